Source: an optimization exercise on an open RTL-to-GDS flow (aim: small area, a short achievable clock period and few clock cycles). Production flows keep margins and buffers that such runs may drop. Function was checked by simulation only, so behaviour that the tests miss may differ from the original. Runs are listed by start time; runs that overlapped did not see each other's results, and the first one shown may already differ from the original design. Some runs may be left out. An edit can pass the tests and still lose a function that they never use.

[flow/config.mk]
export PLATFORM = sky130hd
export DESIGN_NAME = biquad_bank
export DESIGN_NICKNAME = biquad_bank
export VERILOG_FILES = /design/flow/design.v
export SDC_FILE = /design/flow/constraint.sdc
export NUM_CORES = 4
export LEC_CHECK = 0
export CAP_MARGIN = 20
export CORE_MARGIN = 2
export CORE_UTILIZATION = 30
export PLACE_DENSITY = 0.45
export SLEW_MARGIN = 20
[flow/constraint.sdc]
create_clock -name core_clock -period 24.0 [get_ports {clk}]
set_input_delay 4.8000 -clock core_clock [delete_from_list [all_inputs] [get_ports {clk}]]
set_output_delay 4.8000 -clock core_clock [all_outputs]
set_load 0.01 [all_outputs]
[flow/design.v]
module fp32_round (
    input  wire              sign,
    input  wire signed [11:0] e,
    input  wire       [47:0] m,
    output reg        [31:0] result
);
    reg [5:0]         lz;
    reg [47:0]        mn;
    reg signed [11:0] e1;
    reg [47:0]        ms;
    reg [11:0]        rsh;
    reg               sticky;
    reg [7:0]         efield;
    reg               round_up;
    reg [30:0]        mag;
    integer i;
    always @* begin
        lz = 6'd48;
        for (i = 0; i < 48; i = i + 1)
            if (m[i]) lz = 6'd47 - i[5:0];
        mn = m << lz;
        e1 = e + 12'sd1 - $signed({6'd0, lz});
        if (e1 <= 0) begin
            rsh    = 12'd1 - e1;
            efield = 8'd0;
        end else begin
            rsh    = 12'd0;
            efield = e1[7:0];
        end
        if (rsh >= 12'd48) begin
            ms     = 48'd0;
            sticky = |mn;
        end else begin
            ms     = mn >> rsh[5:0];
            sticky = |(mn & ~({48{1'b1}} << rsh[5:0]));
        end
        sticky   = sticky | (|ms[22:0]);
        round_up = ms[23] & (sticky | ms[24]);
        mag      = {efield, ms[46:24]} + {30'd0, round_up};
        if (m == 48'd0)
            result = {sign, 31'd0};
        else if (e1 >= 12'sd255)
            result = {sign, 8'hFF, 23'd0};
        else
            result = {sign, mag};
    end
endmodule
module fp32_mul (
    input  wire [31:0] a,
    input  wire [31:0] b,
    output reg  [31:0] y
);
    wire        sa = a[31], sb = b[31];
    wire [7:0]  ea = a[30:23], eb = b[30:23];
    wire [22:0] fa = a[22:0],  fb = b[22:0];
    wire a_nan = (ea == 8'hFF) && (fa != 0);
    wire b_nan = (eb == 8'hFF) && (fb != 0);
    wire a_inf = (ea == 8'hFF) && (fa == 0);
    wire b_inf = (eb == 8'hFF) && (fb == 0);
    wire a_zero = (ea == 8'h00) && (fa == 0);
    wire b_zero = (eb == 8'h00) && (fb == 0);
    wire [23:0] ma = {ea != 8'h00, fa};
    wire [23:0] mb = {eb != 8'h00, fb};
    wire [7:0]  ea1 = (ea == 8'h00) ? 8'd1 : ea;
    wire [7:0]  eb1 = (eb == 8'h00) ? 8'd1 : eb;
    wire        s = sa ^ sb;
    wire [47:0] prod = ma * mb;
    wire signed [11:0] e = $signed({4'd0, ea1}) + $signed({4'd0, eb1}) - 12'sd127;
    wire [31:0] rounded;
    fp32_round u_round (.sign(s), .e(e), .m(prod), .result(rounded));
    always @* begin
        if (a_nan || b_nan || (a_inf && b_zero) || (b_inf && a_zero))
            y = 32'h7FC00000;
        else if (a_inf || b_inf)
            y = {s, 8'hFF, 23'd0};
        else
            y = rounded;
    end
endmodule
module fp32_add (
    input  wire [31:0] a,
    input  wire [31:0] b,
    input  wire        sub,
    output reg  [31:0] y
);
    wire        sa = a[31];
    wire        sb = b[31] ^ sub;
    wire [7:0]  ea = a[30:23], eb = b[30:23];
    wire [22:0] fa = a[22:0],  fb = b[22:0];
    wire a_nan = (ea == 8'hFF) && (fa != 0);
    wire b_nan = (eb == 8'hFF) && (fb != 0);
    wire a_inf = (ea == 8'hFF) && (fa == 0);
    wire b_inf = (eb == 8'hFF) && (fb == 0);
    wire        swap = b[30:0] > a[30:0];
    wire        sx = swap ? sb : sa;
    wire        sy = swap ? sa : sb;
    wire [7:0]  ex = swap ? eb : ea;
    wire [7:0]  ey = swap ? ea : eb;
    wire [22:0] fx = swap ? fb : fa;
    wire [22:0] fy = swap ? fa : fb;
    wire [23:0] mx = {ex != 8'h00, fx};
    wire [23:0] my = {ey != 8'h00, fy};
    wire [7:0]  ex1 = (ex == 8'h00) ? 8'd1 : ex;
    wire [7:0]  ey1 = (ey == 8'h00) ? 8'd1 : ey;
    wire [7:0]  d = ex1 - ey1;
    reg  [47:0] ax, ay, sum;
    reg         stk;
    always @* begin
        ax  = {2'b00, mx, 22'd0};
        ay  = {2'b00, my, 22'd0};
        if (d >= 8'd48) begin
            stk = |ay;
            ay  = 48'd0;
        end else begin
            stk = |(ay & ~({48{1'b1}} << d[5:0]));
            ay  = ay >> d[5:0];
        end
        ay[0] = ay[0] | stk;
        if (sx == sy) sum = ax + ay;
        else          sum = ax - ay;
    end
    wire signed [11:0] e = $signed({4'd0, ex1}) + 12'sd1;
    wire [31:0] rounded;
    fp32_round u_round (.sign(sx), .e(e), .m(sum), .result(rounded));
    always @* begin
        if (a_nan || b_nan || (a_inf && b_inf && (sa != sb)))
            y = 32'h7FC00000;
        else if (a_inf)
            y = {sa, 8'hFF, 23'd0};
        else if (b_inf)
            y = {sb, 8'hFF, 23'd0};
        else if (sum == 48'd0)
            y = {sa & sb, 31'd0};
        else
            y = rounded;
    end
endmodule
module biquad_bank (
    input  wire        clk,
    input  wire        rst,
    input  wire        cmd_valid,
    output wire        cmd_ready,
    input  wire [1:0]  cmd_op,       
    input  wire [7:0]  cmd_motor,
    input  wire [7:0]  cmd_sel,
    input  wire [31:0] cmd_x,
    input  wire [31:0] cmd_b0,
    input  wire [31:0] cmd_b1,
    input  wire [31:0] cmd_b2,
    input  wire [31:0] cmd_a1,
    input  wire [31:0] cmd_a2,
    output reg         rsp_valid,
    output reg         rsp_ok,
    output reg  [31:0] rsp_data
);
    localparam NM = 4;
    localparam OP_INIT  = 2'd0;
    localparam OP_APPLY = 2'd1;
    localparam OP_READ  = 2'd2;
    localparam OP_ERR   = 2'd3;
    localparam S_IDLE = 4'd0;
    localparam S_M0   = 4'd1;    
    localparam S_A0   = 4'd2;    
    localparam S_M1   = 4'd3;    
    localparam S_M2   = 4'd4;    
    localparam S_A1   = 4'd5;    
    localparam S_A2   = 4'd6;    
    localparam S_M3   = 4'd7;    
    localparam S_M4   = 4'd8;    
    localparam S_A3   = 4'd9;    
    reg [31:0] f_b0 [0:NM-1];
    reg [31:0] f_b1 [0:NM-1];
    reg [31:0] f_b2 [0:NM-1];
    reg [31:0] f_a1 [0:NM-1];
    reg [31:0] f_a2 [0:NM-1];
    reg [31:0] f_s1 [0:NM-1];
    reg [31:0] f_s2 [0:NM-1];
    reg [31:0] f_in [0:NM-1];
    reg [31:0] f_out[0:NM-1];
    reg [NM-1:0] f_ready;
    reg          cmd_error;
    reg [3:0]  state;
    reg [1:0]  cur_m;
    reg [31:0] cur_x;
    reg [31:0] r_p, r_q, r_y, r_t, r_n1;
    assign cmd_ready = (state == S_IDLE);
    wire accept = cmd_valid && cmd_ready;
    wire m_ok   = (cmd_motor < NM);
    wire [1:0] m_idx = cmd_motor[1:0];
    reg  [31:0] mul_a, mul_b;
    wire [31:0] mul_y;
    always @* begin
        mul_b = cur_x;
        case (state)
            S_M0:    mul_a = f_b0[cur_m];
            S_M1:    mul_a = f_b1[cur_m];
            S_M2:    begin mul_a = f_a1[cur_m]; mul_b = r_y; end
            S_M3:    mul_a = f_b2[cur_m];
            default: begin mul_a = f_a2[cur_m]; mul_b = r_y; end
        endcase
    end
    fp32_mul u_mul (.a(mul_a), .b(mul_b), .y(mul_y));
    reg  [31:0] add_a, add_b;
    reg         add_sub;
    wire [31:0] add_y;
    always @* begin
        add_a   = r_p;
        add_b   = r_q;
        add_sub = 1'b1;
        case (state)
            S_A0: begin add_b = f_s1[cur_m]; add_sub = 1'b0; end
            S_A2: begin add_a = r_t; add_b = f_s2[cur_m]; add_sub = 1'b0; end
            default: ;
        endcase
    end
    fp32_add u_add (.a(add_a), .b(add_b), .sub(add_sub), .y(add_y));
    reg [31:0] read_val;
    always @* begin
        case (cmd_sel[3:0])
            4'd0:    read_val = f_in [m_idx];
            4'd1:    read_val = f_out[m_idx];
            4'd2:    read_val = f_s1 [m_idx];
            4'd3:    read_val = f_s2 [m_idx];
            4'd4:    read_val = f_b0 [m_idx];
            4'd5:    read_val = f_b1 [m_idx];
            4'd6:    read_val = f_b2 [m_idx];
            4'd7:    read_val = f_a1 [m_idx];
            default: read_val = f_a2 [m_idx];
        endcase
    end
    integer k;
    always @(posedge clk) begin
        if (rst) begin
            state     <= S_IDLE;
            cur_m     <= 2'd0;
            cur_x     <= 32'd0;
            r_p       <= 32'd0;
            r_q       <= 32'd0;
            r_y       <= 32'd0;
            r_t       <= 32'd0;
            r_n1      <= 32'd0;
            rsp_valid <= 1'b0;
            rsp_ok    <= 1'b0;
            rsp_data  <= 32'd0;
            cmd_error <= 1'b0;
            f_ready   <= {NM{1'b0}};
            for (k = 0; k < NM; k = k + 1) begin
                f_b0[k]  <= 32'd0;
                f_b1[k]  <= 32'd0;
                f_b2[k]  <= 32'd0;
                f_a1[k]  <= 32'd0;
                f_a2[k]  <= 32'd0;
                f_s1[k]  <= 32'd0;
                f_s2[k]  <= 32'd0;
                f_in[k]  <= 32'd0;
                f_out[k] <= 32'd0;
            end
        end else begin
            rsp_valid <= 1'b0;
            case (state)
                S_IDLE: if (accept) begin
                    case (cmd_op)
                        OP_INIT: begin
                            rsp_valid <= 1'b1;
                            rsp_data  <= 32'd0;
                            if (m_ok) begin
                                f_b0[m_idx]    <= cmd_b0;
                                f_b1[m_idx]    <= cmd_b1;
                                f_b2[m_idx]    <= cmd_b2;
                                f_a1[m_idx]    <= cmd_a1;
                                f_a2[m_idx]    <= cmd_a2;
                                f_s1[m_idx]    <= 32'd0;
                                f_s2[m_idx]    <= 32'd0;
                                f_in[m_idx]    <= 32'd0;
                                f_out[m_idx]   <= 32'd0;
                                f_ready[m_idx] <= 1'b1;
                                rsp_ok         <= 1'b1;
                            end else begin
                                rsp_ok    <= 1'b0;
                                cmd_error <= 1'b1;
                            end
                        end
                        OP_APPLY: begin
                            if (m_ok && f_ready[m_idx]) begin
                                cur_m <= m_idx;
                                cur_x <= cmd_x;
                                state <= S_M0;
                            end else begin
                                rsp_valid <= 1'b1;
                                rsp_ok    <= 1'b0;
                                rsp_data  <= 32'd0;
                                cmd_error <= 1'b1;
                            end
                        end
                        OP_READ: begin
                            rsp_valid <= 1'b1;
                            if (m_ok && cmd_sel <= 8'd8) begin
                                rsp_ok   <= 1'b1;
                                rsp_data <= read_val;
                            end else begin
                                rsp_ok    <= 1'b0;
                                rsp_data  <= 32'd0;
                                cmd_error <= 1'b1;
                            end
                        end
                        OP_ERR: begin
                            rsp_valid <= 1'b1;
                            rsp_ok    <= 1'b1;
                            rsp_data  <= {31'd0, cmd_error};
                        end
                    endcase
                end
                S_M0: begin r_p <= mul_y;  state <= S_A0; end
                S_A0: begin r_y <= add_y;  state <= S_M1; end
                S_M1: begin r_p <= mul_y;  state <= S_M2; end
                S_M2: begin r_q <= mul_y;  state <= S_A1; end
                S_A1: begin r_t <= add_y;  state <= S_A2; end
                S_A2: begin r_n1 <= add_y; state <= S_M3; end
                S_M3: begin r_p <= mul_y;  state <= S_M4; end
                S_M4: begin r_q <= mul_y;  state <= S_A3; end
                S_A3: begin
                    f_s1[cur_m]  <= r_n1;
                    f_s2[cur_m]  <= add_y;
                    f_in[cur_m]  <= cur_x;
                    f_out[cur_m] <= r_y;
                    rsp_valid    <= 1'b1;
                    rsp_ok       <= 1'b1;
                    rsp_data     <= r_y;
                    state        <= S_IDLE;
                end
                default: state <= S_IDLE;
            endcase
        end
    end
endmodule
[flow/run.sh]
#!/bin/bash
# synth_recipe.tcl (not shown) runs the flow's synth.tcl, then flattens the netlist and writes it again
# the make line also repeats each setting of config.mk as NAME=value (left out here)
make -C /OpenROAD-flow-scripts/flow DESIGN_CONFIG=/design/flow/config.mk WORK_HOME=/design/flow/orfs CLKGATE_MAP_FILE= SYNTH_SCRIPT=/design/flow/synth_recipe.tcl finish
==> notes.md, run 1 <==
* Placer Congestion at 0.956
* Reg2Reg Capture Point: f_s2[2][8]$_SDFFCE_PN0P_
* Via density at 5.95
* Most frequent cells in the layout: nor2_1 (1962), nand2_1 (1215), edfxtp_1 (1152)
* GRT Total Usage at 27.2%
* WL met3 at ~41 mm
* # nets final at 13.1k
* Kind of critical path: register to register
* RR Startpoint: state[2]$_SDFFE_PP0P_
* Setup Skew at 0.0355 ns
* Final min period at 22.10 ns
* Antenna viol nets, final at 0
* Mean post-synth cell area at approximately 9.5 µm²
* Critical path endpoint: f_s2[2][8]$_SDFFCE_PN0P_
* CP Data Required Time at 24.55 ns
* R2R setup slack at 1.90 ns
* R2R depth at between 70 and 80
* Most common cell after layout, fill and taps aside: nor2_1
* CTS tree: built
* I/O pin cnt at 248
* Die Wd at 622 µm
* # H-tree levels at 4
* Crit-path max FO at 23
* Pin count of the biggest net entering global routing at between 100 and 150
* Die Y at 622 µm
* Stages on worst setup path at 72
* Crit end category: register
* Met2 Wirelength at 246 mm
* Final Setup Violations at 0
* IO buf count at roughly 250
* CP Launch Type: register
* Row count at 226
* First-pass GRT wire length at around 770 mm
* Tightest Pin Transition at 1.27 ns
* Number of global-route vias before repair at 101k
* Synth Flop Type: edfxtp_1
* Total grt overflow at 0
* Clock-pin slew on the worst setup and hold paths at about 0.070 ns
* Slew margin rel. at approximately 15%
* Top Family by Delay on Critical Path: compound AO/OA/AOI/OAI gates
* Cell at the slowest stage of the critical path: dfxtp_1
* Die area at roughly 0.39 mm²
* Final Hold Vio Count at 0
* Number of synthesized flops with an enable pin at 1152
* Mapped Cells at 12.1k
* Hold buffers post-CTS at 0
* Core area at 0.379 mm²
* DR pass1 iterations at 8
* CTS Root Cell: clkbuf_16
* Mapped Area at about 0.11 mm²
* Hpwl dp at 399 mm
* Crit. Startpoint: state[2]$_SDFFE_PP0P_
* Tcrit/Tclk final at between 90 and 100%
* Status: complete, no violations
* Post-CTS setup buffer count at 0
* Max Cap Violations at 0
* Post-Route WL at 542 mm
* Starting density of the core at 30.2%
* Worst EP arrival at 22.65 ns
* YS warnings at 4
* Antenna violations before repair at 32
* Sequential-to-total area share from yosys stat at about a third
* M1 WL at 236 mm
* RSZ-0062 raised after global routing: no
* Fin. max-slew vios at 0
* Worst skew pair latency at 0.84 ns
* Synth Register Bits at around 1.4k
* CP Buf/Inv Count at 7
* Worst hold path type: register to register
* Setup TNS at 0 ns
* CTS Sinks at about 1.4k
* Share of cells above drive strength 1 at 12.9%
* Max Root-Sink Buffers at 3
* Synth unique cells at 134
* DR WL/cell at 31.4 µm
* Fmax at around 0.045 GHz
* Synthesized Nets at 13.1k
* Crit path largest cell delay at 0.93 ns
* Ys async rst share at 0%
* TritonCTS Buffers at 153
* Vias at between 100k and 150k
* Syn-to-layout area delta at 12.6%
* Number of remaining DRC errors at 0
* First-iteration detailed-routing DRC count at 12.5k
* Top sig layer: met5
* PostCTS Resize Cnt at 0
routing by layer:
metal  up-vias  global-route usage, %
met5         -                      0
met4        18                   8.47
met3       753                   3.48
li1      43900                      -
met1     52800                   38.5
met2      5083                   43.0
area by class of cell:
cell class                      instances  area [µm²]
Tap cell                             5016        6280
Sequential cell                      1391       39400
Fill cell                           39000      250000
Timing Repair Buffer                  671        5810
Clock inverter                         80         910
Clock buffer                          202        4140
Multi-Input combinational cell       8908       68900
Antenna cell                            8        20.0
Inverter                              961        3610
worst min path at each step:
stage	depth (start not counted)	slack, ns	endpoint	from
finish	2	0.45	r_n1[27]$_SDFFE_PP0P_	r_n1[27]$_SDFFE_PP0P_
global route	2	0.48	r_n1[27]$_SDFFE_PP0P_	r_n1[27]$_SDFFE_PP0P_
CTS	2	0.45	r_n1[27]$_SDFFE_PP0P_	r_n1[27]$_SDFFE_PP0P_
detailed placement	2	0.44	r_n1[27]$_SDFFE_PP0P_	r_n1[27]$_SDFFE_PP0P_
global placement	2	0.44	r_n1[27]$_SDFFE_PP0P_	r_n1[27]$_SDFFE_PP0P_
floorplan	2	0.42	r_p[0]$_SDFFE_PP0N_	r_p[0]$_SDFFE_PP0N_
Yosys cell counts, types with 113 or more instances:
library cell	count	area share, %
o21ai_0	358	1.6
buf_1	118	0.39
mux4_2	496	9.8
a22oi_1	222	1.5
edfxtp_1	1152	30
nor2_1	1983	6.5
nand3_1	264	1.2
a211oi_1	150	0.98
inv_1	954	3.1
a21oi_1	527	2.3
nor3_1	227	0.99
o211ai_1	132	0.87
dfxtp_1	239	4.2
ha_1	303	3.3
fa_1	487	8.5
nand2b_1	124	0.68
mux2i_1	283	2.5
nand4_1	127	0.69
clkbuf_1	605	2.0
xnor2_1	113	0.86
nand2_1	1218	4.0
worst register-to-register path: cells and delay by family, from the launching register on:
family	cells	cell delay, ns
and+or+nand+nor	25	6.82
adders and majority gates	7	2.47
buffers and inverters	7	1.68
AOI/OAI and AO/OA	30	8.61
xor gates and xnor gates	3	1.28
DFF	1	0.93
cell families (layout without fill, tap and decap cells):
logic type	after synthesis	count (layout)	share of synthesized area (%)
multiplexers	853	853	13.0
buffers and inverters	1790	1914	6.12
XOR/XNOR	178	178	1.39
other	0	8	0
AND/OR/NAND/NOR	4544	4544	17.6
adder cells (fa/ha/maj)	791	791	11.8
AO/OA/AOI/OAI	2542	2542	15.7
flip-flops	1391	1391	34.4
per-stage QoR:
step	cells	area, µm²	util, %	hold slack (ns)	worst slack [ns]
4_1_cts	17200	129000	34.0	0.451	2.46
5_1_grt	17200	129000	34.0	0.475	0.989
3_5_place_dp	16900	124000	32.7	0.443	2.53
6_report	17200	129000	34.0	0.450	1.90
2_1_floorplan	12100	115000	-	0.424	5.01
3_3_place_gp	16900	124000	32.6	0.435	2.51
Testbench counts, summed over its fixed seeds: cycles 49,200.
Power of run 1 is not shown: default switching activity piles up to over one toggle a cycle in this logic, so the estimate is an artifact.
==> inputs of run 2 (changes only) <==
==> flow/design.v (replaced) <==
module mul24_booth (
    input  wire [23:0] a,
    input  wire [23:0] b,
    output wire [47:0] p
);
    wire pp1;
    wire pp2;
    wire pp3;
    wire pp4;
    wire pp5;
    wire pp6;
    wire pp7;
    wire pp8;
    wire pp9;
    wire pp10;
    wire pp11;
    wire pp12;
    wire pp13;
    wire pp14;
    wire pp15;
    wire pp16;
    wire pp17;
    wire pp18;
    wire pp19;
    wire pp20;
    wire pp21;
    wire pp22;
    wire pp23;
    wire pp24;
    wire pp25;
    wire sn26;
    wire pp27;
    wire pp28;
    wire pp29;
    wire pp30;
    wire pp31;
    wire pp32;
    wire pp33;
    wire pp34;
    wire pp35;
    wire pp36;
    wire pp37;
    wire pp38;
    wire pp39;
    wire pp40;
    wire pp41;
    wire pp42;
    wire pp43;
    wire pp44;
    wire pp45;
    wire pp46;
    wire pp47;
    wire pp48;
    wire pp49;
    wire pp50;
    wire pp51;
    wire sn52;
    wire pp53;
    wire pp54;
    wire pp55;
    wire pp56;
    wire pp57;
    wire pp58;
    wire pp59;
    wire pp60;
    wire pp61;
    wire pp62;
    wire pp63;
    wire pp64;
    wire pp65;
    wire pp66;
    wire pp67;
    wire pp68;
    wire pp69;
    wire pp70;
    wire pp71;
    wire pp72;
    wire pp73;
    wire pp74;
    wire pp75;
    wire pp76;
    wire pp77;
    wire sn78;
    wire pp79;
    wire pp80;
    wire pp81;
    wire pp82;
    wire pp83;
    wire pp84;
    wire pp85;
    wire pp86;
    wire pp87;
    wire pp88;
    wire pp89;
    wire pp90;
    wire pp91;
    wire pp92;
    wire pp93;
    wire pp94;
    wire pp95;
    wire pp96;
    wire pp97;
    wire pp98;
    wire pp99;
    wire pp100;
    wire pp101;
    wire pp102;
    wire pp103;
    wire sn104;
    wire pp105;
    wire pp106;
    wire pp107;
    wire pp108;
    wire pp109;
    wire pp110;
    wire pp111;
    wire pp112;
    wire pp113;
    wire pp114;
    wire pp115;
    wire pp116;
    wire pp117;
    wire pp118;
    wire pp119;
    wire pp120;
    wire pp121;
    wire pp122;
    wire pp123;
    wire pp124;
    wire pp125;
    wire pp126;
    wire pp127;
    wire pp128;
    wire pp129;
    wire sn130;
    wire pp131;
    wire pp132;
    wire pp133;
    wire pp134;
    wire pp135;
    wire pp136;
    wire pp137;
    wire pp138;
    wire pp139;
    wire pp140;
    wire pp141;
    wire pp142;
    wire pp143;
    wire pp144;
    wire pp145;
    wire pp146;
    wire pp147;
    wire pp148;
    wire pp149;
    wire pp150;
    wire pp151;
    wire pp152;
    wire pp153;
    wire pp154;
    wire pp155;
    wire sn156;
    wire pp157;
    wire pp158;
    wire pp159;
    wire pp160;
    wire pp161;
    wire pp162;
    wire pp163;
    wire pp164;
    wire pp165;
    wire pp166;
    wire pp167;
    wire pp168;
    wire pp169;
    wire pp170;
    wire pp171;
    wire pp172;
    wire pp173;
    wire pp174;
    wire pp175;
    wire pp176;
    wire pp177;
    wire pp178;
    wire pp179;
    wire pp180;
    wire pp181;
    wire sn182;
    wire pp183;
    wire pp184;
    wire pp185;
    wire pp186;
    wire pp187;
    wire pp188;
    wire pp189;
    wire pp190;
    wire pp191;
    wire pp192;
    wire pp193;
    wire pp194;
    wire pp195;
    wire pp196;
    wire pp197;
    wire pp198;
    wire pp199;
    wire pp200;
    wire pp201;
    wire pp202;
    wire pp203;
    wire pp204;
    wire pp205;
    wire pp206;
    wire pp207;
    wire sn208;
    wire pp209;
    wire pp210;
    wire pp211;
    wire pp212;
    wire pp213;
    wire pp214;
    wire pp215;
    wire pp216;
    wire pp217;
    wire pp218;
    wire pp219;
    wire pp220;
    wire pp221;
    wire pp222;
    wire pp223;
    wire pp224;
    wire pp225;
    wire pp226;
    wire pp227;
    wire pp228;
    wire pp229;
    wire pp230;
    wire pp231;
    wire pp232;
    wire pp233;
    wire sn234;
    wire pp235;
    wire pp236;
    wire pp237;
    wire pp238;
    wire pp239;
    wire pp240;
    wire pp241;
    wire pp242;
    wire pp243;
    wire pp244;
    wire pp245;
    wire pp246;
    wire pp247;
    wire pp248;
    wire pp249;
    wire pp250;
    wire pp251;
    wire pp252;
    wire pp253;
    wire pp254;
    wire pp255;
    wire pp256;
    wire pp257;
    wire pp258;
    wire pp259;
    wire sn260;
    wire pp261;
    wire pp262;
    wire pp263;
    wire pp264;
    wire pp265;
    wire pp266;
    wire pp267;
    wire pp268;
    wire pp269;
    wire pp270;
    wire pp271;
    wire pp272;
    wire pp273;
    wire pp274;
    wire pp275;
    wire pp276;
    wire pp277;
    wire pp278;
    wire pp279;
    wire pp280;
    wire pp281;
    wire pp282;
    wire pp283;
    wire pp284;
    wire pp285;
    wire sn286;
    wire pp287;
    wire pp288;
    wire pp289;
    wire pp290;
    wire pp291;
    wire pp292;
    wire pp293;
    wire pp294;
    wire pp295;
    wire pp296;
    wire pp297;
    wire pp298;
    wire pp299;
    wire pp300;
    wire pp301;
    wire pp302;
    wire pp303;
    wire pp304;
    wire pp305;
    wire pp306;
    wire pp307;
    wire pp308;
    wire pp309;
    wire pp310;
    wire pp311;
    wire sn312;
    wire pp313;
    wire pp314;
    wire pp315;
    wire pp316;
    wire pp317;
    wire pp318;
    wire pp319;
    wire pp320;
    wire pp321;
    wire pp322;
    wire pp323;
    wire pp324;
    wire pp325;
    wire pp326;
    wire pp327;
    wire pp328;
    wire pp329;
    wire pp330;
    wire pp331;
    wire pp332;
    wire pp333;
    wire pp334;
    wire pp335;
    wire pp336;
    wire s337;
    wire c338;
    wire s339;
    wire c340;
    wire s341;
    wire c342;
    wire s343;
    wire c344;
    wire s345;
    wire c346;
    wire s347;
    wire c348;
    wire s349;
    wire c350;
    wire s351;
    wire c352;
    wire s353;
    wire c354;
    wire s355;
    wire c356;
    wire s357;
    wire c358;
    wire s359;
    wire c360;
    wire s361;
    wire c362;
    wire s363;
    wire c364;
    wire s365;
    wire c366;
    wire s367;
    wire c368;
    wire s369;
    wire c370;
    wire s371;
    wire c372;
    wire s373;
    wire c374;
    wire s375;
    wire c376;
    wire s377;
    wire c378;
    wire s379;
    wire c380;
    wire s381;
    wire c382;
    wire s383;
    wire c384;
    wire s385;
    wire c386;
    wire s387;
    wire c388;
    wire s389;
    wire c390;
    wire s391;
    wire c392;
    wire s393;
    wire c394;
    wire s395;
    wire c396;
    wire s397;
    wire c398;
    wire s399;
    wire c400;
    wire s401;
    wire c402;
    wire s403;
    wire c404;
    wire s405;
    wire c406;
    wire s407;
    wire c408;
    wire s409;
    wire c410;
    wire s411;
    wire c412;
    wire s413;
    wire c414;
    wire s415;
    wire c416;
    wire s417;
    wire c418;
    wire s419;
    wire c420;
    wire s421;
    wire c422;
    wire s423;
    wire c424;
    wire s425;
    wire c426;
    wire s427;
    wire c428;
    wire s429;
    wire c430;
    wire s431;
    wire c432;
    wire s433;
    wire c434;
    wire s435;
    wire c436;
    wire s437;
    wire c438;
    wire s439;
    wire c440;
    wire s441;
    wire c442;
    wire s443;
    wire c444;
    wire s445;
    wire c446;
    wire s447;
    wire c448;
    wire s449;
    wire c450;
    wire s451;
    wire c452;
    wire s453;
    wire c454;
    wire s455;
    wire c456;
    wire s457;
    wire c458;
    wire s459;
    wire c460;
    wire s461;
    wire c462;
    wire s463;
    wire c464;
    wire s465;
    wire c466;
    wire s467;
    wire c468;
    wire s469;
    wire c470;
    wire s471;
    wire c472;
    wire s473;
    wire c474;
    wire s475;
    wire c476;
    wire s477;
    wire c478;
    wire s479;
    wire c480;
    wire s481;
    wire c482;
    wire s483;
    wire c484;
    wire s485;
    wire c486;
    wire s487;
    wire c488;
    wire s489;
    wire c490;
    wire s491;
    wire c492;
    wire s493;
    wire c494;
    wire s495;
    wire c496;
    wire s497;
    wire c498;
    wire s499;
    wire c500;
    wire s501;
    wire c502;
    wire s503;
    wire c504;
    wire s505;
    wire c506;
    wire s507;
    wire c508;
    wire s509;
    wire c510;
    wire s511;
    wire c512;
    wire s513;
    wire c514;
    wire s515;
    wire c516;
    wire s517;
    wire c518;
    wire s519;
    wire c520;
    wire s521;
    wire c522;
    wire s523;
    wire c524;
    wire s525;
    wire c526;
    wire s527;
    wire c528;
    wire s529;
    wire c530;
    wire s531;
    wire c532;
    wire s533;
    wire c534;
    wire s535;
    wire c536;
    wire s537;
    wire c538;
    wire s539;
    wire c540;
    wire s541;
    wire c542;
    wire s543;
    wire c544;
    wire s545;
    wire c546;
    wire s547;
    wire c548;
    wire s549;
    wire c550;
    wire s551;
    wire c552;
    wire s553;
    wire c554;
    wire s555;
    wire c556;
    wire s557;
    wire c558;
    wire s559;
    wire c560;
    wire s561;
    wire c562;
    wire s563;
    wire c564;
    wire s565;
    wire c566;
    wire s567;
    wire c568;
    wire s569;
    wire c570;
    wire s571;
    wire c572;
    wire s573;
    wire c574;
    wire s575;
    wire c576;
    wire s577;
    wire c578;
    wire s579;
    wire c580;
    wire s581;
    wire c582;
    wire s583;
    wire c584;
    wire s585;
    wire c586;
    wire s587;
    wire c588;
    wire s589;
    wire c590;
    wire s591;
    wire c592;
    wire s593;
    wire c594;
    wire s595;
    wire c596;
    wire s597;
    wire c598;
    wire s599;
    wire c600;
    wire s601;
    wire c602;
    wire s603;
    wire c604;
    wire s605;
    wire c606;
    wire s607;
    wire c608;
    wire s609;
    wire c610;
    wire s611;
    wire c612;
    wire s613;
    wire c614;
    wire s615;
    wire c616;
    wire s617;
    wire c618;
    wire s619;
    wire c620;
    wire s621;
    wire c622;
    wire s623;
    wire c624;
    wire s625;
    wire c626;
    wire s627;
    wire c628;
    wire s629;
    wire c630;
    wire s631;
    wire c632;
    wire s633;
    wire c634;
    wire s635;
    wire c636;
    wire s637;
    wire c638;
    wire s639;
    wire c640;
    wire s641;
    wire c642;
    wire s643;
    wire c644;
    wire s645;
    wire c646;
    wire s647;
    wire c648;
    wire s649;
    wire c650;
    wire s651;
    wire c652;
    wire s653;
    wire c654;
    wire s655;
    wire c656;
    wire s657;
    wire c658;
    wire s659;
    wire c660;
    wire s661;
    wire c662;
    wire s663;
    wire c664;
    wire s665;
    wire c666;
    wire s667;
    wire c668;
    wire s669;
    wire c670;
    wire s671;
    wire c672;
    wire s673;
    wire c674;
    wire s675;
    wire c676;
    wire s677;
    wire c678;
    wire s679;
    wire c680;
    wire s681;
    wire c682;
    wire s683;
    wire c684;
    wire s685;
    wire c686;
    wire s687;
    wire c688;
    wire s689;
    wire c690;
    wire s691;
    wire c692;
    wire s693;
    wire c694;
    wire s695;
    wire c696;
    wire s697;
    wire c698;
    wire s699;
    wire c700;
    wire s701;
    wire c702;
    wire s703;
    wire c704;
    wire s705;
    wire c706;
    wire s707;
    wire c708;
    wire s709;
    wire c710;
    wire s711;
    wire c712;
    wire s713;
    wire c714;
    wire s715;
    wire c716;
    wire s717;
    wire c718;
    wire s719;
    wire c720;
    wire s721;
    wire c722;
    wire s723;
    wire c724;
    wire s725;
    wire c726;
    wire s727;
    wire c728;
    wire s729;
    wire c730;
    wire s731;
    wire c732;
    wire s733;
    wire c734;
    wire s735;
    wire c736;
    wire s737;
    wire c738;
    wire s739;
    wire c740;
    wire s741;
    wire c742;
    wire s743;
    wire c744;
    wire s745;
    wire c746;
    wire s747;
    wire c748;
    wire s749;
    wire c750;
    wire s751;
    wire c752;
    wire s753;
    wire c754;
    wire s755;
    wire c756;
    wire s757;
    wire c758;
    wire s759;
    wire c760;
    wire s761;
    wire c762;
    wire s763;
    wire c764;
    wire s765;
    wire c766;
    wire s767;
    wire c768;
    wire s769;
    wire c770;
    wire s771;
    wire c772;
    wire s773;
    wire c774;
    wire s775;
    wire c776;
    wire s777;
    wire c778;
    wire s779;
    wire c780;
    wire s781;
    wire c782;
    wire s783;
    wire c784;
    wire s785;
    wire c786;
    wire s787;
    wire c788;
    wire s789;
    wire c790;
    wire s791;
    wire c792;
    wire s793;
    wire c794;
    wire s795;
    wire c796;
    wire s797;
    wire c798;
    wire s799;
    wire c800;
    wire s801;
    wire c802;
    wire s803;
    wire c804;
    wire s805;
    wire c806;
    wire s807;
    wire c808;
    wire s809;
    wire c810;
    wire s811;
    wire c812;
    wire s813;
    wire c814;
    wire s815;
    wire c816;
    wire s817;
    wire c818;
    wire s819;
    wire c820;
    wire s821;
    wire c822;
    wire s823;
    wire c824;
    wire s825;
    wire c826;
    wire s827;
    wire c828;
    wire s829;
    wire c830;
    wire s831;
    wire c832;
    wire s833;
    wire c834;
    wire s835;
    wire c836;
    wire s837;
    wire c838;
    wire s839;
    wire c840;
    wire s841;
    wire c842;
    wire s843;
    wire c844;
    wire s845;
    wire c846;
    wire s847;
    wire c848;
    wire s849;
    wire c850;
    wire s851;
    wire c852;
    wire s853;
    wire c854;
    wire s855;
    wire c856;
    wire s857;
    wire c858;
    wire s859;
    wire c860;
    wire s861;
    wire c862;
    wire s863;
    wire c864;
    wire s865;
    wire c866;
    wire s867;
    wire c868;
    wire s869;
    wire c870;
    wire s871;
    wire c872;
    wire s873;
    wire c874;
    wire s875;
    wire c876;
    wire s877;
    wire c878;
    wire s879;
    wire c880;
    wire s881;
    wire c882;
    wire s883;
    wire c884;
    wire s885;
    wire c886;
    wire s887;
    wire c888;
    wire s889;
    wire c890;
    wire s891;
    wire c892;
    wire s893;
    wire c894;
    wire s895;
    wire c896;
    wire s897;
    wire c898;
    wire s899;
    wire c900;
    wire s901;
    wire c902;
    wire s903;
    wire c904;
    wire s905;
    wire c906;
    wire s907;
    wire c908;
    wire s909;
    wire c910;
    wire s911;
    wire c912;
    wire s913;
    wire c914;
    wire s915;
    wire c916;
    wire s917;
    wire c918;
    wire s919;
    wire c920;
    wire s921;
    wire c922;
    wire s923;
    wire c924;
    wire s925;
    wire c926;
    wire s927;
    wire c928;
    wire s929;
    wire c930;
    wire s931;
    wire c932;
    wire [26:0] bx = {2'b00, b, 1'b0};
    wire neg0 = bx[2];
    wire one0 = bx[1] ^ bx[0];
    wire two0 = (bx[2] & ~bx[1] & ~bx[0]) | (~bx[2] & bx[1] & bx[0]);
    wire neg1 = bx[4];
    wire one1 = bx[3] ^ bx[2];
    wire two1 = (bx[4] & ~bx[3] & ~bx[2]) | (~bx[4] & bx[3] & bx[2]);
    wire neg2 = bx[6];
    wire one2 = bx[5] ^ bx[4];
    wire two2 = (bx[6] & ~bx[5] & ~bx[4]) | (~bx[6] & bx[5] & bx[4]);
    wire neg3 = bx[8];
    wire one3 = bx[7] ^ bx[6];
    wire two3 = (bx[8] & ~bx[7] & ~bx[6]) | (~bx[8] & bx[7] & bx[6]);
    wire neg4 = bx[10];
    wire one4 = bx[9] ^ bx[8];
    wire two4 = (bx[10] & ~bx[9] & ~bx[8]) | (~bx[10] & bx[9] & bx[8]);
    wire neg5 = bx[12];
    wire one5 = bx[11] ^ bx[10];
    wire two5 = (bx[12] & ~bx[11] & ~bx[10]) | (~bx[12] & bx[11] & bx[10]);
    wire neg6 = bx[14];
    wire one6 = bx[13] ^ bx[12];
    wire two6 = (bx[14] & ~bx[13] & ~bx[12]) | (~bx[14] & bx[13] & bx[12]);
    wire neg7 = bx[16];
    wire one7 = bx[15] ^ bx[14];
    wire two7 = (bx[16] & ~bx[15] & ~bx[14]) | (~bx[16] & bx[15] & bx[14]);
    wire neg8 = bx[18];
    wire one8 = bx[17] ^ bx[16];
    wire two8 = (bx[18] & ~bx[17] & ~bx[16]) | (~bx[18] & bx[17] & bx[16]);
    wire neg9 = bx[20];
    wire one9 = bx[19] ^ bx[18];
    wire two9 = (bx[20] & ~bx[19] & ~bx[18]) | (~bx[20] & bx[19] & bx[18]);
    wire neg10 = bx[22];
    wire one10 = bx[21] ^ bx[20];
    wire two10 = (bx[22] & ~bx[21] & ~bx[20]) | (~bx[22] & bx[21] & bx[20]);
    wire neg11 = bx[24];
    wire one11 = bx[23] ^ bx[22];
    wire two11 = (bx[24] & ~bx[23] & ~bx[22]) | (~bx[24] & bx[23] & bx[22]);
    wire neg12 = bx[26];
    wire one12 = bx[25] ^ bx[24];
    wire two12 = (bx[26] & ~bx[25] & ~bx[24]) | (~bx[26] & bx[25] & bx[24]);
    wire [25:0] ax = {1'b0, a, 1'b0};   
    assign pp1 = ((one0 & ax[1]) | (two0 & ax[0])) ^ neg0;
    assign pp2 = ((one0 & ax[2]) | (two0 & ax[1])) ^ neg0;
    assign pp3 = ((one0 & ax[3]) | (two0 & ax[2])) ^ neg0;
    assign pp4 = ((one0 & ax[4]) | (two0 & ax[3])) ^ neg0;
    assign pp5 = ((one0 & ax[5]) | (two0 & ax[4])) ^ neg0;
    assign pp6 = ((one0 & ax[6]) | (two0 & ax[5])) ^ neg0;
    assign pp7 = ((one0 & ax[7]) | (two0 & ax[6])) ^ neg0;
    assign pp8 = ((one0 & ax[8]) | (two0 & ax[7])) ^ neg0;
    assign pp9 = ((one0 & ax[9]) | (two0 & ax[8])) ^ neg0;
    assign pp10 = ((one0 & ax[10]) | (two0 & ax[9])) ^ neg0;
    assign pp11 = ((one0 & ax[11]) | (two0 & ax[10])) ^ neg0;
    assign pp12 = ((one0 & ax[12]) | (two0 & ax[11])) ^ neg0;
    assign pp13 = ((one0 & ax[13]) | (two0 & ax[12])) ^ neg0;
    assign pp14 = ((one0 & ax[14]) | (two0 & ax[13])) ^ neg0;
    assign pp15 = ((one0 & ax[15]) | (two0 & ax[14])) ^ neg0;
    assign pp16 = ((one0 & ax[16]) | (two0 & ax[15])) ^ neg0;
    assign pp17 = ((one0 & ax[17]) | (two0 & ax[16])) ^ neg0;
    assign pp18 = ((one0 & ax[18]) | (two0 & ax[17])) ^ neg0;
    assign pp19 = ((one0 & ax[19]) | (two0 & ax[18])) ^ neg0;
    assign pp20 = ((one0 & ax[20]) | (two0 & ax[19])) ^ neg0;
    assign pp21 = ((one0 & ax[21]) | (two0 & ax[20])) ^ neg0;
    assign pp22 = ((one0 & ax[22]) | (two0 & ax[21])) ^ neg0;
    assign pp23 = ((one0 & ax[23]) | (two0 & ax[22])) ^ neg0;
    assign pp24 = ((one0 & ax[24]) | (two0 & ax[23])) ^ neg0;
    assign pp25 = ((one0 & ax[25]) | (two0 & ax[24])) ^ neg0;
    assign sn26 = ~neg0;
    assign pp27 = ((one1 & ax[1]) | (two1 & ax[0])) ^ neg1;
    assign pp28 = ((one1 & ax[2]) | (two1 & ax[1])) ^ neg1;
    assign pp29 = ((one1 & ax[3]) | (two1 & ax[2])) ^ neg1;
    assign pp30 = ((one1 & ax[4]) | (two1 & ax[3])) ^ neg1;
    assign pp31 = ((one1 & ax[5]) | (two1 & ax[4])) ^ neg1;
    assign pp32 = ((one1 & ax[6]) | (two1 & ax[5])) ^ neg1;
    assign pp33 = ((one1 & ax[7]) | (two1 & ax[6])) ^ neg1;
    assign pp34 = ((one1 & ax[8]) | (two1 & ax[7])) ^ neg1;
    assign pp35 = ((one1 & ax[9]) | (two1 & ax[8])) ^ neg1;
    assign pp36 = ((one1 & ax[10]) | (two1 & ax[9])) ^ neg1;
    assign pp37 = ((one1 & ax[11]) | (two1 & ax[10])) ^ neg1;
    assign pp38 = ((one1 & ax[12]) | (two1 & ax[11])) ^ neg1;
    assign pp39 = ((one1 & ax[13]) | (two1 & ax[12])) ^ neg1;
    assign pp40 = ((one1 & ax[14]) | (two1 & ax[13])) ^ neg1;
    assign pp41 = ((one1 & ax[15]) | (two1 & ax[14])) ^ neg1;
    assign pp42 = ((one1 & ax[16]) | (two1 & ax[15])) ^ neg1;
    assign pp43 = ((one1 & ax[17]) | (two1 & ax[16])) ^ neg1;
    assign pp44 = ((one1 & ax[18]) | (two1 & ax[17])) ^ neg1;
    assign pp45 = ((one1 & ax[19]) | (two1 & ax[18])) ^ neg1;
    assign pp46 = ((one1 & ax[20]) | (two1 & ax[19])) ^ neg1;
    assign pp47 = ((one1 & ax[21]) | (two1 & ax[20])) ^ neg1;
    assign pp48 = ((one1 & ax[22]) | (two1 & ax[21])) ^ neg1;
    assign pp49 = ((one1 & ax[23]) | (two1 & ax[22])) ^ neg1;
    assign pp50 = ((one1 & ax[24]) | (two1 & ax[23])) ^ neg1;
    assign pp51 = ((one1 & ax[25]) | (two1 & ax[24])) ^ neg1;
    assign sn52 = ~neg1;
    assign pp53 = ((one2 & ax[1]) | (two2 & ax[0])) ^ neg2;
    assign pp54 = ((one2 & ax[2]) | (two2 & ax[1])) ^ neg2;
    assign pp55 = ((one2 & ax[3]) | (two2 & ax[2])) ^ neg2;
    assign pp56 = ((one2 & ax[4]) | (two2 & ax[3])) ^ neg2;
    assign pp57 = ((one2 & ax[5]) | (two2 & ax[4])) ^ neg2;
    assign pp58 = ((one2 & ax[6]) | (two2 & ax[5])) ^ neg2;
    assign pp59 = ((one2 & ax[7]) | (two2 & ax[6])) ^ neg2;
    assign pp60 = ((one2 & ax[8]) | (two2 & ax[7])) ^ neg2;
    assign pp61 = ((one2 & ax[9]) | (two2 & ax[8])) ^ neg2;
    assign pp62 = ((one2 & ax[10]) | (two2 & ax[9])) ^ neg2;
    assign pp63 = ((one2 & ax[11]) | (two2 & ax[10])) ^ neg2;
    assign pp64 = ((one2 & ax[12]) | (two2 & ax[11])) ^ neg2;
    assign pp65 = ((one2 & ax[13]) | (two2 & ax[12])) ^ neg2;
    assign pp66 = ((one2 & ax[14]) | (two2 & ax[13])) ^ neg2;
    assign pp67 = ((one2 & ax[15]) | (two2 & ax[14])) ^ neg2;
    assign pp68 = ((one2 & ax[16]) | (two2 & ax[15])) ^ neg2;
    assign pp69 = ((one2 & ax[17]) | (two2 & ax[16])) ^ neg2;
    assign pp70 = ((one2 & ax[18]) | (two2 & ax[17])) ^ neg2;
    assign pp71 = ((one2 & ax[19]) | (two2 & ax[18])) ^ neg2;
    assign pp72 = ((one2 & ax[20]) | (two2 & ax[19])) ^ neg2;
    assign pp73 = ((one2 & ax[21]) | (two2 & ax[20])) ^ neg2;
    assign pp74 = ((one2 & ax[22]) | (two2 & ax[21])) ^ neg2;
    assign pp75 = ((one2 & ax[23]) | (two2 & ax[22])) ^ neg2;
    assign pp76 = ((one2 & ax[24]) | (two2 & ax[23])) ^ neg2;
    assign pp77 = ((one2 & ax[25]) | (two2 & ax[24])) ^ neg2;
    assign sn78 = ~neg2;
    assign pp79 = ((one3 & ax[1]) | (two3 & ax[0])) ^ neg3;
    assign pp80 = ((one3 & ax[2]) | (two3 & ax[1])) ^ neg3;
    assign pp81 = ((one3 & ax[3]) | (two3 & ax[2])) ^ neg3;
    assign pp82 = ((one3 & ax[4]) | (two3 & ax[3])) ^ neg3;
    assign pp83 = ((one3 & ax[5]) | (two3 & ax[4])) ^ neg3;
    assign pp84 = ((one3 & ax[6]) | (two3 & ax[5])) ^ neg3;
    assign pp85 = ((one3 & ax[7]) | (two3 & ax[6])) ^ neg3;
    assign pp86 = ((one3 & ax[8]) | (two3 & ax[7])) ^ neg3;
    assign pp87 = ((one3 & ax[9]) | (two3 & ax[8])) ^ neg3;
    assign pp88 = ((one3 & ax[10]) | (two3 & ax[9])) ^ neg3;
    assign pp89 = ((one3 & ax[11]) | (two3 & ax[10])) ^ neg3;
    assign pp90 = ((one3 & ax[12]) | (two3 & ax[11])) ^ neg3;
    assign pp91 = ((one3 & ax[13]) | (two3 & ax[12])) ^ neg3;
    assign pp92 = ((one3 & ax[14]) | (two3 & ax[13])) ^ neg3;
    assign pp93 = ((one3 & ax[15]) | (two3 & ax[14])) ^ neg3;
    assign pp94 = ((one3 & ax[16]) | (two3 & ax[15])) ^ neg3;
    assign pp95 = ((one3 & ax[17]) | (two3 & ax[16])) ^ neg3;
    assign pp96 = ((one3 & ax[18]) | (two3 & ax[17])) ^ neg3;
    assign pp97 = ((one3 & ax[19]) | (two3 & ax[18])) ^ neg3;
    assign pp98 = ((one3 & ax[20]) | (two3 & ax[19])) ^ neg3;
    assign pp99 = ((one3 & ax[21]) | (two3 & ax[20])) ^ neg3;
    assign pp100 = ((one3 & ax[22]) | (two3 & ax[21])) ^ neg3;
    assign pp101 = ((one3 & ax[23]) | (two3 & ax[22])) ^ neg3;
    assign pp102 = ((one3 & ax[24]) | (two3 & ax[23])) ^ neg3;
    assign pp103 = ((one3 & ax[25]) | (two3 & ax[24])) ^ neg3;
    assign sn104 = ~neg3;
    assign pp105 = ((one4 & ax[1]) | (two4 & ax[0])) ^ neg4;
    assign pp106 = ((one4 & ax[2]) | (two4 & ax[1])) ^ neg4;
    assign pp107 = ((one4 & ax[3]) | (two4 & ax[2])) ^ neg4;
    assign pp108 = ((one4 & ax[4]) | (two4 & ax[3])) ^ neg4;
    assign pp109 = ((one4 & ax[5]) | (two4 & ax[4])) ^ neg4;
    assign pp110 = ((one4 & ax[6]) | (two4 & ax[5])) ^ neg4;
    assign pp111 = ((one4 & ax[7]) | (two4 & ax[6])) ^ neg4;
    assign pp112 = ((one4 & ax[8]) | (two4 & ax[7])) ^ neg4;
    assign pp113 = ((one4 & ax[9]) | (two4 & ax[8])) ^ neg4;
    assign pp114 = ((one4 & ax[10]) | (two4 & ax[9])) ^ neg4;
    assign pp115 = ((one4 & ax[11]) | (two4 & ax[10])) ^ neg4;
    assign pp116 = ((one4 & ax[12]) | (two4 & ax[11])) ^ neg4;
    assign pp117 = ((one4 & ax[13]) | (two4 & ax[12])) ^ neg4;
    assign pp118 = ((one4 & ax[14]) | (two4 & ax[13])) ^ neg4;
    assign pp119 = ((one4 & ax[15]) | (two4 & ax[14])) ^ neg4;
    assign pp120 = ((one4 & ax[16]) | (two4 & ax[15])) ^ neg4;
    assign pp121 = ((one4 & ax[17]) | (two4 & ax[16])) ^ neg4;
    assign pp122 = ((one4 & ax[18]) | (two4 & ax[17])) ^ neg4;
    assign pp123 = ((one4 & ax[19]) | (two4 & ax[18])) ^ neg4;
    assign pp124 = ((one4 & ax[20]) | (two4 & ax[19])) ^ neg4;
    assign pp125 = ((one4 & ax[21]) | (two4 & ax[20])) ^ neg4;
    assign pp126 = ((one4 & ax[22]) | (two4 & ax[21])) ^ neg4;
    assign pp127 = ((one4 & ax[23]) | (two4 & ax[22])) ^ neg4;
    assign pp128 = ((one4 & ax[24]) | (two4 & ax[23])) ^ neg4;
    assign pp129 = ((one4 & ax[25]) | (two4 & ax[24])) ^ neg4;
    assign sn130 = ~neg4;
    assign pp131 = ((one5 & ax[1]) | (two5 & ax[0])) ^ neg5;
    assign pp132 = ((one5 & ax[2]) | (two5 & ax[1])) ^ neg5;
    assign pp133 = ((one5 & ax[3]) | (two5 & ax[2])) ^ neg5;
    assign pp134 = ((one5 & ax[4]) | (two5 & ax[3])) ^ neg5;
    assign pp135 = ((one5 & ax[5]) | (two5 & ax[4])) ^ neg5;
    assign pp136 = ((one5 & ax[6]) | (two5 & ax[5])) ^ neg5;
    assign pp137 = ((one5 & ax[7]) | (two5 & ax[6])) ^ neg5;
    assign pp138 = ((one5 & ax[8]) | (two5 & ax[7])) ^ neg5;
    assign pp139 = ((one5 & ax[9]) | (two5 & ax[8])) ^ neg5;
    assign pp140 = ((one5 & ax[10]) | (two5 & ax[9])) ^ neg5;
    assign pp141 = ((one5 & ax[11]) | (two5 & ax[10])) ^ neg5;
    assign pp142 = ((one5 & ax[12]) | (two5 & ax[11])) ^ neg5;
    assign pp143 = ((one5 & ax[13]) | (two5 & ax[12])) ^ neg5;
    assign pp144 = ((one5 & ax[14]) | (two5 & ax[13])) ^ neg5;
    assign pp145 = ((one5 & ax[15]) | (two5 & ax[14])) ^ neg5;
    assign pp146 = ((one5 & ax[16]) | (two5 & ax[15])) ^ neg5;
    assign pp147 = ((one5 & ax[17]) | (two5 & ax[16])) ^ neg5;
    assign pp148 = ((one5 & ax[18]) | (two5 & ax[17])) ^ neg5;
    assign pp149 = ((one5 & ax[19]) | (two5 & ax[18])) ^ neg5;
    assign pp150 = ((one5 & ax[20]) | (two5 & ax[19])) ^ neg5;
    assign pp151 = ((one5 & ax[21]) | (two5 & ax[20])) ^ neg5;
    assign pp152 = ((one5 & ax[22]) | (two5 & ax[21])) ^ neg5;
    assign pp153 = ((one5 & ax[23]) | (two5 & ax[22])) ^ neg5;
    assign pp154 = ((one5 & ax[24]) | (two5 & ax[23])) ^ neg5;
    assign pp155 = ((one5 & ax[25]) | (two5 & ax[24])) ^ neg5;
    assign sn156 = ~neg5;
    assign pp157 = ((one6 & ax[1]) | (two6 & ax[0])) ^ neg6;
    assign pp158 = ((one6 & ax[2]) | (two6 & ax[1])) ^ neg6;
    assign pp159 = ((one6 & ax[3]) | (two6 & ax[2])) ^ neg6;
    assign pp160 = ((one6 & ax[4]) | (two6 & ax[3])) ^ neg6;
    assign pp161 = ((one6 & ax[5]) | (two6 & ax[4])) ^ neg6;
    assign pp162 = ((one6 & ax[6]) | (two6 & ax[5])) ^ neg6;
    assign pp163 = ((one6 & ax[7]) | (two6 & ax[6])) ^ neg6;
    assign pp164 = ((one6 & ax[8]) | (two6 & ax[7])) ^ neg6;
    assign pp165 = ((one6 & ax[9]) | (two6 & ax[8])) ^ neg6;
    assign pp166 = ((one6 & ax[10]) | (two6 & ax[9])) ^ neg6;
    assign pp167 = ((one6 & ax[11]) | (two6 & ax[10])) ^ neg6;
    assign pp168 = ((one6 & ax[12]) | (two6 & ax[11])) ^ neg6;
    assign pp169 = ((one6 & ax[13]) | (two6 & ax[12])) ^ neg6;
    assign pp170 = ((one6 & ax[14]) | (two6 & ax[13])) ^ neg6;
    assign pp171 = ((one6 & ax[15]) | (two6 & ax[14])) ^ neg6;
    assign pp172 = ((one6 & ax[16]) | (two6 & ax[15])) ^ neg6;
    assign pp173 = ((one6 & ax[17]) | (two6 & ax[16])) ^ neg6;
    assign pp174 = ((one6 & ax[18]) | (two6 & ax[17])) ^ neg6;
    assign pp175 = ((one6 & ax[19]) | (two6 & ax[18])) ^ neg6;
    assign pp176 = ((one6 & ax[20]) | (two6 & ax[19])) ^ neg6;
    assign pp177 = ((one6 & ax[21]) | (two6 & ax[20])) ^ neg6;
    assign pp178 = ((one6 & ax[22]) | (two6 & ax[21])) ^ neg6;
    assign pp179 = ((one6 & ax[23]) | (two6 & ax[22])) ^ neg6;
    assign pp180 = ((one6 & ax[24]) | (two6 & ax[23])) ^ neg6;
    assign pp181 = ((one6 & ax[25]) | (two6 & ax[24])) ^ neg6;
    assign sn182 = ~neg6;
    assign pp183 = ((one7 & ax[1]) | (two7 & ax[0])) ^ neg7;
    assign pp184 = ((one7 & ax[2]) | (two7 & ax[1])) ^ neg7;
    assign pp185 = ((one7 & ax[3]) | (two7 & ax[2])) ^ neg7;
    assign pp186 = ((one7 & ax[4]) | (two7 & ax[3])) ^ neg7;
    assign pp187 = ((one7 & ax[5]) | (two7 & ax[4])) ^ neg7;
    assign pp188 = ((one7 & ax[6]) | (two7 & ax[5])) ^ neg7;
    assign pp189 = ((one7 & ax[7]) | (two7 & ax[6])) ^ neg7;
    assign pp190 = ((one7 & ax[8]) | (two7 & ax[7])) ^ neg7;
    assign pp191 = ((one7 & ax[9]) | (two7 & ax[8])) ^ neg7;
    assign pp192 = ((one7 & ax[10]) | (two7 & ax[9])) ^ neg7;
    assign pp193 = ((one7 & ax[11]) | (two7 & ax[10])) ^ neg7;
    assign pp194 = ((one7 & ax[12]) | (two7 & ax[11])) ^ neg7;
    assign pp195 = ((one7 & ax[13]) | (two7 & ax[12])) ^ neg7;
    assign pp196 = ((one7 & ax[14]) | (two7 & ax[13])) ^ neg7;
    assign pp197 = ((one7 & ax[15]) | (two7 & ax[14])) ^ neg7;
    assign pp198 = ((one7 & ax[16]) | (two7 & ax[15])) ^ neg7;
    assign pp199 = ((one7 & ax[17]) | (two7 & ax[16])) ^ neg7;
    assign pp200 = ((one7 & ax[18]) | (two7 & ax[17])) ^ neg7;
    assign pp201 = ((one7 & ax[19]) | (two7 & ax[18])) ^ neg7;
    assign pp202 = ((one7 & ax[20]) | (two7 & ax[19])) ^ neg7;
    assign pp203 = ((one7 & ax[21]) | (two7 & ax[20])) ^ neg7;
    assign pp204 = ((one7 & ax[22]) | (two7 & ax[21])) ^ neg7;
    assign pp205 = ((one7 & ax[23]) | (two7 & ax[22])) ^ neg7;
    assign pp206 = ((one7 & ax[24]) | (two7 & ax[23])) ^ neg7;
    assign pp207 = ((one7 & ax[25]) | (two7 & ax[24])) ^ neg7;
    assign sn208 = ~neg7;
    assign pp209 = ((one8 & ax[1]) | (two8 & ax[0])) ^ neg8;
    assign pp210 = ((one8 & ax[2]) | (two8 & ax[1])) ^ neg8;
    assign pp211 = ((one8 & ax[3]) | (two8 & ax[2])) ^ neg8;
    assign pp212 = ((one8 & ax[4]) | (two8 & ax[3])) ^ neg8;
    assign pp213 = ((one8 & ax[5]) | (two8 & ax[4])) ^ neg8;
    assign pp214 = ((one8 & ax[6]) | (two8 & ax[5])) ^ neg8;
    assign pp215 = ((one8 & ax[7]) | (two8 & ax[6])) ^ neg8;
    assign pp216 = ((one8 & ax[8]) | (two8 & ax[7])) ^ neg8;
    assign pp217 = ((one8 & ax[9]) | (two8 & ax[8])) ^ neg8;
    assign pp218 = ((one8 & ax[10]) | (two8 & ax[9])) ^ neg8;
    assign pp219 = ((one8 & ax[11]) | (two8 & ax[10])) ^ neg8;
    assign pp220 = ((one8 & ax[12]) | (two8 & ax[11])) ^ neg8;
    assign pp221 = ((one8 & ax[13]) | (two8 & ax[12])) ^ neg8;
    assign pp222 = ((one8 & ax[14]) | (two8 & ax[13])) ^ neg8;
    assign pp223 = ((one8 & ax[15]) | (two8 & ax[14])) ^ neg8;
    assign pp224 = ((one8 & ax[16]) | (two8 & ax[15])) ^ neg8;
    assign pp225 = ((one8 & ax[17]) | (two8 & ax[16])) ^ neg8;
    assign pp226 = ((one8 & ax[18]) | (two8 & ax[17])) ^ neg8;
    assign pp227 = ((one8 & ax[19]) | (two8 & ax[18])) ^ neg8;
    assign pp228 = ((one8 & ax[20]) | (two8 & ax[19])) ^ neg8;
    assign pp229 = ((one8 & ax[21]) | (two8 & ax[20])) ^ neg8;
    assign pp230 = ((one8 & ax[22]) | (two8 & ax[21])) ^ neg8;
    assign pp231 = ((one8 & ax[23]) | (two8 & ax[22])) ^ neg8;
    assign pp232 = ((one8 & ax[24]) | (two8 & ax[23])) ^ neg8;
    assign pp233 = ((one8 & ax[25]) | (two8 & ax[24])) ^ neg8;
    assign sn234 = ~neg8;
    assign pp235 = ((one9 & ax[1]) | (two9 & ax[0])) ^ neg9;
    assign pp236 = ((one9 & ax[2]) | (two9 & ax[1])) ^ neg9;
    assign pp237 = ((one9 & ax[3]) | (two9 & ax[2])) ^ neg9;
    assign pp238 = ((one9 & ax[4]) | (two9 & ax[3])) ^ neg9;
    assign pp239 = ((one9 & ax[5]) | (two9 & ax[4])) ^ neg9;
    assign pp240 = ((one9 & ax[6]) | (two9 & ax[5])) ^ neg9;
    assign pp241 = ((one9 & ax[7]) | (two9 & ax[6])) ^ neg9;
    assign pp242 = ((one9 & ax[8]) | (two9 & ax[7])) ^ neg9;
    assign pp243 = ((one9 & ax[9]) | (two9 & ax[8])) ^ neg9;
    assign pp244 = ((one9 & ax[10]) | (two9 & ax[9])) ^ neg9;
    assign pp245 = ((one9 & ax[11]) | (two9 & ax[10])) ^ neg9;
    assign pp246 = ((one9 & ax[12]) | (two9 & ax[11])) ^ neg9;
    assign pp247 = ((one9 & ax[13]) | (two9 & ax[12])) ^ neg9;
    assign pp248 = ((one9 & ax[14]) | (two9 & ax[13])) ^ neg9;
    assign pp249 = ((one9 & ax[15]) | (two9 & ax[14])) ^ neg9;
    assign pp250 = ((one9 & ax[16]) | (two9 & ax[15])) ^ neg9;
    assign pp251 = ((one9 & ax[17]) | (two9 & ax[16])) ^ neg9;
    assign pp252 = ((one9 & ax[18]) | (two9 & ax[17])) ^ neg9;
    assign pp253 = ((one9 & ax[19]) | (two9 & ax[18])) ^ neg9;
    assign pp254 = ((one9 & ax[20]) | (two9 & ax[19])) ^ neg9;
    assign pp255 = ((one9 & ax[21]) | (two9 & ax[20])) ^ neg9;
    assign pp256 = ((one9 & ax[22]) | (two9 & ax[21])) ^ neg9;
    assign pp257 = ((one9 & ax[23]) | (two9 & ax[22])) ^ neg9;
    assign pp258 = ((one9 & ax[24]) | (two9 & ax[23])) ^ neg9;
    assign pp259 = ((one9 & ax[25]) | (two9 & ax[24])) ^ neg9;
    assign sn260 = ~neg9;
    assign pp261 = ((one10 & ax[1]) | (two10 & ax[0])) ^ neg10;
    assign pp262 = ((one10 & ax[2]) | (two10 & ax[1])) ^ neg10;
    assign pp263 = ((one10 & ax[3]) | (two10 & ax[2])) ^ neg10;
    assign pp264 = ((one10 & ax[4]) | (two10 & ax[3])) ^ neg10;
    assign pp265 = ((one10 & ax[5]) | (two10 & ax[4])) ^ neg10;
    assign pp266 = ((one10 & ax[6]) | (two10 & ax[5])) ^ neg10;
    assign pp267 = ((one10 & ax[7]) | (two10 & ax[6])) ^ neg10;
    assign pp268 = ((one10 & ax[8]) | (two10 & ax[7])) ^ neg10;
    assign pp269 = ((one10 & ax[9]) | (two10 & ax[8])) ^ neg10;
    assign pp270 = ((one10 & ax[10]) | (two10 & ax[9])) ^ neg10;
    assign pp271 = ((one10 & ax[11]) | (two10 & ax[10])) ^ neg10;
    assign pp272 = ((one10 & ax[12]) | (two10 & ax[11])) ^ neg10;
    assign pp273 = ((one10 & ax[13]) | (two10 & ax[12])) ^ neg10;
    assign pp274 = ((one10 & ax[14]) | (two10 & ax[13])) ^ neg10;
    assign pp275 = ((one10 & ax[15]) | (two10 & ax[14])) ^ neg10;
    assign pp276 = ((one10 & ax[16]) | (two10 & ax[15])) ^ neg10;
    assign pp277 = ((one10 & ax[17]) | (two10 & ax[16])) ^ neg10;
    assign pp278 = ((one10 & ax[18]) | (two10 & ax[17])) ^ neg10;
    assign pp279 = ((one10 & ax[19]) | (two10 & ax[18])) ^ neg10;
    assign pp280 = ((one10 & ax[20]) | (two10 & ax[19])) ^ neg10;
    assign pp281 = ((one10 & ax[21]) | (two10 & ax[20])) ^ neg10;
    assign pp282 = ((one10 & ax[22]) | (two10 & ax[21])) ^ neg10;
    assign pp283 = ((one10 & ax[23]) | (two10 & ax[22])) ^ neg10;
    assign pp284 = ((one10 & ax[24]) | (two10 & ax[23])) ^ neg10;
    assign pp285 = ((one10 & ax[25]) | (two10 & ax[24])) ^ neg10;
    assign sn286 = ~neg10;
    assign pp287 = ((one11 & ax[1]) | (two11 & ax[0])) ^ neg11;
    assign pp288 = ((one11 & ax[2]) | (two11 & ax[1])) ^ neg11;
    assign pp289 = ((one11 & ax[3]) | (two11 & ax[2])) ^ neg11;
    assign pp290 = ((one11 & ax[4]) | (two11 & ax[3])) ^ neg11;
    assign pp291 = ((one11 & ax[5]) | (two11 & ax[4])) ^ neg11;
    assign pp292 = ((one11 & ax[6]) | (two11 & ax[5])) ^ neg11;
    assign pp293 = ((one11 & ax[7]) | (two11 & ax[6])) ^ neg11;
    assign pp294 = ((one11 & ax[8]) | (two11 & ax[7])) ^ neg11;
    assign pp295 = ((one11 & ax[9]) | (two11 & ax[8])) ^ neg11;
    assign pp296 = ((one11 & ax[10]) | (two11 & ax[9])) ^ neg11;
    assign pp297 = ((one11 & ax[11]) | (two11 & ax[10])) ^ neg11;
    assign pp298 = ((one11 & ax[12]) | (two11 & ax[11])) ^ neg11;
    assign pp299 = ((one11 & ax[13]) | (two11 & ax[12])) ^ neg11;
    assign pp300 = ((one11 & ax[14]) | (two11 & ax[13])) ^ neg11;
    assign pp301 = ((one11 & ax[15]) | (two11 & ax[14])) ^ neg11;
    assign pp302 = ((one11 & ax[16]) | (two11 & ax[15])) ^ neg11;
    assign pp303 = ((one11 & ax[17]) | (two11 & ax[16])) ^ neg11;
    assign pp304 = ((one11 & ax[18]) | (two11 & ax[17])) ^ neg11;
    assign pp305 = ((one11 & ax[19]) | (two11 & ax[18])) ^ neg11;
    assign pp306 = ((one11 & ax[20]) | (two11 & ax[19])) ^ neg11;
    assign pp307 = ((one11 & ax[21]) | (two11 & ax[20])) ^ neg11;
    assign pp308 = ((one11 & ax[22]) | (two11 & ax[21])) ^ neg11;
    assign pp309 = ((one11 & ax[23]) | (two11 & ax[22])) ^ neg11;
    assign pp310 = ((one11 & ax[24]) | (two11 & ax[23])) ^ neg11;
    assign pp311 = ((one11 & ax[25]) | (two11 & ax[24])) ^ neg11;
    assign sn312 = ~neg11;
    assign pp313 = one12 & a[0];
    assign pp314 = one12 & a[1];
    assign pp315 = one12 & a[2];
    assign pp316 = one12 & a[3];
    assign pp317 = one12 & a[4];
    assign pp318 = one12 & a[5];
    assign pp319 = one12 & a[6];
    assign pp320 = one12 & a[7];
    assign pp321 = one12 & a[8];
    assign pp322 = one12 & a[9];
    assign pp323 = one12 & a[10];
    assign pp324 = one12 & a[11];
    assign pp325 = one12 & a[12];
    assign pp326 = one12 & a[13];
    assign pp327 = one12 & a[14];
    assign pp328 = one12 & a[15];
    assign pp329 = one12 & a[16];
    assign pp330 = one12 & a[17];
    assign pp331 = one12 & a[18];
    assign pp332 = one12 & a[19];
    assign pp333 = one12 & a[20];
    assign pp334 = one12 & a[21];
    assign pp335 = one12 & a[22];
    assign pp336 = one12 & a[23];
    assign s337 = sn26 ^ pp50;
    assign c338 = sn26 & pp50;
    assign s339 = pp51 ^ pp75;
    assign c340 = pp51 & pp75;
    assign s341 = pp17 ^ pp41;
    assign c342 = pp17 & pp41;
    assign s343 = pp18 ^ pp42;
    assign c344 = pp18 & pp42;
    assign s345 = pp19 ^ pp43 ^ pp67;
    assign c346 = (pp19 & pp43) | (pp19 & pp67) | (pp43 & pp67);
    assign s347 = pp91 ^ pp115;
    assign c348 = pp91 & pp115;
    assign s349 = pp20 ^ pp44 ^ pp68;
    assign c350 = (pp20 & pp44) | (pp20 & pp68) | (pp44 & pp68);
    assign s351 = pp92 ^ pp116;
    assign c352 = pp92 & pp116;
    assign s353 = pp21 ^ pp45 ^ pp69;
    assign c354 = (pp21 & pp45) | (pp21 & pp69) | (pp45 & pp69);
    assign s355 = pp93 ^ pp117 ^ pp141;
    assign c356 = (pp93 & pp117) | (pp93 & pp141) | (pp117 & pp141);
    assign s357 = pp165 ^ pp189;
    assign c358 = pp165 & pp189;
    assign s359 = pp22 ^ pp46 ^ pp70;
    assign c360 = (pp22 & pp46) | (pp22 & pp70) | (pp46 & pp70);
    assign s361 = pp94 ^ pp118 ^ pp142;
    assign c362 = (pp94 & pp118) | (pp94 & pp142) | (pp118 & pp142);
    assign s363 = pp166 ^ pp190;
    assign c364 = pp166 & pp190;
    assign s365 = pp23 ^ pp47 ^ pp71;
    assign c366 = (pp23 & pp47) | (pp23 & pp71) | (pp47 & pp71);
    assign s367 = pp95 ^ pp119 ^ pp143;
    assign c368 = (pp95 & pp119) | (pp95 & pp143) | (pp119 & pp143);
    assign s369 = pp167 ^ pp191 ^ pp215;
    assign c370 = (pp167 & pp191) | (pp167 & pp215) | (pp191 & pp215);
    assign s371 = pp239 ^ pp263;
    assign c372 = pp239 & pp263;
    assign s373 = pp24 ^ pp48 ^ pp72;
    assign c374 = (pp24 & pp48) | (pp24 & pp72) | (pp48 & pp72);
    assign s375 = pp96 ^ pp120 ^ pp144;
    assign c376 = (pp96 & pp120) | (pp96 & pp144) | (pp120 & pp144);
    assign s377 = pp168 ^ pp192 ^ pp216;
    assign c378 = (pp168 & pp192) | (pp168 & pp216) | (pp192 & pp216);
    assign s379 = pp240 ^ pp264;
    assign c380 = pp240 & pp264;
    assign s381 = pp25 ^ pp49 ^ pp73;
    assign c382 = (pp25 & pp49) | (pp25 & pp73) | (pp49 & pp73);
    assign s383 = pp97 ^ pp121 ^ pp145;
    assign c384 = (pp97 & pp121) | (pp97 & pp145) | (pp121 & pp145);
    assign s385 = pp169 ^ pp193 ^ pp217;
    assign c386 = (pp169 & pp193) | (pp169 & pp217) | (pp193 & pp217);
    assign s387 = pp241 ^ pp265 ^ pp289;
    assign c388 = (pp241 & pp265) | (pp241 & pp289) | (pp265 & pp289);
    assign s389 = pp74 ^ pp98 ^ pp122;
    assign c390 = (pp74 & pp98) | (pp74 & pp122) | (pp98 & pp122);
    assign s391 = pp146 ^ pp170 ^ pp194;
    assign c392 = (pp146 & pp170) | (pp146 & pp194) | (pp170 & pp194);
    assign s393 = pp218 ^ pp242 ^ pp266;
    assign c394 = (pp218 & pp242) | (pp218 & pp266) | (pp242 & pp266);
    assign s395 = pp290 ^ pp314 ^ 1'b1;
    assign c396 = (pp290 & pp314) | (pp290 & 1'b1) | (pp314 & 1'b1);
    assign s397 = pp99 ^ pp123 ^ pp147;
    assign c398 = (pp99 & pp123) | (pp99 & pp147) | (pp123 & pp147);
    assign s399 = pp171 ^ pp195 ^ pp219;
    assign c400 = (pp171 & pp195) | (pp171 & pp219) | (pp195 & pp219);
    assign s401 = pp243 ^ pp267 ^ pp291;
    assign c402 = (pp243 & pp267) | (pp243 & pp291) | (pp267 & pp291);
    assign s403 = pp315 ^ 1'b1 ^ s339;
    assign c404 = (pp315 & 1'b1) | (pp315 & s339) | (1'b1 & s339);
    assign s405 = sn52 ^ pp76 ^ pp100;
    assign c406 = (sn52 & pp76) | (sn52 & pp100) | (pp76 & pp100);
    assign s407 = pp124 ^ pp148 ^ pp172;
    assign c408 = (pp124 & pp148) | (pp124 & pp172) | (pp148 & pp172);
    assign s409 = pp196 ^ pp220 ^ pp244;
    assign c410 = (pp196 & pp220) | (pp196 & pp244) | (pp220 & pp244);
    assign s411 = pp268 ^ pp292 ^ pp316;
    assign c412 = (pp268 & pp292) | (pp268 & pp316) | (pp292 & pp316);
    assign s413 = pp77 ^ pp101 ^ pp125;
    assign c414 = (pp77 & pp101) | (pp77 & pp125) | (pp101 & pp125);
    assign s415 = pp149 ^ pp173 ^ pp197;
    assign c416 = (pp149 & pp173) | (pp149 & pp197) | (pp173 & pp197);
    assign s417 = pp221 ^ pp245 ^ pp269;
    assign c418 = (pp221 & pp245) | (pp221 & pp269) | (pp245 & pp269);
    assign s419 = pp293 ^ pp317;
    assign c420 = pp293 & pp317;
    assign s421 = sn78 ^ pp102 ^ pp126;
    assign c422 = (sn78 & pp102) | (sn78 & pp126) | (pp102 & pp126);
    assign s423 = pp150 ^ pp174 ^ pp198;
    assign c424 = (pp150 & pp174) | (pp150 & pp198) | (pp174 & pp198);
    assign s425 = pp222 ^ pp246 ^ pp270;
    assign c426 = (pp222 & pp246) | (pp222 & pp270) | (pp246 & pp270);
    assign s427 = pp103 ^ pp127 ^ pp151;
    assign c428 = (pp103 & pp127) | (pp103 & pp151) | (pp127 & pp151);
    assign s429 = pp175 ^ pp199 ^ pp223;
    assign c430 = (pp175 & pp199) | (pp175 & pp223) | (pp199 & pp223);
    assign s431 = pp247 ^ pp271;
    assign c432 = pp247 & pp271;
    assign s433 = sn104 ^ pp128 ^ pp152;
    assign c434 = (sn104 & pp128) | (sn104 & pp152) | (pp128 & pp152);
    assign s435 = pp176 ^ pp200 ^ pp224;
    assign c436 = (pp176 & pp200) | (pp176 & pp224) | (pp200 & pp224);
    assign s437 = pp129 ^ pp153 ^ pp177;
    assign c438 = (pp129 & pp153) | (pp129 & pp177) | (pp153 & pp177);
    assign s439 = pp201 ^ pp225;
    assign c440 = pp201 & pp225;
    assign s441 = sn130 ^ pp154 ^ pp178;
    assign c442 = (sn130 & pp154) | (sn130 & pp178) | (pp154 & pp178);
    assign s443 = pp155 ^ pp179;
    assign c444 = pp155 & pp179;
    assign s445 = pp11 ^ pp35;
    assign c446 = pp11 & pp35;
    assign s447 = pp12 ^ pp36;
    assign c448 = pp12 & pp36;
    assign s449 = pp13 ^ pp37 ^ pp61;
    assign c450 = (pp13 & pp37) | (pp13 & pp61) | (pp37 & pp61);
    assign s451 = pp85 ^ pp109;
    assign c452 = pp85 & pp109;
    assign s453 = pp14 ^ pp38 ^ pp62;
    assign c454 = (pp14 & pp38) | (pp14 & pp62) | (pp38 & pp62);
    assign s455 = pp86 ^ pp110;
    assign c456 = pp86 & pp110;
    assign s457 = pp15 ^ pp39 ^ pp63;
    assign c458 = (pp15 & pp39) | (pp15 & pp63) | (pp39 & pp63);
    assign s459 = pp87 ^ pp111 ^ pp135;
    assign c460 = (pp87 & pp111) | (pp87 & pp135) | (pp111 & pp135);
    assign s461 = pp159 ^ pp183;
    assign c462 = pp159 & pp183;
    assign s463 = pp16 ^ pp40 ^ pp64;
    assign c464 = (pp16 & pp40) | (pp16 & pp64) | (pp40 & pp64);
    assign s465 = pp88 ^ pp112 ^ pp136;
    assign c466 = (pp88 & pp112) | (pp88 & pp136) | (pp112 & pp136);
    assign s467 = pp160 ^ pp184;
    assign c468 = pp160 & pp184;
    assign s469 = pp65 ^ pp89 ^ pp113;
    assign c470 = (pp65 & pp89) | (pp65 & pp113) | (pp89 & pp113);
    assign s471 = pp137 ^ pp161 ^ pp185;
    assign c472 = (pp137 & pp161) | (pp137 & pp185) | (pp161 & pp185);
    assign s473 = pp209 ^ neg8 ^ s341;
    assign c474 = (pp209 & neg8) | (pp209 & s341) | (neg8 & s341);
    assign s475 = pp66 ^ pp90 ^ pp114;
    assign c476 = (pp66 & pp90) | (pp66 & pp114) | (pp90 & pp114);
    assign s477 = pp138 ^ pp162 ^ pp186;
    assign c478 = (pp138 & pp162) | (pp138 & pp186) | (pp162 & pp186);
    assign s479 = pp210 ^ s343 ^ c342;
    assign c480 = (pp210 & s343) | (pp210 & c342) | (s343 & c342);
    assign s481 = pp139 ^ pp163 ^ pp187;
    assign c482 = (pp139 & pp163) | (pp139 & pp187) | (pp163 & pp187);
    assign s483 = pp211 ^ pp235 ^ neg9;
    assign c484 = (pp211 & pp235) | (pp211 & neg9) | (pp235 & neg9);
    assign s485 = s345 ^ s347 ^ c344;
    assign c486 = (s345 & s347) | (s345 & c344) | (s347 & c344);
    assign s487 = pp140 ^ pp164 ^ pp188;
    assign c488 = (pp140 & pp164) | (pp140 & pp188) | (pp164 & pp188);
    assign s489 = pp212 ^ pp236 ^ s349;
    assign c490 = (pp212 & pp236) | (pp212 & s349) | (pp236 & s349);
    assign s491 = s351 ^ c346 ^ c348;
    assign c492 = (s351 & c346) | (s351 & c348) | (c346 & c348);
    assign s493 = pp213 ^ pp237 ^ pp261;
    assign c494 = (pp213 & pp237) | (pp213 & pp261) | (pp237 & pp261);
    assign s495 = neg10 ^ s353 ^ s355;
    assign c496 = (neg10 & s353) | (neg10 & s355) | (s353 & s355);
    assign s497 = s357 ^ c350 ^ c352;
    assign c498 = (s357 & c350) | (s357 & c352) | (c350 & c352);
    assign s499 = pp214 ^ pp238 ^ pp262;
    assign c500 = (pp214 & pp238) | (pp214 & pp262) | (pp238 & pp262);
    assign s501 = s359 ^ s361 ^ s363;
    assign c502 = (s359 & s361) | (s359 & s363) | (s361 & s363);
    assign s503 = c354 ^ c356 ^ c358;
    assign c504 = (c354 & c356) | (c354 & c358) | (c356 & c358);
    assign s505 = pp287 ^ neg11 ^ s365;
    assign c506 = (pp287 & neg11) | (pp287 & s365) | (neg11 & s365);
    assign s507 = s367 ^ s369 ^ s371;
    assign c508 = (s367 & s369) | (s367 & s371) | (s369 & s371);
    assign s509 = c360 ^ c362 ^ c364;
    assign c510 = (c360 & c362) | (c360 & c364) | (c362 & c364);
    assign s511 = pp288 ^ s373 ^ s375;
    assign c512 = (pp288 & s373) | (pp288 & s375) | (s373 & s375);
    assign s513 = s377 ^ s379 ^ c366;
    assign c514 = (s377 & s379) | (s377 & c366) | (s379 & c366);
    assign s515 = c368 ^ c370 ^ c372;
    assign c516 = (c368 & c370) | (c368 & c372) | (c370 & c372);
    assign s517 = pp313 ^ s381 ^ s383;
    assign c518 = (pp313 & s381) | (pp313 & s383) | (s381 & s383);
    assign s519 = s385 ^ s387 ^ c374;
    assign c520 = (s385 & s387) | (s385 & c374) | (s387 & c374);
    assign s521 = c376 ^ c378 ^ c380;
    assign c522 = (c376 & c378) | (c376 & c380) | (c378 & c380);
    assign s523 = s337 ^ s389 ^ s391;
    assign c524 = (s337 & s389) | (s337 & s391) | (s389 & s391);
    assign s525 = s393 ^ s395 ^ c382;
    assign c526 = (s393 & s395) | (s393 & c382) | (s395 & c382);
    assign s527 = c384 ^ c386 ^ c388;
    assign c528 = (c384 & c386) | (c384 & c388) | (c386 & c388);
    assign s529 = c338 ^ s397 ^ s399;
    assign c530 = (c338 & s397) | (c338 & s399) | (s397 & s399);
    assign s531 = s401 ^ s403 ^ c390;
    assign c532 = (s401 & s403) | (s401 & c390) | (s403 & c390);
    assign s533 = c392 ^ c394 ^ c396;
    assign c534 = (c392 & c394) | (c392 & c396) | (c394 & c396);
    assign s535 = c340 ^ s405 ^ s407;
    assign c536 = (c340 & s405) | (c340 & s407) | (s405 & s407);
    assign s537 = s409 ^ s411 ^ c398;
    assign c538 = (s409 & s411) | (s409 & c398) | (s411 & c398);
    assign s539 = c400 ^ c402 ^ c404;
    assign c540 = (c400 & c402) | (c400 & c404) | (c402 & c404);
    assign s541 = 1'b1 ^ s413 ^ s415;
    assign c542 = (1'b1 & s413) | (1'b1 & s415) | (s413 & s415);
    assign s543 = s417 ^ s419 ^ c406;
    assign c544 = (s417 & s419) | (s417 & c406) | (s419 & c406);
    assign s545 = c408 ^ c410 ^ c412;
    assign c546 = (c408 & c410) | (c408 & c412) | (c410 & c412);
    assign s547 = pp294 ^ pp318 ^ s421;
    assign c548 = (pp294 & pp318) | (pp294 & s421) | (pp318 & s421);
    assign s549 = s423 ^ s425 ^ c414;
    assign c550 = (s423 & s425) | (s423 & c414) | (s425 & c414);
    assign s551 = c416 ^ c418 ^ c420;
    assign c552 = (c416 & c418) | (c416 & c420) | (c418 & c420);
    assign s553 = pp295 ^ pp319 ^ 1'b1;
    assign c554 = (pp295 & pp319) | (pp295 & 1'b1) | (pp319 & 1'b1);
    assign s555 = s427 ^ s429 ^ s431;
    assign c556 = (s427 & s429) | (s427 & s431) | (s429 & s431);
    assign s557 = c422 ^ c424 ^ c426;
    assign c558 = (c422 & c424) | (c422 & c426) | (c424 & c426);
    assign s559 = pp248 ^ pp272 ^ pp296;
    assign c560 = (pp248 & pp272) | (pp248 & pp296) | (pp272 & pp296);
    assign s561 = pp320 ^ s433 ^ s435;
    assign c562 = (pp320 & s433) | (pp320 & s435) | (s433 & s435);
    assign s563 = c428 ^ c430 ^ c432;
    assign c564 = (c428 & c430) | (c428 & c432) | (c430 & c432);
    assign s565 = pp249 ^ pp273 ^ pp297;
    assign c566 = (pp249 & pp273) | (pp249 & pp297) | (pp273 & pp297);
    assign s567 = pp321 ^ 1'b1 ^ s437;
    assign c568 = (pp321 & 1'b1) | (pp321 & s437) | (1'b1 & s437);
    assign s569 = s439 ^ c434 ^ c436;
    assign c570 = (s439 & c434) | (s439 & c436) | (c434 & c436);
    assign s571 = pp202 ^ pp226 ^ pp250;
    assign c572 = (pp202 & pp226) | (pp202 & pp250) | (pp226 & pp250);
    assign s573 = pp274 ^ pp298 ^ pp322;
    assign c574 = (pp274 & pp298) | (pp274 & pp322) | (pp298 & pp322);
    assign s575 = s441 ^ c438 ^ c440;
    assign c576 = (s441 & c438) | (s441 & c440) | (c438 & c440);
    assign s577 = pp203 ^ pp227 ^ pp251;
    assign c578 = (pp203 & pp227) | (pp203 & pp251) | (pp227 & pp251);
    assign s579 = pp275 ^ pp299 ^ pp323;
    assign c580 = (pp275 & pp299) | (pp275 & pp323) | (pp299 & pp323);
    assign s581 = 1'b1 ^ s443 ^ c442;
    assign c582 = (1'b1 & s443) | (1'b1 & c442) | (s443 & c442);
    assign s583 = sn156 ^ pp180 ^ pp204;
    assign c584 = (sn156 & pp180) | (sn156 & pp204) | (pp180 & pp204);
    assign s585 = pp228 ^ pp252 ^ pp276;
    assign c586 = (pp228 & pp252) | (pp228 & pp276) | (pp252 & pp276);
    assign s587 = pp300 ^ pp324 ^ c444;
    assign c588 = (pp300 & pp324) | (pp300 & c444) | (pp324 & c444);
    assign s589 = pp181 ^ pp205 ^ pp229;
    assign c590 = (pp181 & pp205) | (pp181 & pp229) | (pp205 & pp229);
    assign s591 = pp253 ^ pp277 ^ pp301;
    assign c592 = (pp253 & pp277) | (pp253 & pp301) | (pp277 & pp301);
    assign s593 = pp325 ^ 1'b1;
    assign c594 = pp325 & 1'b1;
    assign s595 = sn182 ^ pp206 ^ pp230;
    assign c596 = (sn182 & pp206) | (sn182 & pp230) | (pp206 & pp230);
    assign s597 = pp254 ^ pp278 ^ pp302;
    assign c598 = (pp254 & pp278) | (pp254 & pp302) | (pp278 & pp302);
    assign s599 = pp207 ^ pp231 ^ pp255;
    assign c600 = (pp207 & pp231) | (pp207 & pp255) | (pp231 & pp255);
    assign s601 = pp279 ^ pp303;
    assign c602 = pp279 & pp303;
    assign s603 = sn208 ^ pp232 ^ pp256;
    assign c604 = (sn208 & pp232) | (sn208 & pp256) | (pp232 & pp256);
    assign s605 = pp233 ^ pp257;
    assign c606 = pp233 & pp257;
    assign s607 = pp7 ^ pp31;
    assign c608 = pp7 & pp31;
    assign s609 = pp8 ^ pp32;
    assign c610 = pp8 & pp32;
    assign s611 = pp9 ^ pp33 ^ pp57;
    assign c612 = (pp9 & pp33) | (pp9 & pp57) | (pp33 & pp57);
    assign s613 = pp81 ^ pp105;
    assign c614 = pp81 & pp105;
    assign s615 = pp10 ^ pp34 ^ pp58;
    assign c616 = (pp10 & pp34) | (pp10 & pp58) | (pp34 & pp58);
    assign s617 = pp82 ^ pp106;
    assign c618 = pp82 & pp106;
    assign s619 = pp59 ^ pp83 ^ pp107;
    assign c620 = (pp59 & pp83) | (pp59 & pp107) | (pp83 & pp107);
    assign s621 = pp131 ^ neg5 ^ s445;
    assign c622 = (pp131 & neg5) | (pp131 & s445) | (neg5 & s445);
    assign s623 = pp60 ^ pp84 ^ pp108;
    assign c624 = (pp60 & pp84) | (pp60 & pp108) | (pp84 & pp108);
    assign s625 = pp132 ^ s447 ^ c446;
    assign c626 = (pp132 & s447) | (pp132 & c446) | (s447 & c446);
    assign s627 = pp133 ^ pp157 ^ neg6;
    assign c628 = (pp133 & pp157) | (pp133 & neg6) | (pp157 & neg6);
    assign s629 = s449 ^ s451 ^ c448;
    assign c630 = (s449 & s451) | (s449 & c448) | (s451 & c448);
    assign s631 = pp134 ^ pp158 ^ s453;
    assign c632 = (pp134 & pp158) | (pp134 & s453) | (pp158 & s453);
    assign s633 = s455 ^ c450 ^ c452;
    assign c634 = (s455 & c450) | (s455 & c452) | (c450 & c452);
    assign s635 = neg7 ^ s457 ^ s459;
    assign c636 = (neg7 & s457) | (neg7 & s459) | (s457 & s459);
    assign s637 = s461 ^ c454 ^ c456;
    assign c638 = (s461 & c454) | (s461 & c456) | (c454 & c456);
    assign s639 = s463 ^ s465 ^ s467;
    assign c640 = (s463 & s465) | (s463 & s467) | (s465 & s467);
    assign s641 = c458 ^ c460 ^ c462;
    assign c642 = (c458 & c460) | (c458 & c462) | (c460 & c462);
    assign s643 = s469 ^ s471 ^ s473;
    assign c644 = (s469 & s471) | (s469 & s473) | (s471 & s473);
    assign s645 = c464 ^ c466 ^ c468;
    assign c646 = (c464 & c466) | (c464 & c468) | (c466 & c468);
    assign s647 = s475 ^ s477 ^ s479;
    assign c648 = (s475 & s477) | (s475 & s479) | (s477 & s479);
    assign s649 = c470 ^ c472 ^ c474;
    assign c650 = (c470 & c472) | (c470 & c474) | (c472 & c474);
    assign s651 = s481 ^ s483 ^ s485;
    assign c652 = (s481 & s483) | (s481 & s485) | (s483 & s485);
    assign s653 = c476 ^ c478 ^ c480;
    assign c654 = (c476 & c478) | (c476 & c480) | (c478 & c480);
    assign s655 = s487 ^ s489 ^ s491;
    assign c656 = (s487 & s489) | (s487 & s491) | (s489 & s491);
    assign s657 = c482 ^ c484 ^ c486;
    assign c658 = (c482 & c484) | (c482 & c486) | (c484 & c486);
    assign s659 = s493 ^ s495 ^ s497;
    assign c660 = (s493 & s495) | (s493 & s497) | (s495 & s497);
    assign s661 = c488 ^ c490 ^ c492;
    assign c662 = (c488 & c490) | (c488 & c492) | (c490 & c492);
    assign s663 = s499 ^ s501 ^ s503;
    assign c664 = (s499 & s501) | (s499 & s503) | (s501 & s503);
    assign s665 = c494 ^ c496 ^ c498;
    assign c666 = (c494 & c496) | (c494 & c498) | (c496 & c498);
    assign s667 = s505 ^ s507 ^ s509;
    assign c668 = (s505 & s507) | (s505 & s509) | (s507 & s509);
    assign s669 = c500 ^ c502 ^ c504;
    assign c670 = (c500 & c502) | (c500 & c504) | (c502 & c504);
    assign s671 = s511 ^ s513 ^ s515;
    assign c672 = (s511 & s513) | (s511 & s515) | (s513 & s515);
    assign s673 = c506 ^ c508 ^ c510;
    assign c674 = (c506 & c508) | (c506 & c510) | (c508 & c510);
    assign s675 = s517 ^ s519 ^ s521;
    assign c676 = (s517 & s519) | (s517 & s521) | (s519 & s521);
    assign s677 = c512 ^ c514 ^ c516;
    assign c678 = (c512 & c514) | (c512 & c516) | (c514 & c516);
    assign s679 = s523 ^ s525 ^ s527;
    assign c680 = (s523 & s525) | (s523 & s527) | (s525 & s527);
    assign s681 = c518 ^ c520 ^ c522;
    assign c682 = (c518 & c520) | (c518 & c522) | (c520 & c522);
    assign s683 = s529 ^ s531 ^ s533;
    assign c684 = (s529 & s531) | (s529 & s533) | (s531 & s533);
    assign s685 = c524 ^ c526 ^ c528;
    assign c686 = (c524 & c526) | (c524 & c528) | (c526 & c528);
    assign s687 = s535 ^ s537 ^ s539;
    assign c688 = (s535 & s537) | (s535 & s539) | (s537 & s539);
    assign s689 = c530 ^ c532 ^ c534;
    assign c690 = (c530 & c532) | (c530 & c534) | (c532 & c534);
    assign s691 = s541 ^ s543 ^ s545;
    assign c692 = (s541 & s543) | (s541 & s545) | (s543 & s545);
    assign s693 = c536 ^ c538 ^ c540;
    assign c694 = (c536 & c538) | (c536 & c540) | (c538 & c540);
    assign s695 = s547 ^ s549 ^ s551;
    assign c696 = (s547 & s549) | (s547 & s551) | (s549 & s551);
    assign s697 = c542 ^ c544 ^ c546;
    assign c698 = (c542 & c544) | (c542 & c546) | (c544 & c546);
    assign s699 = s553 ^ s555 ^ s557;
    assign c700 = (s553 & s555) | (s553 & s557) | (s555 & s557);
    assign s701 = c548 ^ c550 ^ c552;
    assign c702 = (c548 & c550) | (c548 & c552) | (c550 & c552);
    assign s703 = s559 ^ s561 ^ s563;
    assign c704 = (s559 & s561) | (s559 & s563) | (s561 & s563);
    assign s705 = c554 ^ c556 ^ c558;
    assign c706 = (c554 & c556) | (c554 & c558) | (c556 & c558);
    assign s707 = s565 ^ s567 ^ s569;
    assign c708 = (s565 & s567) | (s565 & s569) | (s567 & s569);
    assign s709 = c560 ^ c562 ^ c564;
    assign c710 = (c560 & c562) | (c560 & c564) | (c562 & c564);
    assign s711 = s571 ^ s573 ^ s575;
    assign c712 = (s571 & s573) | (s571 & s575) | (s573 & s575);
    assign s713 = c566 ^ c568 ^ c570;
    assign c714 = (c566 & c568) | (c566 & c570) | (c568 & c570);
    assign s715 = s577 ^ s579 ^ s581;
    assign c716 = (s577 & s579) | (s577 & s581) | (s579 & s581);
    assign s717 = c572 ^ c574 ^ c576;
    assign c718 = (c572 & c574) | (c572 & c576) | (c574 & c576);
    assign s719 = s583 ^ s585 ^ s587;
    assign c720 = (s583 & s585) | (s583 & s587) | (s585 & s587);
    assign s721 = c578 ^ c580 ^ c582;
    assign c722 = (c578 & c580) | (c578 & c582) | (c580 & c582);
    assign s723 = s589 ^ s591 ^ s593;
    assign c724 = (s589 & s591) | (s589 & s593) | (s591 & s593);
    assign s725 = c584 ^ c586 ^ c588;
    assign c726 = (c584 & c586) | (c584 & c588) | (c586 & c588);
    assign s727 = pp326 ^ s595 ^ s597;
    assign c728 = (pp326 & s595) | (pp326 & s597) | (s595 & s597);
    assign s729 = c590 ^ c592 ^ c594;
    assign c730 = (c590 & c592) | (c590 & c594) | (c592 & c594);
    assign s731 = pp327 ^ 1'b1 ^ s599;
    assign c732 = (pp327 & 1'b1) | (pp327 & s599) | (1'b1 & s599);
    assign s733 = s601 ^ c596 ^ c598;
    assign c734 = (s601 & c596) | (s601 & c598) | (c596 & c598);
    assign s735 = pp280 ^ pp304 ^ pp328;
    assign c736 = (pp280 & pp304) | (pp280 & pp328) | (pp304 & pp328);
    assign s737 = s603 ^ c600 ^ c602;
    assign c738 = (s603 & c600) | (s603 & c602) | (c600 & c602);
    assign s739 = pp281 ^ pp305 ^ pp329;
    assign c740 = (pp281 & pp305) | (pp281 & pp329) | (pp305 & pp329);
    assign s741 = 1'b1 ^ s605 ^ c604;
    assign c742 = (1'b1 & s605) | (1'b1 & c604) | (s605 & c604);
    assign s743 = sn234 ^ pp258 ^ pp282;
    assign c744 = (sn234 & pp258) | (sn234 & pp282) | (pp258 & pp282);
    assign s745 = pp306 ^ pp330 ^ c606;
    assign c746 = (pp306 & pp330) | (pp306 & c606) | (pp330 & c606);
    assign s747 = pp259 ^ pp283 ^ pp307;
    assign c748 = (pp259 & pp283) | (pp259 & pp307) | (pp283 & pp307);
    assign s749 = pp331 ^ 1'b1;
    assign c750 = pp331 & 1'b1;
    assign s751 = sn260 ^ pp284 ^ pp308;
    assign c752 = (sn260 & pp284) | (sn260 & pp308) | (pp284 & pp308);
    assign s753 = pp285 ^ pp309;
    assign c754 = pp285 & pp309;
    assign s755 = pp5 ^ pp29;
    assign c756 = pp5 & pp29;
    assign s757 = pp6 ^ pp30;
    assign c758 = pp6 & pp30;
    assign s759 = pp55 ^ pp79 ^ neg3;
    assign c760 = (pp55 & pp79) | (pp55 & neg3) | (pp79 & neg3);
    assign s761 = pp56 ^ pp80 ^ s609;
    assign c762 = (pp56 & pp80) | (pp56 & s609) | (pp80 & s609);
    assign s763 = neg4 ^ s611 ^ s613;
    assign c764 = (neg4 & s611) | (neg4 & s613) | (s611 & s613);
    assign s765 = s615 ^ s617 ^ c612;
    assign c766 = (s615 & s617) | (s615 & c612) | (s617 & c612);
    assign s767 = s619 ^ s621 ^ c616;
    assign c768 = (s619 & s621) | (s619 & c616) | (s621 & c616);
    assign s769 = s623 ^ s625 ^ c620;
    assign c770 = (s623 & s625) | (s623 & c620) | (s625 & c620);
    assign s771 = s627 ^ s629 ^ c624;
    assign c772 = (s627 & s629) | (s627 & c624) | (s629 & c624);
    assign s773 = s631 ^ s633 ^ c628;
    assign c774 = (s631 & s633) | (s631 & c628) | (s633 & c628);
    assign s775 = s635 ^ s637 ^ c632;
    assign c776 = (s635 & s637) | (s635 & c632) | (s637 & c632);
    assign s777 = s639 ^ s641 ^ c636;
    assign c778 = (s639 & s641) | (s639 & c636) | (s641 & c636);
    assign s779 = s643 ^ s645 ^ c640;
    assign c780 = (s643 & s645) | (s643 & c640) | (s645 & c640);
    assign s781 = s647 ^ s649 ^ c644;
    assign c782 = (s647 & s649) | (s647 & c644) | (s649 & c644);
    assign s783 = s651 ^ s653 ^ c648;
    assign c784 = (s651 & s653) | (s651 & c648) | (s653 & c648);
    assign s785 = s655 ^ s657 ^ c652;
    assign c786 = (s655 & s657) | (s655 & c652) | (s657 & c652);
    assign s787 = s659 ^ s661 ^ c656;
    assign c788 = (s659 & s661) | (s659 & c656) | (s661 & c656);
    assign s789 = s663 ^ s665 ^ c660;
    assign c790 = (s663 & s665) | (s663 & c660) | (s665 & c660);
    assign s791 = s667 ^ s669 ^ c664;
    assign c792 = (s667 & s669) | (s667 & c664) | (s669 & c664);
    assign s793 = s671 ^ s673 ^ c668;
    assign c794 = (s671 & s673) | (s671 & c668) | (s673 & c668);
    assign s795 = s675 ^ s677 ^ c672;
    assign c796 = (s675 & s677) | (s675 & c672) | (s677 & c672);
    assign s797 = s679 ^ s681 ^ c676;
    assign c798 = (s679 & s681) | (s679 & c676) | (s681 & c676);
    assign s799 = s683 ^ s685 ^ c680;
    assign c800 = (s683 & s685) | (s683 & c680) | (s685 & c680);
    assign s801 = s687 ^ s689 ^ c684;
    assign c802 = (s687 & s689) | (s687 & c684) | (s689 & c684);
    assign s803 = s691 ^ s693 ^ c688;
    assign c804 = (s691 & s693) | (s691 & c688) | (s693 & c688);
    assign s805 = s695 ^ s697 ^ c692;
    assign c806 = (s695 & s697) | (s695 & c692) | (s697 & c692);
    assign s807 = s699 ^ s701 ^ c696;
    assign c808 = (s699 & s701) | (s699 & c696) | (s701 & c696);
    assign s809 = s703 ^ s705 ^ c700;
    assign c810 = (s703 & s705) | (s703 & c700) | (s705 & c700);
    assign s811 = s707 ^ s709 ^ c704;
    assign c812 = (s707 & s709) | (s707 & c704) | (s709 & c704);
    assign s813 = s711 ^ s713 ^ c708;
    assign c814 = (s711 & s713) | (s711 & c708) | (s713 & c708);
    assign s815 = s715 ^ s717 ^ c712;
    assign c816 = (s715 & s717) | (s715 & c712) | (s717 & c712);
    assign s817 = s719 ^ s721 ^ c716;
    assign c818 = (s719 & s721) | (s719 & c716) | (s721 & c716);
    assign s819 = s723 ^ s725 ^ c720;
    assign c820 = (s723 & s725) | (s723 & c720) | (s725 & c720);
    assign s821 = s727 ^ s729 ^ c724;
    assign c822 = (s727 & s729) | (s727 & c724) | (s729 & c724);
    assign s823 = s731 ^ s733 ^ c728;
    assign c824 = (s731 & s733) | (s731 & c728) | (s733 & c728);
    assign s825 = s735 ^ s737 ^ c732;
    assign c826 = (s735 & s737) | (s735 & c732) | (s737 & c732);
    assign s827 = s739 ^ s741 ^ c736;
    assign c828 = (s739 & s741) | (s739 & c736) | (s741 & c736);
    assign s829 = s743 ^ s745 ^ c740;
    assign c830 = (s743 & s745) | (s743 & c740) | (s745 & c740);
    assign s831 = s747 ^ s749 ^ c744;
    assign c832 = (s747 & s749) | (s747 & c744) | (s749 & c744);
    assign s833 = pp332 ^ s751 ^ c748;
    assign c834 = (pp332 & s751) | (pp332 & c748) | (s751 & c748);
    assign s835 = pp333 ^ 1'b1 ^ s753;
    assign c836 = (pp333 & 1'b1) | (pp333 & s753) | (1'b1 & s753);
    assign s837 = sn286 ^ pp310 ^ pp334;
    assign c838 = (sn286 & pp310) | (sn286 & pp334) | (pp310 & pp334);
    assign s839 = pp311 ^ pp335;
    assign c840 = pp311 & pp335;
    assign s841 = pp3 ^ pp27;
    assign c842 = pp3 & pp27;
    assign s843 = pp4 ^ pp28;
    assign c844 = pp4 & pp28;
    assign s845 = pp53 ^ neg2 ^ s755;
    assign c846 = (pp53 & neg2) | (pp53 & s755) | (neg2 & s755);
    assign s847 = pp54 ^ s757 ^ c756;
    assign c848 = (pp54 & s757) | (pp54 & c756) | (s757 & c756);
    assign s849 = s607 ^ s759 ^ c758;
    assign c850 = (s607 & s759) | (s607 & c758) | (s759 & c758);
    assign s851 = c608 ^ s761 ^ c760;
    assign c852 = (c608 & s761) | (c608 & c760) | (s761 & c760);
    assign s853 = c610 ^ s763 ^ c762;
    assign c854 = (c610 & s763) | (c610 & c762) | (s763 & c762);
    assign s855 = c614 ^ s765 ^ c764;
    assign c856 = (c614 & s765) | (c614 & c764) | (s765 & c764);
    assign s857 = c618 ^ s767 ^ c766;
    assign c858 = (c618 & s767) | (c618 & c766) | (s767 & c766);
    assign s859 = c622 ^ s769 ^ c768;
    assign c860 = (c622 & s769) | (c622 & c768) | (s769 & c768);
    assign s861 = c626 ^ s771 ^ c770;
    assign c862 = (c626 & s771) | (c626 & c770) | (s771 & c770);
    assign s863 = c630 ^ s773 ^ c772;
    assign c864 = (c630 & s773) | (c630 & c772) | (s773 & c772);
    assign s865 = c634 ^ s775 ^ c774;
    assign c866 = (c634 & s775) | (c634 & c774) | (s775 & c774);
    assign s867 = c638 ^ s777 ^ c776;
    assign c868 = (c638 & s777) | (c638 & c776) | (s777 & c776);
    assign s869 = c642 ^ s779 ^ c778;
    assign c870 = (c642 & s779) | (c642 & c778) | (s779 & c778);
    assign s871 = c646 ^ s781 ^ c780;
    assign c872 = (c646 & s781) | (c646 & c780) | (s781 & c780);
    assign s873 = c650 ^ s783 ^ c782;
    assign c874 = (c650 & s783) | (c650 & c782) | (s783 & c782);
    assign s875 = c654 ^ s785 ^ c784;
    assign c876 = (c654 & s785) | (c654 & c784) | (s785 & c784);
    assign s877 = c658 ^ s787 ^ c786;
    assign c878 = (c658 & s787) | (c658 & c786) | (s787 & c786);
    assign s879 = c662 ^ s789 ^ c788;
    assign c880 = (c662 & s789) | (c662 & c788) | (s789 & c788);
    assign s881 = c666 ^ s791 ^ c790;
    assign c882 = (c666 & s791) | (c666 & c790) | (s791 & c790);
    assign s883 = c670 ^ s793 ^ c792;
    assign c884 = (c670 & s793) | (c670 & c792) | (s793 & c792);
    assign s885 = c674 ^ s795 ^ c794;
    assign c886 = (c674 & s795) | (c674 & c794) | (s795 & c794);
    assign s887 = c678 ^ s797 ^ c796;
    assign c888 = (c678 & s797) | (c678 & c796) | (s797 & c796);
    assign s889 = c682 ^ s799 ^ c798;
    assign c890 = (c682 & s799) | (c682 & c798) | (s799 & c798);
    assign s891 = c686 ^ s801 ^ c800;
    assign c892 = (c686 & s801) | (c686 & c800) | (s801 & c800);
    assign s893 = c690 ^ s803 ^ c802;
    assign c894 = (c690 & s803) | (c690 & c802) | (s803 & c802);
    assign s895 = c694 ^ s805 ^ c804;
    assign c896 = (c694 & s805) | (c694 & c804) | (s805 & c804);
    assign s897 = c698 ^ s807 ^ c806;
    assign c898 = (c698 & s807) | (c698 & c806) | (s807 & c806);
    assign s899 = c702 ^ s809 ^ c808;
    assign c900 = (c702 & s809) | (c702 & c808) | (s809 & c808);
    assign s901 = c706 ^ s811 ^ c810;
    assign c902 = (c706 & s811) | (c706 & c810) | (s811 & c810);
    assign s903 = c710 ^ s813 ^ c812;
    assign c904 = (c710 & s813) | (c710 & c812) | (s813 & c812);
    assign s905 = c714 ^ s815 ^ c814;
    assign c906 = (c714 & s815) | (c714 & c814) | (s815 & c814);
    assign s907 = c718 ^ s817 ^ c816;
    assign c908 = (c718 & s817) | (c718 & c816) | (s817 & c816);
    assign s909 = c722 ^ s819 ^ c818;
    assign c910 = (c722 & s819) | (c722 & c818) | (s819 & c818);
    assign s911 = c726 ^ s821 ^ c820;
    assign c912 = (c726 & s821) | (c726 & c820) | (s821 & c820);
    assign s913 = c730 ^ s823 ^ c822;
    assign c914 = (c730 & s823) | (c730 & c822) | (s823 & c822);
    assign s915 = c734 ^ s825 ^ c824;
    assign c916 = (c734 & s825) | (c734 & c824) | (s825 & c824);
    assign s917 = c738 ^ s827 ^ c826;
    assign c918 = (c738 & s827) | (c738 & c826) | (s827 & c826);
    assign s919 = c742 ^ s829 ^ c828;
    assign c920 = (c742 & s829) | (c742 & c828) | (s829 & c828);
    assign s921 = c746 ^ s831 ^ c830;
    assign c922 = (c746 & s831) | (c746 & c830) | (s831 & c830);
    assign s923 = c750 ^ s833 ^ c832;
    assign c924 = (c750 & s833) | (c750 & c832) | (s833 & c832);
    assign s925 = c752 ^ s835 ^ c834;
    assign c926 = (c752 & s835) | (c752 & c834) | (s835 & c834);
    assign s927 = c754 ^ s837 ^ c836;
    assign c928 = (c754 & s837) | (c754 & c836) | (s837 & c836);
    assign s929 = 1'b1 ^ s839 ^ c838;
    assign c930 = (1'b1 & s839) | (1'b1 & c838) | (s839 & c838);
    assign s931 = sn312 ^ pp336 ^ c840;
    assign c932 = (sn312 & pp336) | (sn312 & c840) | (pp336 & c840);
    wire [47:0] ra = {s931, s929, s927, s925, s923, s921, s919, s917, s915, s913, s911, s909, s907, s905, s903, s901, s899, s897, s895, s893, s891, s889, s887, s885, s883, s881, s879, s877, s875, s873, s871, s869, s867, s865, s863, s861, s859, s857, s855, s853, s851, s849, s847, s845, s843, neg1, pp2, pp1};
    wire [47:0] rb = {c930, c928, c926, c924, c922, c920, c918, c916, c914, c912, c910, c908, c906, c904, c902, c900, c898, c896, c894, c892, c890, c888, c886, c884, c882, c880, c878, c876, c874, c872, c870, c868, c866, c864, c862, c860, c858, c856, c854, c852, c850, c848, c846, c844, c842, s841, 1'b0, neg0};
    assign p = ra + rb;
endmodule
module fp_mul_a (
    input  wire [31:0] a,
    input  wire [31:0] b,
    output wire [47:0] prod,     
    output wire [4:0]  lz,       
    output wire [9:0]  eb,       
    output wire        sgn,
    output wire        nan,
    output wire        inf,
    output wire        zero
);
    wire [7:0]  ea = a[30:23], ebb = b[30:23];
    wire [22:0] fa = a[22:0],  fb = b[22:0];
    wire a_ez = ~|ea, b_ez = ~|ebb;
    wire a_max = &ea, b_max = &ebb;
    wire a_fz = ~|fa, b_fz = ~|fb;
    wire a_inf = a_max & a_fz, b_inf = b_max & b_fz;
    wire a_zero = a_ez & a_fz, b_zero = b_ez & b_fz;
    assign nan = (a_max & ~a_fz) | (b_max & ~b_fz) | (a_inf & b_zero) | (b_inf & a_zero);
    assign inf = a_inf | b_inf;
    assign zero = a_zero | b_zero;
    assign sgn = a[31] ^ b[31];
    mul24_booth u_m (.a({~a_ez, fa}), .b({~b_ez, fb}), .p(prod));
    reg [4:0] lza, lzb;
    integer i;
    always @* begin
        lza = 5'd0;
        lzb = 5'd0;
        for (i = 0; i < 23; i = i + 1) begin
            if (fa[i]) lza = 5'd23 - i[4:0];
            if (fb[i]) lzb = 5'd23 - i[4:0];
        end
        if (!a_ez) lza = 5'd0;
        if (!b_ez) lzb = 5'd0;
    end
    assign lz = lza | lzb;
    wire [7:0] ea1 = {ea[7:1], ea[0] | a_ez};
    wire [7:0] eb1 = {ebb[7:1], ebb[0] | b_ez};
    assign eb = {2'b00, ea1} + {2'b00, eb1} - 10'd127 - {5'd0, lz};
endmodule
module fp_mul_b (
    input  wire [47:0] prod,
    input  wire [4:0]  lz,
    input  wire [9:0]  eb,
    input  wire        sgn,
    input  wire        nan,
    input  wire        inf,
    input  wire        zero,
    output wire [31:0] y
);
    wire [47:0] pl  = prod << lz;
    wire        top = pl[47];
    wire [9:0]  e1  = eb + {9'd0, top};
    wire [24:0] v   = top ? pl[47:23] : pl[46:22];
    wire        st0 = top ? |pl[22:0] : |pl[21:0];
    wire        sub_r = e1[9] | (e1 == 10'd0);        
    wire [9:0]  rsh = 10'd1 - e1;
    wire        gone = sub_r & (|rsh[9:5] | (rsh[4:0] > 5'd25));
    wire [4:0]  sh  = sub_r ? rsh[4:0] : 5'd0;
    wire [24:0] vs  = v >> sh;
    wire [24:0] lost_mask = ~({25{1'b1}} << sh);
    wire        st  = st0 | (gone ? |v : |(v & lost_mask));
    wire [24:0] w   = gone ? 25'd0 : vs;
    wire [7:0]  efield = sub_r ? 8'd0 : e1[7:0];
    wire        rnd = w[0] & (st | w[1]);
    wire [30:0] mag = {efield, w[23:1]} + {30'd0, rnd};
    wire        ovf = ~e1[9] & (e1 >= 10'd255);
    assign y = nan ? 32'h7FC00000 :
               inf ? {sgn, 8'hFF, 23'd0} :
               zero ? {sgn, 31'd0} :
               ovf ? {sgn, 8'hFF, 23'd0} :
               {sgn, mag};
endmodule
module fp_add (
    input  wire [31:0] a,
    input  wire [31:0] b,
    input  wire        sub,
    output wire [31:0] y
);
    wire        sa = a[31];
    wire        sb = b[31] ^ sub;
    wire [7:0]  ea = a[30:23], eb = b[30:23];
    wire [22:0] fa = a[22:0],  fb = b[22:0];
    wire a_max = &ea, b_max = &eb;
    wire a_fz = ~|fa, b_fz = ~|fb;
    wire a_nan = a_max & ~a_fz;
    wire b_nan = b_max & ~b_fz;
    wire a_inf = a_max & a_fz;
    wire b_inf = b_max & b_fz;
    wire        swap = b[30:0] > a[30:0];
    wire        sx = swap ? sb : sa;
    wire        eff_sub = sa ^ sb;
    wire [7:0]  ea1 = {ea[7:1], ea[0] | ~|ea};
    wire [7:0]  eb1 = {eb[7:1], eb[0] | ~|eb};
    wire [7:0]  dab = ea1 - eb1;
    wire [7:0]  dba = eb1 - ea1;
    wire [7:0]  d   = swap ? dba : dab;
    wire [7:0]  ex1 = swap ? eb1 : ea1;
    wire [23:0] mx  = swap ? {|eb, fb} : {|ea, fa};
    wire [23:0] my  = swap ? {|ea, fa} : {|eb, fb};
    wire [26:0] my0 = {my, 3'b000};
    wire        big = |d[7:5] | (d[4:0] > 5'd26);
    wire [26:0] mys = my0 >> d[4:0];
    wire [26:0] lost_mask = ~({27{1'b1}} << d[4:0]);
    wire        stk = big ? |my : |(my0 & lost_mask);
    wire [26:0] ay = big ? {26'd0, stk} : {mys[26:1], mys[0] | stk};
    wire [26:0] ax = {mx, 3'b000};
    wire [27:0] sum = eff_sub ? {1'b0, ax} - {1'b0, ay} : {1'b0, ax} + {1'b0, ay};
    wire [7:0]  lim = ex1 - 8'd1;
    wire [26:0] lim_mask = (lim > 8'd26) ? 27'd0 : (27'h4000000 >> lim[4:0]);
    wire [26:0] sz = sum[26:0] | lim_mask;
    reg  [4:0]  lz;
    integer i;
    always @* begin
        lz = 5'd26;
        for (i = 0; i < 27; i = i + 1)
            if (sz[i]) lz = 5'd26 - i[4:0];
    end
    wire [26:0] sl = sum[26:0] << lz;
    wire        cy = sum[27];
    wire [23:0] mant = cy ? sum[27:4] : sl[26:3];
    wire        g    = cy ? sum[3] : sl[2];
    wire        st   = cy ? |sum[2:0] : |sl[1:0];
    wire [7:0]  ebase = cy ? ex1 : (ex1 - 8'd1 - {3'd0, lz});
    wire        rnd = g & (st | mant[0]);
    wire [30:0] mag = {ebase, 23'd0} + {7'd0, mant} + {30'd0, rnd};
    wire        ovf = cy & (ex1 == 8'd254);
    wire zero_res = (a[30:0] == b[30:0]) & eff_sub;
    assign y = (a_nan | b_nan | (a_inf & b_inf & eff_sub)) ? 32'h7FC00000 :
               a_inf ? {sa, 8'hFF, 23'd0} :
               b_inf ? {sb, 8'hFF, 23'd0} :
               zero_res ? 32'd0 :
               ovf ? {sx, 8'hFF, 23'd0} :
               {sx, mag};
endmodule
module biquad_bank (
    input  wire        clk,
    input  wire        rst,
    input  wire        cmd_valid,
    output wire        cmd_ready,
    input  wire [1:0]  cmd_op,       
    input  wire [7:0]  cmd_motor,
    input  wire [7:0]  cmd_sel,
    input  wire [31:0] cmd_x,
    input  wire [31:0] cmd_b0,
    input  wire [31:0] cmd_b1,
    input  wire [31:0] cmd_b2,
    input  wire [31:0] cmd_a1,
    input  wire [31:0] cmd_a2,
    output reg         rsp_valid,
    output reg         rsp_ok,
    output reg  [31:0] rsp_data
);
    localparam OP_INIT  = 2'd0;
    localparam OP_APPLY = 2'd1;
    localparam OP_READ  = 2'd2;
    localparam OP_ERR   = 2'd3;
    reg [31:0] f_b0 [0:3];
    reg [31:0] f_b1 [0:3];
    reg [31:0] f_b2 [0:3];
    reg [31:0] f_a1 [0:3];
    reg [31:0] f_a2 [0:3];
    reg [31:0] f_s1 [0:3];
    reg [31:0] f_s2 [0:3];
    reg [31:0] f_in [0:3];
    reg [31:0] f_out[0:3];
    reg [3:0]  f_ready;
    reg        cmd_error;
    reg        rdy;
    reg        r1_v;
    reg [1:0]  r1_op;
    reg [1:0]  r1_m;
    reg        r1_mok;
    reg [3:0]  r1_sel;
    reg        r1_selok;
    reg [31:0] r1_x;                  
    reg [31:0] r1_b1, r1_b2, r1_a1, r1_a2;
    assign cmd_ready = rdy;
    reg [7:2] p_v, p_ok, p_ap, p_rd, p_er;
    reg [1:0] p_m   [2:7];
    reg [3:0] p_sel [2:7];
    wire r1_apply = (r1_op == OP_APPLY) & r1_mok;
    wire haz_a = r1_apply & ((p_ap[2] & (p_m[2] == r1_m)) | (p_ap[3] & (p_m[3] == r1_m)) |
                             (p_ap[4] & (p_m[4] == r1_m)) | (p_ap[5] & (p_m[5] == r1_m)));
    wire haz_i = (r1_op == OP_INIT) & (|p_v);
    wire stall = r1_v & (haz_a | haz_i);
    wire issue = r1_v & ~stall;
    wire       n1_v     = rdy ? cmd_valid : (r1_v & ~issue);
    wire [1:0] n1_op    = rdy ? cmd_op : r1_op;
    wire [1:0] n1_m     = rdy ? cmd_motor[1:0] : r1_m;
    wire       n1_mok   = rdy ? ~|cmd_motor[7:2] : r1_mok;
    wire       n1_apply = (n1_op == OP_APPLY) & n1_mok;
    wire       c_ap     = r1_apply & f_ready[r1_m];
    wire n_haz_a = n1_apply & ((issue & c_ap & (r1_m == n1_m)) |
                               (p_ap[2] & (p_m[2] == n1_m)) | (p_ap[3] & (p_m[3] == n1_m)) |
                               (p_ap[4] & (p_m[4] == n1_m)));
    wire n_haz_i = (n1_op == OP_INIT) & (issue | (|p_v[6:2]));
    wire n_stall = n1_v & (n_haz_a | n_haz_i);
    wire c_ok = (r1_op == OP_INIT)  ? r1_mok :
                (r1_op == OP_APPLY) ? (r1_mok & f_ready[r1_m]) :
                (r1_op == OP_READ)  ? (r1_mok & r1_selok) : 1'b1;
    wire init_wr = issue & (r1_op == OP_INIT) & r1_mok;
    always @(posedge clk) begin
        if (rdy) begin
            r1_op    <= cmd_op;
            r1_m     <= cmd_motor[1:0];
            r1_mok   <= ~|cmd_motor[7:2];
            r1_sel   <= cmd_sel[3:0];
            r1_selok <= (cmd_sel <= 8'd8);
            r1_x     <= cmd_op[0] ? cmd_x : cmd_b0;
            r1_b1    <= cmd_b1;
            r1_b2    <= cmd_b2;
            r1_a1    <= cmd_a1;
            r1_a2    <= cmd_a2;
        end
    end
    always @(posedge clk) begin
        if (rst) begin
            rdy  <= 1'b1;
            r1_v <= 1'b0;
            p_v  <= 6'd0;
        end else begin
            rdy  <= ~n_stall;
            r1_v <= n1_v;
            p_v  <= {p_v[6:2], issue};
        end
    end
    integer k;
    always @(posedge clk) begin
        p_ok[2] <= c_ok;
        p_ap[2] <= (r1_op == OP_APPLY) & c_ok;
        p_rd[2] <= (r1_op == OP_READ) & c_ok;
        p_er[2] <= (r1_op == OP_ERR);
        p_m[2]  <= r1_m;
        p_sel[2] <= r1_sel;
        for (k = 3; k <= 7; k = k + 1) begin
            p_ok[k]  <= p_ok[k-1];
            p_ap[k]  <= p_ap[k-1] & p_v[k-1];
            p_rd[k]  <= p_rd[k-1];
            p_er[k]  <= p_er[k-1];
            p_m[k]   <= p_m[k-1];
            p_sel[k] <= p_sel[k-1];
        end
        if (!issue) p_ap[2] <= 1'b0;
        if (rst) for (k = 2; k <= 7; k = k + 1) p_ap[k] <= 1'b0;
    end
    wire [47:0] m0_p;  wire [4:0] m0_lz;  wire [9:0] m0_e;  wire m0_s, m0_n, m0_i, m0_z;
    fp_mul_a u_m0a (.a(f_b0[r1_m]), .b(r1_x), .prod(m0_p), .lz(m0_lz), .eb(m0_e),
                    .sgn(m0_s), .nan(m0_n), .inf(m0_i), .zero(m0_z));
    reg [47:0] m0_p2;  reg [4:0] m0_lz2;  reg [9:0] m0_e2;  reg m0_s2, m0_n2, m0_i2, m0_z2;
    reg [31:0] x2, x3, x4;
    always @(posedge clk) begin
        m0_p2 <= m0_p; m0_lz2 <= m0_lz; m0_e2 <= m0_e;
        m0_s2 <= m0_s; m0_n2 <= m0_n; m0_i2 <= m0_i; m0_z2 <= m0_z;
        x2 <= r1_x; x3 <= x2; x4 <= x3;
    end
    wire [31:0] p0;
    fp_mul_b u_m0b (.prod(m0_p2), .lz(m0_lz2), .eb(m0_e2), .sgn(m0_s2), .nan(m0_n2),
                    .inf(m0_i2), .zero(m0_z2), .y(p0));
    reg [31:0] p0_3;
    always @(posedge clk) p0_3 <= p0;
    wire [31:0] y3;
    fp_add u_ay (.a(p0_3), .b(f_s1[p_m[3]]), .sub(1'b0), .y(y3));
    reg [31:0] y4;
    always @(posedge clk) y4 <= y3;
    wire [31:0] c_b1 = f_b1[p_m[4]], c_b2 = f_b2[p_m[4]], c_a1 = f_a1[p_m[4]], c_a2 = f_a2[p_m[4]];
    wire [47:0] m1_p, m2_p, m3_p, m4_p;
    wire [4:0]  m1_lz, m2_lz, m3_lz, m4_lz;
    wire [9:0]  m1_e, m2_e, m3_e, m4_e;
    wire [3:0]  mm_s, mm_n, mm_i, mm_z;
    fp_mul_a u_m1a (.a(c_b1), .b(x4), .prod(m1_p), .lz(m1_lz), .eb(m1_e),
                    .sgn(mm_s[0]), .nan(mm_n[0]), .inf(mm_i[0]), .zero(mm_z[0]));
    fp_mul_a u_m2a (.a(c_b2), .b(x4), .prod(m2_p), .lz(m2_lz), .eb(m2_e),
                    .sgn(mm_s[1]), .nan(mm_n[1]), .inf(mm_i[1]), .zero(mm_z[1]));
    fp_mul_a u_m3a (.a(c_a1), .b(y4), .prod(m3_p), .lz(m3_lz), .eb(m3_e),
                    .sgn(mm_s[2]), .nan(mm_n[2]), .inf(mm_i[2]), .zero(mm_z[2]));
    fp_mul_a u_m4a (.a(c_a2), .b(y4), .prod(m4_p), .lz(m4_lz), .eb(m4_e),
                    .sgn(mm_s[3]), .nan(mm_n[3]), .inf(mm_i[3]), .zero(mm_z[3]));
    reg [47:0] m1_p5, m2_p5, m3_p5, m4_p5;
    reg [4:0]  m1_lz5, m2_lz5, m3_lz5, m4_lz5;
    reg [9:0]  m1_e5, m2_e5, m3_e5, m4_e5;
    reg [3:0]  mm_s5, mm_n5, mm_i5, mm_z5;
    always @(posedge clk) begin
        m1_p5 <= m1_p; m2_p5 <= m2_p; m3_p5 <= m3_p; m4_p5 <= m4_p;
        m1_lz5 <= m1_lz; m2_lz5 <= m2_lz; m3_lz5 <= m3_lz; m4_lz5 <= m4_lz;
        m1_e5 <= m1_e; m2_e5 <= m2_e; m3_e5 <= m3_e; m4_e5 <= m4_e;
        mm_s5 <= mm_s; mm_n5 <= mm_n; mm_i5 <= mm_i; mm_z5 <= mm_z;
    end
    reg [31:0] rv4;
    always @* begin
        case (p_sel[4])
            4'd0:    rv4 = f_in [p_m[4]];
            4'd1:    rv4 = f_out[p_m[4]];
            4'd4:    rv4 = f_b0 [p_m[4]];
            4'd5:    rv4 = c_b1;
            4'd6:    rv4 = c_b2;
            4'd7:    rv4 = c_a1;
            default: rv4 = c_a2;
        endcase
    end
    reg [31:0] d5, d6, d7;
    always @(posedge clk) begin
        d5 <= p_rd[4] ? (f_ready[p_m[4]] ? rv4 : 32'd0) : (p_ap[4] ? y4 : 32'd0);
        d6 <= d5;
        d7 <= d6;
    end
    wire [31:0] p1, p2, q1, q2;
    fp_mul_b u_m1b (.prod(m1_p5), .lz(m1_lz5), .eb(m1_e5), .sgn(mm_s5[0]), .nan(mm_n5[0]),
                    .inf(mm_i5[0]), .zero(mm_z5[0]), .y(p1));
    fp_mul_b u_m2b (.prod(m2_p5), .lz(m2_lz5), .eb(m2_e5), .sgn(mm_s5[1]), .nan(mm_n5[1]),
                    .inf(mm_i5[1]), .zero(mm_z5[1]), .y(p2));
    fp_mul_b u_m3b (.prod(m3_p5), .lz(m3_lz5), .eb(m3_e5), .sgn(mm_s5[2]), .nan(mm_n5[2]),
                    .inf(mm_i5[2]), .zero(mm_z5[2]), .y(q1));
    fp_mul_b u_m4b (.prod(m4_p5), .lz(m4_lz5), .eb(m4_e5), .sgn(mm_s5[3]), .nan(mm_n5[3]),
                    .inf(mm_i5[3]), .zero(mm_z5[3]), .y(q2));
    reg [31:0] p1_6, p2_6, q1_6, q2_6;
    always @(posedge clk) begin
        p1_6 <= p1; p2_6 <= p2; q1_6 <= q1; q2_6 <= q2;
    end
    wire [31:0] t6, n2_6;
    fp_add u_at (.a(p1_6), .b(q1_6), .sub(1'b1), .y(t6));
    fp_add u_a2 (.a(p2_6), .b(q2_6), .sub(1'b1), .y(n2_6));
    reg [31:0] t7, n2_7;
    always @(posedge clk) begin
        t7 <= t6; n2_7 <= n2_6;
    end
    wire [31:0] s2_7 = f_s2[p_m[7]];
    wire [31:0] n1_7;
    fp_add u_a1 (.a(t7), .b(s2_7), .sub(1'b0), .y(n1_7));
    wire rd_s1 = p_rd[7] & (p_sel[7] == 4'd2);
    wire rd_s2 = p_rd[7] & (p_sel[7] == 4'd3);
    wire rdy7  = f_ready[p_m[7]];
    always @(posedge clk) begin
        if (rst) begin
            rsp_valid <= 1'b0;
            cmd_error <= 1'b0;
        end else begin
            rsp_valid <= p_v[7];
            if (p_v[7] & ~p_ok[7]) cmd_error <= 1'b1;
        end
        rsp_ok   <= p_ok[7];
        rsp_data <= ~p_ok[7] ? 32'd0 :
                    p_er[7]  ? {31'd0, cmd_error} :
                    rd_s1    ? (rdy7 ? f_s1[p_m[7]] : 32'd0) :
                    rd_s2    ? (rdy7 ? s2_7 : 32'd0) :
                    d7;
    end
    always @(posedge clk) begin
        if (rst) f_ready <= 4'd0;
        else if (init_wr) f_ready[r1_m] <= 1'b1;
        for (k = 0; k < 4; k = k + 1) begin
            if (init_wr && r1_m == k) begin
                f_b0[k] <= r1_x;
                f_b1[k] <= r1_b1;
                f_b2[k] <= r1_b2;
                f_a1[k] <= r1_a1;
                f_a2[k] <= r1_a2;
            end
            if ((init_wr && r1_m == k) || (p_v[3] && p_ap[3] && p_m[3] == k))
                f_out[k] <= init_wr ? 32'd0 : y3;
            if ((init_wr && r1_m == k) || (p_v[4] && p_ap[4] && p_m[4] == k))
                f_in[k] <= init_wr ? 32'd0 : x4;
            if ((init_wr && r1_m == k) || (p_v[7] && p_ap[7] && p_m[7] == k)) begin
                f_s1[k] <= init_wr ? 32'd0 : n1_7;
                f_s2[k] <= init_wr ? 32'd0 : n2_7;
            end
        end
    end
endmodule
--- a/flow/config.mk
+++ b/flow/config.mk
@@ -6,7 +6,8 @@
 export NUM_CORES = 4
 export LEC_CHECK = 0
+export ABC_AREA = 1
 export CAP_MARGIN = 20
 export CORE_MARGIN = 2
-export CORE_UTILIZATION = 30
-export PLACE_DENSITY = 0.45
+export CORE_UTILIZATION = 45
+export PLACE_DENSITY = 0.6
 export SLEW_MARGIN = 20
==> run 2 against run 1 <==
Still clean. Via count is 100% higher. First-iteration DRC count grew 110%. Final cell count increased by 100%. Maximum frequency is 47% higher.
==> notes.md, run 2 <==
* Status: complete, no violations
* Slew margin rel. at 10.8%
* Vias at 207k
* CTS Root Cell: clkbuf_16
* Hold buffers post-CTS at 0
* Most used cell, CP: nand2_1
* Pin count of the biggest net entering global routing at 103
* Synth Register Bits at 2212
* Die Wd at 694 µm
* Hpwl dp at 687 mm
* Row count at 253
* Crit-path max FO at between 100 and 150
* DR pass1 iterations at 10
* Kind of critical path: register to register
* Most common cell after layout, fill and taps aside: nand2_1
* Hold_ws at 0.231 ns
* I/O pin cnt at between 200 and 250
* Die area at slightly below 0.5 mm²
* Area of the multi-input gates at 0.137 mm²
* Setup Skew at 0.166 ns
* CTS Sinks at between 2k and 2.5k
* # H-tree levels at 4
* Fin. max-slew vios at 0
* CP Data Required Time at roughly 25 ns
* Synth Flop Type: edfxtp_1
* Mapped Cells at approximately 28k
* Core area at ~0.47 mm²
* Final Setup Violations at 0
* Tcrit/Tclk final at 62.8%
* Crit path largest cell delay at 1.07 ns
* PostCTS Resize Cnt at 0
* Worst skew pair latency at 1.05 ns
* Number of remaining DRC errors at 0
* Setup TNS at 0 ns
* Worst hold path type: register to register
* Die Y at roughly 690 µm
* Clock-pin slew on the worst setup and hold paths at ~0.070 ns
* Mapped Area at 0.214 mm²
* Yosys top cell area share at 18.4%
* Via density at 6.02
* TritonCTS Buffers at 242
* Share of cells above drive strength 1 at under 10%
* Antenna violations before repair at 100
* Most common cell in the netlist: nand2_1
* Crit end category: register
* Cell taking the most area after synthesis: edfxtp_1
* RSZ-0062 raised after global routing: no
* Synth unique cells at 101
* Post-CTS setup buffer count at 0
* Number of global-route vias before repair at 195k
* First-pass GRT wire length at 1320 mm
* Starting density of the core at between 40% and 50%
* Number of synthesized flops with an enable pin at 1317
* Register area at between 0.05 and 0.06 mm²
* Synthesized Nets at a little over 30k
* Max Root-Sink Buffers at 4
* Mean post-synth cell area at 7.54 µm²
* CP Buf/Inv Count at 16
* CTS tree: built
* Top Family by Delay on Critical Path: simple AND/OR/NAND/NOR gates
* First-iteration detailed-routing DRC count at about 26k
* Final min period at around 15 ns
* Placer Congestion at 1.04
* FILL cells at between 40k and 50k
* YS warnings at 25
* DR WL/cell at 26.7 µm
* Most frequent cells in the layout: nand2_1 (5494), inv_1 (3745), o21ai_0 (2074)
* Total grt overflow at 0
* Post-Route WL at 918 mm
* Top post-synthesis cells by area: edfxtp_1 (18%), fa_1 (12%), nand2_1 (9.6%)
* Syn-to-layout area delta at 8.03%
* Most frequent cells after synthesis: nand2_1 (5498), inv_1 (3752), o21ai_0 (2133)
* Sequential-to-total area share from yosys stat at between 20% and 30%
* Final Hold Vio Count at 0
* Tightest Pin Transition at about 1.3 ns
* IO buf count at ~250
* Fmax at 0.0664 GHz
* CP Launch Type: register
* Worst EP arrival at between 15 and 20 ns
* Antenna viol nets, final at 0
* GRT Total Usage at 36.8%
* Ys async rst share at 0%
* Max Cap Violations at 0
* # nets final at a little over 30k
* Cell at the slowest stage of the critical path: dfxtp_1
run 2: worst paths after layout:
path | start | to | slack, ns | cells after the start
worst max register to register | p_m[7][1]$_DFF_P_ | f_s1[3][30]$_DFFE_PP_ | 8.94 | 78
worst min register to register | d6[14]$_DFF_P_ | d7[14]$_DFF_P_ | 0.23 | 0
worst min-delay path | d6[14]$_DFF_P_ | d7[14]$_DFF_P_ | 0.23 | 0
worst max-delay path | p_m[7][1]$_DFF_P_ | f_s1[3][30]$_DFFE_PP_ | 8.94 | 78
run 2: logic make-up (layout without fill, tap and decap cells):
logic type	count (synthesis)	in the layout	synth area share, %
AOI/OAI and AO/OA	6174	6174	16.7
xor gates and xnor gates	1806	1806	7.40
adders and majority gates	2224	2224	17.4
buffers and inverters	5513	5153	10.0
DFF	2212	2212	26.8
muxes	313	313	1.48
other	0	94	0
and+or+nand+nor	10200	10200	20.2
run 2: area by class of cell:
class | count | share of cell area, %
sequential | 2212 | 24.8
inverter | 3911 | 6.35
timing repair buffer | 785 | 2.83
multi-input combinational | 20700 | 59.0
tap | 6247 | 3.37
antenna | 94 | 0.102
clock inverter | 147 | 0.681
clock buffer | 310 | 2.87
run 2: metal layers:
layer  track usage, %  routed length [µm]  vias to the layer above
met5           0.0800                 310                        -
met1             49.3              372000                    99100
met2             53.6              381000                    11900
li1                 -                   -                    94000
met4             20.8               61300                       40
met3             9.61              104000                     2273
run 2: stage by stage:
step                      worst slack (ns)  utilization (%)  instance area, µm²  std cells
after global routing                  7.50             48.8              232000      34400
after detailed placement              9.23             47.0              223000      33900
final                                 8.94             48.8              232000      34400
after floorplan                      11.25                -              214000      28500
after CTS                             9.23             48.7              231000      34300
after global placement                9.10             47.0              223000      33900
Testbench counts for the RTL of run 2, summed over its fixed seeds: cycles 6,056.
Power of run 2 is left out for the same reason.
==> inputs of run 3 (changes only) <==
--- a/flow/design.v
+++ b/flow/design.v
@@ -1917,5 +1917,7 @@
     input  wire [31:0] b,
     output wire [47:0] prod,     
-    output wire [4:0]  lz,       
+    output wire [5:0]  sh,       
+    output wire        gone,     
+    output wire        below,    
     output wire [9:0]  eb,       
     output wire        sgn,
@@ -1931,29 +1933,43 @@
     wire a_inf = a_max & a_fz, b_inf = b_max & b_fz;
     wire a_zero = a_ez & a_fz, b_zero = b_ez & b_fz;
-    assign nan = (a_max & ~a_fz) | (b_max & ~b_fz) | (a_inf & b_zero) | (b_inf & a_zero);
-    assign inf = a_inf | b_inf;
+    assign nan  = (a_max & ~a_fz) | (b_max & ~b_fz) | (a_inf & b_zero) | (b_inf & a_zero);
+    assign inf  = a_inf | b_inf;
     assign zero = a_zero | b_zero;
-    assign sgn = a[31] ^ b[31];
+    assign sgn  = a[31] ^ b[31];
     mul24_booth u_m (.a({~a_ez, fa}), .b({~b_ez, fb}), .p(prod));
-    reg [4:0] lza, lzb;
+    reg [4:0] lza, lzb, tza, tzb;
     integer i;
     always @* begin
         lza = 5'd0;
         lzb = 5'd0;
+        tza = 5'd23;
+        tzb = 5'd23;
         for (i = 0; i < 23; i = i + 1) begin
             if (fa[i]) lza = 5'd23 - i[4:0];
             if (fb[i]) lzb = 5'd23 - i[4:0];
         end
+        for (i = 22; i >= 0; i = i - 1) begin
+            if (fa[i]) tza = i[4:0];
+            if (fb[i]) tzb = i[4:0];
+        end
         if (!a_ez) lza = 5'd0;
         if (!b_ez) lzb = 5'd0;
     end
-    assign lz = lza | lzb;
+    wire [4:0] lz = lza | lzb;
     wire [7:0] ea1 = {ea[7:1], ea[0] | a_ez};
     wire [7:0] eb1 = {ebb[7:1], ebb[0] | b_ez};
     assign eb = {2'b00, ea1} + {2'b00, eb1} - 10'd127 - {5'd0, lz};
+    wire [9:0] sh_sub = 10'd24 - {5'd0, lz} - eb;
+    wire       neg = eb[9];
+    assign gone = neg & (sh_sub > 10'd49);
+    assign sh   = neg ? sh_sub[5:0] : (6'd23 - {1'b0, lz});
+    wire [5:0] tzp = {1'b0, tza} + {1'b0, tzb};
+    assign below = ({1'b0, tzp} + 7'd2) <= {1'b0, sh};
 endmodule
 module fp_mul_b (
     input  wire [47:0] prod,
-    input  wire [4:0]  lz,
+    input  wire [5:0]  sh,
+    input  wire        gone,
+    input  wire        below,
     input  wire [9:0]  eb,
     input  wire        sgn,
@@ -1963,21 +1979,17 @@
     output wire [31:0] y
 );
-    wire [47:0] pl  = prod << lz;
-    wire        top = pl[47];
-    wire [9:0]  e1  = eb + {9'd0, top};
-    wire [24:0] v   = top ? pl[47:23] : pl[46:22];
-    wire        st0 = top ? |pl[22:0] : |pl[21:0];
-    wire        sub_r = e1[9] | (e1 == 10'd0);        
-    wire [9:0]  rsh = 10'd1 - e1;
-    wire        gone = sub_r & (|rsh[9:5] | (rsh[4:0] > 5'd25));
-    wire [4:0]  sh  = sub_r ? rsh[4:0] : 5'd0;
-    wire [24:0] vs  = v >> sh;
-    wire [24:0] lost_mask = ~({25{1'b1}} << sh);
-    wire        st  = st0 | (gone ? |v : |(v & lost_mask));
-    wire [24:0] w   = gone ? 25'd0 : vs;
-    wire [7:0]  efield = sub_r ? 8'd0 : e1[7:0];
-    wire        rnd = w[0] & (st | w[1]);
-    wire [30:0] mag = {efield, w[23:1]} + {30'd0, rnd};
-    wire        ovf = ~e1[9] & (e1 >= 10'd255);
+    wire [48:0] q  = {prod, 1'b0};
+    wire [48:0] qs = q >> sh;
+    wire [25:0] w  = gone ? 26'd0 : qs[25:0];
+    wire        e0 = (eb == 10'd0);
+    wire        sel = w[25] | e0;
+    wire [23:0] mant = sel ? w[25:2] : w[24:1];
+    wire        rb   = sel ? w[1] : w[0];
+    wire        st   = (sel & w[0]) | below | gone;
+    wire [9:0]  e1   = eb + {9'd0, w[25]};
+    wire [7:0]  efield = eb[9] ? 8'd0 : e1[7:0];
+    wire        rnd = rb & (st | mant[0]);
+    wire [30:0] mag = {efield, mant[22:0]} + {30'd0, rnd};
+    wire        ovf = ~eb[9] & (e1 >= 10'd255);
     assign y = nan ? 32'h7FC00000 :
                inf ? {sgn, 8'hFF, 23'd0} :
@@ -1996,39 +2008,29 @@
     wire [7:0]  ea = a[30:23], eb = b[30:23];
     wire [22:0] fa = a[22:0],  fb = b[22:0];
+    wire a_ez = ~|ea, b_ez = ~|eb;
     wire a_max = &ea, b_max = &eb;
     wire a_fz = ~|fa, b_fz = ~|fb;
-    wire a_nan = a_max & ~a_fz;
-    wire b_nan = b_max & ~b_fz;
-    wire a_inf = a_max & a_fz;
-    wire b_inf = b_max & b_fz;
+    wire a_nan = a_max & ~a_fz, b_nan = b_max & ~b_fz;
+    wire a_inf = a_max & a_fz,  b_inf = b_max & b_fz;
+    wire eff_sub = sa ^ sb;
     wire        swap = b[30:0] > a[30:0];
     wire        sx = swap ? sb : sa;
-    wire        eff_sub = sa ^ sb;
-    wire [7:0]  ea1 = {ea[7:1], ea[0] | ~|ea};
-    wire [7:0]  eb1 = {eb[7:1], eb[0] | ~|eb};
+    wire [7:0]  ea1 = {ea[7:1], ea[0] | a_ez};
+    wire [7:0]  eb1 = {eb[7:1], eb[0] | b_ez};
     wire [7:0]  dab = ea1 - eb1;
     wire [7:0]  dba = eb1 - ea1;
     wire [7:0]  d   = swap ? dba : dab;
     wire [7:0]  ex1 = swap ? eb1 : ea1;
-    wire [23:0] mx  = swap ? {|eb, fb} : {|ea, fa};
-    wire [23:0] my  = swap ? {|ea, fa} : {|eb, fb};
-    wire [26:0] my0 = {my, 3'b000};
-    wire        big = |d[7:5] | (d[4:0] > 5'd26);
-    wire [26:0] mys = my0 >> d[4:0];
-    wire [26:0] lost_mask = ~({27{1'b1}} << d[4:0]);
-    wire        stk = big ? |my : |(my0 & lost_mask);
-    wire [26:0] ay = big ? {26'd0, stk} : {mys[26:1], mys[0] | stk};
-    wire [26:0] ax = {mx, 3'b000};
-    wire [27:0] sum = eff_sub ? {1'b0, ax} - {1'b0, ay} : {1'b0, ax} + {1'b0, ay};
+    wire [23:0] mx  = swap ? {~b_ez, fb} : {~a_ez, fa};
+    wire [23:0] my  = swap ? {~a_ez, fa} : {~b_ez, fb};
+    wire [26:0] ay;
+    align27 u_al (.m(my), .d(d), .y(ay));
+    wire [27:0] sum;
+    padd #(28) u_sum (.a({1'b0, mx, 3'b000}), .b(eff_sub ? {1'b1, ~ay} : {1'b0, ay}),
+                      .cin(eff_sub), .s(sum));
     wire [7:0]  lim = ex1 - 8'd1;
     wire [26:0] lim_mask = (lim > 8'd26) ? 27'd0 : (27'h4000000 >> lim[4:0]);
-    wire [26:0] sz = sum[26:0] | lim_mask;
-    reg  [4:0]  lz;
-    integer i;
-    always @* begin
-        lz = 5'd26;
-        for (i = 0; i < 27; i = i + 1)
-            if (sz[i]) lz = 5'd26 - i[4:0];
-    end
+    wire [4:0]  lz;
+    lzc32 u_lzc (.x({sum[26:0] | lim_mask, 5'h1F}), .n(lz));
     wire [26:0] sl = sum[26:0] << lz;
     wire        cy = sum[27];
@@ -2036,7 +2038,12 @@
     wire        g    = cy ? sum[3] : sl[2];
     wire        st   = cy ? |sum[2:0] : |sl[1:0];
-    wire [7:0]  ebase = cy ? ex1 : (ex1 - 8'd1 - {3'd0, lz});
+    wire [7:0]  e_n  = ex1 - {3'd0, lz};
+    wire [7:0]  efld = cy ? ex1 + 8'd1 : (sl[26] ? e_n : 8'd0);
+    wire [7:0]  efld1 = cy ? ex1 + 8'd2 : (sl[26] ? e_n + 8'd1 : 8'd1);
     wire        rnd = g & (st | mant[0]);
-    wire [30:0] mag = {ebase, 23'd0} + {7'd0, mant} + {30'd0, rnd};
+    wire [22:0] minc;
+    wire        mcy;
+    inc23 u_inc (.a(mant[22:0]), .cin(rnd), .s(minc), .cout(mcy));
+    wire [30:0] mag = {mcy ? efld1 : efld, minc};
     wire        ovf = cy & (ex1 == 8'd254);
     wire zero_res = (a[30:0] == b[30:0]) & eff_sub;
@@ -2048,4 +2055,88 @@
                {sx, mag};
 endmodule
+module align27 (
+    input  wire [23:0] m,
+    input  wire [7:0]  d,
+    output wire [26:0] y
+);
+    wire [26:0] m0 = {m, 3'b000};
+    wire        big = |d[7:5] | (d[4:0] > 5'd26);
+    wire [26:0] ms = m0 >> d[4:0];
+    wire [26:0] lost_mask = ~({27{1'b1}} << d[4:0]);
+    wire        stk = big ? |m : |(m0 & lost_mask);
+    assign y = big ? {26'd0, stk} : {ms[26:1], ms[0] | stk};
+endmodule
+module inc23 (
+    input  wire [22:0] a,
+    input  wire        cin,
+    output wire [22:0] s,
+    output wire        cout
+);
+    wire [23:0] c;
+    assign c[0] = cin;
+    genvar i;
+    generate for (i = 1; i <= 23; i = i + 1) begin : cc
+        assign c[i] = cin & (&a[i-1:0]);
+    end endgenerate
+    assign s = a ^ c[22:0];
+    assign cout = c[23];
+endmodule
+module lzc32 (
+    input  wire [31:0] x,
+    output wire [4:0]  n
+);
+    wire [15:0] z1;  wire [15:0] c1;
+    wire [7:0]  z2;  wire [15:0] c2;
+    wire [3:0]  z3;  wire [11:0] c3;
+    wire [1:0]  z4;  wire [7:0]  c4;
+    genvar i;
+    generate
+        for (i = 0; i < 16; i = i + 1) begin : l1
+            assign z1[i] = ~x[2*i+1] & ~x[2*i];
+            assign c1[i] = ~x[2*i+1];
+        end
+        for (i = 0; i < 8; i = i + 1) begin : l2
+            assign z2[i] = z1[2*i+1] & z1[2*i];
+            assign c2[2*i+1:2*i] = z1[2*i+1] ? {1'b1, c1[2*i]} : {1'b0, c1[2*i+1]};
+        end
+        for (i = 0; i < 4; i = i + 1) begin : l3
+            assign z3[i] = z2[2*i+1] & z2[2*i];
+            assign c3[3*i+2:3*i] = z2[2*i+1] ? {1'b1, c2[4*i+1:4*i]} : {1'b0, c2[4*i+3:4*i+2]};
+        end
+        for (i = 0; i < 2; i = i + 1) begin : l4
+            assign z4[i] = z3[2*i+1] & z3[2*i];
+            assign c4[4*i+3:4*i] = z3[2*i+1] ? {1'b1, c3[6*i+2:6*i]} : {1'b0, c3[6*i+5:6*i+3]};
+        end
+    endgenerate
+    assign n = z4[1] ? {1'b1, c4[3:0]} : {1'b0, c4[7:4]};
+endmodule
+module padd #(parameter W = 28) (
+    input  wire [W-1:0] a,
+    input  wire [W-1:0] b,
+    input  wire         cin,
+    output wire [W-1:0] s
+);
+    localparam L = (W < 2) ? 1 : (W < 4) ? 2 : (W < 8) ? 3 : (W < 16) ? 4 : (W < 32) ? 5 : 6;
+    wire [W:0] g [0:L];
+    wire [W:0] p [0:L];
+    assign g[0] = {a & b, cin};
+    assign p[0] = {a ^ b, 1'b0};
+    genvar l, i;
+    generate
+        for (l = 0; l < L; l = l + 1) begin : lv
+            for (i = 0; i <= W; i = i + 1) begin : bt
+                if (((i >> l) & 1) == 1) begin : op
+                    localparam integer J = ((i >> l) << l) - 1;
+                    assign g[l+1][i] = g[l][i] | (p[l][i] & g[l][J]);
+                    assign p[l+1][i] = p[l][i] & p[l][J];
+                end else begin : pass
+                    assign g[l+1][i] = g[l][i];
+                    assign p[l+1][i] = p[l][i];
+                end
+            end
+        end
+    endgenerate
+    assign s = (a ^ b) ^ g[L][W-1:0];
+endmodule
 module biquad_bank (
     input  wire        clk,
@@ -2070,9 +2161,10 @@
     localparam OP_READ  = 2'd2;
     localparam OP_ERR   = 2'd3;
-    reg [31:0] f_b0 [0:3];
+    reg [31:0] f_b0 [0:3];            
     reg [31:0] f_b1 [0:3];
     reg [31:0] f_b2 [0:3];
     reg [31:0] f_a1 [0:3];
     reg [31:0] f_a2 [0:3];
+    reg [1:0]  ph;                    
     reg [31:0] f_s1 [0:3];
     reg [31:0] f_s2 [0:3];
@@ -2090,13 +2182,18 @@
     reg [31:0] r1_x;                  
     reg [31:0] r1_b1, r1_b2, r1_a1, r1_a2;
+    reg [1:0]  r1_pos;                
     assign cmd_ready = rdy;
-    reg [7:2] p_v, p_ok, p_ap, p_rd, p_er;
+    reg [7:2] p_v, p_ap;
+    reg [4:2] p_ok, p_rd, p_er;
     reg [1:0] p_m   [2:7];
-    reg [3:0] p_sel [2:7];
+    reg [3:0] p_sel [2:4];
     wire r1_apply = (r1_op == OP_APPLY) & r1_mok;
     wire haz_a = r1_apply & ((p_ap[2] & (p_m[2] == r1_m)) | (p_ap[3] & (p_m[3] == r1_m)) |
                              (p_ap[4] & (p_m[4] == r1_m)) | (p_ap[5] & (p_m[5] == r1_m)));
-    wire haz_i = (r1_op == OP_INIT) & (|p_v);
-    wire stall = r1_v & (haz_a | haz_i);
+    wire r1_rds = (r1_op == OP_READ) & r1_mok & (r1_sel[3:1] == 3'd1);    
+    wire haz_r = r1_rds & ((p_ap[2] & (p_m[2] == r1_m)) | (p_ap[3] & (p_m[3] == r1_m)) |
+                           (p_ap[4] & (p_m[4] == r1_m)));
+    wire haz_i = (r1_op == OP_INIT) & ((|p_v) | (r1_mok & (r1_pos != 2'd3)));
+    wire stall = r1_v & (haz_a | haz_r | haz_i);
     wire issue = r1_v & ~stall;
     wire       n1_v     = rdy ? cmd_valid : (r1_v & ~issue);
@@ -2104,11 +2201,16 @@
     wire [1:0] n1_m     = rdy ? cmd_motor[1:0] : r1_m;
     wire       n1_mok   = rdy ? ~|cmd_motor[7:2] : r1_mok;
+    wire [3:0] n1_sel   = rdy ? cmd_sel[3:0] : r1_sel;
     wire       n1_apply = (n1_op == OP_APPLY) & n1_mok;
+    wire       n1_rds   = (n1_op == OP_READ) & n1_mok & (n1_sel[3:1] == 3'd1);
     wire       c_ap     = r1_apply & f_ready[r1_m];
     wire n_haz_a = n1_apply & ((issue & c_ap & (r1_m == n1_m)) |
                                (p_ap[2] & (p_m[2] == n1_m)) | (p_ap[3] & (p_m[3] == n1_m)) |
                                (p_ap[4] & (p_m[4] == n1_m)));
-    wire n_haz_i = (n1_op == OP_INIT) & (issue | (|p_v[6:2]));
-    wire n_stall = n1_v & (n_haz_a | n_haz_i);
+    wire n_haz_r = n1_rds & ((issue & c_ap & (r1_m == n1_m)) |
+                             (p_ap[2] & (p_m[2] == n1_m)) | (p_ap[3] & (p_m[3] == n1_m)));
+    wire [1:0] n1_pos   = rdy ? (cmd_motor[1:0] + ph + 2'd1) : (r1_pos + 2'd1);
+    wire n_haz_i = (n1_op == OP_INIT) & (issue | (|p_v[6:2]) | (n1_mok & (n1_pos != 2'd3)));
+    wire n_stall = n1_v & (n_haz_a | n_haz_r | n_haz_i);
     wire c_ok = (r1_op == OP_INIT)  ? r1_mok :
                 (r1_op == OP_APPLY) ? (r1_mok & f_ready[r1_m]) :
@@ -2116,4 +2218,5 @@
     wire init_wr = issue & (r1_op == OP_INIT) & r1_mok;
     always @(posedge clk) begin
+        r1_pos <= n1_pos;
         if (rdy) begin
             r1_op    <= cmd_op;
@@ -2130,4 +2233,8 @@
     end
     always @(posedge clk) begin
+        if (rst) ph <= 2'd0;
+        else     ph <= ph + 2'd1;
+    end
+    always @(posedge clk) begin
         if (rst) begin
             rdy  <= 1'b1;
@@ -2149,9 +2256,11 @@
         p_sel[2] <= r1_sel;
         for (k = 3; k <= 7; k = k + 1) begin
-            p_ok[k]  <= p_ok[k-1];
             p_ap[k]  <= p_ap[k-1] & p_v[k-1];
+            p_m[k]   <= p_m[k-1];
+        end
+        for (k = 3; k <= 4; k = k + 1) begin
+            p_ok[k]  <= p_ok[k-1];
             p_rd[k]  <= p_rd[k-1];
             p_er[k]  <= p_er[k-1];
-            p_m[k]   <= p_m[k-1];
             p_sel[k] <= p_sel[k-1];
         end
@@ -2159,43 +2268,53 @@
         if (rst) for (k = 2; k <= 7; k = k + 1) p_ap[k] <= 1'b0;
     end
-    wire [47:0] m0_p;  wire [4:0] m0_lz;  wire [9:0] m0_e;  wire m0_s, m0_n, m0_i, m0_z;
-    fp_mul_a u_m0a (.a(f_b0[r1_m]), .b(r1_x), .prod(m0_p), .lz(m0_lz), .eb(m0_e),
-                    .sgn(m0_s), .nan(m0_n), .inf(m0_i), .zero(m0_z));
-    reg [47:0] m0_p2;  reg [4:0] m0_lz2;  reg [9:0] m0_e2;  reg m0_s2, m0_n2, m0_i2, m0_z2;
+    wire [31:0] n1_7;
+    wire [47:0] m0_p;  wire [5:0] m0_sh;  wire [9:0] m0_e;  wire m0_g, m0_bl, m0_s, m0_n, m0_i, m0_z;
+    fp_mul_a u_m0a (.a(f_b0[r1_pos]), .b(r1_x), .prod(m0_p), .sh(m0_sh), .gone(m0_g), .below(m0_bl),
+                    .eb(m0_e), .sgn(m0_s), .nan(m0_n), .inf(m0_i), .zero(m0_z));
+    reg [47:0] m0_p2;  reg [5:0] m0_sh2;  reg [9:0] m0_e2;  reg m0_g2, m0_bl2, m0_s2, m0_n2, m0_i2, m0_z2;
     reg [31:0] x2, x3, x4;
     always @(posedge clk) begin
-        m0_p2 <= m0_p; m0_lz2 <= m0_lz; m0_e2 <= m0_e;
+        m0_p2 <= m0_p; m0_sh2 <= m0_sh; m0_e2 <= m0_e; m0_g2 <= m0_g; m0_bl2 <= m0_bl;
         m0_s2 <= m0_s; m0_n2 <= m0_n; m0_i2 <= m0_i; m0_z2 <= m0_z;
         x2 <= r1_x; x3 <= x2; x4 <= x3;
     end
     wire [31:0] p0;
-    fp_mul_b u_m0b (.prod(m0_p2), .lz(m0_lz2), .eb(m0_e2), .sgn(m0_s2), .nan(m0_n2),
+    fp_mul_b u_m0b (.prod(m0_p2), .sh(m0_sh2), .gone(m0_g2), .below(m0_bl2), .eb(m0_e2), .sgn(m0_s2), .nan(m0_n2),
                     .inf(m0_i2), .zero(m0_z2), .y(p0));
-    reg [31:0] p0_3;
-    always @(posedge clk) p0_3 <= p0;
+    wire        fwd_s1 = p_ap[7] & (p_m[7] == p_m[2]);
+    reg [31:0] p0_3, s1_3;
+    always @(posedge clk) begin
+        p0_3 <= p0;
+        s1_3 <= fwd_s1 ? n1_7 : f_s1[p_m[2]];
+    end
     wire [31:0] y3;
-    fp_add u_ay (.a(p0_3), .b(f_s1[p_m[3]]), .sub(1'b0), .y(y3));
+    fp_add u_ay (.a(p0_3), .b(s1_3), .sub(1'b0), .y(y3));
     reg [31:0] y4;
     always @(posedge clk) y4 <= y3;
-    wire [31:0] c_b1 = f_b1[p_m[4]], c_b2 = f_b2[p_m[4]], c_a1 = f_a1[p_m[4]], c_a2 = f_a2[p_m[4]];
+    reg  [1:0]  pos4;
+    always @(posedge clk) pos4 <= p_m[3] + ph + 2'd1;
+    wire [31:0] c_b1 = f_b1[pos4], c_b2 = f_b2[pos4], c_a1 = f_a1[pos4], c_a2 = f_a2[pos4];
     wire [47:0] m1_p, m2_p, m3_p, m4_p;
-    wire [4:0]  m1_lz, m2_lz, m3_lz, m4_lz;
+    wire [5:0]  m1_sh, m2_sh, m3_sh, m4_sh;
+    wire [3:0]  mm_g, mm_bl;
     wire [9:0]  m1_e, m2_e, m3_e, m4_e;
     wire [3:0]  mm_s, mm_n, mm_i, mm_z;
-    fp_mul_a u_m1a (.a(c_b1), .b(x4), .prod(m1_p), .lz(m1_lz), .eb(m1_e),
+    fp_mul_a u_m1a (.a(c_b1), .b(x4), .prod(m1_p), .sh(m1_sh), .gone(mm_g[0]), .below(mm_bl[0]), .eb(m1_e),
                     .sgn(mm_s[0]), .nan(mm_n[0]), .inf(mm_i[0]), .zero(mm_z[0]));
-    fp_mul_a u_m2a (.a(c_b2), .b(x4), .prod(m2_p), .lz(m2_lz), .eb(m2_e),
+    fp_mul_a u_m2a (.a(c_b2), .b(x4), .prod(m2_p), .sh(m2_sh), .gone(mm_g[1]), .below(mm_bl[1]), .eb(m2_e),
                     .sgn(mm_s[1]), .nan(mm_n[1]), .inf(mm_i[1]), .zero(mm_z[1]));
-    fp_mul_a u_m3a (.a(c_a1), .b(y4), .prod(m3_p), .lz(m3_lz), .eb(m3_e),
+    fp_mul_a u_m3a (.a(c_a1), .b(y4), .prod(m3_p), .sh(m3_sh), .gone(mm_g[2]), .below(mm_bl[2]), .eb(m3_e),
                     .sgn(mm_s[2]), .nan(mm_n[2]), .inf(mm_i[2]), .zero(mm_z[2]));
-    fp_mul_a u_m4a (.a(c_a2), .b(y4), .prod(m4_p), .lz(m4_lz), .eb(m4_e),
+    fp_mul_a u_m4a (.a(c_a2), .b(y4), .prod(m4_p), .sh(m4_sh), .gone(mm_g[3]), .below(mm_bl[3]), .eb(m4_e),
                     .sgn(mm_s[3]), .nan(mm_n[3]), .inf(mm_i[3]), .zero(mm_z[3]));
     reg [47:0] m1_p5, m2_p5, m3_p5, m4_p5;
-    reg [4:0]  m1_lz5, m2_lz5, m3_lz5, m4_lz5;
+    reg [5:0]  m1_sh5, m2_sh5, m3_sh5, m4_sh5;
+    reg [3:0]  mm_g5, mm_bl5;
     reg [9:0]  m1_e5, m2_e5, m3_e5, m4_e5;
     reg [3:0]  mm_s5, mm_n5, mm_i5, mm_z5;
     always @(posedge clk) begin
         m1_p5 <= m1_p; m2_p5 <= m2_p; m3_p5 <= m3_p; m4_p5 <= m4_p;
-        m1_lz5 <= m1_lz; m2_lz5 <= m2_lz; m3_lz5 <= m3_lz; m4_lz5 <= m4_lz;
+        m1_sh5 <= m1_sh; m2_sh5 <= m2_sh; m3_sh5 <= m3_sh; m4_sh5 <= m4_sh;
+        mm_g5 <= mm_g; mm_bl5 <= mm_bl;
         m1_e5 <= m1_e; m2_e5 <= m2_e; m3_e5 <= m3_e; m4_e5 <= m4_e;
         mm_s5 <= mm_s; mm_n5 <= mm_n; mm_i5 <= mm_i; mm_z5 <= mm_z;
@@ -2206,5 +2325,7 @@
             4'd0:    rv4 = f_in [p_m[4]];
             4'd1:    rv4 = f_out[p_m[4]];
-            4'd4:    rv4 = f_b0 [p_m[4]];
+            4'd2:    rv4 = f_s1 [p_m[4]];
+            4'd3:    rv4 = f_s2 [p_m[4]];
+            4'd4:    rv4 = f_b0 [pos4];
             4'd5:    rv4 = c_b1;
             4'd6:    rv4 = c_b2;
@@ -2213,18 +2334,26 @@
         endcase
     end
-    reg [31:0] d5, d6, d7;
     always @(posedge clk) begin
-        d5 <= p_rd[4] ? (f_ready[p_m[4]] ? rv4 : 32'd0) : (p_ap[4] ? y4 : 32'd0);
-        d6 <= d5;
-        d7 <= d6;
+        if (rst) begin
+            rsp_valid <= 1'b0;
+            cmd_error <= 1'b0;
+        end else begin
+            rsp_valid <= p_v[4];
+            if (p_v[4] & ~p_ok[4]) cmd_error <= 1'b1;
+        end
+        rsp_ok   <= p_ok[4];
+        rsp_data <= ~p_ok[4] ? 32'd0 :
+                    p_er[4]  ? {31'd0, cmd_error} :
+                    p_rd[4]  ? (f_ready[p_m[4]] ? rv4 : 32'd0) :
+                    p_ap[4]  ? y4 : 32'd0;
     end
     wire [31:0] p1, p2, q1, q2;
-    fp_mul_b u_m1b (.prod(m1_p5), .lz(m1_lz5), .eb(m1_e5), .sgn(mm_s5[0]), .nan(mm_n5[0]),
+    fp_mul_b u_m1b (.prod(m1_p5), .sh(m1_sh5), .gone(mm_g5[0]), .below(mm_bl5[0]), .eb(m1_e5), .sgn(mm_s5[0]), .nan(mm_n5[0]),
                     .inf(mm_i5[0]), .zero(mm_z5[0]), .y(p1));
-    fp_mul_b u_m2b (.prod(m2_p5), .lz(m2_lz5), .eb(m2_e5), .sgn(mm_s5[1]), .nan(mm_n5[1]),
+    fp_mul_b u_m2b (.prod(m2_p5), .sh(m2_sh5), .gone(mm_g5[1]), .below(mm_bl5[1]), .eb(m2_e5), .sgn(mm_s5[1]), .nan(mm_n5[1]),
                     .inf(mm_i5[1]), .zero(mm_z5[1]), .y(p2));
-    fp_mul_b u_m3b (.prod(m3_p5), .lz(m3_lz5), .eb(m3_e5), .sgn(mm_s5[2]), .nan(mm_n5[2]),
+    fp_mul_b u_m3b (.prod(m3_p5), .sh(m3_sh5), .gone(mm_g5[2]), .below(mm_bl5[2]), .eb(m3_e5), .sgn(mm_s5[2]), .nan(mm_n5[2]),
                     .inf(mm_i5[2]), .zero(mm_z5[2]), .y(q1));
-    fp_mul_b u_m4b (.prod(m4_p5), .lz(m4_lz5), .eb(m4_e5), .sgn(mm_s5[3]), .nan(mm_n5[3]),
+    fp_mul_b u_m4b (.prod(m4_p5), .sh(m4_sh5), .gone(mm_g5[3]), .below(mm_bl5[3]), .eb(m4_e5), .sgn(mm_s5[3]), .nan(mm_n5[3]),
                     .inf(mm_i5[3]), .zero(mm_z5[3]), .y(q2));
     reg [31:0] p1_6, p2_6, q1_6, q2_6;
@@ -2235,28 +2364,22 @@
     fp_add u_at (.a(p1_6), .b(q1_6), .sub(1'b1), .y(t6));
     fp_add u_a2 (.a(p2_6), .b(q2_6), .sub(1'b1), .y(n2_6));
-    reg [31:0] t7, n2_7;
+    reg [31:0] t7, n2_7, s2_7;
     always @(posedge clk) begin
-        t7 <= t6; n2_7 <= n2_6;
+        t7 <= t6; n2_7 <= n2_6; s2_7 <= f_s2[p_m[6]];
     end
-    wire [31:0] s2_7 = f_s2[p_m[7]];
-    wire [31:0] n1_7;
     fp_add u_a1 (.a(t7), .b(s2_7), .sub(1'b0), .y(n1_7));
-    wire rd_s1 = p_rd[7] & (p_sel[7] == 4'd2);
-    wire rd_s2 = p_rd[7] & (p_sel[7] == 4'd3);
-    wire rdy7  = f_ready[p_m[7]];
     always @(posedge clk) begin
-        if (rst) begin
-            rsp_valid <= 1'b0;
-            cmd_error <= 1'b0;
-        end else begin
-            rsp_valid <= p_v[7];
-            if (p_v[7] & ~p_ok[7]) cmd_error <= 1'b1;
+        f_b0[0] <= init_wr ? r1_x  : f_b0[3];
+        f_b1[0] <= init_wr ? r1_b1 : f_b1[3];
+        f_b2[0] <= init_wr ? r1_b2 : f_b2[3];
+        f_a1[0] <= init_wr ? r1_a1 : f_a1[3];
+        f_a2[0] <= init_wr ? r1_a2 : f_a2[3];
+        for (k = 1; k < 4; k = k + 1) begin
+            f_b0[k] <= f_b0[k-1];
+            f_b1[k] <= f_b1[k-1];
+            f_b2[k] <= f_b2[k-1];
+            f_a1[k] <= f_a1[k-1];
+            f_a2[k] <= f_a2[k-1];
         end
-        rsp_ok   <= p_ok[7];
-        rsp_data <= ~p_ok[7] ? 32'd0 :
-                    p_er[7]  ? {31'd0, cmd_error} :
-                    rd_s1    ? (rdy7 ? f_s1[p_m[7]] : 32'd0) :
-                    rd_s2    ? (rdy7 ? s2_7 : 32'd0) :
-                    d7;
     end
     always @(posedge clk) begin
@@ -2264,13 +2387,6 @@
         else if (init_wr) f_ready[r1_m] <= 1'b1;
         for (k = 0; k < 4; k = k + 1) begin
-            if (init_wr && r1_m == k) begin
-                f_b0[k] <= r1_x;
-                f_b1[k] <= r1_b1;
-                f_b2[k] <= r1_b2;
-                f_a1[k] <= r1_a1;
-                f_a2[k] <= r1_a2;
-            end
-            if ((init_wr && r1_m == k) || (p_v[3] && p_ap[3] && p_m[3] == k))
-                f_out[k] <= init_wr ? 32'd0 : y3;
+            if ((init_wr && r1_m == k) || (p_v[4] && p_ap[4] && p_m[4] == k))
+                f_out[k] <= init_wr ? 32'd0 : y4;
             if ((init_wr && r1_m == k) || (p_v[4] && p_ap[4] && p_m[4] == k))
                 f_in[k] <= init_wr ? 32'd0 : x4;
==> flow/flow/run.sh (new file) <==
#!/bin/bash
# Layout with the standard flow (standard.sh: standard synthesis, floorplan,
# placement, CTS, routing, at the design's clock and constraints), asking the
# resizer's timing repair for extra setup slack so that it also shortens paths
# that already meet the 24 ns clock. All make output goes to flow_make.log;
# ORFS keeps each step's own log under orfs/logs/.
set -euo pipefail
bash standard.sh SETUP_SLACK_MARGIN=14 finish > flow_make.log 2>&1
==> flow/standard.sh (new file) <==
#!/bin/bash
# synth_recipe.tcl (not shown) runs the flow's synth.tcl, then flattens the netlist and writes it again
# the make line also repeats each setting of config.mk as NAME=value (left out here)
make -C /OpenROAD-flow-scripts/flow DESIGN_CONFIG=/design/flow/config.mk WORK_HOME=/design/flow/orfs CLKGATE_MAP_FILE= SYNTH_SCRIPT=/design/flow/synth_recipe.tcl "${@:-finish}"
--- a/flow/config.mk
+++ b/flow/config.mk
@@ -9,5 +9,5 @@
 export CAP_MARGIN = 20
 export CORE_MARGIN = 2
-export CORE_UTILIZATION = 45
-export PLACE_DENSITY = 0.6
+export CORE_UTILIZATION = 40
+export PLACE_DENSITY = 0.5
 export SLEW_MARGIN = 20
removed: flow/run.sh
==> run 3 against run 2 <==
Non-clock buffer count up 174. Routed wire length up 0.88%. Final area down 2.3%. Highest routed layer unchanged.
==> notes.md, run 3 <==
* Post-Route WL at 926 mm
* Mean post-synth cell area at 7.42 µm²
* Starting density of the core at ~40%
* Crit-path max FO at 73
* Number of remaining DRC errors at 0
* Placer Congestion at ~0.97
* DR WL/cell at 27.1 µm
* Crit end category: register
* FILL cells at 51.7k
* RR Startpoint: pos4[0]$_DFF_P_
* Area of the multi-input gates at 0.136 mm²
* R2R setup slack at 14.21 ns
* Vias at 199k
* Most frequent cells after synthesis: nand2_1 (5647), inv_1 (3447), xor2_1 (1869)
* Mapped Area at a little over 0.2 mm²
* Synth Register Bits at roughly 2.2k
* Core area at 0.506 mm²
* Most frequent cells in the layout: nand2_1 (5619), inv_1 (3409), xor2_1 (1857)
* Max Root-Sink Buffers at 4
* Post-synthesis mux area share at 0.581%
* Most common cell after layout, fill and taps aside: nand2_1
* TritonCTS Buffers at between 200 and 300
* First-iteration detailed-routing DRC count at ~22k
* DR pass1 iterations at 7
* Die Y at about 720 µm
* Most common cell in the netlist: nand2_1
* Most used cell, CP: fa_1
* Number of global-route vias before repair at 189k
* Number of synthesized flops with an enable pin at 674
* Setup Skew at 0.103 ns
* Adder-Cell Fraction of Synth Area at 18.8%
* Mapped Cells at around 27k
* Hold wc startpoint: f_b1[1][14]$_DFF_P_
* Tcrit/Tclk final at 40.8%
* Fmax at 0.102 GHz
* Hpwl dp at around 680 mm
* Via density at 5.82
* Antenna viol nets, final at 0
* Final Hold Vio Count at 0
* Share of cells above drive strength 1 at 7.45%
* Yosys top cell area share at approximately 15%
* Worst skew pair latency at between 1 and 1.5 ns
* Slew margin rel. at between 10% and 20%
* Area fraction in compound gates after synthesis at 16.7%
* Largest family of logic cells by synthesized area: simple AND/OR/NAND/NOR gates
* YS warnings at 25
* RSZ-0062 raised after global routing: yes
* # nets final at 29.6k
* Pin count of the biggest net entering global routing at 104
* Synth unique cells at 91
* Post-synthesis simple-gate area fraction at 20.7%
* Worst hold path type: register to register
* Clock-pin slew on the worst setup and hold paths at 0.06 ns
* Total grt overflow at 0
* Max Cap Violations at 0
* Synthesized Nets at approximately 30k
* Row count at between 200 and 300
* Die area at slightly above 0.5 mm²
* Setup TNS at 0 ns
* Tightest Pin Transition at 1.27 ns
* Top post-synthesis cells by area: dfxtp_1 (15%), fa_1 (13%), nand2_1 (10%)
* Register area at between 0.05 and 0.06 mm²
* Crit path largest cell delay at 0.85 ns
* Ys async rst share at 0%
* Status: complete, no violations
* CP Launch Type: register
* Syn-to-layout area delta at 11.2%
* IO buf count at ~250
* Antenna violations before repair at 140
* Final Setup Violations at 0
* Worst EP arrival at roughly 11 ns
* CTS Root Cell: clkbuf_16
* Sequential-to-total area share from yosys stat at between 20% and 30%
* Kind of critical path: register to register
* Cell at the slowest stage of the critical path: o21ai_0
* Pre-CTS setup slack at around 11 ns
* Hold buffers post-CTS at 0
* Final min period at 9.79 ns
* Final WS setup at 14.21 ns
* CTS tree: built
* XOR/XNOR Fraction of Synth Area at under 10%
* First-pass GRT wire length at 1320 mm
* GRT Total Usage at 34.7%
* Cell taking the most area after synthesis: dfxtp_1
* Synth Flop Type: dfxtp_1
* # H-tree levels at 5
* CP Data Required Time at 24.80 ns
* I/O pin cnt at 248
* Fin. max-slew vios at 0
* CTS Sinks at 2179
* Die Wd at 717 µm
* Crit. Startpoint: pos4[0]$_DFF_P_
run 3: logic make-up (layout without fill, tap and decap cells):
group                    count (synthesis)  after routing
AND/OR/NAND/NOR                       9890           9918
AO/OA/AOI/OAI                         5743           5743
buffers and inverters                 5154           5006
adder cells (fa/ha/maj)               2298           2298
flip-flops                            2179           2179
XOR/XNOR                              2023           2023
multiplexers                           114            114
other                                    0            251
run 3: timing repair:
| action | in CTS | in global routing |
|---|---|---|
| gates resized for setup | 192 | 294 |
| endpoints found under the setup margin | 300 | 265 |
| setup buffers | 42 | 112 |
| pin swaps | 27 | 60 |
| gates cloned | 21 | 15 |
run 3: worst paths after layout:
kind                    endpoint  cells past startpoint
max            m1_p5[46]$_DFF_P_                     32
min          f_b1[2][14]$_DFF_P_                      0
max reg2reg    m1_p5[46]$_DFF_P_                     32
min reg2reg  f_b1[2][14]$_DFF_P_                      0
run 3: critical path: cells and delay by family, from the launching register on:
family | cells | cell delay (ns)
adders and majority gates | 6 | 2.83
AOI/OAI and AO/OA | 9 | 2.71
buffers and inverters | 7 | 1.83
and+or+nand+nor | 8 | 1.15
xor gates and xnor gates | 2 | 0.58
DFF | 1 | 0.30
run 3: stage by stage:
step | std cells | util (%) | area [µm²] | hold slack (ns)
final | 34200 | 44.7 | 226000 | 0.278
after CTS | 33900 | 44.1 | 223000 | 0.269
after detailed placement | 33300 | 42.1 | 213000 | 0.312
after global placement | 33300 | 42.1 | 213000 | 0.310
after global routing | 34200 | 44.7 | 226000 | 0.283
after floorplan | 27400 | - | 203000 | 0.310
run 3: area by class of cell:
class                      count  area share [%]
multi-input combinational  20100            60.2
sequential                  2179            22.3
inverter                    3567            5.99
tap                         6706            3.71
timing repair buffer         959            3.66
clock buffer                 354            3.29
clock inverter               123           0.598
antenna                      251           0.278
timing repair inverter         3         0.00664
run 3: metal layers:
metal  track usage (%)  share of wire [%]
met4              17.5                5.8
met1              47.3                 42
met2              52.4                 43
met3              6.68                9.1
met5            0.0280              0.040
Testbench counts for the RTL of run 3, summed over its fixed seeds: cycles 6,032.
Power of run 3 is left out for the same reason.
==> inputs of run 4 (changes only) <==
==> flow/run.sh (new file) <==
#!/bin/bash
# synth_recipe.tcl (not shown) runs the flow's synth.tcl, then flattens the netlist and writes it again
# the make line also repeats each setting of config.mk as NAME=value (left out here)
make -C /OpenROAD-flow-scripts/flow DESIGN_CONFIG=/design/flow/config.mk WORK_HOME=/design/flow/orfs CLKGATE_MAP_FILE= SYNTH_SCRIPT=/design/flow/synth_recipe.tcl finish
removed: flow/flow/run.sh
removed: flow/standard.sh
==> run 4 against run 3 <==
Maximum frequency shrank 23%. Die area is the same. Via count shrank 0.77%. Register-to-register slack lost 3.0 ns. Utilization shrank 0.71 points. Highest routed layer unchanged. Critical path type unchanged. Clock skew grew 0.0013 ns.
==> notes.md, run 4 <==
* Most common cell after layout, fill and taps aside: nand2_1
* PostCTS Resize Cnt at 0
* Syn-to-layout area delta at 9.44%
* Total grt overflow at 0
* Fin. max-slew vios at 0
* CTS Root Cell: clkbuf_16
* Hpwl dp at 684 mm
* DR WL/cell at 26.9 µm
* CP Launch Type: register
* First-iteration detailed-routing DRC count at around 22k
* Antenna violations before repair at 137
* Number of global-route vias before repair at 189k
* Die Y at 717 µm
* Max Cap Violations at 0
* Kind of critical path: register to register
* YS warnings at 25
* Die area at just over 0.5 mm²
* Number of remaining DRC errors at 0
* Via density at 5.80
* Vias at 198k
* Mean post-synth cell area at 7.42 µm²
* Most frequent cells after synthesis: nand2_1 (5647), inv_1 (3447), xor2_1 (1869)
* # nets final at between 20k and 30k
* Hold_ws at roughly 0.28 ns
* Synth Flop Type: dfxtp_1
* Crit path largest cell delay at 0.69 ns
* First-pass GRT wire length at 1320 mm
* Pin count of the biggest net entering global routing at 104
* Top post-synthesis cells by area: dfxtp_1 (15%), fa_1 (13%), nand2_1 (10%)
* TritonCTS Buffers at 262
* Share of cells above drive strength 1 at 5.89%
* Hold buffers post-CTS at 0
* Max Root-Sink Buffers at 4
* # H-tree levels at 5
* DR pass1 iterations at 8
* Core area at 0.506 mm²
* Setup TNS at 0 ns
* CTS Sinks at 2179
* RSZ-0062 raised after global routing: no
* Cell at the slowest stage of the critical path: nand3_2
* Synth unique cells at 91
* Status: complete, no violations
* Ys async rst share at 0%
* Crit-path max FO at 70
* Starting density of the core at 40.2%
* Most common cell in the netlist: nand2_1
* Synth Register Bits at 2179
* IO buf count at 247
* Worst skew pair latency at between 1 and 1.5 ns
* Row count at 261
* I/O pin cnt at 248
* GRT Total Usage at between 30% and 40%
* Final min period at 12.77 ns
* Placer Congestion at 0.970
* Number of synthesized flops with an enable pin at between 600 and 700
* Clock-pin slew on the worst setup and hold paths at 0.06 ns
* Final Hold Vio Count at 0
* Tcrit/Tclk final at 53.2%
* Synthesized Nets at 29.9k
* CP Data Required Time at 24.76 ns
* Sequential-to-total area share from yosys stat at between 20% and 30%
* Tightest Pin Transition at 1.22 ns
* Final WS setup at between 10 and 15 ns
* Mapped Cells at 27.4k
* Mapped Area at ~0.2 mm²
* Setup Skew at 0.104 ns
* Die Wd at slightly above 700 µm
* Most used cell, CP: nor2_1
* CTS tree: built
* Worst hold path type: register to register
* Worst EP arrival at about 14 ns
* Slew margin rel. at 17.4%
* Post-CTS setup buffer count at 0
* Final Setup Violations at 0
* Post-Route WL at between 900 and 1000 mm
* Cell taking the most area after synthesis: dfxtp_1
* Most frequent cells in the layout: nand2_1 (5641), inv_1 (3431), xor2_1 (1868)
* Yosys top cell area share at 14.8%
* Crit end category: register
* Pre-CTS setup slack at 11.46 ns
* Fmax at 0.0783 GHz
* Antenna viol nets, final at 0
[run 4: layout make-up]
class                           count  area, µm²
Clock buffer                      354       7430
Tap cell                         6706       8390
Fill cell                       51900     283000
Multi-Input combinational cell  20100     134000
Clock inverter                    123       1350
Sequential cell                  2179      50400
Inverter                         3567      13400
Timing Repair Buffer              800       6660
Antenna cell                      258        646
[run 4: logic make-up after synthesis]
group / count (synthesis) / synth area share (%)
AND/OR/NAND/NOR: 9890 / 20.7
AO/OA/AOI/OAI: 5743 / 16.7
buffers and inverters: 5154 / 9.80
adder cells (fa/ha/maj): 2298 / 18.8
flip-flops: 2179 / 24.8
XOR/XNOR: 2023 / 8.71
multiplexers: 114 / 0.581
[run 4: through the flow]
stage,cell area (µm²),util (%),std cells
floorplan,203000,-,27400
global placement,213000,42.1,33300
detailed placement,213000,42.1,33300
CTS,222000,43.9,33800
global route,223000,44.0,34000
finish,223000,44.0,34100
[run 4: per-layer routing]
layer	GRT usage (%)	vias to the layer above	part of all wire, %
li1	-	90400	-
met5	0.0280	-	0.045
met4	17.4	58	5.7
met3	6.78	1926	9.1
met1	47.0	95600	42
met2	52.1	9608	43
[run 4: final timing paths]
check	from	to	slack, ns	cells after the start
worst max-delay path	t7[28]$_SDFF_PP1_	f_s1[2][30]$_DFFE_PP_	11.23	56
worst min-delay path	f_b1[1][14]$_DFF_P_	f_b1[2][14]$_DFF_P_	0.28	0
worst max register to register	t7[28]$_SDFF_PP1_	f_s1[2][30]$_DFFE_PP_	11.23	56
worst min register to register	f_b1[1][14]$_DFF_P_	f_b1[2][14]$_DFF_P_	0.28	0
[run 4: worst max-delay path, delay by kind of cell (launching register included)]
kind | cells | cell delay [ns]
adder cells (fa/ha/maj) | 5 | 1.85
AO/OA/AOI/OAI | 12 | 2.75
XOR/XNOR | 4 | 1.05
flip-flops | 1 | 0.33
buffers and inverters | 7 | 1.63
AND/OR/NAND/NOR | 28 | 4.90
Power of run 4 is left out for the same reason.
==> inputs of run 5 (changes only) <==
--- a/flow/design.v
+++ b/flow/design.v
@@ -2184,7 +2184,7 @@
     reg [1:0]  r1_pos;                
     assign cmd_ready = rdy;
-    reg [7:2] p_v, p_ap;
+    reg [8:2] p_v, p_ap;
     reg [4:2] p_ok, p_rd, p_er;
-    reg [1:0] p_m   [2:7];
+    reg [1:0] p_m   [2:8];
     reg [3:0] p_sel [2:4];
     wire r1_apply = (r1_op == OP_APPLY) & r1_mok;
@@ -2193,5 +2193,5 @@
     wire r1_rds = (r1_op == OP_READ) & r1_mok & (r1_sel[3:1] == 3'd1);    
     wire haz_r = r1_rds & ((p_ap[2] & (p_m[2] == r1_m)) | (p_ap[3] & (p_m[3] == r1_m)) |
-                           (p_ap[4] & (p_m[4] == r1_m)));
+                           (p_ap[4] & (p_m[4] == r1_m)) | (p_ap[5] & (p_m[5] == r1_m)));
     wire haz_i = (r1_op == OP_INIT) & ((|p_v) | (r1_mok & (r1_pos != 2'd3)));
     wire stall = r1_v & (haz_a | haz_r | haz_i);
@@ -2209,7 +2209,8 @@
                                (p_ap[4] & (p_m[4] == n1_m)));
     wire n_haz_r = n1_rds & ((issue & c_ap & (r1_m == n1_m)) |
-                             (p_ap[2] & (p_m[2] == n1_m)) | (p_ap[3] & (p_m[3] == n1_m)));
+                             (p_ap[2] & (p_m[2] == n1_m)) | (p_ap[3] & (p_m[3] == n1_m)) |
+                             (p_ap[4] & (p_m[4] == n1_m)));
     wire [1:0] n1_pos   = rdy ? (cmd_motor[1:0] + ph + 2'd1) : (r1_pos + 2'd1);
-    wire n_haz_i = (n1_op == OP_INIT) & (issue | (|p_v[6:2]) | (n1_mok & (n1_pos != 2'd3)));
+    wire n_haz_i = (n1_op == OP_INIT) & (issue | (|p_v[7:2]) | (n1_mok & (n1_pos != 2'd3)));
     wire n_stall = n1_v & (n_haz_a | n_haz_r | n_haz_i);
     wire c_ok = (r1_op == OP_INIT)  ? r1_mok :
@@ -2240,9 +2241,9 @@
             rdy  <= 1'b1;
             r1_v <= 1'b0;
-            p_v  <= 6'd0;
+            p_v  <= 7'd0;
         end else begin
             rdy  <= ~n_stall;
             r1_v <= n1_v;
-            p_v  <= {p_v[6:2], issue};
+            p_v  <= {p_v[7:2], issue};
         end
     end
@@ -2255,5 +2256,5 @@
         p_m[2]  <= r1_m;
         p_sel[2] <= r1_sel;
-        for (k = 3; k <= 7; k = k + 1) begin
+        for (k = 3; k <= 8; k = k + 1) begin
             p_ap[k]  <= p_ap[k-1] & p_v[k-1];
             p_m[k]   <= p_m[k-1];
@@ -2266,5 +2267,5 @@
         end
         if (!issue) p_ap[2] <= 1'b0;
-        if (rst) for (k = 2; k <= 7; k = k + 1) p_ap[k] <= 1'b0;
+        if (rst) for (k = 2; k <= 8; k = k + 1) p_ap[k] <= 1'b0;
     end
     wire [31:0] n1_7;
@@ -2282,9 +2283,11 @@
     fp_mul_b u_m0b (.prod(m0_p2), .sh(m0_sh2), .gone(m0_g2), .below(m0_bl2), .eb(m0_e2), .sgn(m0_s2), .nan(m0_n2),
                     .inf(m0_i2), .zero(m0_z2), .y(p0));
-    wire        fwd_s1 = p_ap[7] & (p_m[7] == p_m[2]);
-    reg [31:0] p0_3, s1_3;
+    wire        fwd7 = p_ap[7] & (p_m[7] == p_m[2]);
+    wire        fwd8 = p_ap[8] & (p_m[8] == p_m[2]);
+    reg [31:0] p0_3, s1_3, n1_8;
     always @(posedge clk) begin
         p0_3 <= p0;
-        s1_3 <= fwd_s1 ? n1_7 : f_s1[p_m[2]];
+        s1_3 <= fwd7 ? n1_7 : fwd8 ? n1_8 : f_s1[p_m[2]];
+        n1_8 <= n1_7;
     end
     wire [31:0] y3;
@@ -2391,8 +2394,8 @@
             if ((init_wr && r1_m == k) || (p_v[4] && p_ap[4] && p_m[4] == k))
                 f_in[k] <= init_wr ? 32'd0 : x4;
-            if ((init_wr && r1_m == k) || (p_v[7] && p_ap[7] && p_m[7] == k)) begin
-                f_s1[k] <= init_wr ? 32'd0 : n1_7;
+            if ((init_wr && r1_m == k) || (p_ap[7] && p_m[7] == k))
                 f_s2[k] <= init_wr ? 32'd0 : n2_7;
-            end
+            if ((init_wr && r1_m == k) || (p_ap[8] && p_m[8] == k))
+                f_s1[k] <= init_wr ? 32'd0 : n1_8;
         end
     end
==> flow/flow/run.sh (new file) <==
#!/bin/bash
# Layout with the standard flow (standard.sh: standard synthesis, floorplan,
# placement, CTS, routing, at the design's clock and constraints), asking the
# resizer's timing repair for extra setup slack so that it also shortens paths
# that already meet the 24 ns clock. All make output goes to flow_make.log;
# ORFS keeps each step's own log under orfs/logs/.
set -euo pipefail
bash standard.sh SETUP_SLACK_MARGIN=16.5 finish > flow_make.log 2>&1
==> flow/standard.sh (new file) <==
#!/bin/bash
# synth_recipe.tcl (not shown) runs the flow's synth.tcl, then flattens the netlist and writes it again
# the make line also repeats each setting of config.mk as NAME=value (left out here)
make -C /OpenROAD-flow-scripts/flow DESIGN_CONFIG=/design/flow/config.mk WORK_HOME=/design/flow/orfs CLKGATE_MAP_FILE= SYNTH_SCRIPT=/design/flow/synth_recipe.tcl "${@:-finish}"
removed: flow/run.sh
==> run 5 against run 4 <==
Worst hold slack gained 0.038 ns. Register-to-register slack gained 4.0 ns. Worst setup slack improved by 4.0 ns. Non-clock buffer count up 1717. Final cell count is 5.7% higher. Critical path depth rose by 2. Final area is 16% higher. Via count increased by 7.6%. Sequential share of layout area is 2.9 points lower.
==> notes.md, run 5 <==
* Status: complete, no violations
* Area fraction in compound gates after synthesis at between 15 and 20%
* CTS tree: built
* Top post-synthesis cells by area: dfxtp_1 (15%), fa_1 (12%), nand2_1 (11%)
* Hold wc startpoint: f_b2[2][3]$_DFF_P_
* Synth Flop Type: dfxtp_1
* XOR/XNOR Fraction of Synth Area at 8.70%
* # H-tree levels at 5
* Largest family of logic cells by synthesized area: simple AND/OR/NAND/NOR gates
* TritonCTS Buffers at 269
* Hold Crit Endpoint: f_b2[3][3]$_DFF_P_
* Placer Congestion at between 0.9 and 1
* Die Wd at 720 µm
* DR WL/cell at 28.4 µm
* First-iteration detailed-routing DRC count at 24.2k
* Die area at 0.519 mm²
* CTS Sinks at 2215
* DR pass1 iterations at 7
* R2R depth at between 50 and 60
* Total grt overflow at 0
* Setup Skew at 0.0806 ns
* Mapped Area at 0.205 mm²
* Worst hold path type: register to register
* Crit-path max FO at 20
* Pin count of the biggest net entering global routing at 89
* Syn-to-layout area delta at 26.4%
* RSZ-0062 raised after global routing: yes
* CP Launch Type: register
* Core Util, Final at around half
* # nets final at between 30k and 40k
* Adder-Cell Fraction of Synth Area at a little under a fifth
* Max Root-Sink Buffers at 4
* Most used cell, CP: nor2_2
* Cell at the slowest stage of the critical path: ha_2
* Number of remaining DRC errors at 0
* Number of global-route vias before repair at 201k
* I/O pin cnt at 248
* Hold depth at 0
* Crit path largest cell delay at 0.40 ns
* First-pass GRT wire length at 1430 mm
* YS warnings at 25
* Via density at roughly 5.9
* IO buf count at 247
* FILL cells at between 40k and 50k
* Cell taking the most area after synthesis: dfxtp_1
* Row count at 263
* Starting density of the core at 40.1%
* Post-synthesis simple-gate area fraction at 20.8%
* Hold buffers post-CTS at 0
* Mean post-synth cell area at roughly 7.4 µm²
* Antenna viol nets, final at 0
* CP Data Required Time at 24.85 ns
* Vias at 213k
* Synth Register Bits at between 2k and 2.5k
* Max Cap Violations at 0
* Yosys top cell area share at 15.0%
* Worst skew pair latency at 1.00 ns
* Antenna violations before repair at 119
* R2R setup slack at 15.18 ns
* Share of cells above drive strength 1 at about 20%
* Area of the multi-input gates at 0.149 mm²
* Most frequent cells after synthesis: nand2_1 (5752), inv_1 (3514), xor2_1 (1870)
* Synthesized Nets at ~30k
* Most common cell in the netlist: nand2_1
* Post-Route WL at just over 1000 mm
* Crit end category: register
* Final Setup Violations at 0
* Most frequent cells in the layout: nand2_1 (5260), inv_1 (3280), xor2_1 (1793)
* Final min period at 8.82 ns
* GRT Total Usage at 37.2%
* Post-synthesis mux area share at 0.587%
* Setup TNS at 0 ns
* Most common cell after layout, fill and taps aside: nand2_1
* Ys async rst share at 0%
* Tcrit/Tclk final at 36.7%
* Final Hold Vio Count at 0
* Slew margin rel. at 7.66%
* RR Startpoint: q1_6[30]$_SDFF_PP1_
* Register area at 0.0513 mm²
* Reg2Reg Capture Point: t7[30]$_SDFF_PP1_
* Kind of critical path: register to register
* Die Y at between 700 and 800 µm
* Fmax at 0.113 GHz
* Fin. max-slew vios at 0
* Hpwl dp at 695 mm
* Mapped Cells at around 28k
* Synth unique cells at 94
* Number of synthesized flops with an enable pin at between 600 and 700
* Sequential-to-total area share from yosys stat at roughly a quarter
* Worst EP arrival at 9.67 ns
* CTS Root Cell: clkbuf_16
* Clock-pin slew on the worst setup and hold paths at 0.06 ns
* Tightest Pin Transition at 1.38 ns
* Core area at 0.512 mm²
[run 5: cell types whose count changed after synthesis, sizes merged, moves of 23 or more]
| cell | previous run | this run |
|---|---|---|
| o21ai | 1908 | 1941 |
| nor2 | 1593 | 1623 |
| nand2 | 5725 | 5821 |
| a22o | 42 | 66 |
| inv | 3524 | 3599 |
| o22ai | 1475 | 1498 |
| dfxtp | 1505 | 1541 |
| a21oi | 1319 | 1266 |
| o211ai | 131 | 154 |
[run 5: metrics by stage]
stage	setup WS (ns)	cell area, µm²	hold WS (ns)	std cells
CTS	15.47	248000	0.310	35400
finish	15.18	259000	0.317	36000
detailed placement	12.07	216000	0.312	33700
floorplan	15.70	207000	0.310	27700
global placement	12.15	216000	0.310	33700
global route	14.66	259000	0.322	36000
[run 5: logic make-up (layout without fill, tap and decap cells)]
group | Yosys count | after routing
AO/OA/AOI/OAI | 5757 | 5758
XOR/XNOR | 2037 | 2037
adder cells (fa/ha/maj) | 2296 | 2296
buffers and inverters | 5233 | 6661
other | 0 | 79
multiplexers | 116 | 116
AND/OR/NAND/NOR | 10000 | 10100
flip-flops | 2215 | 2215
[run 5: repair_timing]
| item | 4_1_cts | 5_1_grt |
|---|---|---|
| setup buffers | 1076 | 501 |
| hold endpoints to repair | 0 | 0 |
| endpoints found under the setup margin | 374 | 267 |
| pin swaps | 729 | 861 |
| gates resized for setup | 2675 | 1588 |
| cloned | 140 | 41 |
[run 5: worst max-delay path: cells and delay by family (launching register included)]
family	cells	cell delay, ns
xor+xnor	4	0.81
fa+ha+maj	4	1.30
buf+inv	10	1.05
flops	1	0.35
compound gates	12	1.79
simple gates	28	3.39
[run 5: worst max path at each step]
| stage | endpoint | startpoint |
|---|---|---|
| after floorplan | t7[29]$_SDFF_PP1_ | p1_6[27]$_SDFF_PP1_ |
| after global placement | n2_7[24]$_SDFF_PP1_ | p2_6[24]$_SDFF_PP1_ |
| after detailed placement | n2_7[29]$_SDFF_PP1_ | p2_6[24]$_SDFF_PP1_ |
| after CTS | t7[29]$_SDFF_PP1_ | q1_6[30]$_SDFF_PP1_ |
| after global routing | t7[30]$_SDFF_PP1_ | p1_6[13]$_SDFF_PP0_ |
| final | t7[30]$_SDFF_PP1_ | q1_6[30]$_SDFF_PP1_ |
[run 5: final cells by class]
type                    count  area share (%)
diodes                     79          0.0762
clock buffers             368            2.90
clock inverters           121           0.623
inverters                3641            5.52
multi-input cells       20300            57.6
flip-flops and latches   2215            19.8
well taps                6757            3.26
repair buffers           2517            10.2
repair inverters           14          0.0376
[run 5: layer usage]
metal / global-route usage [%] / part of all wire (%) / vias up
met1: 49.2 / 40 / 103000
met2: 55.2 / 42 / 11800
li1: - / - / 94800
met3: 8.82 / 11 / 2798
met5: 0 / 0.018 / -
met4: 21.7 / 7.3 / 26
Testbench counts for the RTL of run 5, summed over its fixed seeds: cycles 6,032.
Power of run 5 is left out for the same reason.
==> inputs of run 6 (changes only) <==
--- a/flow/flow/run.sh
+++ b/flow/flow/run.sh
@@ -6,3 +6,3 @@
 # ORFS keeps each step's own log under orfs/logs/.
 set -euo pipefail
-bash standard.sh SETUP_SLACK_MARGIN=16.5 finish > flow_make.log 2>&1
+bash standard.sh SETUP_SLACK_MARGIN=15 finish > flow_make.log 2>&1
==> run 6 against run 5 <==
Highest routed layer unchanged. Synthesized area unchanged. Still clean on timing, DRC and antenna. Largest cell class unchanged. First-iteration DRC count decreased by 5.7%. Synthesized cell count unchanged. Critical endpoint is now n2_7[30]$_SDFF_PP1_. Critical path depth decreased by 2. Sequential share of layout area increased by 2.0 points. Worst setup slack improved by 0.10 ns. Clock skew increased by 0.012 ns. Flip-flop and latch count unchanged. Routed wire length decreased by 7.0%. Register-to-register slack improved by 0.10 ns. Die area unchanged.
==> notes.md, run 6 <==
* Max Cap Violations at 0
* Placer Congestion at 0.974
* Share of cells above drive strength 1 at a little over a tenth
* Core area at 0.512 mm²
* Synth Flop Type: dfxtp_1
* Final Hold Vio Count at 0
* CP Buf/Inv Count at 12
* GRT Total Usage at between 30% and 40%
* Crit end category: register
* Tightest Pin Transition at 1.32 ns
* First-iteration detailed-routing DRC count at 22.8k
* Number of remaining DRC errors at 0
* Number of global-route vias before repair at slightly below 200k
* Worst skew pair latency at about 1.0 ns
* Sequential-to-total area share from yosys stat at 24.9%
* Worst EP arrival at 9.55 ns
* Synth Register Bits at 2215
* Met1 Use GR at 47.0%
* Crit-path max FO at 22
* CTS Sinks at around 2.2k
* Top post-synthesis cells by area: dfxtp_1 (15%), fa_1 (12%), nand2_1 (11%)
* Setup TNS at 0 ns
* Final WS setup at ~15 ns
* Die Y at 720 µm
* YS warnings at 25
* Via density at just under 6
* Synth unique cells at 94
* Total grt overflow at 0
* Hpwl dp at 686 mm
* Starting density of the core at 40.1%
* Fmax at 0.115 GHz
* Met2 Use GR at a little over half
* CTS tree: built
* Cell at the slowest stage of the critical path: fa_1
* Setup Skew at 0.0928 ns
* Core Util, Final at 45.9%
* # H-tree levels at 5
* Antenna violations before repair at 110
* Adder-Cell Fraction of Synth Area at 18.6%
* Routing usage on met3 at between 6 and 7%
* # nets final at between 30k and 40k
* Ys async rst share at 0%
* Die Wd at 720 µm
* Most common cell after layout, fill and taps aside: nand2_1
* Placed Area at 0.215 mm²
* Cell taking the most area after synthesis: dfxtp_1
* Post-synthesis mux area share at less than 1%
* Vias at between 200k and 250k
* CP Data Required Time at 24.84 ns
* Post-route design area at 0.235 mm²
* Post-synthesis simple-gate area fraction at 20.8%
* Final min period at 8.71 ns
* R2R setup slack at about 15 ns
* Number of synthesized flops with an enable pin at 674
* Max Root-Sink Buffers at 4
* Worst hold path type: register to register
* Pin count of the biggest net entering global routing at 110
* CP Launch Type: register
* Top Family by Delay on Critical Path: simple AND/OR/NAND/NOR gates
* Tcrit/Tclk final at 36.3%
* Final Setup Violations at 0
* Most common cell in the netlist: nand2_1
* Antenna viol nets, final at 0
* Status: complete, no violations
* Fin. max-slew vios at 0
* Pre-CTS setup slack at 11.81 ns
* DR pass1 iterations at 9
* CTS Root Cell: clkbuf_16
* RSZ-0062 raised after global routing: yes
* Largest family of logic cells by synthesized area: simple AND/OR/NAND/NOR gates
* IO buf count at 247
* Row count at 263
* Most frequent cells after synthesis: nand2_1 (5752), inv_1 (3514), xor2_1 (1870)
* TritonCTS Buffers at 270
* DR WL/cell at ~27 µm
* Crit path largest cell delay at a little under 0.5 ns
* Clock-pin slew on the worst setup and hold paths at approximately 0.060 ns
* Synthesized Nets at 30.2k
* Most frequent cells in the layout: nand2_1 (5639), inv_1 (3429), xor2_1 (1849)
* Yosys top cell area share at 15.0%
* Kind of critical path: register to register
* Mapped Area at a little over 0.2 mm²
* Post-Route WL at 951 mm
* Die area at 0.519 mm²
* First-pass GRT wire length at 1350 mm
* FILL cells at 52.1k
* Syn-to-layout area delta at 14.5%
* I/O pin cnt at 248
* Mean post-synth cell area at 7.41 µm²
* Most used cell, CP: nor2_2
* Area fraction in compound gates after synthesis at 16.6%
* XOR/XNOR Fraction of Synth Area at 8.70%
* Global route hottest layer: met2
* Mapped Cells at 27.7k
* Slew margin rel. at between 10% and 20%
## run 6: cell counts after synthesis
No cell type changed its count.
## run 6: cells by family (layout without fill, tap and decap cells)
group | Yosys count | after routing
other | 0 | 138
adder cells (fa/ha/maj) | 2296 | 2296
AO/OA/AOI/OAI | 5757 | 5760
buffers and inverters | 5233 | 5452
flip-flops | 2215 | 2215
AND/OR/NAND/NOR | 10000 | 10100
multiplexers | 116 | 116
XOR/XNOR | 2037 | 2037
## run 6: cell type report
class	instances	area (µm²)	area share [%]
clock inverter	133	1810	0.769
tap	6757	8450	3.60
clock buffer	359	7430	3.16
sequential	2215	51200	21.8
multi-input combinational	20300	140000	59.5
timing repair buffer	1313	11900	5.05
inverter	3641	14100	5.98
timing repair inverter	6	57.6	0.0245
antenna	138	345	0.147
## run 6: worst paths after layout
path | start | endpoint | cells after the start
min | f_b1[0][26]$_DFF_P_ | f_b1[1][26]$_DFF_P_ | 0
min reg2reg | f_b1[0][26]$_DFF_P_ | f_b1[1][26]$_DFF_P_ | 0
max reg2reg | p2_6[28]$_SDFF_PP1_ | n2_7[30]$_SDFF_PP1_ | 56
max | p2_6[28]$_SDFF_PP1_ | n2_7[30]$_SDFF_PP1_ | 56
## run 6: layer usage
| metal | vias up | wire (µm) |
|---|---|---|
| li1 | 92400 | - |
| met1 | 98000 | 394000 |
| met2 | 10500 | 406000 |
| met3 | 2263 | 90400 |
| met4 | 26 | 60500 |
| met5 | - | 202 |
## run 6: what timing repair did
action,4_1_cts,5_1_grt
gates resized for setup,551,837
setup buffers,196,270
pin swaps,117,292
gates cloned,42,33
hold buffers,0,0
hold endpoints to repair,0,0
endpoints found under the setup margin,256,206
## run 6: per-stage QoR
step	hold slack, ns	instances
floorplan	0.310	27700
global placement	0.310	33700
detailed placement	0.312	33700
CTS	0.282	34400
global route	0.309	34800
finish	0.315	34900
Power of run 6 is left out for the same reason.
==> inputs of run 7 (changes only) <==
--- a/flow/design.v
+++ b/flow/design.v
@@ -2014,44 +2014,67 @@
     wire a_inf = a_max & a_fz,  b_inf = b_max & b_fz;
     wire eff_sub = sa ^ sb;
-    wire        swap = b[30:0] > a[30:0];
-    wire        sx = swap ? sb : sa;
     wire [7:0]  ea1 = {ea[7:1], ea[0] | a_ez};
     wire [7:0]  eb1 = {eb[7:1], eb[0] | b_ez};
-    wire [7:0]  dab = ea1 - eb1;
-    wire [7:0]  dba = eb1 - ea1;
-    wire [7:0]  d   = swap ? dba : dab;
-    wire [7:0]  ex1 = swap ? eb1 : ea1;
-    wire [23:0] mx  = swap ? {~b_ez, fb} : {~a_ez, fa};
-    wire [23:0] my  = swap ? {~a_ez, fa} : {~b_ez, fb};
-    wire [26:0] ay;
-    align27 u_al (.m(my), .d(d), .y(ay));
-    wire [27:0] sum;
-    padd #(28) u_sum (.a({1'b0, mx, 3'b000}), .b(eff_sub ? {1'b1, ~ay} : {1'b0, ay}),
-                      .cin(eff_sub), .s(sum));
-    wire [7:0]  lim = ex1 - 8'd1;
-    wire [26:0] lim_mask = (lim > 8'd26) ? 27'd0 : (27'h4000000 >> lim[4:0]);
-    wire [4:0]  lz;
-    lzc32 u_lzc (.x({sum[26:0] | lim_mask, 5'h1F}), .n(lz));
-    wire [26:0] sl = sum[26:0] << lz;
-    wire        cy = sum[27];
-    wire [23:0] mant = cy ? sum[27:4] : sl[26:3];
-    wire        g    = cy ? sum[3] : sl[2];
-    wire        st   = cy ? |sum[2:0] : |sl[1:0];
-    wire [7:0]  e_n  = ex1 - {3'd0, lz};
-    wire [7:0]  efld = cy ? ex1 + 8'd1 : (sl[26] ? e_n : 8'd0);
-    wire [7:0]  efld1 = cy ? ex1 + 8'd2 : (sl[26] ? e_n + 8'd1 : 8'd1);
-    wire        rnd = g & (st | mant[0]);
-    wire [22:0] minc;
-    wire        mcy;
-    inc23 u_inc (.a(mant[22:0]), .cin(rnd), .s(minc), .cout(mcy));
-    wire [30:0] mag = {mcy ? efld1 : efld, minc};
-    wire        ovf = cy & (ex1 == 8'd254);
-    wire zero_res = (a[30:0] == b[30:0]) & eff_sub;
+    wire [23:0] ma = {~a_ez, fa};
+    wire [23:0] mb = {~b_ez, fb};
+    wire [8:0] dab, dba;
+    padd #(9) u_dab (.a({1'b0, ea1}), .b({1'b1, ~eb1}), .cin(1'b1), .s(dab));
+    padd #(9) u_dba (.a({1'b0, eb1}), .b({1'b1, ~ea1}), .cin(1'b1), .s(dba));
+    wire       eswap = dab[8];                   
+    wire       d0    = (ea1 == eb1);
+    wire       d1    = (dab[7:0] == 8'd1) | (dba[7:0] == 8'd1);
+    wire [7:0] ex1   = eswap ? eb1 : ea1;
+    wire       sx    = eswap ? sb : sa;
+    wire [26:0] ay_b, ay_a;
+    align27 u_alb (.m(mb), .d(dab[7:0]), .y(ay_b));
+    align27 u_ala (.m(ma), .d(dba[7:0]), .y(ay_a));
+    wire [27:0] fsa, fsb;
+    padd #(28) u_fa (.a({1'b0, ma, 3'b000}), .b(eff_sub ? {1'b1, ~ay_b} : {1'b0, ay_b}),
+                     .cin(eff_sub), .s(fsa));
+    padd #(28) u_fb (.a({1'b0, mb, 3'b000}), .b(eff_sub ? {1'b1, ~ay_a} : {1'b0, ay_a}),
+                     .cin(eff_sub), .s(fsb));
+    wire [27:0] fsum = eswap ? fsb : fsa;
+    wire [7:0]  ex1p  = ex1 + 8'd1;
+    wire [7:0]  ex1p2 = ex1 + 8'd2;
+    wire [7:0]  ex1m  = ex1 - 8'd1;
+    wire        e_one = (ex1 == 8'd1);
+    wire [22:0] iC, iN, iL;
+    wire        cC, cN, cL;
+    wire        rC = fsum[3] & ((|fsum[2:0]) | fsum[4]);
+    wire        rN = fsum[2] & ((|fsum[1:0]) | fsum[3]);
+    wire        rL = fsum[1] & (fsum[0] | fsum[2]);
+    inc23 u_iC (.a(fsum[26:4]), .cin(rC), .s(iC), .cout(cC));
+    inc23 u_iN (.a(fsum[25:3]), .cin(rN), .s(iN), .cout(cN));
+    inc23 u_iL (.a(fsum[24:2]), .cin(rL), .s(iL), .cout(cL));
+    wire [7:0]  eC = cC ? ex1p2 : ex1p;
+    wire [7:0]  eN = fsum[26] ? (cN ? ex1p : ex1) : {7'd0, cN};   
+    wire [7:0]  eL = cL ? ex1 : ex1m;
+    wire [30:0] f_mag = fsum[27] ? {eC, iC} :
+                        (fsum[26] | e_one) ? {eN, iN} : {eL, iL};
+    wire        f_ovf = fsum[27] & (ex1 == 8'd254);
+    wire [24:0] na0, na1, nb;
+    wire        ncy;
+    cadd #(25) u_na (.a({ma, 1'b0}), .b(~(d0 ? {mb, 1'b0} : {1'b0, mb})), .s0(na0), .s1(na1), .c1(ncy));
+    padd #(25) u_nb (.a({mb, 1'b0}), .b(~{1'b0, ma}), .cin(1'b1), .s(nb));
+    wire        use_b = eswap & ~d0;
+    wire [24:0] ndiff = use_b ? nb : ncy ? na1 : ~na0;
+    wire        sn = use_b ? sb : ncy ? sa : sb;
+    wire [7:0]  lim = ex1m;
+    wire [24:0] lim_mask = (lim > 8'd24) ? 25'd0 : (25'h1000000 >> lim[4:0]);
+    wire [4:0]  nlz;
+    lzc32 u_lzc (.x({ndiff | lim_mask, 7'h7F}), .n(nlz));
+    wire [24:0] nsl = ndiff << nlz;
+    wire [7:0]  n_ed = ex1 - {3'd0, nlz};
+    wire [7:0]  n_e = nsl[24] ? n_ed : 8'd0;
+    wire [30:0] n_mag = {n_e, nsl[23:1]};
+    wire use_near = eff_sub & (d0 | (d1 & ~ndiff[24]));
+    wire zero_res = eff_sub & (a[30:0] == b[30:0]);
     assign y = (a_nan | b_nan | (a_inf & b_inf & eff_sub)) ? 32'h7FC00000 :
                a_inf ? {sa, 8'hFF, 23'd0} :
                b_inf ? {sb, 8'hFF, 23'd0} :
                zero_res ? 32'd0 :
-               ovf ? {sx, 8'hFF, 23'd0} :
-               {sx, mag};
+               use_near ? {sn, n_mag} :
+               f_ovf ? {sx, 8'hFF, 23'd0} :
+               {sx, f_mag};
 endmodule
 module align27 (
@@ -2067,4 +2090,37 @@
     assign y = big ? {26'd0, stk} : {ms[26:1], ms[0] | stk};
 endmodule
+module cadd #(parameter W = 25) (
+    input  wire [W-1:0] a,
+    input  wire [W-1:0] b,
+    output wire [W-1:0] s0,
+    output wire [W-1:0] s1,
+    output wire         c1
+);
+    localparam L = (W <= 2) ? 1 : (W <= 4) ? 2 : (W <= 8) ? 3 : (W <= 16) ? 4 : (W <= 32) ? 5 : 6;
+    wire [W-1:0] g [0:L];
+    wire [W-1:0] p [0:L];
+    assign g[0] = a & b;
+    assign p[0] = a ^ b;
+    genvar l, i;
+    generate
+        for (l = 0; l < L; l = l + 1) begin : lv
+            for (i = 0; i < W; i = i + 1) begin : bt
+                if (((i >> l) & 1) == 1) begin : op
+                    localparam integer J = ((i >> l) << l) - 1;
+                    assign g[l+1][i] = g[l][i] | (p[l][i] & g[l][J]);
+                    assign p[l+1][i] = p[l][i] & p[l][J];
+                end else begin : pass
+                    assign g[l+1][i] = g[l][i];
+                    assign p[l+1][i] = p[l][i];
+                end
+            end
+        end
+    endgenerate
+    wire [W:0] cg = {g[L], 1'b0};
+    wire [W:0] cp = {p[L], 1'b1};
+    assign s0 = p[0] ^ cg[W-1:0];
+    assign s1 = p[0] ^ (cg[W-1:0] | cp[W-1:0]);
+    assign c1 = cg[W] | cp[W];
+endmodule
 module inc23 (
     input  wire [22:0] a,
==> run 7 against run 6 <==
Maximum frequency shrank 1.5%. Critical path type unchanged. Count of clock-buffer cells in the layout increased by 2. First-iteration DRC count increased by 17%. Synthesized area up 14%. Register-to-register slack got worse by 0.13 ns. Flip-flop and latch count unchanged. Synthesized cell count increased by 21%. Routed wire length increased by 23%. Largest cell class unchanged. Final cell count is 18% higher.
==> notes.md, run 7 <==
* DR WL/cell at 28.6 µm
* Cell at the slowest stage of the critical path: fa_1
* Most frequent cells after synthesis: nand2_1 (8136), inv_1 (3977), o21ai_0 (2227)
* Slew margin rel. at 16.4%
* CP Launch Type: register
* Final Setup Violations at 0
* Fin. max-slew vios at 0
* DR pass1 iterations at 7
* Die area at 0.591 mm²
* Mapped Area at 0.234 mm²
* CTS tree: built
* Most frequent cells in the layout: nand2_1 (8104), inv_1 (3939), o21ai_0 (2106)
* CP Buf/Inv Count at 5
* Row count at 280
* Yosys top cell area share at between 10% and 20%
* Vias at 242k
* Placed insts at 40.3k
* Crit-path max FO at 28
* Kind of critical path: register to register
* RSZ-0062 raised after global routing: yes
* Sequential-to-total area share from yosys stat at 21.9%
* Tightest Pin Transition at around 1.3 ns
* I/O pin cnt at 248
* Hold buffers post-CTS at 0
* Final Hold Vio Count at 0
* Total grt overflow at 0
* Number of global-route vias before repair at 230k
* Setup TNS at 0 ns
* Number of remaining DRC errors at 0
* Mapped Cells at 33.4k
* Post-synthesis simple-gate area fraction at between 20 and 25%
* Most common cell after layout, fill and taps aside: nand2_1
* Adder-Cell Fraction of Synth Area at 18.0%
* Die Y at 768 µm
* IO buf count at roughly 250
* Synthesized Nets at ~36k
* Starting density of the core at between 40% and 50%
* # nets final at 35.7k
* CTS Sinks at 2215
* Crit end category: register
* Top post-synthesis cells by area: dfxtp_1 (13%), nand2_1 (13%), fa_1 (11%)
* Syn-to-layout area delta at 9.82%
* Synth unique cells at 97
* First-pass GRT wire length at 1660 mm
* Post-Layout Cell Count at 41.0k
* Setup Skew at 0.0980 ns
* Share of cells above drive strength 1 at 6.46%
* Clock-pin slew on the worst setup and hold paths at 0.06 ns
* XOR/XNOR Fraction of Synth Area at 8.53%
* Most used cell, CP: fa_1
* YS warnings at 28
* Die Wd at 768 µm
* Post-synthesis mux area share at 0.544%
* Number of synthesized flops with an enable pin at 674
* Max Cap Violations at 0
* CTS Root Cell: clkbuf_16
* Worst skew pair latency at 1.01 ns
* Final min period at ~8.8 ns
* Area fraction in compound gates after synthesis at 16.9%
* CP Data Required Time at 24.87 ns
* Post-Route WL at about 1200 mm
* Hpwl dp at roughly 900 mm
* Top Family by Delay on Critical Path: adder cells
* Max Root-Sink Buffers at 4
* First-iteration detailed-routing DRC count at 26.7k
* Cell taking the most area after synthesis: dfxtp_1
* Worst EP arrival at 9.72 ns
* Core area at slightly below 0.6 mm²
* Pin count of the biggest net entering global routing at 100
* Worst hold path type: register to register
* Mean post-synth cell area at 7.00 µm²
* Crit path largest cell delay at ~0.56 ns
* Largest family of logic cells by synthesized area: simple AND/OR/NAND/NOR gates
* GRT Total Usage at a little under two fifths
* Ys async rst share at 0%
* Synth Register Bits at 2215
* Antenna viol nets, final at 0
* Via density at 5.90
* Synth Flop Type: dfxtp_1
* Tcrit/Tclk final at 36.9%
* Fmax at about 0.11 GHz
* Most common cell in the netlist: nand2_1
* TritonCTS Buffers at 269
* Antenna violations before repair at 104
* Placer Congestion at slightly above 1
* Status: complete, no violations
* # H-tree levels at 5
[run 7: cell count changes after synthesis, sizes merged, moves of 70 or more]
cell / previous run / this run
a21oi: 1266 / 1589
buf: 398 / 488
clkbuf: 1194 / 1289
ha: 1025 / 1229
inv: 3599 / 4075
nand2: 5821 / 8227
nand3: 1740 / 2112
nand4: 364 / 457
nor2: 1623 / 2133
nor3: 205 / 275
o21ai: 1941 / 2421
xor2: 1871 / 2044
[run 7: cell type report]
cell class / count / area (µm²)
fillers: 60800 / 325000
multi-input cells: 25300 / 162000
well taps: 7755 / 9700
repair buffers: 1049 / 8880
repair inverters: 11 / 60.1
clock inverters: 132 / 1730
inverters: 4117 / 15600
clock buffers: 361 / 7480
diodes: 54 / 135
flip-flops and latches: 2215 / 51100
[run 7: per-stage QoR]
stage	util [%]	worst slack, ns	cell area, µm²	hold slack [ns]
finish	44.1	15.15	257000	0.303
global route	44.1	14.90	257000	0.320
CTS	43.9	15.00	255000	0.288
detailed placement	42.2	13.30	246000	0.312
global placement	42.2	13.42	245000	0.310
floorplan	-	15.28	234000	0.310
[run 7: repair_timing]
item / CTS / global route
setup buffers: 10 / 69
cloned: 9 / 7
pin swaps: 5 / 16
endpoints found under the setup margin: 240 / 223
gates resized for setup: 107 / 188
[run 7: path summary, 6_finish.rpt]
path | from | to | slack (ns) | cells past startpoint
worst max-delay path | r1_pos[0]$_DFF_P_ | m0_p2[45]$_DFF_P_ | 15.15 | 28
worst min-delay path | p_sel[2][0]$_DFF_P_ | p_sel[3][0]$_DFF_P_ | 0.30 | 0
worst max register to register | r1_pos[0]$_DFF_P_ | m0_p2[45]$_DFF_P_ | 15.15 | 28
worst min register to register | p_sel[2][0]$_DFF_P_ | p_sel[3][0]$_DFF_P_ | 0.30 | 0
[run 7: cells by family (layout without fill, tap and decap cells)]
kind of cell	count (synthesis)	after routing
AOI/OAI and AO/OA	6762	6762
xor gates and xnor gates	2261	2261
adders and majority gates	2559	2559
buffers and inverters	5894	5670
DFF	2215	2215
muxes	123	123
other	0	54
and+or+nand+nor	13600	13600
[run 7: worst register-to-register path: cells and delay by family, from the launching register on]
kind                     cells  cell delay (ns)
AO/OA/AOI/OAI                6             1.85
AND/OR/NAND/NOR              8             1.26
adder cells (fa/ha/maj)      7             3.37
XOR/XNOR                     2             0.48
buffers and inverters        5             1.40
flip-flops                   1             0.34
[run 7: routing by layer]
layer,vias up,share of wire (%),global-route usage [%]
met3,2838,8.6,7.00
li1,110000,-,-
met5,-,0.019,0
met1,117000,41,49.1
met4,36,7.1,22.5
met2,12200,44,59.6
Testbench counts for the RTL of run 7, summed over its fixed seeds: cycles 6,032.
Power of run 7 is left out for the same reason.
==> inputs of run 8 (changes only) <==
==> flow/design.v: back to that of run 5 <==
--- a/flow/config.mk
+++ b/flow/config.mk
@@ -9,5 +9,5 @@
 export CAP_MARGIN = 20
 export CORE_MARGIN = 2
-export CORE_UTILIZATION = 40
-export PLACE_DENSITY = 0.5
+export CORE_UTILIZATION = 46
+export PLACE_DENSITY = 0.56
 export SLEW_MARGIN = 20
==> run 8 against run 7 <==
Synthesized area decreased by 12%. Critical endpoint is now n2_7[30]$_SDFF_PP1_. Still clean. Flip-flop and latch count unchanged. Final cell count decreased by 17%. Global-route usage increased by 0.76 points. Largest cell class unchanged. Worst setup slack improved by 0.046 ns. Critical path type unchanged.
==> notes.md, run 8 <==
* GRT Total Usage at 38.8%
* Number of global-route vias before repair at 191k
* Post-route design area at approximately 0.23 mm²
* Die Y at between 600 and 700 µm
* CTS Root Cell: clkbuf_16
* Mapped Cells at 27.7k
* Slew margin rel. at 13.3%
* Placer Congestion at 1.03
* Most frequent cells after synthesis: nand2_1 (5752), inv_1 (3514), xor2_1 (1870)
* I/O pin cnt at 248
* Most common cell in the netlist: nand2_1
* Crit-path max FO at 9
* YS warnings at 25
* Fin. max-slew vios at 0
* Final Hold Vio Count at 0
* First-pass GRT wire length at approximately 1300 mm
* Crit end category: register
* CP Launch Type: register
* Synth Register Bits at 2215
* Yosys top cell area share at 15.0%
* Pin count of the biggest net entering global routing at 104
* Most used cell, CP: nand2_1
* Ys async rst share at 0%
* Final min period at 8.80 ns
* TritonCTS Buffers at 264
* Cell at the slowest stage of the critical path: ha_2
* # H-tree levels at 5
* Antenna violations before repair at around 80
* Synth unique cells at 94
* Max Cap Violations at 0
* Row count at 245
* Number of synthesized flops with an enable pin at around 670
* Status: complete, no violations
* Fmax at 0.114 GHz
* Cell taking the most area after synthesis: dfxtp_1
* Kind of critical path: register to register
* # nets final at 30.2k
* Most common cell after layout, fill and taps aside: nand2_1
* Sequential-to-total area share from yosys stat at between 20% and 30%
* Most frequent cells in the layout: nand2_1 (5670), inv_1 (3446), xor2_1 (1852)
* Tightest Pin Transition at approximately 1.3 ns
* Starting density of the core at 46.1%
* Worst hold path type: register to register
* IO buf count at ~250
* Mapped Area at 0.205 mm²
* CP Data Required Time at 24.82 ns
* RSZ-0062 raised after global routing: yes
* Via density at 6.04
* Max Root-Sink Buffers at 4
* Hpwl dp at ~660 mm
* Share of cells above drive strength 1 at 10.1%
* Tcrit/Tclk final at between 30% and 40%
* Worst EP arrival at 9.62 ns
* Clock-pin slew on the worst setup and hold paths at ~0.06 ns
* Vias at 205k
* Worst skew pair latency at 1.01 ns
* Final Setup Violations at 0
* CTS tree: built
* Antenna viol nets, final at 0
* Post-Route WL at 918 mm
* Setup TNS at 0 ns
* Syn-to-layout area delta at 13.7%
* DR pass1 iterations at 7
* Total grt overflow at 0
* Setup Skew at about 0.13 ns
* DR WL/cell at 27.1 µm
* CTS Sinks at 2215
* Synthesized Nets at 30.2k
* Die Wd at 672 µm
* Top post-synthesis cells by area: dfxtp_1 (15%), fa_1 (12%), nand2_1 (11%)
* Number of remaining DRC errors at 0
* Placed Area at between 0.2 and 0.25 mm²
* Mean post-synth cell area at approximately 7.4 µm²
* Hold buffers post-CTS at 0
* Crit path largest cell delay at 0.44 ns
* Core area at 0.445 mm²
* Die area at 0.451 mm²
* Synth Flop Type: dfxtp_1
* First-iteration detailed-routing DRC count at 25.5k
-- run 8: cell count changes after synthesis, moves of 204 or more --
| cell | change |
|---|---|
| inv_1 | -463 |
| a21oi_1 | -320 |
| nor2_1 | -481 |
| nand3_1 | -370 |
| ha_1 | -204 |
| o21ai_0 | -457 |
| nand2_1 | -2384 |
-- run 8: timing repair --
action                                  4_1_cts  5_1_grt
endpoints found under the setup margin      258      209
pin swaps                                   104      279
setup buffers                               211      291
gates resized for setup                     505      823
endpoints found under the hold margin         0        0
cloned                                       37       40
-- run 8: final timing paths --
path              depth (start not counted)  slack, ns                  end                 from
setup / recovery                         55      15.20  n2_7[30]$_SDFF_PP1_  p2_6[30]$_SDFF_PP1_
hold reg to reg                           0       0.25       x3[26]$_DFF_P_       x2[26]$_DFF_P_
setup reg to reg                         55      15.20  n2_7[30]$_SDFF_PP1_  p2_6[30]$_SDFF_PP1_
hold / removal                            0       0.25       x3[26]$_DFF_P_       x2[26]$_DFF_P_
-- run 8: kinds of logic (layout without fill, tap and decap cells) --
group           Yosys count  count (layout)  synth area share, %
flops                  2215            2215                 24.9
xor+xnor               2037            2037                 8.70
fa+ha+maj              2296            2296                 18.6
other cells               0              45                    0
simple gates          10000           10100                 20.8
buf+inv                5233            5431                 9.81
mux                     116             116                0.587
compound gates         5757            5757                 16.6
-- run 8: critical path: cells and delay by family (launching register included) --
family                   cells  cell delay, ns
AO/OA/AOI/OAI               12            1.48
XOR/XNOR                     4            0.76
adder cells (fa/ha/maj)      4            1.41
buffers and inverters        6            0.92
flip-flops                   1            0.43
AND/OR/NAND/NOR             29            3.67
-- run 8: final cells by class --
class,count,area (µm²)
timing repair inverter,5,46.3
sequential,2215,51200
clock buffer,363,7500
inverter,3641,14100
tap,5928,7420
fill,43600,211000
timing repair buffer,1307,12000
clock inverter,115,1560
antenna,45,113
multi-input combinational,20300,139000
-- run 8: stage by stage --
| stage | util (%) | hold WS (ns) | setup slack, ns | cells |
|---|---|---|---|---|
| after floorplan | - | 0.310 | 15.00 | 27700 |
| after global placement | 48.0 | 0.310 | 12.07 | 32800 |
| after detailed placement | 48.1 | 0.312 | 12.08 | 32800 |
| after CTS | 51.0 | 0.247 | 14.90 | 33500 |
| after global routing | 52.4 | 0.258 | 14.74 | 33900 |
| final | 52.5 | 0.255 | 15.20 | 33900 |
-- run 8: metal layers --
metal	global-route usage (%)	up-vias	wire length (µm)
met5	0	-	310
met4	21.5	42	62700
met3	10.0	2577	108000
met2	56.6	12100	377000
met1	52.3	97800	370000
li1	-	92200	-
Testbench counts for the RTL of run 8, summed over its fixed seeds: cycles 6,032.
Power of run 8 is left out for the same reason.
==> inputs of run 9 (changes only) <==
--- a/flow/flow/run.sh
+++ b/flow/flow/run.sh
@@ -6,3 +6,3 @@
 # ORFS keeps each step's own log under orfs/logs/.
 set -euo pipefail
-bash standard.sh SETUP_SLACK_MARGIN=15 finish > flow_make.log 2>&1
+bash standard.sh SETUP_SLACK_MARGIN=14 finish > flow_make.log 2>&1
--- a/flow/config.mk
+++ b/flow/config.mk
@@ -9,5 +9,5 @@
 export CAP_MARGIN = 20
 export CORE_MARGIN = 2
-export CORE_UTILIZATION = 46
-export PLACE_DENSITY = 0.56
+export CORE_UTILIZATION = 40
+export PLACE_DENSITY = 0.5
 export SLEW_MARGIN = 20
==> run 9 against run 8 <==
Final cell count increased by 1.8%. Utilization shrank 7.8 points. Synthesized cell count unchanged. Flip-flop and latch count unchanged. Worst setup slack got worse by 0.88 ns. Synthesized area unchanged. Die area up 15%. Sequential share of layout area grew 0.41 points. Critical path depth shrank 22. First-iteration DRC count fell by 8.8%. Worst hold slack improved by 0.050 ns. Largest cell class unchanged.
==> notes.md, run 9 <==
* Status: complete, no violations
* RR Startpoint: pos4[1]$_DFF_P_
* Area fraction in compound gates after synthesis at 16.6%
* Hold buffers post-CTS at 0
* CP Launch Type: register
* CTS Sinks at 2215
* First-pass GRT wire length at 1340 mm
* R2R depth at 33
* I/O pin cnt at roughly 250
* Cell taking the most area after synthesis: dfxtp_1
* Setup Skew at 0.0885 ns
* Most frequent cells in the layout: nand2_1 (5727), inv_1 (3481), xor2_1 (1860)
* Pin count of the biggest net entering global routing at 110
* TritonCTS Buffers at 270
* CTS tree: built
* Share of cells above drive strength 1 at 7.60%
* Synth Flop Type: dfxtp_1
* Clock-pin slew on the worst setup and hold paths at 0.06 ns
* # H-tree levels at 5
* Crit path largest cell delay at 0.63 ns
* Crit-path max FO at 34
* Hpwl dp at 686 mm
* Syn-to-layout area delta at 11.5%
* FILL cells at 52.5k
* Adder-Cell Fraction of Synth Area at 18.6%
* Number of synthesized flops with an enable pin at 674
* Core area at just over 0.5 mm²
* Mapped Area at 0.205 mm²
* Setup TNS at 0 ns
* DR WL/cell at ~27 µm
* Post-Route WL at 937 mm
* Die area at 0.519 mm²
* Cell at the slowest stage of the critical path: inv_1
* Synthesized Nets at 30.2k
* Crit end category: register
* Final Setup Violations at 0
* Post-synthesis simple-gate area fraction at 20.8%
* Tcrit/Tclk final at about 40%
* Hold wc startpoint: f_b1[0][26]$_DFF_P_
* R2R setup slack at 14.32 ns
* Slew margin rel. at ~18%
* IO buf count at ~250
* Synth unique cells at 94
* Number of remaining DRC errors at 0
* Row count at 263
* Post-synthesis mux area share at less than 1%
* Most frequent cells after synthesis: nand2_1 (5752), inv_1 (3514), xor2_1 (1870)
* CP Data Required Time at 24.83 ns
* Reg2Reg Capture Point: m3_p5[47]$_DFF_P_
* CTS Root Cell: clkbuf_16
* Kind of critical path: register to register
* Vias at 201k
* First-iteration detailed-routing DRC count at 23.2k
* RSZ-0062 raised after global routing: yes
* Via density at 5.81
* Most common cell in the netlist: nand2_1
* Mean post-synth cell area at 7.41 µm²
* Most used cell, CP: o21ai_0
* Die Y at about 720 µm
* Hold Crit Endpoint: f_b1[1][26]$_DFF_P_
* Tightest Pin Transition at 1.23 ns
* Sequential-to-total area share from yosys stat at 24.9%
* GRT Total Usage at between 30 and 40%
* DR pass1 iterations at 7
* Antenna violations before repair at 106
* Die Wd at 720 µm
* Placer Congestion at 0.974
* Number of global-route vias before repair at 190k
* Worst hold path type: register to register
* Largest family of logic cells by synthesized area: simple AND/OR/NAND/NOR gates
* Fin. max-slew vios at 0
* Top post-synthesis cells by area: dfxtp_1 (15%), fa_1 (12%), nand2_1 (11%)
* Hold depth at 0
* Worst skew pair latency at 1.01 ns
* Final Hold Vio Count at 0
* # nets final at 29.9k
* Fmax at 0.103 GHz
* Ys async rst share at 0%
* XOR/XNOR Fraction of Synth Area at 8.70%
* Most common cell after layout, fill and taps aside: nand2_1
* Starting density of the core at 40.1%
* Antenna viol nets, final at 0
* Worst EP arrival at 10.51 ns
* Max Cap Violations at 0
* Final min period at 9.68 ns
* YS warnings at 25
* Yosys top cell area share at 15.0%
* Max Root-Sink Buffers at 4
* Mapped Cells at 27.7k
* Synth Register Bits at 2215
* Total grt overflow at 0
[run 9: cell counts after synthesis]
Identical to the previous run, type by type.
[run 9: logic make-up after synthesis]
kind of cell / after synthesis
AO/OA/AOI/OAI: 5757
XOR/XNOR: 2037
adder cells (fa/ha/maj): 2296
buffers and inverters: 5233
flip-flops: 2215
multiplexers: 116
AND/OR/NAND/NOR: 10000
[run 9: worst max-delay path: cells and delay by family (launching register included)]
family	cells	cell delay [ns]
AO/OA/AOI/OAI	16	4.17
XOR/XNOR	1	0.16
adder cells (fa/ha/maj)	5	2.32
buffers and inverters	7	1.80
flip-flops	1	0.51
AND/OR/NAND/NOR	4	0.44
[run 9: per-stage QoR]
stage	std cells	hold WS, ns	area [µm²]	worst slack [ns]	utilization (%)
2_1_floorplan	27700	0.310	205000	15.00	-
3_3_place_gp	33700	0.310	215000	11.71	42.0
3_5_place_dp	33700	0.312	215000	11.81	42.0
4_1_cts	34300	0.282	226000	14.00	44.1
5_1_grt	34500	0.309	229000	13.89	44.6
6_report	34500	0.304	229000	14.32	44.7
[run 9: repair_timing]
action                                  in CTS  in global routing
endpoints found under the setup margin     197                186
resized for setup                          211                286
setup buffers                               58                123
gates cloned                                21                 21
pin swaps                                   34                 65
[run 9: worst max path at each step]
stage / endpoint / depth (start not counted) / start / slack [ns]
floorplan: y4[29]$_SDFF_PP1_ / 63 / s1_3[25]$_DFF_P_ / 15.00
finish: m3_p5[47]$_DFF_P_ / 33 / pos4[1]$_DFF_P_ / 14.32
global placement: s1_3[29]$_DFF_P_ / 54 / t7[30]$_SDFF_PP1_ / 11.71
global route: t7[29]$_SDFF_PP1_ / 67 / q1_6[24]$_SDFF_PP1_ / 13.89
detailed placement: s1_3[29]$_DFF_P_ / 54 / t7[24]$_SDFF_PP1_ / 11.81
CTS: t7[28]$_SDFF_PP1_ / 63 / q1_6[24]$_SDFF_PP1_ / 14.00
[run 9: final cells by class]
class,instances,area [µm²],area share (%)
clock buffers,359,7430,3.25
flip-flops and latches,2215,51100,22.4
multi-input cells,20300,137000,60.0
repair inverters,2,10.0,0.00438
diodes,131,328,0.143
repair buffers,1007,8550,3.74
inverters,3641,13900,6.07
well taps,6757,8450,3.70
clock inverters,133,1810,0.791
[run 9: routing by layer]
| metal | up-vias | track usage, % | routed length [µm] | part of all wire, % |
|---|---|---|---|---|
| li1 | 91700 | - | - | - |
| met1 | 96600 | 46.7 | 390000 | 42 |
| met2 | 10300 | 52.7 | 401000 | 43 |
| met3 | 2073 | 6.62 | 89000 | 9.5 |
| met4 | 32 | 18.0 | 57100 | 6.1 |
| met5 | - | 0 | 213 | 0.023 |
Power of run 9 is left out for the same reason.
==> inputs of run 10 (changes only) <==
--- a/flow/flow/run.sh
+++ b/flow/flow/run.sh
@@ -6,3 +6,3 @@
 # ORFS keeps each step's own log under orfs/logs/.
 set -euo pipefail
-bash standard.sh SETUP_SLACK_MARGIN=14 finish > flow_make.log 2>&1
+bash standard.sh SETUP_SLACK_MARGIN=15 finish > flow_make.log 2>&1
--- a/flow/config.mk
+++ b/flow/config.mk
@@ -10,4 +10,6 @@
 export CORE_MARGIN = 2
 export CORE_UTILIZATION = 40
+export CTS_BUF_LIST = sky130_fd_sc_hd__clkbuf_8
+export CTS_CLUSTER_SIZE = 24
 export PLACE_DENSITY = 0.5
 export SLEW_MARGIN = 20
==> run 10 against run 9 <==
Critical path type unchanged. Critical path depth rose by 20. Routed wire length rose by 1.6%. Utilization rose by 1.2 points. Via count rose by 1.7%. Count of clock-buffer cells in the layout rose by 111. Synthesized area did not move. Worst hold slack got worse by 0.025 ns. Synthesized cell count did not move.
==> notes.md, run 10 <==
* Worst hold path type: register to register
* DR WL/cell at between 20 and 30 µm
* Hpwl dp at 686 mm
* Mapped Area at 0.205 mm²
* Via density at about 5.8
* Number of global-route vias before repair at 193k
* Pin count of the biggest net entering global routing at 110
* Tcrit/Tclk final at between 30% and 40%
* Status: complete, no violations
* Crit path largest cell delay at 1.03 ns
* Mean post-synth cell area at 7.41 µm²
* Most used cell, CP: nand2_1
* Number of synthesized flops with an enable pin at 674
* Antenna violations before repair at 119
* Max Root-Sink Buffers at 4
* Yosys top cell area share at 15.0%
* Slew margin rel. at 7.91%
* Most common cell in the netlist: nand2_1
* Cell at the slowest stage of the critical path: nor2_1
* Starting density of the core at about 40%
* Final Setup Violations at 0
* First-pass GRT wire length at 1350 mm
* # H-tree levels at 5
* DR pass1 iterations at 7
* GRT Total Usage at roughly a third
* CP Launch Type: register
* CTS Sinks at 2215
* Placer Congestion at ~1
* Worst skew pair latency at ~1.3 ns
* Most common cell after layout, fill and taps aside: nand2_1
* Die area at 0.519 mm²
* Number of remaining DRC errors at 0
* Tightest Pin Transition at 1.38 ns
* Die Y at 720 µm
* Share of cells above drive strength 1 at 11.0%
* Vias at between 200k and 250k
* Final min period at 8.86 ns
* Syn-to-layout area delta at 14.5%
* Synth Register Bits at 2215
* Kind of critical path: register to register
* CTS tree: built
* Crit end category: register
* Final Hold Vio Count at 0
* RSZ-0062 raised after global routing: yes
* Synth Flop Type: dfxtp_1
* Setup TNS at 0 ns
* First-iteration detailed-routing DRC count at about 23k
* Synthesized Nets at 30.2k
* CTS Root Cell: clkbuf_8
* Most frequent cells after synthesis: nand2_1 (5752), inv_1 (3514), xor2_1 (1870)
* Antenna viol nets, final at 0
* Synth unique cells at 94
* Core area at 0.512 mm²
* Top post-synthesis cells by area: dfxtp_1 (15%), fa_1 (12%), nand2_1 (11%)
* # nets final at just over 30k
* IO buf count at around 250
* Fin. max-slew vios at 0
* Setup Skew at 0.148 ns
* Max Cap Violations at 0
* Cell taking the most area after synthesis: dfxtp_1
* Fmax at 0.113 GHz
* Mapped Cells at 27.7k
* Row count at ~260
* Total grt overflow at 0
* YS warnings at 25
* CP Data Required Time at 25.04 ns
* I/O pin cnt at 248
* Worst EP arrival at about 10 ns
* Clock-pin slew on the worst setup and hold paths at 0.06 ns
* TritonCTS Buffers at 393
* Ys async rst share at 0%
* Most frequent cells in the layout: nand2_1 (5615), inv_1 (3580), xor2_1 (1847)
* Die Wd at 720 µm
* Sequential-to-total area share from yosys stat at about 25%
* Post-Route WL at 952 mm
* Crit-path max FO at 20
-- run 10: cell count changes in the layout (fill, tap and decap cells not counted), sizes merged, moves of 7 or more --
cell / change
bufbuf: +7
nand2: +7
diode: +22
buf: +310
inv: +140
clkinv: -8
clkbuf: +129
-- run 10: cell families (layout without fill, tap and decap cells) --
family / count (synthesis) / count (layout) / synth area share [%]
buf+inv: 5233 / 5720 / 9.81
other cells: 0 / 153 / 0
fa+ha+maj: 2296 / 2296 / 18.6
flops: 2215 / 2215 / 24.9
xor+xnor: 2037 / 2037 / 8.70
simple gates: 10000 / 10100 / 20.8
compound gates: 5757 / 5760 / 16.6
mux: 116 / 116 / 0.587
-- run 10: layer usage --
metal	vias to the layer above	track usage [%]	wire length (µm)
met5	-	0	294
met4	40	18.9	60500
met3	2321	6.94	90500
met2	10600	53.0	407000
met1	98400	46.9	394000
li1	92800	-	-
-- run 10: area by class of cell --
cell class / count / area [µm²]
Fill cell: 52200 / 277000
Multi-Input combinational cell: 20300 / 140000
Sequential cell: 2215 / 51200
Inverter: 3641 / 14000
Timing Repair Buffer: 1342 / 12300
Tap cell: 6757 / 8450
Clock buffer: 470 / 6470
Clock inverter: 262 / 2060
Antenna cell: 153 / 383
Timing Repair inverter: 5 / 46.3
-- run 10: repair_timing --
action                     CTS  global route
gates cloned                47            33
setup buffers              212           280
hold buffers                 0             0
resized for setup          577           861
setup endpoints to repair  262           204
pin swaps                  118           296
-- run 10: worst paths after layout --
check	slack (ns)	depth (start not counted)	from	to
max	15.14	53	p1_6[24]$_SDFF_PP1_	t7[3]$_SDFF_PP0_
min	0.28	0	x2[30]$_DFF_P_	x3[30]$_DFF_P_
max reg2reg	15.14	53	p1_6[24]$_SDFF_PP1_	t7[3]$_SDFF_PP0_
min reg2reg	0.28	0	x2[30]$_DFF_P_	x3[30]$_DFF_P_
-- run 10: through the flow --
step	instances	area, µm²	util [%]	setup slack (ns)	hold slack [ns]
floorplan	27700	205000	-	15.00	0.310
global placement	33700	215000	42.0	11.71	0.310
detailed placement	33700	215000	42.0	11.81	0.312
CTS	34700	228000	44.6	14.97	0.241
global route	35100	235000	45.8	14.71	0.257
finish	35100	235000	45.9	15.14	0.279
-- run 10: worst max-delay path: cells and delay by family, from the launching register on --
family | cells | cell delay, ns
AO/OA/AOI/OAI | 9 | 1.46
XOR/XNOR | 2 | 0.31
adder cells (fa/ha/maj) | 3 | 0.95
buffers and inverters | 8 | 0.95
flip-flops | 1 | 0.40
AND/OR/NAND/NOR | 31 | 4.69
Power of run 10 is left out for the same reason.
==> inputs of run 11 (changes only) <==
--- a/flow/flow/run.sh
+++ b/flow/flow/run.sh
@@ -6,3 +6,3 @@
 # ORFS keeps each step's own log under orfs/logs/.
 set -euo pipefail
-bash standard.sh SETUP_SLACK_MARGIN=15 finish > flow_make.log 2>&1
+bash standard.sh SETUP_SLACK_MARGIN=15.5 finish > flow_make.log 2>&1
--- a/flow/config.mk
+++ b/flow/config.mk
@@ -10,6 +10,4 @@
 export CORE_MARGIN = 2
 export CORE_UTILIZATION = 40
-export CTS_BUF_LIST = sky130_fd_sc_hd__clkbuf_8
-export CTS_CLUSTER_SIZE = 24
 export PLACE_DENSITY = 0.5
 export SLEW_MARGIN = 20
==> run 11 against run 10 <==
Count of clock-buffer cells in the layout fell by 115. Synthesized area did not move. Global-route usage rose by 0.91 points. Clock skew fell by 0.037 ns. Critical path depth rose by 13. Still clean. Routed wire length rose by 3.2%. Final area rose by 3.8%.
==> notes.md, run 11 <==
* Antenna violations before repair at 110
* Final min period at between 8 and 9 ns
* Via density at 5.87
* Total grt overflow at 0
* Number of synthesized flops with an enable pin at 674
* Synth Register Bits at 2215
* YS warnings at 25
* First-pass GRT wire length at between 1000 and 1500 mm
* CP Data Required Time at 24.82 ns
* Fin. max-slew vios at 0
* Number of global-route vias before repair at 196k
* Met2 Use GR at 54.0%
* Most used cell, CP: buf_4
* Final Setup Violations at 0
* Worst skew pair latency at 1.03 ns
* Hpwl dp at between 600 and 700 mm
* Share of cells above drive strength 1 at 14.3%
* Setup TNS at 0 ns
* Synth unique cells at between 90 and 100
* Sequential-to-total area share from yosys stat at 24.9%
* Vias at 207k
* CTS Root Cell: clkbuf_16
* Antenna viol nets, final at 0
* First-iteration detailed-routing DRC count at between 20k and 25k
* Number of remaining DRC errors at 0
* Max Cap Violations at 0
* Kind of critical path: register to register
* Row count at 263
* Starting density of the core at 40.1%
* Top post-synthesis cells by area: dfxtp_1 (15%), fa_1 (12%), nand2_1 (11%)
* Fmax at approximately 0.12 GHz
* Met1 Use GR at 48.7%
* Crit-path max FO at 6
* Mapped Area at 0.205 mm²
* Tightest Pin Transition at approximately 1.3 ns
* Die area at 0.519 mm²
* CTS tree: built
* TritonCTS Buffers at between 200 and 300
* Cell at the slowest stage of the critical path: dfxtp_2
* Status: complete, no violations
* Ys async rst share at 0%
* IO buf count at 247
* Die Wd at 720 µm
* Placer Congestion at 0.992
* Cell taking the most area after synthesis: dfxtp_1
* Crit path largest cell delay at 0.34 ns
* Mapped Cells at 27.7k
* # H-tree levels at 5
* Die Y at 720 µm
* Most frequent cells in the layout: nand2_1 (5447), inv_1 (3364), xor2_1 (1833)
* Worst hold path type: register to register
* Tcrit/Tclk final at about 36%
* Post-Route WL at 983 mm
* Most common cell after layout, fill and taps aside: nand2_1
* I/O pin cnt at 248
* # nets final at 30.7k
* Synth Flop Type: dfxtp_1
* Routing usage on met3 at between 7 and 8%
* Clock-pin slew on the worst setup and hold paths at ~0.060 ns
* DR pass1 iterations at 7
* Max Root-Sink Buffers at 4
* Global route hottest layer: met2
* Most frequent cells after synthesis: nand2_1 (5752), inv_1 (3514), xor2_1 (1870)
* Crit end category: register
* Most common cell in the netlist: nand2_1
* GRT Total Usage at 35.9%
* Synthesized Nets at slightly above 30k
* Syn-to-layout area delta at 18.8%
* CTS Sinks at 2215
* Final Hold Vio Count at 0
* Yosys top cell area share at 15.0%
* RSZ-0062 raised after global routing: yes
* Slew margin rel. at 13.7%
* Pin count of the biggest net entering global routing at 89
* Core area at 0.512 mm²
* Hold buffers post-CTS at 0
* DR WL/cell at roughly 28 µm
* CP Launch Type: register
* Mean post-synth cell area at 7.41 µm²
* Worst EP arrival at 9.41 ns
* Setup Skew at 0.111 ns
## run 11: cell counts after synthesis
Identical to the previous run, type by type.
## run 11: per-stage QoR
stage	cells	worst slack, ns	hold WS [ns]	util (%)	area (µm²)
5_1_grt	35200	14.91	0.301	47.6	244000
3_3_place_gp	33700	11.90	0.310	42.0	215000
3_5_place_dp	33700	11.94	0.312	42.0	215000
2_1_floorplan	27700	15.39	0.310	-	205000
4_1_cts	34700	15.36	0.282	45.7	234000
6_report	35200	15.41	0.303	47.6	244000
## run 11: worst paths after layout
path	start	end	slack, ns	cells past startpoint
worst min-delay path	f_b2[2][10]$_DFF_P_	f_b2[3][10]$_DFF_P_	0.30	0
worst min register to register	f_b2[2][10]$_DFF_P_	f_b2[3][10]$_DFF_P_	0.30	0
worst max register to register	p0_3[27]$_SDFF_PP1_	y4[29]$_SDFF_PP1_	15.41	66
worst max-delay path	p0_3[27]$_SDFF_PP1_	y4[29]$_SDFF_PP1_	15.41	66
## run 11: final cells by class
class	count	area, µm²
Inverter	3641	14100
Tap cell	6757	8450
Clock buffer	355	7480
Timing Repair inverter	11	91.3
Clock inverter	135	1710
Fill cell	51500	268000
Multi-Input combinational cell	20300	143000
Antenna cell	44	110
Sequential cell	2215	51300
Timing Repair Buffer	1760	17200
## run 11: kinds of logic after synthesis
| family | synth area share, % |
|---|---|
| buffers and inverters | 9.81 |
| AO/OA/AOI/OAI | 16.6 |
| multiplexers | 0.587 |
| adder cells (fa/ha/maj) | 18.6 |
| flip-flops | 24.9 |
| XOR/XNOR | 8.70 |
| AND/OR/NAND/NOR | 20.8 |
## run 11: what timing repair did
item,in CTS,in global routing
gates cloned,66,44
setup buffers,462,419
setup endpoints to repair,302,225
resized for setup,1120,1517
pin swaps,278,569
## run 11: metal layers
layer	vias up	routed length, µm
met2	10800	416000
met4	56	59600
met1	100000	409000
met3	2419	98700
li1	93100	-
met5	-	365
## run 11: worst max-delay path, delay by kind of cell, from the launching register on
| family | cells | cell delay, ns |
|---|---|---|
| buffers and inverters | 37 | 4.45 |
| and+or+nand+nor | 20 | 2.07 |
| AOI/OAI and AO/OA | 5 | 0.70 |
| adders and majority gates | 2 | 0.54 |
| xor gates and xnor gates | 2 | 0.37 |
| DFF | 1 | 0.34 |
Power of run 11 is left out for the same reason.

separate check: timing with driven ports:
How much do the figures lean on ideal ports? The routed layouts below were timed once more, with nothing changed but the port constraints. Step 1 sets driving cells, clkbuf_16 on the clock port and buf_2 on the other inputs (assumed; they add their load-dependent delay and slew). Step 2 adds t to the input delays and takes it off the output delays; t is the mean of the earliest and latest rising clock arrival at the registers after step 1. Input paths then give back, and output paths get back, about the clock's delay inside the block. a / b / c = no drivers / after step 1 / after step 2; a / b = the first two.
run | t, ns | setup WS [ns] | cell pins on the clock port's net
run 1 | 0.924 | 1.898 / 1.898 / 1.898 | 1
run 2 | 1.111 | 8.940 / 8.940 / 8.940 | 1
run 3 | 1.100 | 14.211 / 14.211 / 14.211 | 1
run 4 | 1.100 | 11.228 / 11.228 / 11.228 | 1
run 5 | 1.097 | 15.185 / 15.185 / 15.185 | 1
run 6 | 1.108 | 15.287 / 15.287 / 15.287 | 1
run 7 | 1.101 | 15.152 / 15.152 / 15.152 | 1
run 8 | 1.073 | 15.198 / 15.198 / 15.198 | 1
run 9 | 1.108 | 14.323 / 14.323 / 14.323 | 1
run 10 | 1.325 | 15.136 / 15.136 / 15.136 | 1
run 11 | 1.099 | 15.413 / 15.413 / 15.413 | 1
After both steps every run listed still meets setup and hold.
